Source: an optimization exercise on an open RTL-to-GDS flow (aim: small area). Production flows keep margins and buffers that such runs may drop. Where RTL was checked, it was by simulation tests only, not by an equivalence proof against the original. Runs are listed by start time; runs that overlapped did not see each other's results, and the first one shown may already differ from the original design. Some runs may be left out. An edit can pass the tests and still lose a function that they never use. Function not checked in runs 4 and 5: the RTL went through the layout flow alone. The flow treats the clock pin as an ideal source, which a real chip does not have. Power is estimated from default activity; no workload was simulated.

==> flow/design.v <==
module kce_codec (
    input  wire [3:0]  op,
    input  wire [7:0]  arg,
    input  wire [28:0] raw_id,
    input  wire [3:0]  len,
    input  wire [63:0] data,
    input  wire [15:0] fault,
    output reg  [2:0]  code,
    output reg  [63:0] res
);
    localparam [2:0] C_OK = 3'd0, C_DECLEN = 3'd3, C_UNREC = 3'd4;
    localparam [12:0] T_CONTROL = 13'h1001, T_QUERY = 13'h1002,
                      T_STATUS  = 13'h1003, T_POWER = 13'h1004;
    localparam [7:0]  BOARD_ADDR = 8'hAA;
    reg [12:0] enc_type;
    always @(*) begin
        case (arg[1:0])
            2'd0: enc_type = T_CONTROL;
            2'd1: enc_type = T_QUERY;
            2'd2: enc_type = T_STATUS;
            default: enc_type = T_POWER;
        endcase
    end
    wire [7:0]  dec_addr = raw_id[7:0];
    wire [12:0] dec_type = raw_id[20:8];
    wire        dec_for_us = (dec_addr == BOARD_ADDR);
    reg         dec_mt_valid;
    reg  [1:0]  dec_mt;
    always @(*) begin
        dec_mt_valid = 1'b1;
        dec_mt = 2'd0;
        case (dec_type)
            T_CONTROL: dec_mt = 2'd0;
            T_QUERY:   dec_mt = 2'd1;
            T_STATUS:  dec_mt = 2'd2;
            T_POWER:   dec_mt = 2'd3;
            default:   dec_mt_valid = 1'b0;
        endcase
    end
    wire [63:0] ctl_bytes = {7'd0, arg[0], 7'd0, arg[1], 7'd0, arg[2], 7'd0, arg[3],
                             7'd0, arg[4], 7'd0, arg[5], 7'd0, arg[6], 7'd0, arg[7]};
    always @(*) begin
        code = C_OK;
        res  = 64'd0;
        case (op)
            4'h1: res = {34'd0, 1'b1, 8'd0, enc_type, BOARD_ADDR};
            4'h2: begin
                res  = {39'd0, dec_mt, dec_mt_valid, dec_for_us, dec_type, dec_addr};
                code = dec_mt_valid ? C_OK : C_UNREC;
            end
            4'h3: res = ctl_bytes;
            4'h4: res = 64'd0;
            4'h5, 4'h6: begin
                if (len < 4'd8) code = C_DECLEN;
                else            res  = data;
            end
            4'h7: res = {56'd0, fault[7:0]};
            default: ;
        endcase
    end
endmodule
module kce_seq (
    input  wire        clk,
    input  wire        rst,
    input  wire        start_q,
    input  wire        start_s,
    input  wire [31:0] start_timeout,
    input  wire        cancel,
    input  wire        tick,
    output wire        idle,
    output wire        streaming,
    output reg         tx_req,
    output reg  [28:0] tx_id,
    output reg  [63:0] tx_data,
    input  wire        tx_done,
    input  wire        tx_err,
    output reg         rx_valid,
    output reg  [9:0]  rx_wait,
    input  wire        rx_ready,
    input  wire [1:0]  rx_kind,
    input  wire [28:0] rx_id,
    input  wire [3:0]  rx_len,
    input  wire [63:0] rx_data,
    output reg         done_valid,
    output reg  [2:0]  done_code,
    output wire [63:0] done_st,
    output reg         done_pw_valid,
    output wire [63:0] done_pw,
    output reg         done_dis_failed,
    output reg         sink_valid,
    output wire        sink_st_valid,
    output wire [63:0] sink_st,
    output wire        sink_pw_valid,
    output wire [63:0] sink_pw
);
    localparam [2:0] IDLE = 3'd0, Q_SEND = 3'd1, Q_CHECK = 3'd2, Q_RECV = 3'd3,
                     S_ENABLE = 3'd4, S_RECV = 3'd5, S_CHECK = 3'd6, S_DISABLE = 3'd7;
    localparam [2:0] C_OK = 3'd0, C_TERR = 3'd1, C_NORESP = 3'd2;
    localparam [28:0] ID_CONTROL = 29'h001001AA, ID_QUERY = 29'h001002AA;
    localparam [63:0] CTL_AUTOREPORT = 64'h0000_0000_0000_0100;
    localparam [9:0]  RXWAIT_QUERY = 10'd100, RXWAIT_STREAM = 10'd500;
    reg [2:0]  phase;
    reg [31:0] elapsed;
    reg [31:0] timeout;
    reg        cancel_req;
    reg        snap_st_valid, snap_pw_valid, qp_valid;
    reg [63:0] snap_st, snap_pw, qp;
    assign idle      = (phase == IDLE);
    assign streaming = phase[2];
    assign done_st       = snap_st;
    assign done_pw       = qp;
    assign sink_st_valid = snap_st_valid;
    assign sink_st       = snap_st;
    assign sink_pw_valid = snap_pw_valid;
    assign sink_pw       = snap_pw;
    wire rx_for_us  = (rx_id[7:0] == 8'hAA);
    wire rx_len_ok  = (rx_len >= 4'd8);
    wire rx_frame   = rx_ready && (rx_kind == 2'd1);
    wire rx_error   = rx_ready && rx_kind[1];
    wire got_status = rx_frame && rx_for_us && (rx_id[20:8] == 13'h1003) && rx_len_ok;
    wire got_power  = rx_frame && rx_for_us && (rx_id[20:8] == 13'h1004) && rx_len_ok;
    always @(*) begin
        tx_req  = 1'b0;
        tx_id   = ID_CONTROL;
        tx_data = 64'd0;
        case (phase)
            Q_SEND:    begin tx_req = 1'b1; tx_id = ID_QUERY; end
            S_ENABLE:  begin tx_req = 1'b1; tx_data = CTL_AUTOREPORT; end
            S_DISABLE: begin tx_req = 1'b1; end
            default: ;
        endcase
        rx_valid = (phase == Q_RECV) || (phase == S_RECV);
        rx_wait  = (phase == S_RECV) ? RXWAIT_STREAM : RXWAIT_QUERY;
    end
    always @(posedge clk) begin
        if (rst) begin
            phase           <= IDLE;
            cancel_req      <= 1'b0;
            snap_st_valid   <= 1'b0;
            snap_pw_valid   <= 1'b0;
            qp_valid        <= 1'b0;
            done_valid      <= 1'b0;
            done_code       <= C_OK;
            done_pw_valid   <= 1'b0;
            done_dis_failed <= 1'b0;
            sink_valid      <= 1'b0;
        end else begin
            done_valid <= 1'b0;
            sink_valid <= 1'b0;
            if ((phase == Q_CHECK || phase == Q_RECV) && tick && elapsed != 32'hFFFF_FFFF)
                elapsed <= elapsed + 32'd1;
            if (cancel && streaming)
                cancel_req <= 1'b1;
            case (phase)
                IDLE: begin
                    if (start_q) begin
                        timeout  <= start_timeout;
                        qp_valid <= 1'b0;
                        phase    <= Q_SEND;
                    end else if (start_s) begin
                        cancel_req <= 1'b0;
                        phase      <= S_ENABLE;
                    end
                end
                Q_SEND: begin
                    if (tx_done) begin
                        if (tx_err) begin
                            done_valid    <= 1'b1;
                            done_code     <= C_TERR;
                            done_pw_valid <= 1'b0;
                            phase         <= IDLE;
                        end else begin
                            elapsed <= 32'd0;
                            phase   <= Q_CHECK;
                        end
                    end
                end
                Q_CHECK: begin
                    if (elapsed > timeout) begin
                        done_valid    <= 1'b1;
                        done_code     <= C_NORESP;
                        done_pw_valid <= 1'b0;
                        phase         <= IDLE;
                    end else begin
                        phase <= Q_RECV;
                    end
                end
                Q_RECV: begin
                    if (rx_ready) begin
                        phase <= Q_CHECK;
                        if (rx_error) begin
                            done_valid    <= 1'b1;
                            done_code     <= C_TERR;
                            done_pw_valid <= 1'b0;
                            phase         <= IDLE;
                        end else if (got_power) begin
                            qp            <= rx_data;
                            qp_valid      <= 1'b1;
                            snap_pw       <= rx_data;
                            snap_pw_valid <= 1'b1;
                        end else if (got_status) begin
                            snap_st       <= rx_data;
                            snap_st_valid <= 1'b1;
                            done_valid    <= 1'b1;
                            done_code     <= C_OK;
                            done_pw_valid <= qp_valid;
                            phase         <= IDLE;
                        end
                    end
                end
                S_ENABLE: begin
                    if (tx_done) begin
                        if (tx_err) begin
                            done_valid      <= 1'b1;
                            done_code       <= C_TERR;
                            done_dis_failed <= 1'b0;
                            cancel_req      <= 1'b0;
                            phase           <= IDLE;
                        end else begin
                            phase <= S_RECV;
                        end
                    end
                end
                S_RECV: begin
                    if (rx_ready) begin
                        phase <= S_CHECK;
                        if (rx_error) begin
                            done_valid      <= 1'b1;
                            done_code       <= C_TERR;
                            done_dis_failed <= 1'b0;
                            cancel_req      <= 1'b0;
                            phase           <= IDLE;
                        end else if (got_status) begin
                            snap_st       <= rx_data;
                            snap_st_valid <= 1'b1;
                            sink_valid    <= 1'b1;
                        end else if (got_power) begin
                            snap_pw       <= rx_data;
                            snap_pw_valid <= 1'b1;
                            sink_valid    <= 1'b1;
                        end
                    end
                end
                S_CHECK: begin
                    phase <= cancel_req ? S_DISABLE : S_RECV;
                end
                S_DISABLE: begin
                    if (tx_done) begin
                        done_valid      <= 1'b1;
                        done_code       <= C_OK;
                        done_dis_failed <= tx_err;
                        cancel_req      <= 1'b0;
                        phase           <= IDLE;
                    end
                end
                default: phase <= IDLE;
            endcase
        end
    end
endmodule
module kbot_can_engine (
    input  wire        clk,
    input  wire        rst,
    input  wire        cmd_valid,
    output wire        cmd_ready,
    input  wire [3:0]  cmd_op,
    input  wire [7:0]  cmd_arg,
    input  wire [28:0] cmd_id,
    input  wire [3:0]  cmd_len,
    input  wire [63:0] cmd_data,
    input  wire [15:0] cmd_fault,
    input  wire [31:0] cmd_timeout,
    input  wire        cmd_tdef,
    output reg         cpl_valid,
    output reg  [2:0]  cpl_code,
    output reg  [63:0] cpl_res,
    output wire        open_valid,
    input  wire        open_ready,
    input  wire        open_err,
    output wire        tx_valid,
    output wire [28:0] tx_id,
    output wire [63:0] tx_data,
    input  wire        tx_ready,
    input  wire        tx_err,
    output wire        rx_valid,
    output wire [9:0]  rx_wait,
    input  wire        rx_ready,
    input  wire [1:0]  rx_kind,
    input  wire [28:0] rx_id,
    input  wire        rx_ide,
    input  wire [3:0]  rx_len,
    input  wire [63:0] rx_data,
    input  wire        tick,
    output wire        done_valid,
    output wire [2:0]  done_code,
    output wire [63:0] done_st,
    output wire        done_pw_valid,
    output wire [63:0] done_pw,
    output wire        done_dis_failed,
    output wire        sink_valid,
    output wire        sink_st_valid,
    output wire [63:0] sink_st,
    output wire        sink_pw_valid,
    output wire [63:0] sink_pw
);
    localparam [3:0] OP_CONNECT = 4'h8, OP_SENDCTL = 4'h9, OP_SENDQRY = 4'hA,
                     OP_QRYSTS = 4'hB, OP_STREAM = 4'hC, OP_CANCEL = 4'hD;
    localparam [2:0] C_OK = 3'd0, C_TERR = 3'd1, C_BUSY = 3'd5, C_ILLEGAL = 3'd6;
    localparam [31:0] TIMEOUT_DEFAULT = 32'd1000;
    localparam [28:0] ID_CONTROL = 29'h001001AA, ID_QUERY = 29'h001002AA;
    localparam [1:0] CU_IDLE = 2'd0, CU_OPEN = 2'd1, CU_SEND = 2'd2;
    reg [1:0] cu_state;
    reg       connected;
    reg       cu_tx_on;      
    reg       snd_qry;       
    reg [7:0] snd_flags;     
    wire cmd_fire = cmd_valid && cmd_ready;
    assign cmd_ready = (cu_state == CU_IDLE);
    wire [2:0]  codec_code;
    wire [63:0] codec_res;
    kce_codec u_codec (
        .op(cmd_op), .arg(cmd_arg), .raw_id(cmd_id), .len(cmd_len),
        .data(cmd_data), .fault(cmd_fault), .code(codec_code), .res(codec_res)
    );
    wire        seq_idle;
    wire        seq_tx_req;
    wire [28:0] seq_tx_id;
    wire [63:0] seq_tx_data;
    wire        start_q = cmd_fire && cmd_op == OP_QRYSTS && seq_idle && connected;
    wire        start_s = cmd_fire && cmd_op == OP_STREAM && seq_idle && connected;
    wire        cancel  = cmd_fire && cmd_op == OP_CANCEL;
    kce_seq u_seq (
        .clk(clk), .rst(rst),
        .start_q(start_q), .start_s(start_s),
        .start_timeout(cmd_tdef ? TIMEOUT_DEFAULT : cmd_timeout),
        .cancel(cancel), .tick(tick),
        .idle(seq_idle), .streaming(),
        .tx_req(seq_tx_req), .tx_id(seq_tx_id), .tx_data(seq_tx_data),
        .tx_done(tx_ready && !cu_tx_on), .tx_err(tx_err),
        .rx_valid(rx_valid), .rx_wait(rx_wait), .rx_ready(rx_ready),
        .rx_kind(rx_kind), .rx_id(rx_id), .rx_len(rx_len), .rx_data(rx_data),
        .done_valid(done_valid), .done_code(done_code), .done_st(done_st),
        .done_pw_valid(done_pw_valid), .done_pw(done_pw),
        .done_dis_failed(done_dis_failed),
        .sink_valid(sink_valid), .sink_st_valid(sink_st_valid), .sink_st(sink_st),
        .sink_pw_valid(sink_pw_valid), .sink_pw(sink_pw)
    );
    wire [63:0] snd_ctl_bytes = {7'd0, snd_flags[0], 7'd0, snd_flags[1], 7'd0, snd_flags[2],
                                 7'd0, snd_flags[3], 7'd0, snd_flags[4], 7'd0, snd_flags[5],
                                 7'd0, snd_flags[6], 7'd0, snd_flags[7]};
    assign tx_valid = cu_tx_on || seq_tx_req;
    assign tx_id    = cu_tx_on ? (snd_qry ? ID_QUERY : ID_CONTROL) : seq_tx_id;
    assign tx_data  = cu_tx_on ? (snd_qry ? 64'd0 : snd_ctl_bytes) : seq_tx_data;
    assign open_valid = (cu_state == CU_OPEN);
    always @(posedge clk) begin
        if (rst) begin
            cu_state  <= CU_IDLE;
            connected <= 1'b0;
            cu_tx_on  <= 1'b0;
            cpl_valid <= 1'b0;
            cpl_code  <= C_OK;
        end else begin
            cpl_valid <= 1'b0;
            case (cu_state)
                CU_IDLE: begin
                    if (cmd_fire) begin
                        case (cmd_op)
                            OP_CONNECT: begin
                                if (!seq_idle) begin
                                    cpl_valid <= 1'b1;
                                    cpl_code  <= C_BUSY;
                                end else begin
                                    cu_state <= CU_OPEN;
                                end
                            end
                            OP_SENDCTL, OP_SENDQRY: begin
                                if (!connected) begin
                                    cpl_valid <= 1'b1;
                                    cpl_code  <= C_TERR;
                                end else begin
                                    snd_qry   <= (cmd_op == OP_SENDQRY);
                                    snd_flags <= cmd_arg;
                                    cu_state  <= CU_SEND;
                                end
                            end
                            OP_QRYSTS, OP_STREAM: begin
                                if (!seq_idle) begin
                                    cpl_valid <= 1'b1;
                                    cpl_code  <= C_BUSY;
                                end else if (!connected) begin
                                    cpl_valid <= 1'b1;
                                    cpl_code  <= C_TERR;
                                end
                            end
                            OP_CANCEL: ;
                            4'h0, 4'hE, 4'hF: begin
                                cpl_valid <= 1'b1;
                                cpl_code  <= C_ILLEGAL;
                            end
                            default: begin
                                cpl_valid <= 1'b1;
                                cpl_code  <= codec_code;
                                cpl_res   <= codec_res;
                            end
                        endcase
                    end
                end
                CU_OPEN: begin
                    if (open_ready) begin
                        if (!open_err) connected <= 1'b1;
                        cpl_valid <= 1'b1;
                        cpl_code  <= open_err ? C_TERR : C_OK;
                        cu_state  <= CU_IDLE;
                    end
                end
                CU_SEND: begin
                    if (cu_tx_on) begin
                        if (tx_ready) begin
                            cu_tx_on  <= 1'b0;
                            cpl_valid <= 1'b1;
                            cpl_code  <= tx_err ? C_TERR : C_OK;
                            cu_state  <= CU_IDLE;
                        end
                    end else if (!seq_tx_req) begin
                        cu_tx_on <= 1'b1;
                    end
                end
                default: cu_state <= CU_IDLE;
            endcase
        end
    end
endmodule
==> flow/run.sh <==
#!/bin/bash
# synth_recipe.tcl (not shown) runs the flow's synth.tcl, then flattens the netlist and writes it again
# the make line also repeats each setting of config.mk as NAME=value (left out here)
make -C /OpenROAD-flow-scripts/flow DESIGN_CONFIG=/design/flow/config.mk WORK_HOME=/design/flow/orfs CLKGATE_MAP_FILE= SYNTH_SCRIPT=/design/flow/synth_recipe.tcl finish
==> flow/config.mk <==
export PLATFORM = sky130hd
export DESIGN_NAME = kbot_can_engine
export DESIGN_NICKNAME = kbot_can_engine
export VERILOG_FILES = /design/flow/design.v
export SDC_FILE = /design/flow/constraint.sdc
export NUM_CORES = 4
export LEC_CHECK = 0
export CAP_MARGIN = 20
export CORE_AREA = 5 5 255 255
export DIE_AREA = 0 0 260 260
export SLEW_MARGIN = 20
==> flow/constraint.sdc <==
create_clock -name core_clock -period 10.0 [get_ports {clk}]
set_input_delay 2.0000 -clock core_clock [delete_from_list [all_inputs] [get_ports {clk}]]
set_output_delay 2.0000 -clock core_clock [all_outputs]
set_load 0.01 [all_outputs]
==> impl_metrics.ini, run 1 <==
[run_status]
outcome = finished clean

[timing]
finalSetupViolations = 0
fin_crit_sh = 0.509
fmax_ghz = 0.196
slew_violations = 0
finalClockSkew_ps = 27.3
tightest_slew_ps = 1040
slew_headroom = 0.308
hold_viol_final = 0
setup_tns_ps = 0
period_minus_slack_ps = 5090
rsz0062_at_grt = false
holdWs_ps = 451

[logic_synthesis]
synthTopCellsByArea = edfxtp_1 64%, buf_4 7.6%, ha_1 3.2%, dfxtp_1 2.7%, and2_1 1.9%
synth_cell_types = 73
synth_edf_count = 329
synth_top_area_frac = 0.636
yosysSeqAreaShare = 0.663
ys.flop_type = edfxtp_1
yosysTopAreaCell = edfxtp_1
synth_comb_area_leader = simple AND/OR/NAND/NOR gates
synthMuxAreaShare = 0.00193
synthCells = 1164
postSynth.asyncResetShare = 0
avgSynthCellArea_um2 = 13.3
synth-xor-area-share = 0.0180
yosys.area_share.simple = 0.121
synth-compound-area-share = 0.0630
netlist_area_um2 = 15500
synthAdderAreaFrac = 0.0329
yosysWarnings = 3
ys_ff_latch = 350

[worst_hold_path]
whs_path_depth = 2
hold_class = register to register
holdPathEnd = u_seq.done_dis_failed
hold_path_startpoint = u_seq.done_dis_failed

[global_routing]
grt_max_degree = 66
grt_use_total = 0.157
grt_pass1_vias = 11000
antenna_found_initial = 8
globalRouteOverflowTotal = 0
grt_pass1_wl_um = 78500

[critical_path]
critPathKind = input pin to register
cp_slowest_stage_delay_ps = 640
cp-end-kind = register
crit_required_ps = 10170
timing.rr.end = u_seq.snap_pw[29]
critPathTopFamily = simple AND/OR/NAND/NOR gates
crit_chain = clkdlybuf4s50_1 -> nor2b_1 -> nand4_1 -> nor2_1 -> nand4_1 -> nor3b_2 -> buf_4 -> buf_4
cp_slowest_cell = buf_4
rrSetupSlack_ps = 6990
r2r_cells = 5
critPathArrivalTime_ps = 5260
crit_buf_inv = 3
cp_max_fo = 51
start_kind = input pin
worstReg2RegStart = u_seq.phase[2]

[floorplanning]
placementRows = 91
initial_core_util = 0.251
core_um2 = 61800
boundaryPins = 707
die_height_um = 260
dieArea_um2 = 67600
die_x_um = 260

[clock_network]
clkLatencyLatePin_ps = 550
cts_sinks = 350
cts_tree = done
clockBufferDepth = 3
clk_pin_slew_ps = 60
cts_buffers = 41
post_cts_resize_count = 0
cts_setup_buffers = 0
cts_root_buf = clkbuf_16
htreeDepth = 2
cts_hold_buf = 0

[routing]
ant_nets = 0
drt-pass1-iter-count = 5
drtIter0Drc = 797
routed-via-count = 11100
wire_per_inst_um = 22.2
via_per_inst = 4.29
wl_um = 57400
drc_errors = 0

[place]
place_area_um2 = 21600
portBuffers = 584
gp_congestion = 0.840
dp_hpwl_um = 45300

[power_and_ir_drop]
p_leak_nw = 8.11
irDropWorstVdd_v = 0.0000983
power.density_nw_per_um2 = 156

[layout]
nets = 2012
area_growth_pct = 48.0
layout-drive-gt1-share = 0.0570
n_fill_cell = 5888
design_area_um2 = 23000

[flow_run]
maxCapViolations = 0
registers in the layout, summed over array words and instances (netlist names), 2 cells and up:
| register | cells |
|---|---|
| u_seq.phase | 3 |
| cpl_code | 3 |
| u_seq.snap_pw | 64 |
| u_seq.snap_st | 64 |
| cpl_res | 64 |
| cu_state | 2 |
| u_seq.timeout | 32 |
| u_seq.done_code | 2 |
| u_seq.elapsed | 32 |
| u_seq.qp | 64 |
| snd_flags | 8 |
cell families after synthesis:
| kind of cell | Yosys count |
|---|---|
| AO/OA/AOI/OAI | 141 |
| XOR/XNOR | 32 |
| adder cells (fa/ha/maj) | 41 |
| buffers and inverters | 252 |
| flip-flops | 350 |
| multiplexers | 3 |
| other | 2 |
| AND/OR/NAND/NOR | 343 |
worst min-delay path: cells and delay by family (launching register included):
family | cells | cell delay [ps]
AOI/OAI and AO/OA | 1 | 50
and+or+nand+nor | 1 | 50
DFF | 1 | 310
synthesized netlist by cell type (7+ instances only):
cell	number
xor2_1	13
clkbuf_1	29
dfxtp_1	21
nand2b_1	8
nor3_1	22
a222oi_1	9
nor2_1	59
nor2b_1	35
a21oi_1	39
a22o_1	13
o21ai_0	22
buf_4	157
a21o_1	7
xnor2_1	19
edfxtp_1	329
nand2_1	61
and2_1	47
nor4_1	14
ha_1	40
nand4_1	23
inv_1	60
and3_1	7
or2_2	7
or3_1	9
nand3_1	24
per-stage QoR:
| step | setup slack (ps) | power, mW | std cells | util |
|---|---|---|---|---|
| 2_1_floorplan | 1980 | 1.91 | 1253 | - |
| 3_3_place_gp | 4480 | 2.10 | 2499 | 0.349 |
| 3_5_place_dp | 4340 | 2.11 | 2499 | 0.349 |
| 4_1_cts | 4940 | 3.64 | 2574 | 0.371 |
| 5_1_grt | 4740 | 3.75 | 2575 | 0.372 |
| 6_report | 4910 | 3.59 | 2580 | 0.372 |
worst max-delay path by stage:
stage	cells after the start	slack, ps	endpoint	start
floorplan	5	1980	u_seq.qp[0]	rx_id[2]
detailed placement	8	4340	u_seq.qp[46]	rx_id[13]
global route	8	4740	u_seq.qp[51]	rx_id[13]
finish	8	4910	u_seq.qp[7]	rx_ready
global placement	8	4480	u_seq.qp[56]	rx_ready
CTS	8	4940	u_seq.qp[7]	rx_id[13]
area by class of cell:
| cell class | count | area, um2 | area share |
|---|---|---|---|
| clock inverter | 26 | 280 | 0.0122 |
| tap | 837 | 1050 | 0.0456 |
| multi-input combinational | 651 | 4070 | 0.177 |
| timing repair buffer | 599 | 5960 | 0.259 |
| clock buffer | 49 | 1080 | 0.0469 |
| antenna | 6 | 15.0 | 0.000653 |
| sequential | 350 | 10300 | 0.448 |
| inverter | 62 | 233 | 0.0101 |
cells in the final DEF (no fill, tap or decap), drive strengths merged, types with 35 or more instances in the layout:
master and n:
clkbuf 49, nand2 61, edfxtp 329, and2 47, clkdlybuf4s50 584, nor2 60, a21oi 39, nor2b 35
inv 61, conb 91, ha 40
report_power, final:
part	internal [mW]	total (mW)	switching, mW	leakage (nW)
logic	0.195	0.401	0.206	4.29
clock network	0.904	1.51	0.609	0.667
registers	1.64	1.68	0.0418	3.15
total	2.73	3.59	0.857	8.11
metal layers:
metal	vias up	GRT usage	part of all wire
li1	5109	-	-
met4	6	0.0493	0.029
met2	447	0.273	0.50
met5	-	0	0.00071
met3	75	0.0572	0.096
met1	5434	0.180	0.37
==> run 2: changes to the inputs <==
==> flow/design.v (replaced) <==
module kce_codec (
    input  wire [3:0]  op,
    input  wire [7:0]  arg,
    input  wire [28:0] raw_id,
    input  wire [63:0] data,
    input  wire [15:0] fault,
    output wire        dec_known,
    output wire [63:0] res
);
    wire [12:0] t = raw_id[20:8];
    wire        t_hi  = (t[12:3] == 10'b10_0000_0000);
    assign dec_known  = t_hi && (t[2:0] != 3'd0) && (t[2:0] <= 3'd4);
    wire        dec_for_us = (raw_id[7:0] == 8'hAA);
    wire s_enc  = (op == 4'h1);
    wire s_dec  = (op == 4'h2);
    wire s_ctl  = (op == 4'h3);
    wire s_flt  = (op == 4'h7);
    wire s_dat  = op[2] & (op[1] ^ op[0]);      
    wire s_dat_hi = op[1] ^ op[0];
    wire s_ctl_hi = op[1] & op[0];
    wire [12:0] enc_t = {10'b10_0000_0000, arg[1] & arg[0], arg[1] ^ arg[0], ~arg[0]};
    wire [29:0] enc_id = {1'b1, 8'd0, enc_t, 8'hAA};
    wire [29:0] dec_res = {5'd0, t[2] | (t[1] & t[0]), ~t[0], dec_known, dec_for_us, t, raw_id[7:0]};
    wire [29:0] flt_res = {22'd0, fault[7:0]};
    wire [29:0] ctl_res = {5'd0, arg[4], 7'd0, arg[5], 7'd0, arg[6], 7'd0, arg[7]};
    genvar i;
    generate
        for (i = 0; i < 64; i = i + 1) begin : g_bit
            if (i >= 30) begin : g_hi
                if (i % 8 == 0) begin : g_flag
                    assign res[i] = (s_dat_hi & data[i]) | (s_ctl_hi & arg[(56 - i) / 8]);
                end else begin : g_plain
                    assign res[i] = s_dat_hi & data[i];
                end
            end else begin : g_lo
                assign res[i] = (s_dat & data[i]) | (s_enc & enc_id[i]) | (s_dec & dec_res[i]) |
                                (s_ctl & ctl_res[i]) | (s_flt & flt_res[i]);
            end
        end
    endgenerate
endmodule
module kce_seq (
    input  wire        clk,
    input  wire        rst,
    input  wire        start_q,
    input  wire        start_s,
    input  wire [31:0] start_timeout,
    input  wire        start_tdef,
    input  wire        cancel,
    input  wire        tick,
    input  wire        cu_send,      
    output wire        idle,
    output wire        tx_req,
    output wire        tx_qry,       
    output wire        tx_auto,      
    input  wire        tx_ready,
    input  wire        tx_err,
    output wire        rx_valid,
    output wire        rx_stream,
    input  wire        rx_ready,
    input  wire [1:0]  rx_kind,
    input  wire [28:0] rx_id,
    input  wire [3:0]  rx_len,
    input  wire [63:0] rx_data,
    output wire        done_valid,
    output wire [2:0]  done_code,
    output wire        done_pw_valid,
    output wire        done_dis_failed,
    output reg         sink_valid,
    output reg         snap_st_valid,
    output reg  [63:0] snap_st,
    output reg         snap_pw_valid,
    output reg  [63:0] snap_pw
);
    localparam [2:0] IDLE = 3'b000, Q_SEND = 3'b001, Q_RECV = 3'b010,
                     S_CHECK = 3'b100, S_ENABLE = 3'b101, S_RECV = 3'b110, S_DISABLE = 3'b111;
    reg [2:0]  phase;
    reg [31:0] remain;       
    reg        passed;       
    reg        no_limit;     
    reg        cancel_req;
    reg        qp_valid;
    assign idle      = (phase == IDLE);
    assign tx_req    = phase[0];
    assign tx_qry    = ~phase[2];
    assign tx_auto   = phase[2] & ~phase[1];
    assign rx_valid  = phase[1] & ~phase[0];
    assign rx_stream = phase[2];
    wire tx_done = tx_ready & phase[0];
    wire rx_done = rx_ready & rx_valid;
    wire rx_use     = rx_done && (rx_kind == 2'd1) && (rx_id[7:0] == 8'hAA) &&
                      (rx_len[3]) && (rx_id[20:11] == 10'b10_0000_0000);
    wire got_status = rx_use && (rx_id[10:8] == 3'd3);
    wire got_power  = rx_use && (rx_id[10:8] == 3'd4);
    wire rx_fail    = rx_kind[1];
    assign done_valid = (tx_done & (tx_err | phase[1])) |
                        (rx_done & (rx_fail | (~phase[2] & (got_status | passed))));
    assign done_code  = {1'b0,
                         ~phase[0] & ~rx_fail & ~got_status,
                         phase[0] ? ~phase[1] : rx_fail};
    assign done_pw_valid   = qp_valid;
    assign done_dis_failed = tx_err & phase[1] & phase[0];
    wire count = tick & (phase == Q_RECV) & ~passed & ~no_limit;
    always @(posedge clk) begin
        if (idle) begin
            remain   <= start_tdef ? 32'd1000 : start_timeout;
            no_limit <= ~start_tdef & (&start_timeout);
            passed   <= 1'b0;
        end else if (count) begin
            remain <= remain - 32'd1;
            if (remain == 32'd0) passed <= 1'b1;
        end
        if (got_status) snap_st <= rx_data;
        if (got_power)  snap_pw <= rx_data;
    end
    always @(posedge clk) begin
        if (rst) begin
            phase         <= IDLE;
            cancel_req    <= 1'b0;
            qp_valid      <= 1'b0;
            snap_st_valid <= 1'b0;
            snap_pw_valid <= 1'b0;
            sink_valid    <= 1'b0;
        end else begin
            sink_valid <= rx_done & phase[2] & (got_status | got_power);
            if (got_status) snap_st_valid <= 1'b1;
            if (got_power) begin
                snap_pw_valid <= 1'b1;
                qp_valid      <= 1'b1;
            end
            if (start_s)     cancel_req <= 1'b0;
            else if (cancel) cancel_req <= 1'b1;
            if (start_q) qp_valid <= 1'b0;
            case (phase)
                IDLE: begin
                    if (start_q)      phase <= Q_SEND;
                    else if (start_s) phase <= S_ENABLE;
                end
                Q_SEND:   if (tx_done) phase <= tx_err ? IDLE : Q_RECV;
                Q_RECV:   if (done_valid) phase <= IDLE;
                S_ENABLE: if (tx_done) phase <= tx_err ? IDLE : S_RECV;
                S_RECV:   if (rx_done) phase <= rx_fail ? IDLE : S_CHECK;
                S_CHECK: begin
                    if (!cancel_req)  phase <= S_RECV;
                    else if (!cu_send) phase <= S_DISABLE;
                end
                S_DISABLE: if (tx_done) phase <= IDLE;
                default: phase <= IDLE;
            endcase
        end
    end
endmodule
module kbot_can_engine (
    input  wire        clk,
    input  wire        rst,
    input  wire        cmd_valid,
    output wire        cmd_ready,
    input  wire [3:0]  cmd_op,
    input  wire [7:0]  cmd_arg,
    input  wire [28:0] cmd_id,
    input  wire [3:0]  cmd_len,
    input  wire [63:0] cmd_data,
    input  wire [15:0] cmd_fault,
    input  wire [31:0] cmd_timeout,
    input  wire        cmd_tdef,
    output reg         cpl_valid,
    output reg  [2:0]  cpl_code,
    output wire [63:0] cpl_res,
    output wire        open_valid,
    input  wire        open_ready,
    input  wire        open_err,
    output wire        tx_valid,
    output wire [28:0] tx_id,
    output wire [63:0] tx_data,
    input  wire        tx_ready,
    input  wire        tx_err,
    output wire        rx_valid,
    output wire [9:0]  rx_wait,
    input  wire        rx_ready,
    input  wire [1:0]  rx_kind,
    input  wire [28:0] rx_id,
    input  wire        rx_ide,
    input  wire [3:0]  rx_len,
    input  wire [63:0] rx_data,
    input  wire        tick,
    output wire        done_valid,
    output wire [2:0]  done_code,
    output wire [63:0] done_st,
    output wire        done_pw_valid,
    output wire [63:0] done_pw,
    output wire        done_dis_failed,
    output wire        sink_valid,
    output wire        sink_st_valid,
    output wire [63:0] sink_st,
    output wire        sink_pw_valid,
    output wire [63:0] sink_pw
);
    localparam [3:0] OP_CONNECT = 4'h8, OP_SENDCTL = 4'h9, OP_SENDQRY = 4'hA,
                     OP_QRYSTS = 4'hB, OP_STREAM = 4'hC, OP_CANCEL = 4'hD;
    localparam [2:0] C_OK = 3'd0, C_TERR = 3'd1, C_DECLEN = 3'd3, C_UNREC = 3'd4,
                     C_BUSY = 3'd5, C_ILLEGAL = 3'd6;
    localparam [1:0] CU_IDLE = 2'b00, CU_OPEN = 2'b01, CU_SCTL = 2'b10, CU_SQRY = 2'b11;
    reg [1:0] cu_state;
    reg       connected;
    reg [7:0] snd_flags;     
    wire cu_idle = (cu_state == CU_IDLE);
    wire cu_send = cu_state[1];
    wire cmd_fire = cmd_valid & cu_idle;
    assign cmd_ready = cu_idle;
    assign open_valid = (cu_state == CU_OPEN);
    wire dec_known;
    kce_codec u_codec (
        .op(cmd_op), .arg(cmd_arg), .raw_id(cmd_id), .data(cmd_data), .fault(cmd_fault),
        .dec_known(dec_known), .res(cpl_res)
    );
    wire seq_idle, seq_tx_req, seq_tx_qry, seq_tx_auto, rx_stream;
    wire start_q = cmd_fire && cmd_op == OP_QRYSTS && seq_idle && connected;
    wire start_s = cmd_fire && cmd_op == OP_STREAM && seq_idle && connected;
    wire cancel  = cmd_fire && cmd_op == OP_CANCEL;
    kce_seq u_seq (
        .clk(clk), .rst(rst),
        .start_q(start_q), .start_s(start_s),
        .start_timeout(cmd_timeout), .start_tdef(cmd_tdef),
        .cancel(cancel), .tick(tick), .cu_send(cu_send),
        .idle(seq_idle),
        .tx_req(seq_tx_req), .tx_qry(seq_tx_qry), .tx_auto(seq_tx_auto),
        .tx_ready(tx_ready), .tx_err(tx_err),
        .rx_valid(rx_valid), .rx_stream(rx_stream), .rx_ready(rx_ready),
        .rx_kind(rx_kind), .rx_id(rx_id), .rx_len(rx_len), .rx_data(rx_data),
        .done_valid(done_valid), .done_code(done_code),
        .done_pw_valid(done_pw_valid), .done_dis_failed(done_dis_failed),
        .sink_valid(sink_valid),
        .snap_st_valid(sink_st_valid), .snap_st(sink_st),
        .snap_pw_valid(sink_pw_valid), .snap_pw(sink_pw)
    );
    assign done_st = rx_data;
    assign done_pw = sink_pw;
    assign rx_wait = rx_stream ? 10'd500 : 10'd100;
    wire cu_tx_on = cu_send & ~seq_tx_req;
    wire tx_qry   = seq_tx_req ? seq_tx_qry : cu_state[0];
    wire [7:0] tx_flags = seq_tx_req ? {1'b0, seq_tx_auto, 6'd0} : (snd_flags & {8{~cu_state[0]}});
    assign tx_valid = cu_send | seq_tx_req;
    assign tx_id    = {8'd0, 11'b1_0000_0000_00, tx_qry, ~tx_qry, 8'hAA};
    assign tx_data  = {7'd0, tx_flags[0], 7'd0, tx_flags[1], 7'd0, tx_flags[2], 7'd0, tx_flags[3],
                       7'd0, tx_flags[4], 7'd0, tx_flags[5], 7'd0, tx_flags[6], 7'd0, tx_flags[7]};
    always @(*) begin
        cpl_valid = 1'b0;
        cpl_code  = C_OK;
        if (cu_state == CU_OPEN) begin
            cpl_valid = open_ready;
            cpl_code  = open_err ? C_TERR : C_OK;
        end else if (cu_send) begin
            cpl_valid = cu_tx_on & tx_ready;
            cpl_code  = tx_err ? C_TERR : C_OK;
        end else begin
            case (cmd_op)
                OP_CONNECT: begin
                    cpl_valid = cmd_valid & ~seq_idle;
                    cpl_code  = C_BUSY;
                end
                OP_SENDCTL, OP_SENDQRY: begin
                    cpl_valid = cmd_valid & ~connected;
                    cpl_code  = C_TERR;
                end
                OP_QRYSTS, OP_STREAM: begin
                    cpl_valid = cmd_valid & ~(seq_idle & connected);
                    cpl_code  = seq_idle ? C_TERR : C_BUSY;
                end
                OP_CANCEL: ;
                4'h0, 4'hE, 4'hF: begin
                    cpl_valid = cmd_valid;
                    cpl_code  = C_ILLEGAL;
                end
                4'h2: begin
                    cpl_valid = cmd_valid;
                    cpl_code  = dec_known ? C_OK : C_UNREC;
                end
                4'h5, 4'h6: begin
                    cpl_valid = cmd_valid;
                    cpl_code  = cmd_len[3] ? C_OK : C_DECLEN;
                end
                default: begin
                    cpl_valid = cmd_valid;
                    cpl_code  = C_OK;
                end
            endcase
        end
    end
    always @(posedge clk) begin
        if (cu_idle) snd_flags <= cmd_arg;
    end
    always @(posedge clk) begin
        if (rst) begin
            cu_state  <= CU_IDLE;
            connected <= 1'b0;
        end else begin
            case (cu_state)
                CU_IDLE: begin
                    if (cmd_valid) begin
                        if (cmd_op == OP_CONNECT && seq_idle)
                            cu_state <= CU_OPEN;
                        else if ((cmd_op == OP_SENDCTL || cmd_op == OP_SENDQRY) && connected)
                            cu_state <= {1'b1, cmd_op[1]};
                    end
                end
                CU_OPEN: begin
                    if (open_ready) begin
                        if (!open_err) connected <= 1'b1;
                        cu_state <= CU_IDLE;
                    end
                end
                default: begin
                    if (cu_tx_on && tx_ready) cu_state <= CU_IDLE;
                end
            endcase
        end
    end
endmodule
==> run 2 against run 1 <==
Still clean on timing, DRC and antenna. Sequential power decreased by 39%. Core utilization decreased by 12 points. Via count fell by 26%. Non-clock buffer count shrank 6. Final cell count decreased by 16%. Clock power shrank 52%. Critical path depth decreased by 1. Final area fell by 31%. Routed wire length down 16%. Fmax fell by 28%. Global-route usage shrank 2.3 points. Setup slack got worse by 2000 ps. Highest routed layer unchanged.
==> impl_metrics.ini, run 2 <==
[run_status]
outcome = finished clean

[timing]
finalSetupViolations = 0
period_minus_slack_ps = 7110
slew_headroom = 0.274
hold_viol_final = 0
rsz0062_at_grt = false
finalClockSkew_ps = 22.3
fin_crit_sh = 0.711
slew_violations = 0
fmax_ghz = 0.141
tightest_slew_ps = 1070
setup_tns_ps = 0

[routing]
ant_nets = 0
top_layer = met5
met1_length_um = 18000
wire_per_inst_um = 22.4
drc_errors = 0
dr_wl_met2_um = 24200
wl_um = 48300
routed-via-count = 8220
drt-pass1-iter-count = 5
via_per_inst = 3.81
met3_length_um = 4420
drtIter0Drc = 449

[critical_path]
start_kind = input pin
crit_path_start = cmd_op[1]
cp-end-kind = output port
critPathArrivalTime_ps = 5110
rrSetupSlack_ps = 6640
worstReg2RegStart = u_seq.phase[0]
cp_max_fo = 39
critPathKind = input pin to output port
crit_required_ps = 8000

[layout]
largestRegisters = u_seq.snap_pw (64), u_seq.snap_st (64), u_seq.remain (32)
layout_common_cells = 584 x clkdlybuf4s50_1, 169 x edfxtp_1, 91 x conb_1, 45 x nand2_1, 40 x and2_1
area_growth_pct = 63.3
layout-drive-gt1-share = 0.0402
nets = 1578
design_area_um2 = 15800
multi_input_area_um2 = 2860
seqCellArea_um2 = 5320
n_fill_cell = 6465
layout_commonest_cell = clkdlybuf4s50_1

[power_and_ir_drop]
irDropWorstVdd_v = 0.000125
power.density_nw_per_um2 = 152
p_leak_nw = 5.46

[global_routing]
antenna_found_initial = 1
grt_max_degree = 56
grt_use_total = 0.134
grt_pass1_wl_um = 63600
grt_pass1_vias = 8331
globalRouteOverflowTotal = 0

[logic_synthesis]
postSynth.asyncResetShare = 0
avgSynthCellArea_um2 = 11.2
netlist_area_um2 = 9690
synth_cell_types = 60
ys_ff_latch = 181
synth_edf_count = 169
synthTopCellsByArea = edfxtp_1 52%, buf_4 17%, and2_1 2.6%, dfxtp_1 2.5%, a21oi_1 1.8%
yosysWarnings = 2
ys.flop_type = edfxtp_1
synthCells = 863
yosysTopAreaCell = edfxtp_1
synth_top_area_frac = 0.523
synth_commonest_cells = 223 x buf_4, 169 x edfxtp_1, 45 x nand2_1
yosysSeqAreaShare = 0.548
yosysMostFrequentCell = buf_4

[floorplanning]
dieArea_um2 = 67600
placementRows = 91
die_x_um = 260
initial_core_util = 0.157
die_height_um = 260
core_um2 = 61800
boundaryPins = 707

[worst_hold_path]
hold_class = register to register
hold_path_startpoint = u_seq.snap_pw_valid

[place]
dp_hpwl_um = 39800
place_area_um2 = 15200
portBuffers = 584
gp_congestion = 0.841

[flow_run]
maxCapViolations = 0

[clock_network]
clk_pin_slew_ps = 80
cts_tree = done
htreeDepth = 4
clockBufferDepth = 2
post_cts_resize_count = 0
cts_buffers = 17
cts_root_buf = clkbuf_16
cts_hold_buf = 0
cts_setup_buffers = 0
cts_sinks = 181
clkLatencyLatePin_ps = 480
run 2: cell families after synthesis:
logic type                 count (synthesis)  synth area share
and+or+nand+nor                          245             0.139
buffers and inverters                    277             0.194
muxes                                      4           0.00439
adders and majority gates                  6           0.00774
other                                      2          0.000775
AOI/OAI and AO/OA                        120            0.0811
xor gates and xnor gates                  28            0.0253
DFF                                      181             0.548
run 2: worst paths after layout:
check                           depth (start not counted)                   to
worst max-delay path                                    7           cpl_res[1]
worst max register to register                          6    u_seq.snap_pw[12]
worst min register to register                          2  u_seq.snap_pw_valid
worst min-delay path                                    2  u_seq.snap_pw_valid
run 2: through the flow:
stage	total power, mW	hold slack [ps]	util	instances	setup slack [ps]
after CTS	2.44	466	0.256	2155	2530
final	2.40	461	0.256	2156	2890
after global placement	1.68	438	0.246	2123	2670
after global routing	2.54	492	0.256	2155	2710
after floorplan	1.40	470	-	952	1100
after detailed placement	1.70	453	0.246	2123	2540
run 2: power by group:
group / switching (mW) / internal (mW)
Combinational: 0.349 / 0.305
Sequential: 0.0761 / 0.949
Clock: 0.376 / 0.349
Total: 0.801 / 1.60
run 2: layer usage:
| metal | vias to the layer above | GRT usage |
|---|---|---|
| met2 | 506 | 0.235 |
| met3 | 48 | 0.0445 |
| met1 | 3982 | 0.150 |
| li1 | 3682 | - |
| met5 | - | 0 |
| met4 | 2 | 0.0514 |
run 2: worst max-delay path, stage by stage:
cell	delay (ps)
clkdlybuf4s50_1	510
inv_1	90
ha_2	730
and2_1	860
a221oi_1	230
nand2_1	120
clkdlybuf4s50_1	550
run 2: final cells by class:
cell class              instances  area share
multi-input cells             494       0.181
inverters                      18     0.00435
clock buffers                  17      0.0269
well taps                     837      0.0661
diodes                          1    0.000158
clock inverters                15      0.0127
flip-flops and latches        181       0.336
repair buffers                593       0.373
==> run 3: changes to the inputs <==
==> flow/flow/run.sh (new file) <==
#!/bin/bash
# The standard layout, with every port buffered by the smallest buffer
# (sky130_fd_sc_hd__buf_1) instead of the resizer's default choice.
set -euo pipefail
export BUFFER_PORTS_ARGS="-buffer_cell sky130_fd_sc_hd__buf_1"
bash standard.sh finish > standard.log 2>&1
==> flow/standard.sh (new file) <==
#!/bin/bash
# synth_recipe.tcl (not shown) runs the flow's synth.tcl, then flattens the netlist and writes it again
# the make line also repeats each setting of config.mk as NAME=value (left out here)
make -C /OpenROAD-flow-scripts/flow DESIGN_CONFIG=/design/flow/config.mk WORK_HOME=/design/flow/orfs CLKGATE_MAP_FILE= SYNTH_SCRIPT=/design/flow/synth_recipe.tcl "${@:-finish}"
removed: flow/run.sh
==> run 3 against run 2 <==
Combinational power decreased by about 20%. Largest power group unchanged. Critical path depth rose by 1. Critical path type unchanged. Clock skew down 3.4 ps. Clock-buffer cell count is the same. Sequential share of layout area rose by 10 points. Die area unchanged. Still clean on timing, DRC and antenna.
==> impl_metrics.ini, run 3 <==
[run_status]
outcome = finished clean

[clock_network]
post_cts_resize_count = 0
clkLatencyLatePin_ps = 490
cts_hold_buf = 0
clockBufferDepth = 2
cts_buffers = 17
cts_sinks = 181
cts_setup_buffers = 0
cts_root_buf = clkbuf_16
clk_pin_slew_ps = 80
cts_tree = done
htreeDepth = 4

[timing]
holdWs_ps = 448
fin_crit_sh = 0.629
setup_tns_ps = 0
finalSetupViolations = 0
hold_viol_final = 0
slew_violations = 0
tightest_slew_ps = 1130
fmax_ghz = 0.159
finalClockSkew_ps = 18.9
layout_setup_ws_ps = 3710
period_minus_slack_ps = 6290
slew_headroom = 0.242
rsz0062_at_grt = false

[logic_synthesis]
synth_top_area_frac = 0.523
yosysTopAreaCell = edfxtp_1
ys.flop_type = edfxtp_1
synthTopCellsByArea = edfxtp_1 52%, buf_4 17%, and2_1 2.6%, dfxtp_1 2.5%, a21oi_1 1.8%
avgSynthCellArea_um2 = 11.2
synthCells = 863
postSynth.asyncResetShare = 0
yosysMostFrequentCell = buf_4
synth_commonest_cells = 223 x buf_4, 169 x edfxtp_1, 45 x nand2_1
yosysSeqAreaShare = 0.548
synth_cell_types = 60
yosysWarnings = 2
ys_ff_latch = 181
netlist_area_um2 = 9690
synth_edf_count = 169

[global_routing]
grt_max_degree = 57
antenna_found_initial = 3
grt_pass1_vias = 7730
grt_use_total = 0.128
grt_pass1_wl_um = 59700
globalRouteOverflowTotal = 0

[layout]
layout_commonest_cell = buf_1
fin_cells = 2157
design_area_um2 = 12200
area_growth_pct = 25.7
layout_common_cells = 584 x buf_1, 169 x edfxtp_1, 91 x conb_1, 45 x nand2_1, 40 x and2_1
largestRegisters = u_seq.snap_pw (64), u_seq.snap_st (64), u_seq.remain (32)
layout-drive-gt1-share = 0.0394
nets = 1579
fin_util = 0.197

[place]
portBuffers = 584
place_area_um2 = 11600
gp_congestion = 0.845
dp.cells = 2124
pre_cts_slack_ps = 3650
dp_hpwl_um = 38700

[critical_path]
cp_max_fo = 15
critPathKind = input pin to output port
rrSetupSlack_ps = 6490
r2r_cells = 6
worstReg2RegStart = u_seq.phase[0]
setup.worst_path.end = done_valid
critPathArrivalTime_ps = 4290
start_kind = input pin
cp-end-kind = output port
crit_required_ps = 8000
timing.rr.end = u_seq.snap_pw[39]
crit_path_start = rx_ready

[routing]
drtIter0Drc = 512
via_per_inst = 3.77
wl_um = 46300
drc_errors = 0
drt-pass1-iter-count = 4
routed-via-count = 8122
ant_nets = 0
wire_per_inst_um = 21.4

[floorplanning]
die_height_um = 260
die_x_um = 260
boundaryPins = 707
core_um2 = 61800
dieArea_um2 = 67600
placementRows = 91
initial_core_util = 0.157

[power_and_ir_drop]
power.total_mw = 2.28
irDropWorstVdd_v = 0.000119
power.density_nw_per_um2 = 187
p_leak_nw = 3.90

[worst_hold_path]
hold_class = register to register
whs_path_depth = 2

[flow_run]
maxCapViolations = 0
run 3: kinds of logic (layout without fill, tap and decap cells):
kind of cell | after synthesis | after routing | synth area share
adders and majority gates | 6 | 6 | 0.00774
xor gates and xnor gates | 28 | 28 | 0.0253
muxes | 4 | 4 | 0.00439
buffers and inverters | 277 | 644 | 0.194
and+or+nand+nor | 245 | 245 | 0.139
other | 2 | 92 | 0.000775
DFF | 181 | 181 | 0.548
AOI/OAI and AO/OA | 120 | 120 | 0.0811
run 3: cell type report:
class,instances,area (um2)
Antenna cell,1,2.50
Clock buffer,17,425
Clock inverter,15,208
Fill cell,6868,49600
Inverter,18,68.8
Multi-Input combinational cell,494,2850
Sequential cell,181,5320
Tap cell,837,1050
Timing Repair Buffer,594,2270
run 3: worst min-delay path by stage:
| stage | to | start |
|---|---|---|
| after floorplan | u_seq.snap_pw_valid | u_seq.snap_pw_valid |
| after global placement | u_seq.snap_pw_valid | u_seq.snap_pw_valid |
| after detailed placement | u_seq.snap_pw_valid | u_seq.snap_pw_valid |
| after CTS | u_seq.snap_pw_valid | u_seq.snap_pw_valid |
| after global routing | u_seq.snap_pw_valid | u_seq.snap_pw_valid |
| final | u_seq.snap_pw_valid | u_seq.snap_pw_valid |
run 3: critical path, stage by stage:
cell and delay, ps:
buf_1 490, nor4b_1 300, nand4_1 210, nor4_4 290, buf_4 300, o21ai_0 110
a22oi_1 250, buf_1 320
run 3: metal layers:
metal / routed length, um / track usage / up-vias / share of wire
met5: 34 / 0 / - / 0.00074
met4: 1420 / 0.0505 / 6 / 0.031
met3: 3740 / 0.0363 / 49 / 0.081
met2: 23200 / 0.224 / 489 / 0.50
met1: 17900 / 0.148 / 3902 / 0.39
li1: - / - / 3676 / -
run 3: report_power, final:
part | total (mW) | switching, mW | internal, mW
logic | 0.521 | 0.341 | 0.180
registers | 1.02 | 0.0764 | 0.948
clock network | 0.731 | 0.383 | 0.348
==> run 4: changes to the inputs <==
--- a/flow/design.v
+++ b/flow/design.v
@@ -78,5 +78,4 @@
     reg [31:0] remain;       
     reg        passed;       
-    reg        no_limit;     
     reg        cancel_req;
     reg        qp_valid;
@@ -101,14 +100,15 @@
     assign done_pw_valid   = qp_valid;
     assign done_dis_failed = tx_err & phase[1] & phase[0];
-    wire count = tick & (phase == Q_RECV) & ~passed & ~no_limit;
-    always @(posedge clk) begin
-        if (idle) begin
-            remain   <= start_tdef ? 32'd1000 : start_timeout;
-            no_limit <= ~start_tdef & (&start_timeout);
-            passed   <= 1'b0;
-        end else if (count) begin
-            remain <= remain - 32'd1;
-            if (remain == 32'd0) passed <= 1'b1;
+    wire [32:0] borrow;
+    assign borrow[0] = tick & (phase == Q_RECV) & ~passed & ~(&remain);
+    genvar i;
+    generate
+        for (i = 0; i < 32; i = i + 1) begin : g_borrow
+            assign borrow[i + 1] = borrow[i] & ~remain[i];
         end
+    endgenerate
+    always @(posedge clk) begin
+        remain <= idle ? (start_tdef ? 32'd1000 : start_timeout) : (remain ^ borrow[31:0]);
+        passed <= ~idle & (passed | borrow[32]);
         if (got_status) snap_st <= rx_data;
         if (got_power)  snap_pw <= rx_data;
--- a/flow/config.mk
+++ b/flow/config.mk
@@ -7,5 +7,5 @@
 export LEC_CHECK = 0
 export CAP_MARGIN = 20
-export CORE_AREA = 5 5 255 255
-export DIE_AREA = 0 0 260 260
+export CORE_AREA = 5 5 165 165
+export DIE_AREA = 0 0 170 170
 export SLEW_MARGIN = 20
==> run 4 against run 3 <==
The flow now stops in I/O pin placement. Synthesized cell count shrank 3.8%. Area after synthesis is 4.4% lower.
==> impl_metrics.ini, run 4 <==
[run_status]
outcome = did not finish
lastStage = I/O pin placement
error_line = [ERROR PPL-0024] Number of IO pins (707) exceeds maximum number of available positions (608). Increase the die perimeter from 680.00um to 961.52um.

[logic_synthesis]
yosysMostFrequentCell = buf_4
yosysWarnings = 2
ys_ff_latch = 180
ys.flop_type = edfxtp_1
synth_top_area_frac = 0.441
synth_cell_types = 51
synth_commonest_cells = 223 x buf_4, 136 x edfxtp_1, 50 x inv_1
postSynth.asyncResetShare = 0
synth_edf_count = 136
yosysSeqAreaShare = 0.536
avgSynthCellArea_um2 = 11.2
yosysTopAreaCell = edfxtp_1
synthCells = 830
netlist_area_um2 = 9270
synthTopCellsByArea = edfxtp_1 44%, buf_4 18%, dfxtp_1 9.5%, ha_1 5.0%, and2_1 2.8%

[floorplanning]
die_x_um = 170
placementRows = 58
initial_core_util = 0.368
die_height_um = 170
==> run 4: logic make-up after synthesis <==
group	synth area share
multiplexers	0.00445
adder cells (fa/ha/maj)	0.0499
other	0.000810
buffers and inverters	0.214
flip-flops	0.536
AND/OR/NAND/NOR	0.115
AO/OA/AOI/OAI	0.0787
XOR/XNOR	0.000945
==> run 5: changes to the inputs <==
--- a/flow/config.mk
+++ b/flow/config.mk
@@ -8,4 +8,5 @@
 export CAP_MARGIN = 20
 export CORE_AREA = 5 5 165 165
+export CTS_BUF_LIST = sky130_fd_sc_hd__clkbuf_8
 export DIE_AREA = 0 0 170 170
 export SLEW_MARGIN = 20
==> run 5 against run 4 <==
The run again fails in I/O pin placement. Area after synthesis stayed put. Synthesized cell count is the same.
==> impl_metrics.ini, run 5 <==
[logic_synthesis]
synth_top_area_frac = 0.441
ys.flop_type = edfxtp_1
synth_edf_count = 136
yosysMostFrequentCell = buf_4
ys_ff_latch = 180
synth_cell_types = 51
netlist_area_um2 = 9270
avgSynthCellArea_um2 = 11.2
synthTopCellsByArea = edfxtp_1 44%, buf_4 18%, dfxtp_1 9.5%, ha_1 5.0%, and2_1 2.8%
yosysSeqAreaShare = 0.536
yosysWarnings = 2
yosysTopAreaCell = edfxtp_1
synth_commonest_cells = 223 x buf_4, 136 x edfxtp_1, 50 x inv_1
synthCells = 830
postSynth.asyncResetShare = 0

[floorplanning]
placementRows = 58
die_x_um = 170
initial_core_util = 0.368
die_height_um = 170

[run_status]
lastStage = I/O pin placement
error_line = [ERROR PPL-0024] Number of IO pins (707) exceeds maximum number of available positions (608). Increase the die perimeter from 680.00um to 961.52um.
outcome = did not finish
run 5: cell families after synthesis:
logic type | Yosys count | share of synthesized area
compound gates | 111 | 0.0787
xor+xnor | 1 | 0.000945
fa+ha+maj | 37 | 0.0499
buf+inv | 306 | 0.214
flops | 180 | 0.536
mux | 4 | 0.00445
other cells | 2 | 0.000810
simple gates | 189 | 0.115
==> run 6: changes to the inputs <==
--- a/flow/design.v
+++ b/flow/design.v
@@ -100,15 +100,17 @@
     assign done_pw_valid   = qp_valid;
     assign done_dis_failed = tx_err & phase[1] & phase[0];
-    wire [32:0] borrow;
-    assign borrow[0] = tick & (phase == Q_RECV) & ~passed & ~(&remain);
+    wire        count = tick & (phase == Q_RECV) & ~passed & ~(&remain);
+    wire [32:0] low_set;
+    assign low_set[0] = 1'b0;
     genvar i;
     generate
         for (i = 0; i < 32; i = i + 1) begin : g_borrow
-            assign borrow[i + 1] = borrow[i] & ~remain[i];
+            assign low_set[i + 1] = low_set[i] | remain[i];
         end
     endgenerate
+    wire [31:0] flip = {32{count}} & ~low_set[31:0];
     always @(posedge clk) begin
-        remain <= idle ? (start_tdef ? 32'd1000 : start_timeout) : (remain ^ borrow[31:0]);
-        passed <= ~idle & (passed | borrow[32]);
+        remain <= idle ? (start_tdef ? 32'd1000 : start_timeout) : (remain ^ flip);
+        passed <= ~idle & (passed | (count & ~low_set[32]));
         if (got_status) snap_st <= rx_data;
         if (got_power)  snap_pw <= rx_data;
--- a/flow/config.mk
+++ b/flow/config.mk
@@ -7,6 +7,7 @@
 export LEC_CHECK = 0
 export CAP_MARGIN = 20
-export CORE_AREA = 5 5 165 165
+export CORE_AREA = 5 5 255 255
 export CTS_BUF_LIST = sky130_fd_sc_hd__clkbuf_8
-export DIE_AREA = 0 0 170 170
+export CTS_CLUSTER_SIZE = 8
+export DIE_AREA = 0 0 260 260
 export SLEW_MARGIN = 20
==> run 6 against run 5 <==
Now clean on timing, DRC and antenna. Synthesized cell count increased by 3.3%. Area after synthesis increased by 0.66%.
==> impl_metrics.ini, run 6 <==
[timing]
fin_crit_sh = 0.642
finalSetupViolations = 0
tightest_slew_ps = 941
slew_violations = 0
hold_viol_final = 0
finalClockSkew_ps = 21.8
slew_headroom = 0.373
holdWs_ps = 485
rsz0062_at_grt = false
setup_tns_ps = 0
fmax_ghz = 0.156
period_minus_slack_ps = 6420

[logic_synthesis]
yosysMostFrequentCell = buf_4
yosys.area_share.simple = 0.133
synthAdderAreaFrac = 0.00805
avgSynthCellArea_um2 = 10.9
synthMuxAreaShare = 0.00657
synth_top_area_frac = 0.438
yosysTopAreaCell = edfxtp_1
synth-xor-area-share = 0.0160
netlist_area_um2 = 9330
ys.flop_type = edfxtp_1
postSynth.asyncResetShare = 0
synth_cell_types = 57
ys_ff_latch = 180
yosysWarnings = 2
synthTopCellsByArea = edfxtp_1 44%, buf_4 18%, dfxtp_1 9.4%, and2_1 2.7%, a21oi_1 1.9%
synth_edf_count = 136
synth_commonest_cells = 223 x buf_4, 136 x edfxtp_1, 44 x dfxtp_1
synth-compound-area-share = 0.0951
yosysSeqAreaShare = 0.532
synthCells = 857
synth_comb_area_leader = buffers and inverters

[critical_path]
critPathArrivalTime_ps = 4420
worstReg2RegStart = u_seq.phase[1]
rrSetupSlack_ps = 6380
r2r_cells = 6
timing.rr.end = u_seq.sink_valid
critPathKind = input pin to output port
cp_max_fo = 23
crit_required_ps = 8000
cp-end-kind = output port
start_kind = input pin

[place]
dp_hpwl_um = 37000
gp_congestion = 0.835
portBuffers = 584

[clock_network]
clk_pin_slew_ps = 100
cts_tree = done
cts_hold_buf = 0
cts_root_buf = clkbuf_8
htreeDepth = 4
cts_sinks = 180
clkLatencyLatePin_ps = 520
cts_setup_buffers = 0
clockBufferDepth = 2
post_cts_resize_count = 0
cts_buffers = 17

[floorplanning]
die_x_um = 260
dieArea_um2 = 67600
core_um2 = 61800
boundaryPins = 707
placementRows = 91
die_height_um = 260
initial_core_util = 0.151

[power_and_ir_drop]
p_leak_nw = 3.69
irDropWorstVdd_v = 0.0000747
power.density_nw_per_um2 = 176

[global_routing]
grt_use_total = 0.121
grt_pass1_wl_um = 57500
grt_max_degree = 61
antenna_found_initial = 27
grt_pass1_vias = 7402
globalRouteOverflowTotal = 0

[worst_hold_path]
whs_path_depth = 2
holdPathEnd = u_seq.snap_pw_valid
hold_class = register to register
hold_path_startpoint = u_seq.snap_pw_valid

[routing]
drc_errors = 0
wl_um = 44500
drt-pass1-iter-count = 6
routed-via-count = 7931
drtIter0Drc = 415
via_per_inst = 3.68
ant_nets = 0
wire_per_inst_um = 20.7

[layout]
layout_common_cells = 584 x buf_1, 136 x edfxtp_1, 91 x conb_1, 44 x dfxtp_1, 40 x and2_1
layout_commonest_cell = buf_1
largestRegisters = u_seq.snap_pw (64), u_seq.snap_st (64), u_seq.remain (32)
nets = 1565
layout-drive-gt1-share = 0.0383
area_growth_pct = 23.7

[run_status]
outcome = finished clean

[flow_run]
maxCapViolations = 0
[run 6: final cells by class]
cell class	count	area [um2]
antenna	13	32.5
timing repair buffer	593	2260
inverter	22	82.6
sequential	180	4960
tap	837	1050
clock buffer	17	234
fill	6935	50300
clock inverter	14	138
multi-input combinational	478	2780
[run 6: how the worst max path moves through the flow]
stage / startpoint / end / slack [ps] / cells after the start
after floorplan: rx_kind[1] / u_seq.snap_pw[0] / 560 / 3
after global placement: rx_id[0] / done_valid / 3550 / 8
after detailed placement: rx_id[0] / done_valid / 3530 / 8
after CTS: rx_id[0] / done_valid / 3520 / 8
after global routing: rx_id[1] / done_valid / 3470 / 8
final: rx_id[0] / done_valid / 3580 / 8
[run 6: logic make-up after synthesis]
logic type,after synthesis
and+or+nand+nor,223
muxes,6
xor gates and xnor gates,17
AOI/OAI and AO/OA,135
adders and majority gates,6
DFF,180
other,2
buffers and inverters,288
[run 6: report_power, final]
group	switching [mW]	total (mW)	internal, mW
combinational	0.350	0.557	0.207
clock	0.316	0.499	0.183
sequential	0.0958	0.974	0.878
[run 6: worst max-delay path, stage by stage]
cell and delay (ps):
buf_1 70, nor4bb_1 590, nand4b_1 330, nor4_4 360
buf_4 350, nor2_1 70, o311ai_0 310, buf_1 320
[run 6: routing by layer]
| metal | vias up | part of all wire | track usage |
|---|---|---|---|
| met2 | 451 | 0.50 | 0.210 |
| met1 | 3755 | 0.37 | 0.130 |
| met3 | 67 | 0.093 | 0.0443 |
| li1 | 3642 | - | - |
| met5 | - | 0.0022 | 0 |
| met4 | 16 | 0.037 | 0.0589 |
[run 6: stage by stage]
step | utilization | power, mW | instances | worst slack, ps | instance area (um2)
after floorplan | - | 1.39 | 946 | 557 | 9670
after global placement | 0.180 | 1.54 | 2110 | 3550 | 11100
after detailed placement | 0.180 | 1.55 | 2110 | 3530 | 11100
after CTS | 0.186 | 2.06 | 2141 | 3520 | 11500
after global routing | 0.186 | 2.16 | 2147 | 3470 | 11500
final | 0.187 | 2.03 | 2154 | 3580 | 11500
==> run 7: changes to the inputs <==
==> flow/flow/run.sh (replaced) <==
#!/bin/bash
# The standard layout, with every port buffered by the smallest buffer
# (sky130_fd_sc_hd__buf_1), and a clock tree of sky130_fd_sc_hd__clkbuf_8 without dummy loads.
set -euo pipefail
export BUFFER_PORTS_ARGS="-buffer_cell sky130_fd_sc_hd__buf_1"
export CTS_ARGS="-sink_clustering_enable -repair_clock_nets -sink_clustering_size 8 -buf_list sky130_fd_sc_hd__clkbuf_8 -dont_use_dummy_load"
bash standard.sh finish > standard.log 2>&1
--- a/flow/config.mk
+++ b/flow/config.mk
@@ -8,6 +8,4 @@
 export CAP_MARGIN = 20
 export CORE_AREA = 5 5 255 255
-export CTS_BUF_LIST = sky130_fd_sc_hd__clkbuf_8
-export CTS_CLUSTER_SIZE = 8
 export DIE_AREA = 0 0 260 260
 export SLEW_MARGIN = 20
==> run 7 against run 6 <==
Final cell count is 0.65% lower. Core utilization is 0.22 points lower. Sequential share of layout area is 0.52 points higher. Non-clock buffer count stayed put. First-iteration DRC count is 5.1% lower. Combinational power hardly changed. Setup slack worse by 38 ps. Critical path type unchanged.
==> impl_metrics.ini, run 7 <==
[layout]
design_area_um2 = 11400
nets = 1565
layout-drive-gt1-share = 0.0287
layout_commonest_cell = buf_1
seqCellArea_um2 = 4960
largestRegisters = u_seq.snap_pw (64), u_seq.snap_st (64), u_seq.remain (32)
area_growth_pct = 22.2
multi_input_area_um2 = 2780
layout_common_cells = 584 x buf_1, 136 x edfxtp_1, 91 x conb_1, 44 x dfxtp_1, 40 x and2_1
n_fill_cell = 6945
fin_cells = 2140
fin_util = 0.184

[critical_path]
cp-end-kind = output port
cp_max_fo = 23
critPathKind = input pin to output port
start_kind = input pin
crit_required_ps = 8000
critPathArrivalTime_ps = 4460
r2r_cells = 6

[routing]
drt-pass1-iter-count = 5
met3_length_um = 4000
drtIter0Drc = 394
wire_per_inst_um = 20.8
routed-via-count = 7897
met1_length_um = 16600
ant_nets = 0
top_layer = met5
dr_wl_met2_um = 22200
drc_errors = 0
wl_um = 44500
via_per_inst = 3.69

[global_routing]
globalRouteOverflowTotal = 0
grt_use_total = 0.121
grt_pass1_wl_um = 57400
grt_max_degree = 61
grt_pass1_vias = 7381
antenna_found_initial = 27

[logic_synthesis]
synthCells = 857
synth_edf_count = 136
postSynth.asyncResetShare = 0
yosysTopAreaCell = edfxtp_1
netlist_area_um2 = 9330
ys_ff_latch = 180
synthTopCellsByArea = edfxtp_1 44%, buf_4 18%, dfxtp_1 9.4%, and2_1 2.7%, a21oi_1 1.9%
yosysMostFrequentCell = buf_4
ys.flop_type = edfxtp_1
avgSynthCellArea_um2 = 10.9
synth_commonest_cells = 223 x buf_4, 136 x edfxtp_1, 44 x dfxtp_1
synth_top_area_frac = 0.438
yosysSeqAreaShare = 0.532
synth_cell_types = 57
yosysWarnings = 2

[place]
gp_congestion = 0.835
portBuffers = 584
dp.cells = 2110
place_area_um2 = 11100
dp_hpwl_um = 37000
pre_cts_slack_ps = 3530

[timing]
finalClockSkew_ps = 47.6
slew_violations = 0
tightest_slew_ps = 962
fmax_ghz = 0.155
rsz0062_at_grt = false
slew_headroom = 0.359
period_minus_slack_ps = 6460
finalSetupViolations = 0
setup_tns_ps = 0
hold_viol_final = 0
layout_setup_ws_ps = 3540
fin_crit_sh = 0.646

[clock_network]
cts_hold_buf = 0
cts_tree = done
cts_setup_buffers = 0
cts_root_buf = clkbuf_8
clkLatencyLatePin_ps = 520
htreeDepth = 4
cts_sinks = 180
post_cts_resize_count = 0
clockBufferDepth = 2
clk_pin_slew_ps = 70
cts_buffers = 17

[floorplanning]
boundaryPins = 707
dieArea_um2 = 67600
initial_core_util = 0.151
placementRows = 91
die_height_um = 260
core_um2 = 61800
die_x_um = 260

[power_and_ir_drop]
p_leak_nw = 3.62
power.density_nw_per_um2 = 169
irDropWorstVdd_v = 0.0000723

[run_status]
outcome = finished clean

[flow_run]
maxCapViolations = 0

[worst_hold_path]
whs_path_depth = 2
hold_class = register to register
-- run 7: cell counts after synthesis --
No cell type changed its count.
-- run 7: through the flow --
stage | hold WS (ps) | total power [mW]
floorplan | 460 | 1.39
CTS | 487 | 1.96
global route | 525 | 2.06
finish | 478 | 1.93
detailed placement | 466 | 1.55
global placement | 452 | 1.54
-- run 7: critical path, cell delays in order --
cell and delay (ps):
buf_1 70, nor4bb_1 600, nand4b_1 330, nor4_4 380, buf_4 360, nor2_1 70, o311ai_0 310, buf_1 320
-- run 7: power breakdown --
group | switching (mW) | total [mW] | internal, mW | leakage, nW
logic | 0.351 | 0.558 | 0.207 | 1.90
registers | 0.0963 | 0.975 | 0.878 | 1.60
clock network | 0.249 | 0.399 | 0.150 | 0.122
total | 0.696 | 1.93 | 1.24 | 3.62
-- run 7: layout make-up --
| type | count | area share |
|---|---|---|
| antenna | 13 | 0.00285 |
| clock buffer | 17 | 0.0205 |
| inverter | 22 | 0.00724 |
| multi-input combinational | 478 | 0.244 |
| sequential | 180 | 0.435 |
| tap | 837 | 0.0918 |
| timing repair buffer | 593 | 0.198 |
-- run 7: cell families (layout without fill, tap and decap cells) --
| family | Yosys count | count (layout) | synth area share |
|---|---|---|---|
| and+or+nand+nor | 223 | 223 | 0.133 |
| muxes | 6 | 6 | 0.00657 |
| xor gates and xnor gates | 17 | 17 | 0.0160 |
| adders and majority gates | 6 | 6 | 0.00805 |
| DFF | 180 | 180 | 0.532 |
| AOI/OAI and AO/OA | 135 | 135 | 0.0951 |
| other | 2 | 104 | 0.000805 |
| buffers and inverters | 288 | 632 | 0.208 |
-- run 7: worst paths after layout --
path	start	to	slack, ps
worst min-delay path	u_seq.snap_pw_valid	u_seq.snap_pw_valid	480
worst max register to register	u_seq.phase[1]	u_seq.sink_valid	6310
worst min register to register	u_seq.snap_pw_valid	u_seq.snap_pw_valid	480
worst max-delay path	rx_id[0]	done_valid	3540
-- run 7: per-layer routing --
metal,track usage,vias to the layer above
met5,0,-
met4,0.0589,16
met3,0.0443,63
met2,0.210,439
met1,0.130,3755
li1,-,3624
==> run 8: changes to the inputs <==
==> flow/flow/run.sh (replaced) <==
#!/bin/bash
# The standard layout, with every port buffered by the smallest buffer
# (sky130_fd_sc_hd__buf_1), a clock tree of clkbuf_8 without dummy loads,
# and neighbouring constant outputs sharing tie cells (flow/share_ties.tcl).
set -euo pipefail
export BUFFER_PORTS_ARGS="-buffer_cell sky130_fd_sc_hd__buf_1"
export CTS_ARGS="-sink_clustering_enable -repair_clock_nets -sink_clustering_size 8 -buf_list sky130_fd_sc_hd__clkbuf_8 -dont_use_dummy_load"
export PRE_GLOBAL_PLACE_TCL="$PWD/flow/share_ties.tcl"
bash standard.sh finish > standard.log 2>&1
==> flow/flow/share_ties.tcl (new file) <==
# PRE GLOBAL_PLACE hook: after the pins are placed, let one tie cell drive a
# run of neighbouring constant output ports of the same value, instead of
# one tie cell per port. Only ties whose net drives nothing but one port
# are merged. The yosys buffers between ties and ports are removed first,
# as global placement does next anyway.
remove_buffers
set block [ord::get_db_block]
set die [$block getDieArea]
set W [expr {[$die xMax] - [$die xMin]}]
set H [expr {[$die yMax] - [$die yMin]}]
set max_gap [expr {int([env_var_or_empty SHARE_TIES_GAP_UM] eq "" ? 20 : [env_var_or_empty SHARE_TIES_GAP_UM]) * [$block getDbUnitsPerMicron]}]
set max_group [expr {[env_var_or_empty SHARE_TIES_GROUP] eq "" ? 8 : [env_var_or_empty SHARE_TIES_GROUP]}]

# position of a point along the die's edge, counter-clockwise from (0, 0)
proc edge_pos { x y W H } {
  if { $y == 0 } { return $x }
  if { $x == $W } { return [expr {$W + $y}] }
  if { $y == $H } { return [expr {$W + $H + ($W - $x)}] }
  return [expr {2 * $W + $H + ($H - $y)}]
}

set cand(HI) {}
set cand(LO) {}
foreach inst [$block getInsts] {
  if { [[$inst getMaster] getName] ne "sky130_fd_sc_hd__conb_1" } { continue }
  set used {}
  foreach port {HI LO} {
    set it [$inst findITerm $port]
    set net [$it getNet]
    if { $net ne "NULL" } { lappend used [list $port $net] }
  }
  if { [llength $used] != 1 } { continue }
  lassign [lindex $used 0] port net
  if { [llength [$net getITerms]] != 1 } { continue }
  set bterms [$net getBTerms]
  if { [llength $bterms] != 1 } { continue }
  set bt [lindex $bterms 0]
  set bpin [lindex [$bt getBPins] 0]
  set box [$bpin getBBox]
  set x [expr {([$box xMin] + [$box xMax]) / 2}]
  set y [expr {([$box yMin] + [$box yMax]) / 2}]
  # snap to the edge the pin sits on
  if { [$box xMin] <= 0 } { set x 0 } elseif { [$box xMax] >= $W } { set x $W }
  if { [$box yMin] <= 0 } { set y 0 } elseif { [$box yMax] >= $H } { set y $H }
  lappend cand($port) [list [edge_pos $x $y $W $H] $inst $net $bt]
}

puts "cand HI [llength $cand(HI)] LO [llength $cand(LO)] gap $max_gap group $max_group"
set removed 0
foreach port {HI LO} {
  set lst [lsort -integer -index 0 $cand($port)]
  set keep ""
  set last -1
  set n 0
  foreach c $lst {
    lassign $c pos inst net bt
    if { $keep ne "" && $pos - $last <= $max_gap && $n < $max_group } {
      $bt disconnect
      $bt connect $keep
      odb::dbInst_destroy $inst
      odb::dbNet_destroy $net
      incr removed
      incr n
    } else {
      set keep $net
      set n 1
    }
    set last $pos
  }
}
puts "share_ties: removed $removed tie cells"
==> run 8 against run 7 <==
Synthesized cell count did not move. Area after synthesis did not move. Setup slack got worse by 63 ps. Sequential cell count did not move. Clock power barely moved. Final cell count fell by 3.4%. Sequential share of layout area rose by 1.1 points. First-iteration DRC count rose by 21%. Critical path depth did not move. Highest routed layer unchanged.
==> impl_metrics.ini, run 8 <==
[run_status]
outcome = finished clean

[critical_path]
crit_buf_inv = 3
r2r_cells = 6
timing.rr.end = u_seq.remain[28]
critPathKind = input pin to output port
cp.depth = 8
worstReg2RegStart = u_seq.phase[0]
crit_path_start = rx_id[0]
cp_slowest_cell = nor4bb_1
start_kind = input pin
cp_max_fo = 23
critPathTopFamily = simple AND/OR/NAND/NOR gates
cp_common_cell = buf_1
rrSetupSlack_ps = 6840
crit_required_ps = 8000
crit_chain = buf_1 -> nor4bb_1 -> nand4b_1 -> nor4_4 -> buf_4 -> nor2_1 -> o311ai_0 -> buf_1
critPathArrivalTime_ps = 4530
cp_slowest_stage_delay_ps = 600
cp-end-kind = output port
setup.worst_path.end = done_valid

[power_and_ir_drop]
power.density_nw_per_um2 = 173
irDropWorstVdd_v = 0.0000843
p_leak_nw = 3.39
power.total_mw = 1.92

[floorplanning]
boundaryPins = 707
placementRows = 91
dieArea_um2 = 67600
die_x_um = 260
initial_core_util = 0.151
core_um2 = 61800
die_height_um = 260

[clock_network]
cts_buffers = 17
cts_hold_buf = 0
clockBufferDepth = 2
post_cts_resize_count = 0
clk_pin_slew_ps = 50
clkLatencyLatePin_ps = 510
htreeDepth = 4
cts_setup_buffers = 0
cts_tree = done
cts_sinks = 180
cts_root_buf = clkbuf_8

[place]
gp_congestion = 0.842
portBuffers = 584
dp_hpwl_um = 36700

[logic_synthesis]
yosysMostFrequentCell = buf_4
ys_ff_latch = 180
yosysSeqAreaShare = 0.532
avgSynthCellArea_um2 = 10.9
synthTopCellsByArea = edfxtp_1 44%, buf_4 18%, dfxtp_1 9.4%, and2_1 2.7%, a21oi_1 1.9%
synth_edf_count = 136
synth_commonest_cells = 223 x buf_4, 136 x edfxtp_1, 44 x dfxtp_1
synth_top_area_frac = 0.438
netlist_area_um2 = 9330
yosysTopAreaCell = edfxtp_1
synthCells = 857
ys.flop_type = edfxtp_1
postSynth.asyncResetShare = 0
yosysWarnings = 2
synth_cell_types = 57

[layout]
area_growth_pct = 19.3
multi_input_area_um2 = 2510
nets = 1492
seqCellArea_um2 = 4960
layout_common_cells = 584 x buf_1, 136 x edfxtp_1, 44 x dfxtp_1, 40 x and2_1, 36 x a21oi_1
n_fill_cell = 6977
layout-drive-gt1-share = 0.0312
largestRegisters = u_seq.snap_pw (64), u_seq.snap_st (64), u_seq.remain (32)
layout_commonest_cell = buf_1
fin_util = 0.180

[worst_hold_path]
whs_path_depth = 2
hold_class = register to register

[routing]
drtIter0Drc = 475
dr_wl_met2_um = 22400
met3_length_um = 4330
met1_length_um = 15900
drt-pass1-iter-count = 5
routed-via-count = 7873
wl_um = 44100
via_per_inst = 3.81
wire_per_inst_um = 21.3
drc_errors = 0
ant_nets = 0
top_layer = met5

[timing]
finalClockSkew_ps = 52.3
finalSetupViolations = 0
rsz0062_at_grt = false
setup_tns_ps = 0
tightest_slew_ps = 927
slew_headroom = 0.382
slew_violations = 0
hold_viol_final = 0
fmax_ghz = 0.153
fin_crit_sh = 0.653
period_minus_slack_ps = 6530
holdWs_ps = 472

[global_routing]
antenna_found_initial = 24
grt_pass1_vias = 7319
grt_pass1_wl_um = 57500
grt_max_degree = 58
globalRouteOverflowTotal = 0
grt_use_total = 0.121

[flow_run]
maxCapViolations = 0
==> run 8: cell counts after synthesis <==
No cell type changed its count.
==> run 8: power breakdown <==
part	internal, mW	switching [mW]
sequential	0.878	0.0964
clock	0.150	0.246
combinational	0.207	0.346
==> run 8: final cells by class <==
cell class              instances  area share
diodes                         13     0.00292
clock buffers                  17      0.0210
inverters                      22     0.00742
multi-input cells             404       0.225
flip-flops and latches        180       0.446
well taps                     837      0.0941
repair buffers                594       0.204
==> run 8: metal layers <==
layer	global-route usage	vias up
met5	0	-
met4	0.0477	14
met3	0.0443	57
met2	0.214	451
met1	0.133	3801
li1	-	3550
==> run 8: worst min-delay path, stage by stage (launching register included) <==
cell     delay [ps]
dfxtp_1         330
nor2_1           50
nor2_1           70
==> run 8: worst min-delay path by stage <==
| stage | slack [ps] | start | end |
|---|---|---|---|
| after detailed placement | 470 | u_seq.snap_pw_valid | u_seq.snap_pw_valid |
| final | 470 | u_seq.snap_st_valid | u_seq.snap_st_valid |
| after global routing | 500 | u_seq.snap_pw_valid | u_seq.snap_pw_valid |
| after floorplan | 460 | u_seq.passed | u_seq.passed |
| after global placement | 450 | u_seq.snap_st_valid | u_seq.snap_st_valid |
| after CTS | 480 | u_seq.snap_pw_valid | u_seq.snap_pw_valid |
==> run 8: stage by stage <==
step,instance area [um2],worst slack [ps],std cells
after floorplan,9670,557,946
after global routing,11100,3340,2058
after detailed placement,10900,3470,2037
after global placement,10900,3570,2037
after CTS,11100,3470,2054
final,11100,3470,2067
==> run 8: cell families after synthesis <==
family,Yosys count,synth area share
muxes,6,0.00657
and+or+nand+nor,223,0.133
other,2,0.000805
DFF,180,0.532
adders and majority gates,6,0.00805
AOI/OAI and AO/OA,135,0.0951
buffers and inverters,288,0.208
xor gates and xnor gates,17,0.0160
==> run 9: changes to the inputs <==
--- a/flow/config.mk
+++ b/flow/config.mk
@@ -7,5 +7,5 @@
 export LEC_CHECK = 0
 export CAP_MARGIN = 20
-export CORE_AREA = 5 5 255 255
+export CORE_AREA = 50 50 210 210
 export DIE_AREA = 0 0 260 260
 export SLEW_MARGIN = 20
==> run 9 against run 8 <==
Setup slack worse by 18 ps. Clock power is 5.6% lower. Core utilization is 24 points higher. Routed wire length is 41% higher. Clock skew is 6.4 ps higher. Register-to-register slack worse by 510 ps. Combinational power is 3% higher. Synthesized cell count stayed put. Non-clock buffer count is 3 lower. Clock-buffer cell count stayed put. Critical path type unchanged. Largest cell class unchanged. Largest power group unchanged.
==> impl_metrics.ini, run 9 <==
[logic_synthesis]
yosysMostFrequentCell = buf_4
synth_edf_count = 136
yosysSeqAreaShare = 0.532
synthCells = 857
avgSynthCellArea_um2 = 10.9
postSynth.asyncResetShare = 0
netlist_area_um2 = 9330
synth_cell_types = 57
synth_top_area_frac = 0.438
synthTopCellsByArea = edfxtp_1 44%, buf_4 18%, dfxtp_1 9.4%, and2_1 2.7%, a21oi_1 1.9%
synth_commonest_cells = 223 x buf_4, 136 x edfxtp_1, 44 x dfxtp_1
yosysWarnings = 2
ys.flop_type = edfxtp_1
ys_ff_latch = 180
yosysTopAreaCell = edfxtp_1

[clock_network]
clk_pin_slew_ps = 60
cts_sinks = 180
cts_buffers = 17
cts_hold_buf = 0
cts_setup_buffers = 0
clkLatencyLatePin_ps = 450
post_cts_resize_count = 0
cts_root_buf = clkbuf_8
htreeDepth = 4
cts_tree = done
clockBufferDepth = 2

[critical_path]
crit_chain = buf_1 -> inv_1 -> ha_1 -> and2_1 -> a222oi_1 -> inv_1 -> buf_1
setup.worst_path.end = cpl_res[9]
crit_path_start = cmd_op[1]
cp_max_fo = 39
critPathArrivalTime_ps = 4540
timing.rr.end = u_seq.remain[28]
crit_buf_inv = 4
critPathTopFamily = adder cells
cp-end-kind = output port
r2r_cells = 5
cp_slowest_stage_delay_ps = 890
start_kind = input pin
worstReg2RegStart = u_seq.phase[0]
cp_slowest_cell = ha_1
crit_required_ps = 8000
critPathKind = input pin to output port
cp.depth = 7
rrSetupSlack_ps = 6330

[timing]
finalSetupViolations = 0
holdWs_ps = 467
fmax_ghz = 0.153
slew_violations = 0
fin_crit_sh = 0.654
hold_viol_final = 0
period_minus_slack_ps = 6540
setup_tns_ps = 0
rsz0062_at_grt = false
slew_headroom = 0.347
finalClockSkew_ps = 58.7
tightest_slew_ps = 967

[layout]
layout-drive-gt1-share = 0.0288
layout_common_cells = 584 x buf_1, 136 x edfxtp_1, 44 x dfxtp_1, 40 x and2_1, 36 x a21oi_1
largestRegisters = u_seq.snap_pw (64), u_seq.snap_st (64), u_seq.remain (32)
area_growth_pct = 12.5
nets = 1489
layout_commonest_cell = buf_1

[place]
gp_congestion = 0.817
dp_hpwl_um = 56100
portBuffers = 584

[floorplanning]
initial_core_util = 0.371
placementRows = 58
die_x_um = 260
dieArea_um2 = 67600
boundaryPins = 707
core_um2 = 25200
die_height_um = 260

[routing]
routed-via-count = 7964
drc_errors = 0
drtIter0Drc = 539
via_per_inst = 5.09
wire_per_inst_um = 39.9
wl_um = 62400
drt-pass1-iter-count = 5
ant_nets = 0

[power_and_ir_drop]
p_sw_uw = 680
power.total_mw = 1.91
seqPwrFrac = 0.508
p_leak_nw = 3.37
p_int_mw = 1.23
pwr-share-clk = 0.195
power.density_nw_per_um2 = 182
switching_share = 0.355
irDropWorstVdd_v = 0.0000963
pwr-share-comb = 0.297

[global_routing]
antenna_found_initial = 60
grt_use_total = 0.158
grt_pass1_vias = 7638
globalRouteOverflowTotal = 0
grt_max_degree = 68
grt_pass1_wl_um = 77700

[run_status]
outcome = finished clean

[worst_hold_path]
hold_class = register to register

[flow_run]
maxCapViolations = 0
## run 9: cell counts after synthesis
Identical to the previous run, type by type.
## run 9: area by class of cell
class,count,area [um2]
flip-flops and latches,180,4960
repair buffers,591,2240
fillers,2506,14700
clock buffers,17,234
diodes,20,50.0
multi-input cells,404,2510
well taps,330,413
inverters,22,82.6
## run 9: worst min-delay path by stage
stage	startpoint	end	slack [ps]	depth (start not counted)
4_1_cts	u_seq.snap_st_valid	u_seq.snap_st_valid	470	2
6_report	u_seq.snap_st_valid	u_seq.snap_st_valid	470	2
3_3_place_gp	u_seq.snap_st_valid	u_seq.snap_st_valid	450	2
2_1_floorplan	u_seq.passed	u_seq.passed	460	2
5_1_grt	u_seq.snap_st_valid	u_seq.snap_st_valid	500	2
3_5_place_dp	u_seq.snap_st_valid	u_seq.snap_st_valid	460	2
## run 9: cell families (layout without fill, tap and decap cells)
logic type | Yosys count | count (layout) | synth area share
other | 2 | 37 | 0.000805
AOI/OAI and AO/OA | 135 | 135 | 0.0951
adders and majority gates | 6 | 6 | 0.00805
muxes | 6 | 6 | 0.00657
xor gates and xnor gates | 17 | 17 | 0.0160
and+or+nand+nor | 223 | 223 | 0.133
DFF | 180 | 180 | 0.532
buffers and inverters | 288 | 630 | 0.208
## run 9: per-layer routing
metal  GRT usage  part of all wire
met1       0.133              0.31
met2       0.288              0.51
met3       0.129              0.16
met4      0.0179            0.0075
met5           0            0.0078
## run 9: worst min-delay path: cells and delay by family, from the launching register on
family / cells / cell delay (ps)
AND/OR/NAND/NOR: 2 / 110
flip-flops: 1 / 320
## run 9: power by group through the flow
stage	Sequential, mW	Combinational [mW]	Clock, mW
after floorplan	0.949	0.440	0
after global placement	0.986	0.577	0
after detailed placement	0.987	0.581	0
after CTS	0.972	0.585	0.392
after global routing	0.987	0.641	0.418
final	0.973	0.568	0.374
## run 9: metrics by stage
stage	cell area, um2	instances	setup WS (ps)	util
floorplan	9670	946	557	-
global placement	10200	1527	3470	0.405
detailed placement	10200	1527	3380	0.405
CTS	10400	1544	3360	0.415
global route	10500	1562	3200	0.417
finish	10500	1564	3460	0.417
==> run 10: changes to the inputs <==
==> flow/flow/run.sh (replaced) <==
#!/bin/bash
# The standard layout (standard.sh) with these changes:
#  - synthesis is the standard one, except that ABC maps the logic with an
#    area-oriented script (flow/abc_area.script) instead of abc_speed.script;
#  - every port is buffered by the smallest buffer (sky130_fd_sc_hd__buf_1);
#  - the clock tree uses clkbuf_8 and no dummy loads;
#  - neighbouring constant outputs share tie cells (flow/share_ties.tcl).
# Each step's full output goes to a log file here (synth.log, standard.log)
# and ORFS's own logs under orfs/logs/.
set -euo pipefail
export BUFFER_PORTS_ARGS="-buffer_cell sky130_fd_sc_hd__buf_1"
export CTS_ARGS="-sink_clustering_enable -repair_clock_nets -sink_clustering_size 8 -buf_list sky130_fd_sc_hd__clkbuf_8 -dont_use_dummy_load"
export PRE_GLOBAL_PLACE_TCL="$PWD/flow/share_ties.tcl"
rm -rf scripts_area
cp -r "$FLOW_HOME/scripts" scripts_area
cp flow/abc_area.script scripts_area/abc_speed.script
SCRIPTS_DIR="$PWD/scripts_area" bash standard.sh synth > synth.log 2>&1
bash standard.sh finish > standard.log 2>&1
==> flow/flow/abc_area.script (new file) <==
strash
&get -n
&fraig -x
&put
scorr
dc2
strash
&get -n
&dch -f
&nf -a -R 1000
&put
--- a/flow/config.mk
+++ b/flow/config.mk
@@ -7,5 +7,5 @@
 export LEC_CHECK = 0
 export CAP_MARGIN = 20
-export CORE_AREA = 50 50 210 210
+export CORE_AREA = 5 5 255 255
 export DIE_AREA = 0 0 260 260
 export SLEW_MARGIN = 20
==> run 10 against run 9 <==
Critical endpoint is now u_seq.remain[31]. Area after synthesis down 5.5%. Global-route usage shrank 4.2 points. Combinational power down 2%. Sequential power rose by 1%. Core utilization decreased by 24 points. Final area grew 2.4%. Still clean on timing, DRC and antenna. Synthesized cell count fell by 9.1%. Highest routed layer unchanged.
==> impl_metrics.ini, run 10 <==
[floorplanning]
die_height_um = 260
placementRows = 91
boundaryPins = 707
dieArea_um2 = 67600
die_x_um = 260
core_um2 = 61800
initial_core_util = 0.143

[power_and_ir_drop]
power.density_nw_per_um2 = 181
p_sw_uw = 708
pwr-share-comb = 0.285
p_leak_nw = 3.25
pwr-share-clk = 0.208
switching_share = 0.364
seqPwrFrac = 0.507
irDropWorstVdd_v = 0.0000668
p_int_mw = 1.24

[worst_hold_path]
holdPathEnd = u_seq.snap_pw_valid
whs_path_depth = 2
hold_class = register to register
hold_path_startpoint = u_seq.snap_pw_valid

[timing]
tightest_slew_ps = 959
fmax_ghz = 0.129
slew_headroom = 0.361
period_minus_slack_ps = 7740
holdWs_ps = 470
fin_crit_sh = 0.774
finalSetupViolations = 0
hold_viol_final = 0
rsz0062_at_grt = false
finalClockSkew_ps = 34.2
setup_tns_ps = 0
slew_violations = 0
layout_setup_ws_ps = 2260

[clock_network]
cts_setup_buffers = 0
cts_sinks = 180
cts_tree = done
cts_hold_buf = 0
post_cts_resize_count = 0
cts_root_buf = clkbuf_8
clk_pin_slew_ps = 80
cts_buffers = 17
clockBufferDepth = 2
htreeDepth = 4
clkLatencyLatePin_ps = 540

[global_routing]
antenna_found_initial = 11
globalRouteOverflowTotal = 0
grt_pass1_wl_um = 53400
grt_use_total = 0.116
grt_max_degree = 58
grt_pass1_vias = 7099

[logic_synthesis]
synth_cell_types = 47
yosysSeqAreaShare = 0.563
synthTopCellsByArea = edfxtp_1 46%, buf_4 19%, dfxtp_1 10%, and2_0 2.8%, nand2_1 2.7%
yosysTopAreaCell = edfxtp_1
postSynth.asyncResetShare = 0
synth_edf_count = 136
ys.flop_type = edfxtp_1
yosysWarnings = 2
synth_commonest_cells = 223 x buf_4, 136 x edfxtp_1, 63 x nand2_1
yosysMostFrequentCell = buf_4
netlist_area_um2 = 8810
synth_top_area_frac = 0.463
synthCells = 779
avgSynthCellArea_um2 = 11.3
ys_ff_latch = 180

[routing]
drt-pass1-iter-count = 4
drtIter0Drc = 394
wl_um = 42000
wire_per_inst_um = 20.8
routed-via-count = 7262
via_per_inst = 3.59
drc_errors = 0
ant_nets = 0

[layout]
layout_commonest_cell = buf_1
largestRegisters = u_seq.snap_pw (64), u_seq.snap_st (64), u_seq.remain (32)
area_growth_pct = 21.9
layout-drive-gt1-share = 0.0229
layout_common_cells = 584 x buf_1, 136 x edfxtp_1, 63 x nand2_1, 46 x nor2_1, 44 x dfxtp_1
nets = 1454

[place]
pre_cts_slack_ps = 1600
portBuffers = 584
gp_congestion = 0.817
dp_hpwl_um = 35400

[critical_path]
crit_path_start = tick
cp_max_fo = 5
timing.rr.end = u_seq.remain[31]
r2r_cells = 23
cp-end-kind = register
rrSetupSlack_ps = 2970
worstReg2RegStart = u_seq.phase[0]
crit_required_ps = 10440
critPathArrivalTime_ps = 8190
critPathKind = input pin to register
crit_chain = buf_1 -> or4b_1 -> a21oi_1 -> nand2_1 -> or3_1 -> or3_1 -> or3_1 -> or3_1 -> or4_1 -> nor3_1 -> nand2b_1 -> nor3_1 -> nand2b_1 -> nor3_1 -> nand2b_1 -> nor3_1 -> nand2b_1 -> nor3_1 -> nand2b_1 -> nor3_1 -> nand2b_1 -> xor2_1 -> o21ai_0
cp_slowest_cell = or4_1
start_kind = input pin
cp_slowest_stage_delay_ps = 510

[flow_run]
maxCapViolations = 0

[run_status]
outcome = finished clean
[run 10: worst max-delay path by stage]
stage / endpoint / slack [ps] / cells past startpoint
2_1_floorplan: u_seq.remain[31] / 2500 / 22
3_5_place_dp: u_seq.remain[31] / 1600 / 23
3_3_place_gp: u_seq.remain[31] / 1740 / 23
4_1_cts: u_seq.remain[31] / 2200 / 23
6_report: u_seq.remain[31] / 2260 / 23
5_1_grt: u_seq.remain[31] / 1570 / 23
[run 10: worst max-delay path, delay by kind of cell]
kind | cells | cell delay, ps
simple gates | 19 | 5640
buf+inv | 1 | 70
xor+xnor | 1 | 160
compound gates | 2 | 310
[run 10: kinds of logic after synthesis]
group           synth area share
other cells             0.000852
compound gates            0.0836
buf+inv                    0.195
fa+ha+maj                0.00852
simple gates               0.131
flops                      0.563
xor+xnor                  0.0169
[run 10: stage by stage]
| step | utilization | instance area [um2] | power, mW | std cells |
|---|---|---|---|---|
| after CTS | 0.174 | 10700 | 2.01 | 2016 |
| after global placement | 0.170 | 10500 | 1.57 | 1999 |
| after detailed placement | 0.170 | 10500 | 1.58 | 1999 |
| after global routing | 0.174 | 10700 | 2.10 | 2021 |
| final | 0.174 | 10700 | 1.95 | 2021 |
| after floorplan | - | 9150 | 1.34 | 868 |
[run 10: final cells by class]
class                      instances  area [um2]
antenna                            5        12.5
inverter                          13        48.8
fill                            6905       51100
multi-input combinational        379        2200
timing repair buffer             590        2240
tap                              837        1050
sequential                       180        4960
clock buffer                      17         234
[run 10: power by group through the flow]
stage | clock network [mW] | logic, mW | registers, mW
floorplan | 0 | 0.370 | 0.975
global placement | 0 | 0.570 | 1.00
detailed placement | 0 | 0.575 | 1.00
CTS | 0.449 | 0.577 | 0.986
global route | 0.466 | 0.628 | 1.00
finish | 0.405 | 0.555 | 0.987
[run 10: routing by layer]
| metal | up-vias | share of wire | GRT usage |
|---|---|---|---|
| li1 | 3308 | - | - |
| met1 | 3385 | 0.37 | 0.124 |
| met4 | 8 | 0.056 | 0.0744 |
| met3 | 72 | 0.084 | 0.0331 |
| met2 | 489 | 0.49 | 0.202 |
| met5 | - | 0.00081 | 0 |
==> run 11: changes to the inputs <==
--- a/flow/design.v
+++ b/flow/design.v
@@ -117,21 +117,18 @@
     end
     always @(posedge clk) begin
+        sink_valid <= rx_done & phase[2] & (got_status | got_power);
+        if (start_s)     cancel_req <= 1'b0;
+        else if (cancel) cancel_req <= 1'b1;
+        if (start_q)        qp_valid <= 1'b0;
+        else if (got_power) qp_valid <= 1'b1;
+    end
+    always @(posedge clk) begin
         if (rst) begin
             phase         <= IDLE;
-            cancel_req    <= 1'b0;
-            qp_valid      <= 1'b0;
             snap_st_valid <= 1'b0;
             snap_pw_valid <= 1'b0;
-            sink_valid    <= 1'b0;
         end else begin
-            sink_valid <= rx_done & phase[2] & (got_status | got_power);
             if (got_status) snap_st_valid <= 1'b1;
-            if (got_power) begin
-                snap_pw_valid <= 1'b1;
-                qp_valid      <= 1'b1;
-            end
-            if (start_s)     cancel_req <= 1'b0;
-            else if (cancel) cancel_req <= 1'b1;
-            if (start_q) qp_valid <= 1'b0;
+            if (got_power)  snap_pw_valid <= 1'b1;
             case (phase)
                 IDLE: begin
--- a/flow/flow/run.sh
+++ b/flow/flow/run.sh
@@ -4,6 +4,8 @@
 #    area-oriented script (flow/abc_area.script) instead of abc_speed.script;
 #  - every port is buffered by the smallest buffer (sky130_fd_sc_hd__buf_1);
-#  - the clock tree uses clkbuf_8 and no dummy loads;
-#  - neighbouring constant outputs share tie cells (flow/share_ties.tcl).
+#  - neighbouring constant outputs share tie cells (flow/share_ties.tcl);
+#  - the clock tree is built from clkbuf_8 without dummy loads, and then each
+#    leaf buffer is sized to the smallest clkbuf that keeps its flip-flops'
+#    clock slew under 105 ps (flow/size_clock.tcl).
 # Each step's full output goes to a log file here (synth.log, standard.log)
 # and ORFS's own logs under orfs/logs/.
@@ -12,4 +14,7 @@
 export CTS_ARGS="-sink_clustering_enable -repair_clock_nets -sink_clustering_size 8 -buf_list sky130_fd_sc_hd__clkbuf_8 -dont_use_dummy_load"
 export PRE_GLOBAL_PLACE_TCL="$PWD/flow/share_ties.tcl"
+export SHARE_TIES_GAP_UM=40 SHARE_TIES_GROUP=24
+export POST_CTS_TCL="$PWD/flow/size_clock.tcl"
+export CLOCK_LEAF_SLEW_PS=105
 rm -rf scripts_area
 cp -r "$FLOW_HOME/scripts" scripts_area
==> flow/flow/size_clock.tcl (new file) <==
set target_ps 95
if { [info exists ::env(CLOCK_LEAF_SLEW_PS)] } { set target_ps $::env(CLOCK_LEAF_SLEW_PS) }
set target [expr {$target_ps * 1e-3}]
set sizes {sky130_fd_sc_hd__clkbuf_4 sky130_fd_sc_hd__clkbuf_8 sky130_fd_sc_hd__clkbuf_16}
estimate_parasitics -placement

proc leaf_loads { inst } {
  set out [get_pins -of_objects $inst -filter "direction==output"]
  set net [get_nets -of_objects $out]
  return [get_pins -of_objects $net -filter "direction==input"]
}
proc worst_slew { pins } {
  set mx 0
  foreach p $pins {
    set s [get_property $p slew_max]
    if { $s > $mx } { set mx $s }
  }
  return $mx
}
proc is_leaf { inst } {
  foreach p [leaf_loads $inst] {
    set ref [get_property [get_cells -of_objects $p] ref_name]
    if { [string match "*df*" $ref] } { return 1 }
  }
  return 0
}

if { [info exists ::env(CLOCK_ROOT_CELL)] } {
  foreach inst [get_cells -quiet clkbuf_0_*] { replace_cell $inst $::env(CLOCK_ROOT_CELL) }
}
set leaves {}
foreach inst [get_cells -quiet clkbuf_*] {
  if { [string match "sky130_fd_sc_hd__clkbuf_*" [get_property $inst ref_name]] && [is_leaf $inst] } {
    lappend leaves $inst
  }
}
# two passes: sizes of the other leaves change the tree's upper levels a little
for { set pass 0 } { $pass < 2 } { incr pass } {
  foreach inst $leaves {
    set loads [leaf_loads $inst]
    set start [expr {$pass == 0 ? 0 : [lsearch $sizes [get_property $inst ref_name]]}]
    foreach master [lrange $sizes $start end] {
      if { [get_property $inst ref_name] ne $master } { replace_cell $inst $master }
      if { [worst_slew $loads] <= $target } { break }
    }
  }
}
foreach inst $leaves {
  puts "size_clock: [get_name $inst] [get_property $inst ref_name] fanout [llength [leaf_loads $inst]] slew [format %.1f [expr {[worst_slew [leaf_loads $inst]] * 1e3}]] ps"
}
set area 0
foreach inst [get_cells -quiet clkbuf_*] { set area [expr {$area + [get_property [get_lib_cells -of_objects $inst] area]}] }
puts "size_clock: clock buffer area $area"
detailed_placement
check_placement
==> run 11 against run 10 <==
Global-route usage up 0.19 points. Power fell by 3.7%. Synthesized cell count down 0.39%. Core utilization is essentially flat. Fmax rose by 4.2%. Sequential share of layout area increased by 0.12 points. Area after synthesis about the same. Non-clock buffer count rose by 1. Hold slack improved by 2.2 ps.
==> impl_metrics.ini, run 11 <==
[logic_synthesis]
ys.flop_type = edfxtp_1
ys_ff_latch = 180
synthCells = 776
synth_top_area_frac = 0.464
yosysWarnings = 2
avgSynthCellArea_um2 = 11.4
yosysSeqAreaShare = 0.564
synthTopCellsByArea = edfxtp_1 46%, buf_4 19%, dfxtp_1 10%, and2_0 2.8%, nand2_1 2.6%
netlist_area_um2 = 8810
synth_edf_count = 136
yosysTopAreaCell = edfxtp_1
synth_commonest_cells = 223 x buf_4, 136 x edfxtp_1, 62 x nand2_1
yosysMostFrequentCell = buf_4
synth_cell_types = 53
postSynth.asyncResetShare = 0

[floorplanning]
boundaryPins = 707
die_height_um = 260
initial_core_util = 0.142
die_x_um = 260
core_um2 = 61800
placementRows = 91
dieArea_um2 = 67600

[timing]
tightest_slew_ps = 1080
finalSetupViolations = 0
setup_tns_ps = 0
slew_headroom = 0.277
period_minus_slack_ps = 7430
fin_crit_sh = 0.743
hold_viol_final = 0
rsz0062_at_grt = false
slew_violations = 0
fmax_ghz = 0.135
holdWs_ps = 473
finalClockSkew_ps = 22.2

[clock_network]
clkLatencyLatePin_ps = 520
clk_pin_slew_ps = 90
cts_sinks = 180
cts_tree = done

[layout]
fin_cells = 2006
layout-drive-gt1-share = 0.0240
seqCellArea_um2 = 4960
layout_common_cells = 584 x buf_1, 136 x edfxtp_1, 62 x nand2_1, 46 x nor2_1, 44 x dfxtp_1
multi_input_area_um2 = 2170
n_fill_cell = 7009
nets = 1443
area_growth_pct = 21.7
layout_commonest_cell = buf_1
largestRegisters = u_seq.snap_pw (64), u_seq.snap_st (64), u_seq.remain (32)

[run_status]
outcome = finished clean

[global_routing]
grt_pass1_vias = 6918
grt_use_total = 0.118
antenna_found_initial = 3
globalRouteOverflowTotal = 0
grt_max_degree = 68
grt_pass1_wl_um = 54900

[critical_path]
cp_max_fo = 5
crit_required_ps = 10410
start_kind = input pin
critPathKind = input pin to register
critPathArrivalTime_ps = 7850
cp-end-kind = register

[routing]
via_per_inst = 3.60
wl_um = 43100
drtIter0Drc = 347
ant_nets = 0
drc_errors = 0
routed-via-count = 7225
drt-pass1-iter-count = 6
wire_per_inst_um = 21.5

[place]
portBuffers = 584
gp_congestion = 0.806
dp.cells = 1988
dp_hpwl_um = 36200

[flow_run]
maxCapViolations = 0

[worst_hold_path]
hold_class = register to register

[power_and_ir_drop]
p_leak_nw = 3.25
irDropWorstVdd_v = 0.000119
power.density_nw_per_um2 = 175
run 11: worst max-delay path: stages:
cell,delay [ps]
buf_1,90
nand4bb_1,120
a21oi_1,210
nand2_1,120
or3_1,380
or3_1,380
or3_1,400
or3_1,400
or4_1,570
nor3_1,360
nand2b_1,170
nor3_1,320
nand2b_1,160
nor3_1,340
nand2b_1,160
nor3_1,320
nand2b_1,160
nor3_1,320
nand2b_1,160
nor3_1,320
nand2b_1,140
xor2_1,160
o21ai_0,80
run 11: layout make-up:
type                    count  area share
clock buffers              17      0.0226
diodes                      1    0.000233
multi-input cells         368       0.203
inverters                  12     0.00420
repair buffers            591       0.209
flip-flops and latches    180       0.463
well taps                 837      0.0977
run 11: final timing paths:
kind | from | endpoint | slack, ps | depth (start not counted)
setup / recovery | tick | u_seq.remain[31] | 2570 | 23
hold / removal | u_seq.qp_valid | u_seq.qp_valid | 470 | 2
setup reg to reg | u_seq.phase[1] | u_seq.remain[31] | 2840 | 24
hold reg to reg | u_seq.qp_valid | u_seq.qp_valid | 470 | 2
run 11: per-stage QoR:
stage / power, mW / setup slack [ps] / utilization / cell area [um2]
2_1_floorplan: 1.28 / 2830 / - / 9140
3_3_place_gp: 1.49 / 2140 / 0.169 / 10500
3_5_place_dp: 1.49 / 1950 / 0.169 / 10500
5_1_grt: 2.01 / 1970 / 0.173 / 10700
6_report: 1.88 / 2570 / 0.173 / 10700
run 11: power breakdown:
part | total [mW] | internal [mW] | switching (mW) | leakage (nW)
registers | 0.969 | 0.883 | 0.0860 | 1.60
logic | 0.493 | 0.172 | 0.321 | 1.52
clock network | 0.414 | 0.159 | 0.255 | 0.127
total | 1.88 | 1.21 | 0.662 | 3.25
run 11: logic make-up after synthesis:
family / Yosys count / synth area share
other: 2 / 0.000853
AO/OA/AOI/OAI: 108 / 0.0822
buffers and inverters: 235 / 0.195
XOR/XNOR: 17 / 0.0169
flip-flops: 180 / 0.564
multiplexers: 1 / 0.00114
AND/OR/NAND/NOR: 227 / 0.132
adder cells (fa/ha/maj): 6 / 0.00852
run 11: metal layers:
| layer | GRT usage | part of all wire |
|---|---|---|
| met5 | 0 | 0 |
| met4 | 0.0377 | 0.027 |
| met3 | 0.0394 | 0.084 |
| met2 | 0.202 | 0.49 |
| met1 | 0.141 | 0.40 |
==> run 12: changes to the inputs <==
--- a/flow/config.mk
+++ b/flow/config.mk
@@ -9,3 +9,4 @@
 export CORE_AREA = 5 5 255 255
 export DIE_AREA = 0 0 260 260
+export GPL_TIMING_DRIVEN = 0
 export SLEW_MARGIN = 20
==> run 12 against run 11 <==
Setup slack lost 370 ps. Fmax shrank 4.7%. Synthesized cell count stayed put. Core utilization increased by 0.083 points. Routed wire length up 0.26%. Final area up 0.48%.
==> impl_metrics.ini, run 12 <==
[layout]
layout-drive-gt1-share = 0.0223
n_fill_cell = 7001
fin_cells = 2008
multi_input_area_um2 = 2170
layout_commonest_cell = buf_1
seqCellArea_um2 = 4960
nets = 1440
area_growth_pct = 22.3
layout_common_cells = 584 x buf_1, 136 x edfxtp_1, 62 x nand2_1, 45 x nor2_1, 44 x dfxtp_1
largestRegisters = u_seq.snap_pw (64), u_seq.snap_st (64), u_seq.remain (32)
fin_util = 0.174

[floorplanning]
die_height_um = 260
dieArea_um2 = 67600
initial_core_util = 0.142
die_x_um = 260
boundaryPins = 707
core_um2 = 61800
placementRows = 91

[logic_synthesis]
synth_cell_types = 53
avgSynthCellArea_um2 = 11.4
netlist_area_um2 = 8810
synth_edf_count = 136
synth_top_area_frac = 0.464
ys_ff_latch = 180
yosysWarnings = 2
yosysSeqAreaShare = 0.564
synthCells = 776
synth_commonest_cells = 223 x buf_4, 136 x edfxtp_1, 62 x nand2_1
yosysTopAreaCell = edfxtp_1
postSynth.asyncResetShare = 0
ys.flop_type = edfxtp_1
yosysMostFrequentCell = buf_4
synthTopCellsByArea = edfxtp_1 46%, buf_4 19%, dfxtp_1 10%, and2_0 2.8%, nand2_1 2.6%

[critical_path]
cp_max_fo = 5
critPathTopFamily = simple AND/OR/NAND/NOR gates
critPathArrivalTime_ps = 8260
crit_chain = buf_1 -> nand4bb_1 -> a21oi_1 -> nand2_1 -> or3_1 -> or3_1 -> or3_1 -> or3_1 -> or4_1 -> nor3_1 -> nand2b_1 -> nor3_1 -> nand2b_1 -> nor3_1 -> nand2b_1 -> nor3_1 -> nand2b_1 -> nor3_1 -> nand2b_1 -> nor3_1 -> nand2b_1 -> xor2_1 -> o21ai_0
crit_buf_inv = 1
cp_slowest_cell = or4_1
cp-end-kind = register
critPathKind = input pin to register
cp_slowest_stage_delay_ps = 570
crit_required_ps = 10460
start_kind = input pin

[power_and_ir_drop]
p_sw_uw = 666
pwr-share-comb = 0.260
switching_share = 0.352
power.density_nw_per_um2 = 175
p_int_mw = 1.22
irDropWorstVdd_v = 0.000109
p_leak_nw = 3.25
pwr-share-clk = 0.227
seqPwrFrac = 0.513

[timing]
tightest_slew_ps = 1000
rsz0062_at_grt = false
setup_tns_ps = 0
finalClockSkew_ps = 21.9
fmax_ghz = 0.128
period_minus_slack_ps = 7800
hold_viol_final = 0
slew_headroom = 0.333
fin_crit_sh = 0.780
layout_setup_ws_ps = 2200
slew_violations = 0
finalSetupViolations = 0

[global_routing]
antenna_found_initial = 6
grt_pass1_wl_um = 54800
grt_use_total = 0.118
grt_pass1_vias = 6815
grt_max_degree = 40
globalRouteOverflowTotal = 0

[routing]
drtIter0Drc = 361
ant_nets = 0
wire_per_inst_um = 21.5
via_per_inst = 3.64
drt-pass1-iter-count = 5
routed-via-count = 7317
drc_errors = 0
wl_um = 43300

[worst_hold_path]
hold_class = register to register

[place]
dp_hpwl_um = 36400
gp_congestion = 0.813
pre_cts_slack_ps = 1700
portBuffers = 584
dp.cells = 1985

[clock_network]
clk_pin_slew_ps = 90
cts_sinks = 180
cts_tree = done
clkLatencyLatePin_ps = 530

[run_status]
outcome = finished clean

[flow_run]
maxCapViolations = 0
==> run 12: cell counts after synthesis <==
No cell type changed its count.
==> run 12: through the flow <==
| step | cell area (um2) | hold slack (ps) | total power [mW] |
|---|---|---|---|
| 3_5_place_dp | 10500 | 457 | 1.49 |
| 2_1_floorplan | 9140 | 455 | 1.28 |
| 3_3_place_gp | 10400 | 450 | 1.47 |
| 5_1_grt | 10800 | 499 | 2.03 |
| 6_report | 10800 | 473 | 1.89 |
==> run 12: worst paths after layout <==
path / startpoint / end / slack [ps] / depth (start not counted)
worst min-delay path: u_seq.snap_st_valid / u_seq.snap_st_valid / 470 / 2
worst max register to register: u_seq.phase[1] / u_seq.remain[31] / 2690 / 24
worst max-delay path: tick / u_seq.remain[31] / 2200 / 23
worst min register to register: u_seq.snap_st_valid / u_seq.snap_st_valid / 470 / 2
==> run 12: final cells by class <==
cell class                 count  area share
sequential                   180       0.461
timing repair buffer         588       0.210
multi-input combinational    368       0.202
tap                          837      0.0972
clock buffer                  17      0.0242
inverter                      12     0.00418
antenna                        6     0.00139
==> run 12: power by group through the flow <==
| stage | sequential [mW] | combinational, mW | clock, mW |
|---|---|---|---|
| after floorplan | 0.958 | 0.323 | 0 |
| after global placement | 0.982 | 0.491 | 0 |
| after detailed placement | 0.985 | 0.504 | 0 |
| after global routing | 0.982 | 0.560 | 0.486 |
| final | 0.969 | 0.492 | 0.429 |
==> run 12: logic make-up after synthesis <==
group	Yosys count	share of synthesized area
buf+inv	235	0.195
simple gates	227	0.132
flops	180	0.564
compound gates	108	0.0822
xor+xnor	17	0.0169
fa+ha+maj	6	0.00852
other cells	2	0.000853
mux	1	0.00114
==> run 12: worst register-to-register path, stage by stage (launching register included) <==
cell and delay, ps:
dfxtp_1 510, clkinv_1 210, nor2_1 310, nand4bb_1 270
a21oi_1 260, nand2_1 130, or3_1 390, or3_1 380
or3_1 400, or3_1 410, or4_1 570, nor3_1 390
nand2b_1 170, nor3_1 370, nand2b_1 170, nor3_1 340
nand2b_1 170, nor3_1 350, nand2b_1 170, nor3_1 350
nand2b_1 180, nor3_1 320, nand2b_1 150, xor2_1 160
o21ai_0 130
==> run 12: per-layer routing <==
layer	track usage	routed length, um	up-vias
met5	0	0	-
met4	0.0577	1960	0
met3	0.0350	3660	47
met2	0.194	20400	432
met1	0.143	17300	3537
li1	-	-	3301
==> run 13: changes to the inputs <==
--- a/flow/flow/run.sh
+++ b/flow/flow/run.sh
@@ -7,5 +7,5 @@
 #  - the clock tree is built from clkbuf_8 without dummy loads, and then each
 #    leaf buffer is sized to the smallest clkbuf that keeps its flip-flops'
-#    clock slew under 105 ps (flow/size_clock.tcl).
+#    clock slew under 112 ps (flow/size_clock.tcl).
 # Each step's full output goes to a log file here (synth.log, standard.log)
 # and ORFS's own logs under orfs/logs/.
@@ -14,7 +14,7 @@
 export CTS_ARGS="-sink_clustering_enable -repair_clock_nets -sink_clustering_size 8 -buf_list sky130_fd_sc_hd__clkbuf_8 -dont_use_dummy_load"
 export PRE_GLOBAL_PLACE_TCL="$PWD/flow/share_ties.tcl"
-export SHARE_TIES_GAP_UM=40 SHARE_TIES_GROUP=24
+export SHARE_TIES_GAP_UM=60 SHARE_TIES_GROUP=32
 export POST_CTS_TCL="$PWD/flow/size_clock.tcl"
-export CLOCK_LEAF_SLEW_PS=105
+export CLOCK_LEAF_SLEW_PS=112
 rm -rf scripts_area
 cp -r "$FLOW_HOME/scripts" scripts_area
--- a/flow/config.mk
+++ b/flow/config.mk
@@ -9,4 +9,3 @@
 export CORE_AREA = 5 5 255 255
 export DIE_AREA = 0 0 260 260
-export GPL_TIMING_DRIVEN = 0
 export SLEW_MARGIN = 20
==> run 13 against run 12 <==
Synthesized cell count unchanged. Largest power group unchanged. Power down 0.32%. Highest routed layer unchanged. Sequential power about the same. Core utilization down 0.077 points. Global-route usage up 0.056 points. Die area unchanged. Still clean on timing, DRC and antenna.
==> impl_metrics.ini, run 13 <==
[timing]
slew_headroom = 0.272
rsz0062_at_grt = false
holdWs_ps = 475
slew_violations = 0
fmax_ghz = 0.135
setup_tns_ps = 0
period_minus_slack_ps = 7430
finalSetupViolations = 0
hold_viol_final = 0
tightest_slew_ps = 1090
fin_crit_sh = 0.743
finalClockSkew_ps = 25.6

[logic_synthesis]
synth_top_area_frac = 0.464
yosysSeqAreaShare = 0.564
yosysMostFrequentCell = buf_4
synth_commonest_cells = 223 x buf_4, 136 x edfxtp_1, 62 x nand2_1
ys.flop_type = edfxtp_1
ys_ff_latch = 180
yosysWarnings = 2
netlist_area_um2 = 8810
synthCells = 776
avgSynthCellArea_um2 = 11.4
synth_edf_count = 136
synthTopCellsByArea = edfxtp_1 46%, buf_4 19%, dfxtp_1 10%, and2_0 2.8%, nand2_1 2.6%
postSynth.asyncResetShare = 0
synth_cell_types = 53
yosysTopAreaCell = edfxtp_1

[floorplanning]
die_x_um = 260
initial_core_util = 0.142
boundaryPins = 707
die_height_um = 260
placementRows = 91
dieArea_um2 = 67600
core_um2 = 61800

[critical_path]
cp_slowest_cell = or4_1
crit_required_ps = 10460
crit_buf_inv = 1
worstReg2RegStart = u_seq.phase[1]
cp_max_fo = 5
r2r_cells = 24
rrSetupSlack_ps = 2850
cp_slowest_stage_delay_ps = 570
timing.rr.end = u_seq.remain[31]
critPathKind = input pin to register
start_kind = input pin
cp-end-kind = register
crit_chain = buf_1 -> nand4bb_1 -> a21oi_1 -> nand2_1 -> or3_1 -> or3_1 -> or3_1 -> or3_1 -> or4_1 -> nor3_1 -> nand2b_1 -> nor3_1 -> nand2b_1 -> nor3_1 -> nand2b_1 -> nor3_1 -> nand2b_1 -> nor3_1 -> nand2b_1 -> nor3_1 -> nand2b_1 -> xor2_1 -> o21ai_0
critPathTopFamily = simple AND/OR/NAND/NOR gates
critPathArrivalTime_ps = 7890

[routing]
wl_um = 43300
drt-pass1-iter-count = 7
ant_nets = 0
routed-via-count = 7218
drc_errors = 0
wire_per_inst_um = 21.6
drtIter0Drc = 435
via_per_inst = 3.60

[power_and_ir_drop]
pwr-share-comb = 0.263
p_int_mw = 1.21
power.density_nw_per_um2 = 176
seqPwrFrac = 0.515
p_leak_nw = 3.24
power.total_mw = 1.88
p_sw_uw = 669
switching_share = 0.355
pwr-share-clk = 0.222
irDropWorstVdd_v = 0.0000992

[place]
gp_congestion = 0.804
place_area_um2 = 10500
dp_hpwl_um = 36200
portBuffers = 584

[worst_hold_path]
hold_path_startpoint = u_seq.qp_valid
whs_path_depth = 2
hold_class = register to register
holdPathEnd = u_seq.qp_valid

[layout]
largestRegisters = u_seq.snap_pw (64), u_seq.snap_st (64), u_seq.remain (32)
layout_commonest_cell = buf_1
seqCellArea_um2 = 4960
area_growth_pct = 21.7
multi_input_area_um2 = 2170
design_area_um2 = 10700
n_fill_cell = 6979
layout_common_cells = 584 x buf_1, 136 x edfxtp_1, 62 x nand2_1, 46 x nor2_1, 44 x dfxtp_1
nets = 1442
fin_util = 0.173
layout-drive-gt1-share = 0.0249

[clock_network]
clkLatencyLatePin_ps = 530
cts_sinks = 180
clk_pin_slew_ps = 100
cts_tree = done

[global_routing]
grt_max_degree = 68
grt_pass1_vias = 6858
globalRouteOverflowTotal = 0
antenna_found_initial = 4
grt_use_total = 0.119
grt_pass1_wl_um = 55400

[run_status]
outcome = finished clean

[flow_run]
maxCapViolations = 0
## run 13: area by class of cell
type,count,share of cell area
clock buffer,17,0.0226
antenna,3,0.000700
tap,837,0.0977
multi-input combinational,367,0.202
timing repair buffer,591,0.209
sequential,180,0.463
inverter,12,0.00420
## run 13: metrics by stage
stage | std cells | setup WS (ps)
2_1_floorplan | 865 | 2830
5_1_grt | 2006 | 2020
3_3_place_gp | 1987 | 2160
3_5_place_dp | 1987 | 1990
6_report | 2007 | 2570
## run 13: worst reg2reg max path, delay by kind of cell, from the launching register on
family                 cells  cell delay [ps]
XOR/XNOR                   1              160
AND/OR/NAND/NOR           20             5870
flip-flops                 1              540
buffers and inverters      1              200
AO/OA/AOI/OAI              2              340
## run 13: kinds of logic after synthesis
group / Yosys count / synth area share
simple gates: 227 / 0.132
mux: 1 / 0.00114
fa+ha+maj: 6 / 0.00852
other cells: 2 / 0.000853
compound gates: 108 / 0.0822
buf+inv: 235 / 0.195
flops: 180 / 0.564
xor+xnor: 17 / 0.0169
## run 13: layer usage
layer / up-vias / track usage / wire length (um)
met3: 27 / 0.0350 / 3390
met4: 0 / 0.0291 / 531
met2: 394 / 0.209 / 21600
li1: 3304 / - / -
met1: 3493 / 0.144 / 17700
met5: - / 0 / 0
## run 13: power groups by stage
stage               clock, mW  combinational, mW  sequential (mW)
detailed placement          0              0.506            0.985
finish                  0.418              0.496            0.969
floorplan                   0              0.323            0.958
global route            0.474              0.562            0.983
global placement            0              0.504            0.984
## run 13: how the worst max path moves through the flow
stage	slack (ps)	to	depth (start not counted)	from
final	2570	u_seq.remain[31]	23	tick
after global routing	2020	u_seq.remain[31]	23	tick
after detailed placement	1990	u_seq.remain[31]	23	tick
after global placement	2160	u_seq.remain[31]	23	tick
after floorplan	2830	u_seq.remain[31]	22	tick
==> run 14: changes to the inputs <==
--- a/flow/config.mk
+++ b/flow/config.mk
@@ -9,3 +9,4 @@
 export CORE_AREA = 5 5 255 255
 export DIE_AREA = 0 0 260 260
+export PLACE_DENSITY = 0.35
 export SLEW_MARGIN = 20
==> run 14 against run 13 <==
Sequential cell count unchanged. Critical path type unchanged. Final area rose by 0.27%. Clock skew fell by 7.1 ps. Hold slack improved by 3.6 ps. First-iteration DRC count is 31% lower. Critical endpoint unchanged.
==> impl_metrics.ini, run 14 <==
[power_and_ir_drop]
power.density_nw_per_um2 = 175
p_leak_nw = 3.27
irDropWorstVdd_v = 0.0000774
power.total_mw = 1.88

[logic_synthesis]
ys_ff_latch = 180
synth_top_area_frac = 0.464
ys.flop_type = edfxtp_1
synth-compound-area-share = 0.0822
synth_commonest_cells = 223 x buf_4, 136 x edfxtp_1, 62 x nand2_1
synth_edf_count = 136
synth_cell_types = 53
synth_comb_area_leader = buffers and inverters
yosysWarnings = 2
netlist_area_um2 = 8810
yosysMostFrequentCell = buf_4
synthMuxAreaShare = 0.00114
synthAdderAreaFrac = 0.00852
postSynth.asyncResetShare = 0
avgSynthCellArea_um2 = 11.4
synth-xor-area-share = 0.0169
synthTopCellsByArea = edfxtp_1 46%, buf_4 19%, dfxtp_1 10%, and2_0 2.8%, nand2_1 2.6%
synthCells = 776
yosysSeqAreaShare = 0.564
yosysTopAreaCell = edfxtp_1
yosys.area_share.simple = 0.132

[timing]
period_minus_slack_ps = 7420
setup_tns_ps = 0
fmax_ghz = 0.135
finalClockSkew_ps = 18.5
finalSetupViolations = 0
rsz0062_at_grt = false
fin_crit_sh = 0.742
slew_violations = 0
tightest_slew_ps = 800
slew_headroom = 0.453
hold_viol_final = 0

[layout]
area_growth_pct = 22.0
layout_commonest_cell = buf_1
n_fill_cell = 7029
layout-drive-gt1-share = 0.0265
nets = 1446
design_area_um2 = 10800
largestRegisters = u_seq.snap_pw (64), u_seq.snap_st (64), u_seq.remain (32)
layout_common_cells = 584 x buf_1, 136 x edfxtp_1, 62 x nand2_1, 45 x nor2_1, 44 x dfxtp_1

[global_routing]
antenna_found_initial = 5
globalRouteOverflowTotal = 0
grt_pass1_vias = 7152
grt_pass1_wl_um = 53900
grt_max_degree = 41
grt_use_total = 0.114

[critical_path]
crit_chain = buf_1 -> nand4bb_1 -> a21oi_1 -> nand2_1 -> or3_1 -> or3_1 -> or3_1 -> or3_1 -> or4_1 -> nor3_1 -> nand2b_1 -> nor3_1 -> nand2b_1 -> nor3_1 -> nand2b_1 -> nor3_1 -> nand2b_1 -> nor3_1 -> nand2b_1 -> nor3_1 -> nand2b_1 -> xor2_1 -> o21ai_0
cp_slowest_cell = or4_1
start_kind = input pin
cp.depth = 23
rrSetupSlack_ps = 3170
critPathKind = input pin to register
cp-end-kind = register
critPathTopFamily = simple AND/OR/NAND/NOR gates
critPathArrivalTime_ps = 7860
cp_slowest_stage_delay_ps = 520
crit_required_ps = 10440
cp_max_fo = 5
r2r_cells = 25
crit_buf_inv = 1

[clock_network]
clk_pin_slew_ps = 90
cts_sinks = 180
cts_tree = done
clkLatencyLatePin_ps = 510

[floorplanning]
dieArea_um2 = 67600
placementRows = 91
die_height_um = 260
core_um2 = 61800
die_x_um = 260
initial_core_util = 0.142
boundaryPins = 707

[routing]
via_per_inst = 3.59
met1_length_um = 14700
drt-pass1-iter-count = 6
ant_nets = 0
met3_length_um = 3200
drc_errors = 0
wl_um = 41200
wire_per_inst_um = 20.5
dr_wl_met2_um = 21100
drtIter0Drc = 299
routed-via-count = 7219
top_layer = met4

[place]
place_area_um2 = 10500
portBuffers = 584
gp_congestion = 0.805
dp_hpwl_um = 34000

[run_status]
outcome = finished clean

[worst_hold_path]
whs_path_depth = 2
hold_class = register to register

[flow_run]
maxCapViolations = 0
## run 14: cell counts after synthesis
Identical to the previous run, type by type.
## run 14: worst reg2reg max path, cell delays in order, from the launching register on
cell and delay [ps]:
dfxtp_1 510, clkinv_1 210, nor2_1 120, buf_4 170, nand4bb_1 110, a21oi_1 200, nand2_1 130, or3_1 380
or3_1 370, or3_1 390, or3_1 430, or4_1 520, nor3_1 340, nand2b_1 170, nor3_1 310, nand2b_1 170
nor3_1 320, nand2b_1 160, nor3_1 330, nand2b_1 160, nor3_1 320, nand2b_1 170, nor3_1 320, nand2b_1 140
xor2_1 150, o21ai_0 130
## run 14: power breakdown
part	leakage, nW	switching (mW)	internal, mW
registers	1.60	0.0850	0.883
logic	1.54	0.322	0.173
clock network	0.125	0.262	0.155
total	3.27	0.669	1.21
## run 14: area by class of cell
class / count / area (um2) / share of cell area
diodes: 3 / 7.51 / 0.000698
clock buffers: 17 / 239 / 0.0222
inverters: 12 / 45.0 / 0.00419
multi-input cells: 368 / 2170 / 0.202
flip-flops and latches: 180 / 4960 / 0.462
well taps: 837 / 1050 / 0.0974
repair buffers: 594 / 2270 / 0.212
## run 14: cells by family after synthesis
kind of cell | after synthesis
AO/OA/AOI/OAI | 108
buffers and inverters | 235
XOR/XNOR | 17
multiplexers | 1
AND/OR/NAND/NOR | 227
flip-flops | 180
adder cells (fa/ha/maj) | 6
other | 2
## run 14: layer usage
layer  GRT usage  vias to the layer above
li1            -                     3309
met1       0.118                     3444
met2       0.205                      414
met3      0.0330                       52
met4      0.0678                        0
met5           0                        -
## run 14: final timing paths
| kind | start | end |
|---|---|---|
| worst max register to register | u_seq.phase[1] | u_seq.remain[31] |
| worst min register to register | u_seq.qp_valid | u_seq.qp_valid |
| worst min-delay path | u_seq.qp_valid | u_seq.qp_valid |
| worst max-delay path | tick | u_seq.remain[31] |
## run 14: through the flow
step                hold slack [ps]  std cells  utilization  worst slack [ps]
floorplan                       455        865            -              2830
global placement                455       1990        0.170              2090
detailed placement              462       1990        0.170              1960
global route                    507       2010        0.174              1820
finish                          479       2011        0.174              2580
==> run 15: changes to the inputs <==
--- a/flow/config.mk
+++ b/flow/config.mk
@@ -7,6 +7,5 @@
 export LEC_CHECK = 0
 export CAP_MARGIN = 20
-export CORE_AREA = 5 5 255 255
+export CORE_AREA = 65 65 195 195
 export DIE_AREA = 0 0 260 260
-export PLACE_DENSITY = 0.35
 export SLEW_MARGIN = 20
==> run 15 against run 14 <==
Largest cell class unchanged. Clock skew grew 12 ps. Clock power shrank 25%. Global-route usage grew 6.9 points. Critical path type unchanged. Final area shrank 8.1%. Via count grew 7.6%. Non-clock buffer count shrank 5. Highest routed layer is now met5. Fmax grew 0.17%. Die area is the same. Routed wire length grew 77%. Core utilization grew 42 points. Combinational power grew 2%. Power shrank 5.3%.
==> impl_metrics.ini, run 15 <==
[run_status]
outcome = finished clean

[floorplanning]
dieArea_um2 = 67600
die_x_um = 260
die_height_um = 260
boundaryPins = 707
core_um2 = 16500
placementRows = 47
initial_core_util = 0.533

[routing]
drtIter0Drc = 636
via_per_inst = 5.55
routed-via-count = 7765
drc_errors = 0
wl_um = 73000
ant_nets = 0
wire_per_inst_um = 52.2
drt-pass1-iter-count = 7

[logic_synthesis]
ys_ff_latch = 180
synthTopCellsByArea = edfxtp_1 46%, buf_4 19%, dfxtp_1 10%, and2_0 2.8%, nand2_1 2.6%
yosysMostFrequentCell = buf_4
ys.flop_type = edfxtp_1
yosysTopAreaCell = edfxtp_1
yosysSeqAreaShare = 0.564
postSynth.asyncResetShare = 0
synth_top_area_frac = 0.464
netlist_area_um2 = 8810
synth_cell_types = 53
synth_edf_count = 136
synth_commonest_cells = 223 x buf_4, 136 x edfxtp_1, 62 x nand2_1
avgSynthCellArea_um2 = 11.4
synthCells = 776
yosysWarnings = 2

[layout]
layout-drive-gt1-share = 0.0214
layout_common_cells = 584 x buf_1, 136 x edfxtp_1, 62 x nand2_1, 46 x nor2_1, 44 x dfxtp_1
area_growth_pct = 12.1
largestRegisters = u_seq.snap_pw (64), u_seq.snap_st (64), u_seq.remain (32)
nets = 1442
layout_commonest_cell = buf_1

[timing]
slew_violations = 0
period_minus_slack_ps = 7400
slew_headroom = 0.364
setup_tns_ps = 0
tightest_slew_ps = 954
fmax_ghz = 0.135
rsz0062_at_grt = false
finalSetupViolations = 0
fin_crit_sh = 0.740
holdWs_ps = 488
hold_viol_final = 0
finalClockSkew_ps = 30.7

[worst_hold_path]
hold_class = register to register

[critical_path]
crit_required_ps = 10370
critPathKind = input pin to register
cp_max_fo = 5
start_kind = input pin
critPathArrivalTime_ps = 7780
cp-end-kind = register

[global_routing]
grt_pass1_vias = 6950
grt_use_total = 0.183
grt_pass1_wl_um = 87800
grt_max_degree = 68
antenna_found_initial = 64
globalRouteOverflowTotal = 0

[power_and_ir_drop]
irDropWorstVdd_v = 0.000107
power.density_nw_per_um2 = 180
p_leak_nw = 3.21

[clock_network]
cts_sinks = 180
cts_tree = done
clkLatencyLatePin_ps = 440
clk_pin_slew_ps = 100

[place]
dp_hpwl_um = 67600
gp_congestion = 0.890
portBuffers = 584

[flow_run]
maxCapViolations = 0
## run 15: cell count changes in the layout (fill, tap and decap cells not counted), sizes merged
cell,delta
buf,-5
conb,+1
diode,+8
## run 15: path summary, 6_finish.rpt
| path | from | end | slack [ps] | cells after the start |
|---|---|---|---|---|
| setup / recovery | tick | u_seq.remain[31] | 2600 | 23 |
| hold reg to reg | u_seq.qp_valid | u_seq.qp_valid | 490 | 2 |
| hold / removal | u_seq.qp_valid | u_seq.qp_valid | 490 | 2 |
| setup reg to reg | u_seq.phase[1] | u_seq.remain[31] | 3040 | 24 |
## run 15: routing by layer
metal / up-vias / GRT usage / routed length (um)
li1: 3309 / - / -
met1: 3627 / 0.154 / 21800
met2: 562 / 0.325 / 37100
met3: 159 / 0.154 / 12400
met4: 108 / 0.0302 / 1090
met5: - / 0 / 639
## run 15: critical path, stage by stage
cell and delay [ps]:
buf_1 90, nand4bb_1 100, a21oi_1 190, nand2_1 120, or3_1 380, or3_1 380
or3_1 390, or3_1 420, or4_1 510, nor3_1 310, nand2b_1 160, nor3_1 320
nand2b_1 170, nor3_1 310, nand2b_1 170, nor3_1 340, nand2b_1 160, nor3_1 340
nand2b_1 160, nor3_1 320, nand2b_1 140, xor2_1 150, o21ai_0 120
## run 15: cell families after synthesis
| family | share of synthesized area |
|---|---|
| buf+inv | 0.195 |
| simple gates | 0.132 |
| flops | 0.564 |
| compound gates | 0.0822 |
| xor+xnor | 0.0169 |
| fa+ha+maj | 0.00852 |
| other cells | 0.000853 |
| mux | 0.00114 |
## run 15: cell type report
cell class,instances,area [um2]
fill,1524,6650
sequential,180,4960
timing repair buffer,589,2230
multi-input combinational,369,2160
tap,220,275
clock buffer,17,171
inverter,12,45.0
antenna,11,27.5
## run 15: power breakdown
part	total (mW)	leakage (nW)	switching [mW]	internal [mW]
Combinational	0.505	1.52	0.339	0.166
Sequential	0.964	1.60	0.0815	0.883
Clock	0.311	0.0964	0.202	0.109
## run 15: through the flow
step	setup slack, ps	util	std cells	power [mW]	area [um2]
3_5_place_dp	2160	0.586	1370	1.50	9680
3_3_place_gp	2250	0.586	1370	1.50	9680
6_report	2600	0.598	1398	1.78	9880
5_1_grt	1920	0.597	1394	1.91	9870
2_1_floorplan	2830	-	865	1.28	9140
==> run 16: changes to the inputs <==
--- a/flow/config.mk
+++ b/flow/config.mk
@@ -7,5 +7,5 @@
 export LEC_CHECK = 0
 export CAP_MARGIN = 20
-export CORE_AREA = 65 65 195 195
+export CORE_AREA = 55 55 205 205
 export DIE_AREA = 0 0 260 260
 export SLEW_MARGIN = 20
==> run 16 against run 15 <==
Still clean. Non-clock buffer count rose by 1. Fmax barely moved. Sequential cell count did not move. Critical endpoint unchanged.
==> impl_metrics.ini, run 16 <==
[run_status]
outcome = finished clean

[critical_path]
rrSetupSlack_ps = 3110
crit_chain = buf_1 -> nand4bb_1 -> a21oi_1 -> nand2_1 -> or3_1 -> or3_1 -> or3_1 -> or3_1 -> or4_1 -> nor3_1 -> nand2b_1 -> nor3_1 -> nand2b_1 -> nor3_1 -> nand2b_1 -> nor3_1 -> nand2b_1 -> nor3_1 -> nand2b_1 -> nor3_1 -> nand2b_1 -> xor2_1 -> o21ai_0
start_kind = input pin
r2r_cells = 24
crit_path_start = tick
setup.worst_path.end = u_seq.remain[31]
critPathKind = input pin to register
critPathArrivalTime_ps = 7780
crit_required_ps = 10370
timing.rr.end = u_seq.remain[31]
cp_max_fo = 5
cp-end-kind = register
cp_slowest_stage_delay_ps = 520
cp_slowest_cell = or4_1
worstReg2RegStart = u_seq.phase[1]

[global_routing]
globalRouteOverflowTotal = 0
grt_pass1_wl_um = 80700
grt_max_degree = 68
grt_pass1_vias = 7205
grt_use_total = 0.167
antenna_found_initial = 86

[timing]
finalSetupViolations = 0
tightest_slew_ps = 953
rsz0062_at_grt = false
fin_crit_sh = 0.741
slew_violations = 0
fmax_ghz = 0.135
finalClockSkew_ps = 17.6
setup_tns_ps = 0
period_minus_slack_ps = 7410
layout_setup_ws_ps = 2590
hold_viol_final = 0
slew_headroom = 0.365

[routing]
drt-pass1-iter-count = 5
drc_errors = 0
via_per_inst = 5.21
routed-via-count = 7650
ant_nets = 0
wl_um = 65500
wire_per_inst_um = 44.6
drtIter0Drc = 460

[place]
gp_congestion = 0.879
dp.cells = 1431
portBuffers = 584
dp_hpwl_um = 59900
pre_cts_slack_ps = 2140

[logic_synthesis]
yosysWarnings = 2
synthAdderAreaFrac = 0.00852
ys.flop_type = edfxtp_1
synth_cell_types = 53
yosysSeqAreaShare = 0.564
synth-xor-area-share = 0.0169
avgSynthCellArea_um2 = 11.4
synthTopCellsByArea = edfxtp_1 46%, buf_4 19%, dfxtp_1 10%, and2_0 2.8%, nand2_1 2.6%
synthMuxAreaShare = 0.00114
synth_commonest_cells = 223 x buf_4, 136 x edfxtp_1, 62 x nand2_1
synthCells = 776
netlist_area_um2 = 8810
synth-compound-area-share = 0.0822
yosys.area_share.simple = 0.132
yosysMostFrequentCell = buf_4
yosysTopAreaCell = edfxtp_1
synth_edf_count = 136
ys_ff_latch = 180
synth_top_area_frac = 0.464
postSynth.asyncResetShare = 0
synth_comb_area_leader = buffers and inverters

[floorplanning]
initial_core_util = 0.401
core_um2 = 22000
placementRows = 54
die_height_um = 260
boundaryPins = 707
die_x_um = 260
dieArea_um2 = 67600

[layout]
n_fill_cell = 2098
nets = 1443
layout_common_cells = 584 x buf_1, 136 x edfxtp_1, 62 x nand2_1, 46 x nor2_1, 44 x dfxtp_1
area_growth_pct = 13.8
fin_util = 0.456
largestRegisters = u_seq.snap_pw (64), u_seq.snap_st (64), u_seq.remain (32)
fin_cells = 1468
layout_commonest_cell = buf_1
layout-drive-gt1-share = 0.0223

[clock_network]
clk_pin_slew_ps = 90
cts_tree = done
cts_sinks = 180
clkLatencyLatePin_ps = 430

[power_and_ir_drop]
irDropWorstVdd_v = 0.000133
p_leak_nw = 3.23
power.density_nw_per_um2 = 180

[flow_run]
maxCapViolations = 0

[worst_hold_path]
hold_class = register to register
## run 16: stage by stage
stage               instance area [um2]  hold slack [ps]  total power, mW
finish                            10000              474             1.81
detailed placement                 9770              458             1.49
floorplan                          9140              455             1.28
global placement                   9770              451             1.48
global route                      10000              499             1.92
## run 16: critical path: cells and delay by family
kind	cells	cell delay, ps
XOR/XNOR	1	150
AND/OR/NAND/NOR	19	5240
buffers and inverters	1	80
AO/OA/AOI/OAI	2	310
## run 16: worst min-delay path by stage
| stage | start | endpoint | slack [ps] | cells after the start |
|---|---|---|---|---|
| global route | u_seq.qp_valid | u_seq.qp_valid | 500 | 2 |
| floorplan | u_seq.passed | u_seq.passed | 450 | 2 |
| finish | u_seq.qp_valid | u_seq.qp_valid | 470 | 2 |
| global placement | u_seq.snap_pw_valid | u_seq.snap_pw_valid | 450 | 2 |
| detailed placement | u_seq.qp_valid | u_seq.qp_valid | 460 | 2 |
## run 16: power breakdown
part           total (mW)  switching, mW  leakage (nW)  internal (mW)
Sequential          0.966         0.0829          1.60          0.883
Combinational       0.496          0.324          1.52          0.172
Clock               0.344          0.214         0.109          0.130
Total                1.81          0.621          3.23           1.19
## run 16: logic make-up after synthesis
kind of cell               after synthesis
AOI/OAI and AO/OA                      108
xor gates and xnor gates                17
adders and majority gates                6
buffers and inverters                  235
DFF                                    180
muxes                                    1
other                                    2
and+or+nand+nor                        227
## run 16: final cells by class
class | count | area (um2) | area share
multi-input cells | 369 | 2170 | 0.217
flip-flops and latches | 180 | 4960 | 0.495
repair buffers | 590 | 2240 | 0.223
well taps | 280 | 350 | 0.0350
diodes | 20 | 50.0 | 0.00499
clock buffers | 17 | 201 | 0.0201
inverters | 12 | 45.0 | 0.00449
## run 16: per-layer routing
| metal | global-route usage | vias up | routed length, um |
|---|---|---|---|
| met5 | 0 | - | 868 |
| met4 | 0.0290 | 136 | 1020 |
| met3 | 0.157 | 174 | 12200 |
| met2 | 0.287 | 521 | 31800 |
| met1 | 0.139 | 3493 | 19600 |
| li1 | - | 3326 | - |
==> run 17: changes to the inputs <==
--- a/flow/config.mk
+++ b/flow/config.mk
@@ -7,5 +7,5 @@
 export LEC_CHECK = 0
 export CAP_MARGIN = 20
-export CORE_AREA = 55 55 205 205
+export CORE_AREA = 40 40 220 220
 export DIE_AREA = 0 0 260 260
 export SLEW_MARGIN = 20
==> run 17 against run 16 <==
Hold slack hardly changed. Final cell count increased by 9.1%. Clock power barely moved. Sequential cell count did not move. Clock-buffer cell count unchanged. Final area rose by 1.1%. Combinational power decreased by 3%. Core utilization down 14 points. Setup slack worse by 77 ps. Synthesized cell count unchanged. Area after synthesis stayed put. Critical endpoint unchanged. Largest cell class unchanged. Largest power group unchanged. Highest routed layer unchanged.
==> impl_metrics.ini, run 17 <==
[logic_synthesis]
netlist_area_um2 = 8810
ys_ff_latch = 180
postSynth.asyncResetShare = 0
synth_edf_count = 136
yosysWarnings = 2
synth_commonest_cells = 223 x buf_4, 136 x edfxtp_1, 62 x nand2_1
synthTopCellsByArea = edfxtp_1 46%, buf_4 19%, dfxtp_1 10%, and2_0 2.8%, nand2_1 2.6%
yosysSeqAreaShare = 0.564
synth_top_area_frac = 0.464
yosysTopAreaCell = edfxtp_1
synth_cell_types = 53
avgSynthCellArea_um2 = 11.4
synthCells = 776
yosysMostFrequentCell = buf_4
ys.flop_type = edfxtp_1

[routing]
met3_length_um = 8370
met1_length_um = 18600
via_per_inst = 4.62
routed-via-count = 7399
wl_um = 57400
top_layer = met5
drt-pass1-iter-count = 7
drtIter0Drc = 745
wire_per_inst_um = 35.9
dr_wl_met2_um = 30000
ant_nets = 0
drc_errors = 0

[timing]
setup_tns_ps = 0
fin_crit_sh = 0.749
finalSetupViolations = 0
slew_violations = 0
hold_viol_final = 0
finalClockSkew_ps = 27.7
period_minus_slack_ps = 7490
rsz0062_at_grt = false
fmax_ghz = 0.134
slew_headroom = 0.332
tightest_slew_ps = 1000

[floorplanning]
dieArea_um2 = 67600
boundaryPins = 707
initial_core_util = 0.277
placementRows = 65
die_height_um = 260
core_um2 = 31800
die_x_um = 260

[critical_path]
crit_required_ps = 10370
rrSetupSlack_ps = 3020
setup.worst_path.end = u_seq.remain[31]
critPathKind = input pin to register
critPathArrivalTime_ps = 7850
cp_max_fo = 5
crit_path_start = tick
r2r_cells = 24
timing.rr.end = u_seq.remain[31]
worstReg2RegStart = u_seq.phase[1]
start_kind = input pin
cp-end-kind = register

[layout]
fin_cells = 1601
area_growth_pct = 15.0
layout-drive-gt1-share = 0.0206
largestRegisters = u_seq.snap_pw (64), u_seq.snap_st (64), u_seq.remain (32)
layout_common_cells = 584 x buf_1, 136 x edfxtp_1, 62 x nand2_1, 46 x nor2_1, 44 x dfxtp_1
nets = 1438
layout_commonest_cell = buf_1

[global_routing]
globalRouteOverflowTotal = 0
grt_max_degree = 68
grt_pass1_vias = 7200
grt_pass1_wl_um = 72500
grt_use_total = 0.149
antenna_found_initial = 11

[power_and_ir_drop]
p_leak_nw = 3.20
power.density_nw_per_um2 = 177
irDropWorstVdd_v = 0.0000855

[worst_hold_path]
hold_class = register to register
whs_path_depth = 2

[clock_network]
clk_pin_slew_ps = 100
clkLatencyLatePin_ps = 460
cts_sinks = 180
cts_tree = done

[place]
dp.cells = 1581
gp_congestion = 0.947
portBuffers = 584
dp_hpwl_um = 51400

[run_status]
outcome = finished clean

[flow_run]
maxCapViolations = 0
[run 17: logic make-up (layout without fill, tap and decap cells)]
logic type               Yosys count  in the layout  share of synthesized area
XOR/XNOR                          17             17                     0.0169
buffers and inverters            235            617                      0.195
AO/OA/AOI/OAI                    108            108                     0.0822
adder cells (fa/ha/maj)            6              6                    0.00852
other                              2             10                   0.000853
AND/OR/NAND/NOR                  227            227                      0.132
multiplexers                       1              1                    0.00114
flip-flops                       180            180                      0.564
[run 17: where the power goes]
group          total (mW)  leakage, nW  switching, mW  internal (mW)
clock network       0.346        0.104          0.224          0.122
registers           0.965         1.60         0.0820          0.883
logic               0.482         1.50          0.315          0.166
[run 17: final cells by class]
| cell class | count | area [um2] |
|---|---|---|
| antenna | 3 | 7.51 |
| clock buffer | 17 | 190 |
| fill | 3321 | 21700 |
| inverter | 12 | 45.0 |
| multi-input combinational | 366 | 2160 |
| sequential | 180 | 4960 |
| tap | 435 | 544 |
| timing repair buffer | 588 | 2220 |
[run 17: how the worst min path moves through the flow]
stage / endpoint / startpoint
after global routing: u_seq.cancel_req / u_seq.cancel_req
after floorplan: u_seq.passed / u_seq.passed
after detailed placement: u_seq.snap_st_valid / u_seq.snap_st_valid
final: u_seq.snap_st_valid / u_seq.snap_st_valid
after global placement: u_seq.snap_pw_valid / u_seq.snap_pw_valid
[run 17: metal layers]
metal	global-route usage	up-vias
met5	0	-
met4	0.0201	14
met3	0.102	38
met2	0.275	445
met1	0.133	3606
li1	-	3296
[run 17: worst max-delay path: stages]
cell	delay (ps)
buf_1	60
nand4bb_1	100
a21oi_1	180
nand2_1	120
or3_1	390
or3_1	380
or3_1	400
or3_1	410
or4_1	510
nor3_1	360
nand2b_1	160
nor3_1	320
nand2b_1	160
nor3_1	370
nand2b_1	170
nor3_1	340
nand2b_1	170
nor3_1	320
nand2b_1	170
nor3_1	320
nand2b_1	140
xor2_1	160
o21ai_0	140
[run 17: through the flow]
| stage | setup WS [ps] | cell area (um2) | util | total power [mW] | hold WS (ps) |
|---|---|---|---|---|---|
| after floorplan | 2830 | 9140 | - | 1.28 | 455 |
| after global placement | 2270 | 9930 | 0.312 | 1.47 | 451 |
| after detailed placement | 2090 | 9930 | 0.312 | 1.48 | 455 |
| after global routing | 1940 | 10100 | 0.318 | 1.91 | 530 |
| final | 2510 | 10100 | 0.319 | 1.79 | 475 |

==> re-timing with driven ports <==
The results above use ideal ports. As a check the final layouts listed here were re-extracted and re-timed, cells and wires unchanged.
Step 1 (the two cells are an assumption about what drives the block):
set clk [get_ports {clk}]
set_driving_cell -lib_cell sky130_fd_sc_hd__clkbuf_16 $clk
set_driving_cell -lib_cell sky130_fd_sc_hd__buf_2 [delete_from_list [all_inputs] $clk]
Step 2 adds t to the input delays and takes it off the output delays; t is the mean of the earliest and latest rising clock arrival at the registers after step 1. Input paths then give back, and output paths get back, about the clock's delay inside the block.
Three values: ideal, step 1, step 2; two values: the first two.
| run | t, ns | setup WS [ns] | hold WS [ns] | latest minus earliest clock arrival (ns) | slew at the worst register clock pin (ns) |
|---|---|---|---|---|---|
| run 1 | 0.603 | 4.910 / 4.902 / 4.299 | 0.451 / 0.451 / 0.451 | 0.027 / 0.027 | 0.06 / 0.06 |
| run 2 | 0.524 | 2.893 / 2.777 / 2.777 | 0.461 / 0.461 / 0.461 | 0.023 / 0.022 | 0.09 / 0.09 |
| run 3 | 0.536 | 3.710 / 3.681 / 3.681 | 0.448 / 0.448 / 0.448 | 0.019 / 0.019 | 0.09 / 0.09 |
| run 6 | 0.550 | 3.575 / 3.541 / 3.541 | 0.485 / 0.485 / 0.485 | 0.022 / 0.022 | 0.12 / 0.12 |
| run 7 | 0.535 | 3.537 / 3.499 / 3.499 | 0.478 / 0.478 / 0.478 | 0.048 / 0.048 | 0.11 / 0.11 |
| run 8 | 0.528 | 3.475 / 3.437 / 3.437 | 0.472 / 0.472 / 0.472 | 0.052 / 0.053 | 0.11 / 0.11 |
| run 9 | 0.478 | 3.457 / 3.348 / 3.348 | 0.467 / 0.467 / 0.467 | 0.059 / 0.059 | 0.12 / 0.12 |
| run 10 | 0.567 | 2.256 / 2.216 / 1.650 | 0.470 / 0.470 / 0.470 | 0.039 / 0.039 | 0.11 / 0.11 |
| run 11 | 0.560 | 2.566 / 2.575 / 2.015 | 0.473 / 0.473 / 0.473 | 0.035 / 0.035 | 0.10 / 0.10 |
| run 12 | 0.563 | 2.199 / 2.169 / 1.606 | 0.473 / 0.473 / 0.473 | 0.030 / 0.030 | 0.10 / 0.10 |
| run 13 | 0.562 | 2.571 / 2.579 / 2.017 | 0.475 / 0.475 / 0.475 | 0.032 / 0.032 | 0.10 / 0.10 |
| run 14 | 0.558 | 2.583 / 2.605 / 2.046 | 0.479 / 0.479 / 0.479 | 0.032 / 0.031 | 0.11 / 0.11 |
| run 15 | 0.475 | 2.596 / 2.567 / 2.092 | 0.488 / 0.488 / 0.488 | 0.035 / 0.036 | 0.11 / 0.11 |
| run 16 | 0.470 | 2.591 / 2.535 / 2.065 | 0.474 / 0.474 / 0.474 | 0.027 / 0.027 | 0.10 / 0.10 |
| run 17 | 0.493 | 2.514 / 2.489 / 1.996 | 0.475 / 0.475 / 0.475 | 0.027 / 0.028 | 0.10 / 0.10 |
After both steps setup and hold are still met in every run listed. For run 1, which loses most, drivers alone change the setup slack by -0.008 ns; drivers and shift together by -0.611 ns.
